Context: an optimization exercise on an open-source flow, tuned for small area, a short achievable clock period and few clock cycles per item. The choices shown serve that exercise and are no tape-out recipe.
Function was checked by simulation only, so behaviour that the tests miss may differ from the original.
Order is by start time. A run may have started before the one above it ended, and the first run may already hold edits.
The series may have gaps, and a smaller design here may also do less where the tests do not look.
Power figures rest on the tool's default switching activity, not on a simulated workload.

--- design/flow/config.mk ---
export PLATFORM = sky130hd
export DESIGN_NAME = rs2sfx_flt
export DESIGN_NICKNAME = rs2sfx_flt
export VERILOG_FILES = /design/flow/design.v
export SDC_FILE = /design/flow/constraint.sdc
export NUM_CORES = 4
export LEC_CHECK = 0
export CAP_MARGIN = 20
export CORE_MARGIN = 2
export CORE_UTILIZATION = 40
export SLEW_MARGIN = 20
--- design/flow/constraint.sdc ---
create_clock -name core_clock -period 13.0 [get_ports {clk}]
set_input_delay 2.6000 -clock core_clock [delete_from_list [all_inputs] [get_ports {clk}]]
set_output_delay 2.6000 -clock core_clock [all_outputs]
set_load 0.01 [all_outputs]
--- design/flow/design.v ---
module rs2sfx_flt (
    input  wire        clk,
    input  wire        rst,         
    input  wire        cmd_valid,
    output wire        cmd_ready,
    input  wire [1:0]  cmd_op,
    input  wire [4:0]  cmd_addr,
    input  wire [31:0] cmd_data,
    output reg         res_valid,
    output reg  [31:0] res_data
);
    localparam OP_WRITE = 2'd0;
    localparam OP_STEP  = 2'd1;
    localparam OP_CLR   = 2'd2;
    localparam S_IDLE    = 2'd0;
    localparam S_UNITY   = 2'd1;
    localparam S_ONSET   = 2'd2;
    localparam S_RELEASE = 2'd3;
    reg [31:0] c16_0 [0:7];
    reg [31:0] c16_1 [0:7];
    reg [31:0] unity16;
    reg [3:0]  nco0;
    reg [3:0]  nco1;
    reg [31:0] xh [0:7];
    reg [31:0] yh [0:7];
    reg [1:0]  state;
    reg [2:0]  k;
    reg [31:0] x_r;
    reg [63:0] acc;
    assign cmd_ready = (state == S_IDLE);
    wire accept = cmd_valid && cmd_ready;
    wire [3:0] n0 = (nco0 > 4'd8) ? 4'd8 : nco0;
    wire [3:0] n1 = (nco1 > 4'd8) ? 4'd8 : nco1;
    reg [31:0] mul_a;
    reg [31:0] mul_b;
    always @(*) begin
        case (state)
            S_ONSET:   begin mul_a = xh[k];  mul_b = c16_0[k]; end
            S_RELEASE: begin mul_a = yh[k];  mul_b = c16_1[k]; end
            default:   begin mul_a = x_r;    mul_b = unity16;  end
        endcase
    end
    wire signed [63:0] prod = $signed(mul_a) * $signed(mul_b);
    wire signed [63:0] term = prod >>> 16;
    wire [63:0] acc_next = (state == S_RELEASE) ? acc - term : acc + term;
    wire last_onset   = ({1'b0, k} + 4'd1 >= n0);
    wire last_release = ({1'b0, k} + 4'd1 >= n1);
    reg  finish;
    always @(*) begin
        case (state)
            S_UNITY:   finish = (n0 == 4'd0) && (n1 == 4'd0);
            S_ONSET:   finish = last_onset && (n1 == 4'd0);
            S_RELEASE: finish = last_release;
            default:   finish = 1'b0;
        endcase
    end
    wire [31:0] y = acc_next[31:0];
    integer i;
    always @(posedge clk) begin
        if (rst) begin
            state     <= S_IDLE;
            k         <= 3'd0;
            x_r       <= 32'd0;
            acc       <= 64'd0;
            unity16   <= 32'd0;
            nco0      <= 4'd0;
            nco1      <= 4'd0;
            res_valid <= 1'b0;
            res_data  <= 32'd0;
            for (i = 0; i < 8; i = i + 1) begin
                c16_0[i] <= 32'd0;
                c16_1[i] <= 32'd0;
                xh[i]    <= 32'd0;
                yh[i]    <= 32'd0;
            end
        end else begin
            res_valid <= 1'b0;
            case (state)
                S_IDLE: begin
                    if (accept) begin
                        case (cmd_op)
                            OP_WRITE: begin
                                case (cmd_addr)
                                    5'd16: unity16 <= cmd_data;
                                    5'd17: nco0    <= cmd_data[3:0];
                                    5'd18: nco1    <= cmd_data[3:0];
                                    default: begin
                                        if (cmd_addr[4:3] == 2'b00)
                                            c16_0[cmd_addr[2:0]] <= cmd_data;
                                        else if (cmd_addr[4:3] == 2'b01)
                                            c16_1[cmd_addr[2:0]] <= cmd_data;
                                    end
                                endcase
                            end
                            OP_STEP: begin
                                x_r   <= cmd_data;
                                acc   <= 64'd0;
                                k     <= 3'd0;
                                state <= S_UNITY;
                            end
                            OP_CLR: begin
                                for (i = 0; i < 8; i = i + 1) begin
                                    xh[i] <= 32'd0;
                                    yh[i] <= 32'd0;
                                end
                            end
                            default: ;
                        endcase
                    end
                end
                default: begin
                    acc <= acc_next;
                    if (finish) begin
                        state     <= S_IDLE;
                        res_valid <= 1'b1;
                        res_data  <= y;
                        xh[0]     <= x_r;
                        yh[0]     <= y;
                        for (i = 1; i < 8; i = i + 1) begin
                            xh[i] <= xh[i-1];
                            yh[i] <= yh[i-1];
                        end
                    end else if (state == S_UNITY) begin
                        k     <= 3'd0;
                        state <= (n0 != 4'd0) ? S_ONSET : S_RELEASE;
                    end else if (state == S_ONSET && last_onset) begin
                        k     <= 3'd0;
                        state <= S_RELEASE;
                    end else begin
                        k <= k + 3'd1;
                    end
                end
            endcase
        end
    end
endmodule
--- design/flow/run.sh ---
#!/bin/bash
# synth_recipe.tcl (not shown) runs the flow's synth.tcl, then flattens the netlist and writes it again
# the make line also repeats each setting of config.mk as NAME=value (left out here)
make -C /OpenROAD-flow-scripts/flow DESIGN_CONFIG=/design/flow/config.mk WORK_HOME=/design/flow/orfs CLKGATE_MAP_FILE= SYNTH_SCRIPT=/design/flow/synth_recipe.tcl finish
==> out/metrics.csv, run 1 <==
metric,value,unit
drv_slew,0,
insertion_delay,0.77,ns
grt_max_degree,306,
die_x,456,um
finalSetupViolations,0,
r2r_slack,0.50,ns
worst_setup_path_start_kind,register,
cts_root_buffer,clkbuf_16,
max-vdd-ir-drop,0.000216,V
async_reset_ff_share,0,%
hp-start,res_data[30]$_SDFFE_PP0P_,
r2r-start,k[1]$_SDFFE_PP0P_,
finClkSkew,0.0513,ns
hp-class,register to register,
syn_to_final_growth,11.9,%
wirelength,269,mm
vias,63557,
timing.rr.end,acc[31]$_SDFFE_PP0P_,
die_area,208000,um2
cts_sinks,1169,
cp_slowest_cell,fa_1,
whs_endpoint,res_data[30]$_SDFFE_PP0P_,
syn_nets,9737,
cellPowerDensity,136,nW/um2
rr_worst_depth,47,
core_area,204000,um2
syn-instance-count,8643,
cpPeakStageDelay,0.57,ns
cp_common_cell,fa_1,
drv_cap,0,
worst_pin_slew,1.18,ns
layout_common_cells,"nor2_1, inv_1, nand2_1",
dp_slack,0.0928,ns
postCtsHoldBufs,0,
layout.nets,9629,
synth.avg_cell_area,9.47,um2
syn_area,81900,um2
yosys_register_bits,1169,
grt_pass1_vias,64510,
status,no timing/DRC/antenna violations,
grt_first_pass_wirelength,404,mm
path_clk_slew,0.06,ns
setup_slack,0.497,ns
port-buffer-count,75,
io_pins,76,
antenna_found_initial,9,
via_per_inst,5.61,
die_y,456,um
end_kind,register,
synth_warnings,3,
synth_enable_flop_cells,512,
synth_ff_type,dfxtp_1,
initial_core_util,40.1,%
final_common_cell,nor2_1,
overflow,0,
critPathKind,register to register,
fillers,19411,
period_needed,12.50,ns
worstPathMaxFanout,21,
cts_buffers,116,
antenna_left,0,
synth.distinct_cells,88,
drtIter0Drc,6994,
gp_congestion,0.959,
wl_per_cell,23.8,um
row_count,166,
detail_route.first_pass.iterations,6,
hold_violations,0,
power_leakage,39.7,nW
dp_hpwl,189,mm
clock_path_buffers,3,
grt_util_all_layers,25.4,%
cts_tree,done,
max_clock_freq,0.0800,GHz
crit_arrival,13.19,ns
final.setup.tns,0,ns
required,13.69,ns
yosysSeqAreaShare,34.8,%
drc,0,
period_share,96.2,%
layout-drive-gt1-share,10.0,%
max-slew-margin-rel,21.4,%
h-tree-depth,3,
hold_depth,2,
[worst max-delay path, delay by kind of cell (launching register included)]
family	cells	cell delay (ns)
AND/OR/NAND/NOR	8	1.27
adder cells (fa/ha/maj)	12	5.13
flip-flops	1	0.31
XOR/XNOR	2	0.44
buffers and inverters	6	0.88
AO/OA/AOI/OAI	19	4.36
[kinds of logic after synthesis]
group / share of synthesized area (%)
adder cells (fa/ha/maj): 23.8
flip-flops: 34.8
buffers and inverters: 7.22
XOR/XNOR: 1.31
AO/OA/AOI/OAI: 9.27
multiplexers: 4.29
AND/OR/NAND/NOR: 19.3
[sequential cells by signal, indices dropped and copies added, names as in the netlist, named ones only]
register / flops
k: 3
state: 2
yh: 256
res_data: 32
nco1: 4
c16_0: 256
xh: 256
acc: 32
res_valid: 1
c16_1: 256
nco0: 4
unity16: 32
x_r: 32
[how the worst max path moves through the flow]
| stage | start | end | slack [ns] |
|---|---|---|---|
| 2_1_floorplan | register | yh[0][31]$_SDFFE_PP0P_ | 0.02 |
| 3_3_place_gp | k[1]$_SDFFE_PP0P_ | acc[31]$_SDFFE_PP0P_ | 0.15 |
| 3_5_place_dp | k[1]$_SDFFE_PP0P_ | acc[31]$_SDFFE_PP0P_ | 0.09 |
| 4_1_cts | k[1]$_SDFFE_PP0P_ | acc[31]$_SDFFE_PP0P_ | 0.06 |
| 5_1_grt | k[1]$_SDFFE_PP0P_ | res_data[31]$_SDFFE_PP0P_ | -0.07 |
| 6_report | k[1]$_SDFFE_PP0P_ | acc[31]$_SDFFE_PP0P_ | 0.50 |
[per-layer routing]
metal / GRT usage (%) / vias up / part of all wire (%)
li1: - / 28174 / -
met4: 11.8 / 6 / 5.3
met2: 41.2 / 2714 / 47
met3: 3.38 / 572 / 7.8
met5: 0 / - / 0.013
met1: 33.6 / 32091 / 40
[metrics by stage]
step / util, % / hold WS (ns) / cell area, um2 / cells / total power [W]
after global placement: 42.8 / 0.437 / 87200 / 11086 / 0.00881
after global routing: 44.9 / 0.474 / 91600 / 11320 / 0.0130
after detailed placement: 42.8 / 0.447 / 87200 / 11086 / 0.00883
after CTS: 44.7 / 0.457 / 91100 / 11300 / 0.0123
after floorplan: - / 0.431 / 82000 / 8643 / 0.00703
final: 44.9 / 0.449 / 91600 / 11321 / 0.0125
[final cells by class]
class / count / area [um2] / share of cell area, %
diodes: 2 / 5.00 / 0.00546
clock buffers: 171 / 3310 / 3.61
clock inverters: 43 / 531 / 0.579
inverters: 922 / 3470 / 3.79
multi-input cells: 5905 / 48200 / 52.7
flip-flops and latches: 1169 / 28500 / 31.2
well taps: 2688 / 3360 / 3.67
repair buffers: 421 / 4130 / 4.51
[report_power, final]
| group | switching, W | internal, W | total (W) |
|---|---|---|---|
| clock network | 0.00151 | 0.00193 | 0.00343 |
| logic | 0.00317 | 0.00173 | 0.00490 |
| registers | 0.000139 | 0.00398 | 0.00412 |
| total | 0.00481 | 0.00764 | 0.0125 |
[Yosys cell counts (all sizes together), types with 19 or more instances]
library cell	n	share of area, %
a221o	26	0.32
xor2	36	0.39
mux4	126	3.5
xnor2	84	0.90
nand2	860	3.9
a222oi	67	0.82
clkbuf	593	2.7
or2	54	0.41
o21ai	60	0.37
and2	481	3.7
nor2	1118	5.1
nor2b	19	0.15
mux2	43	0.60
a21oi	735	4.5
dfxtp	657	16
fa	839	21
and3	566	4.3
a22oi	117	1.1
edfxtp	512	19
nand2b	57	0.44
a221oi	54	0.60
nand3	74	0.46
ha	213	3.3
nor3	37	0.23
buf	55	0.28
inv	914	4.2
a21o	43	0.39
[repair_timing]
item                                   CTS  global route
setup endpoints to repair                0            37
resized for setup                        0            51
endpoints found under the hold margin    0             0
setup buffers                            0            14
Testbench counts, summed over its fixed seeds: cycles 45,416, items 3,810.
==> run 2: too many edits to list; what changed since run 1 <==
design/flow/design.v: 136 -> 2144 lines; modules unchanged: 0
  rs2sfx_flt: edited, 136 -> 265 lines
  rs2sfx_flt_mac: new, 1543 lines, shown in part
  rs2sfx_flt_sum: new, 336 lines
==> module rs2sfx_flt as of run 2 <==
module rs2sfx_flt (
    input  wire        clk,
    input  wire        rst,         
    input  wire        cmd_valid,
    output wire        cmd_ready,
    input  wire [1:0]  cmd_op,
    input  wire [4:0]  cmd_addr,
    input  wire [31:0] cmd_data,
    output reg         res_valid,
    output reg  [31:0] res_data
);
    localparam OP_WRITE = 2'd0;
    localparam OP_STEP  = 2'd1;
    localparam OP_CLR   = 2'd2;
    reg [255:0] c0;    
    reg [255:0] c1;    
    reg [31:0] unity;
    reg [7:0]  cv0, cv1;
    reg        uv;
    reg [3:0]  nco0, nco1;
    reg [255:0] xh;    
    reg [255:0] yh;    
    reg [7:0]  xv, yv;
    reg        rdy;
    reg        b_v;
    reg [1:0]  b_op;
    reg [4:0]  b_addr;
    reg [31:0] b_data;
    reg        e_v;
    reg        e_last;
    reg [2:0]  e_cnt;
    reg [2:0]  e_tm1;
    reg [31:0] e_x;
    reg        tr_v, tr_first, tr_last;
    reg        fin_v;
    wire [31:0] y;
    assign cmd_ready = rdy;
    wire [3:0] n0c = (nco0 > 4'd8) ? 4'd8 : nco0;
    wire [3:0] n1c = (nco1 > 4'd8) ? 4'd8 : nco1;
    function take_f;
        input bv;
        input [1:0] bop;
        input ev, elast, trv, finv;
        begin
            take_f = bv && (!ev || elast) &&
                     (bop != OP_CLR || (!ev && !trv && !finv));
        end
    endfunction
    wire take       = take_f(b_v, b_op, e_v, e_last, tr_v, fin_v);
    wire step_start = take && (b_op == OP_STEP);
    wire shift      = e_v && e_last;    
    wire       b_v_n    = rdy ? cmd_valid : (b_v && !take);
    wire [1:0] b_op_n   = rdy ? cmd_op : b_op;
    wire       e_v_n    = step_start || (e_v && !e_last);
    wire       e_last_n = step_start ? 1'b0 : (e_v && !e_last && (e_cnt + 3'd1 == e_tm1));
    wire       tr_v_n   = e_v;
    wire       fin_v_n  = tr_v && tr_last;
    wire       rdy_n    = !b_v_n || take_f(b_v_n, b_op_n, e_v_n, e_last_n, tr_v_n, fin_v_n);
    localparam SELW = 17;
    wire act0_0 = 1'b1;
    wire act0_1 = (n0c > 4'd3);
    wire act0_2 = (n0c > 4'd7);
    wire act0_3 = (n1c > 4'd5);
    wire act0_4 = (n1c > 4'd6);
    wire act0_5 = (n1c > 4'd0);
    wire [2:0] cnt0 = {2'b0, act0_0} + {2'b0, act0_1} + {2'b0, act0_2} + {2'b0, act0_3} + {2'b0, act0_4} + {2'b0, act0_5};
    wire [2:0] rk0_0 = 3'd0;
    wire [2:0] rk0_1 = rk0_0 + {2'b0, act0_0};
    wire [2:0] rk0_2 = rk0_1 + {2'b0, act0_1};
    wire [2:0] rk0_3 = rk0_2 + {2'b0, act0_2};
    wire [2:0] rk0_4 = rk0_3 + {2'b0, act0_3};
    wire [2:0] rk0_5 = rk0_4 + {2'b0, act0_4};
    wire act1_0 = (n0c > 4'd0);
    wire act1_1 = (n0c > 4'd5);
    wire act1_2 = (n0c > 4'd6);
    wire act1_3 = (n1c > 4'd1);
    wire act1_4 = (n1c > 4'd2);
    wire act1_5 = (n1c > 4'd7);
    wire [2:0] cnt1 = {2'b0, act1_0} + {2'b0, act1_1} + {2'b0, act1_2} + {2'b0, act1_3} + {2'b0, act1_4} + {2'b0, act1_5};
    wire [2:0] rk1_0 = 3'd0;
    wire [2:0] rk1_1 = rk1_0 + {2'b0, act1_0};
    wire [2:0] rk1_2 = rk1_1 + {2'b0, act1_1};
    wire [2:0] rk1_3 = rk1_2 + {2'b0, act1_2};
    wire [2:0] rk1_4 = rk1_3 + {2'b0, act1_3};
    wire [2:0] rk1_5 = rk1_4 + {2'b0, act1_4};
    wire act2_0 = (n0c > 4'd1);
    wire act2_1 = (n0c > 4'd2);
    wire act2_2 = (n0c > 4'd4);
    wire act2_3 = (n1c > 4'd3);
    wire act2_4 = (n1c > 4'd4);
    wire [2:0] cnt2 = {2'b0, act2_0} + {2'b0, act2_1} + {2'b0, act2_2} + {2'b0, act2_3} + {2'b0, act2_4};
    wire [2:0] rk2_0 = 3'd0;
    wire [2:0] rk2_1 = rk2_0 + {2'b0, act2_0};
    wire [2:0] rk2_2 = rk2_1 + {2'b0, act2_1};
    wire [2:0] rk2_3 = rk2_2 + {2'b0, act2_2};
    wire [2:0] rk2_4 = rk2_3 + {2'b0, act2_3};
    wire [2:0] tmx0 = 3'd2;
    wire [2:0] tmx1 = (cnt0 > tmx0) ? cnt0 : tmx0;
    wire [2:0] tmx2 = (cnt1 > tmx1) ? cnt1 : tmx1;
    wire [2:0] tmx3 = (cnt2 > tmx2) ? cnt2 : tmx2;
    wire [2:0] sch_tm1 = tmx3 - 3'd1;
    wire [2:0] sch_cyc = step_start ? 3'd0 : (e_cnt + 3'd1);
    wire       sch_on  = step_start | (e_v & ~e_last);
    wire [SELW-1:0] sel_next;
    assign sel_next[0] = sch_on & act0_0 & (sch_cyc + cnt0 == tmx3 + rk0_0);
    assign sel_next[1] = sch_on & act0_1 & (sch_cyc + cnt0 == tmx3 + rk0_1);
    assign sel_next[2] = sch_on & act0_2 & (sch_cyc + cnt0 == tmx3 + rk0_2);
    assign sel_next[3] = sch_on & act0_3 & (sch_cyc + cnt0 == tmx3 + rk0_3);
    assign sel_next[4] = sch_on & act0_4 & (sch_cyc + cnt0 == tmx3 + rk0_4);
    assign sel_next[5] = sch_on & act0_5 & (sch_cyc + cnt0 == tmx3 + rk0_5);
    assign sel_next[6] = sch_on & act1_0 & (sch_cyc + cnt1 == tmx3 + rk1_0);
    assign sel_next[7] = sch_on & act1_1 & (sch_cyc + cnt1 == tmx3 + rk1_1);
    assign sel_next[8] = sch_on & act1_2 & (sch_cyc + cnt1 == tmx3 + rk1_2);
    assign sel_next[9] = sch_on & act1_3 & (sch_cyc + cnt1 == tmx3 + rk1_3);
    assign sel_next[10] = sch_on & act1_4 & (sch_cyc + cnt1 == tmx3 + rk1_4);
    assign sel_next[11] = sch_on & act1_5 & (sch_cyc + cnt1 == tmx3 + rk1_5);
    assign sel_next[12] = sch_on & act2_0 & (sch_cyc + cnt2 == tmx3 + rk2_0);
    assign sel_next[13] = sch_on & act2_1 & (sch_cyc + cnt2 == tmx3 + rk2_1);
    assign sel_next[14] = sch_on & act2_2 & (sch_cyc + cnt2 == tmx3 + rk2_2);
    assign sel_next[15] = sch_on & act2_3 & (sch_cyc + cnt2 == tmx3 + rk2_3);
    assign sel_next[16] = sch_on & act2_4 & (sch_cyc + cnt2 == tmx3 + rk2_4);
    reg  [SELW-1:0] sel;
    wire se0_0 = sel[0] & uv;
    wire se0_1 = sel[1] & (xv[3] & cv0[3]);
    wire se0_2 = sel[2] & (xv[7] & cv0[7]);
    wire se0_3 = sel[3] & (yv[5] & cv1[5]);
    wire se0_4 = sel[4] & (yv[6] & cv1[6]);
    wire se0_5 = sel[5] & (yv[0] & cv1[0]);
    wire [31:0] opa_n0 = ({32{se0_0}} & e_x) | ({32{se0_1}} & xh[127:96]) | ({32{se0_2}} & xh[255:224]) | ({32{se0_3}} & yh[191:160]) | ({32{se0_4}} & yh[223:192]) | ({32{se0_5}} & (fin_v ? y : yh[31:0]));
    wire [31:0] opb_n0 = ({32{se0_0}} & unity) | ({32{se0_1}} & c0[127:96]) | ({32{se0_2}} & c0[255:224]) | ({32{se0_3}} & c1[191:160]) | ({32{se0_4}} & c1[223:192]) | ({32{se0_5}} & c1[31:0]);
    wire ong_n0 = sel[3] | sel[4] | sel[5];
    reg  [31:0] opa0, opb0;
    reg         ong0;
    reg  [31:0] acs0, acc0;
    reg         ack0;
    wire [31:0] ns0, nc0;
    wire        nk0;
    rs2sfx_flt_mac u_mac0 (.a(opa0), .b(opb0), .ng(ong0), .first(tr_first),
        .acc_s(acs0), .acc_c(acc0), .cin(ack0), .o_s(ns0), .o_c(nc0), .c16(nk0));
    wire se1_0 = sel[6] & (xv[0] & cv0[0]);
    wire se1_1 = sel[7] & (xv[5] & cv0[5]);
    wire se1_2 = sel[8] & (xv[6] & cv0[6]);
    wire se1_3 = sel[9] & (yv[1] & cv1[1]);
    wire se1_4 = sel[10] & (yv[2] & cv1[2]);
    wire se1_5 = sel[11] & (yv[7] & cv1[7]);
    wire [31:0] opa_n1 = ({32{se1_0}} & xh[31:0]) | ({32{se1_1}} & xh[191:160]) | ({32{se1_2}} & xh[223:192]) | ({32{se1_3}} & yh[63:32]) | ({32{se1_4}} & yh[95:64]) | ({32{se1_5}} & yh[255:224]);
    wire [31:0] opb_n1 = ({32{se1_0}} & c0[31:0]) | ({32{se1_1}} & c0[191:160]) | ({32{se1_2}} & c0[223:192]) | ({32{se1_3}} & c1[63:32]) | ({32{se1_4}} & c1[95:64]) | ({32{se1_5}} & c1[255:224]);
    wire ong_n1 = sel[9] | sel[10] | sel[11];
    reg  [31:0] opa1, opb1;
    reg         ong1;
    reg  [31:0] acs1, acc1;
    reg         ack1;
    wire [31:0] ns1, nc1;
    wire        nk1;
    rs2sfx_flt_mac u_mac1 (.a(opa1), .b(opb1), .ng(ong1), .first(tr_first),
        .acc_s(acs1), .acc_c(acc1), .cin(ack1), .o_s(ns1), .o_c(nc1), .c16(nk1));
    wire se2_0 = sel[12] & (xv[1] & cv0[1]);
    wire se2_1 = sel[13] & (xv[2] & cv0[2]);
    wire se2_2 = sel[14] & (xv[4] & cv0[4]);
    wire se2_3 = sel[15] & (yv[3] & cv1[3]);
    wire se2_4 = sel[16] & (yv[4] & cv1[4]);
    wire [31:0] opa_n2 = ({32{se2_0}} & xh[63:32]) | ({32{se2_1}} & xh[95:64]) | ({32{se2_2}} & xh[159:128]) | ({32{se2_3}} & yh[127:96]) | ({32{se2_4}} & yh[159:128]);
    wire [31:0] opb_n2 = ({32{se2_0}} & c0[63:32]) | ({32{se2_1}} & c0[95:64]) | ({32{se2_2}} & c0[159:128]) | ({32{se2_3}} & c1[127:96]) | ({32{se2_4}} & c1[159:128]);
    wire ong_n2 = sel[15] | sel[16];
    reg  [31:0] opa2, opb2;
    reg         ong2;
    reg  [31:0] acs2, acc2;
    reg         ack2;
    wire [31:0] ns2, nc2;
    wire        nk2;
    rs2sfx_flt_mac u_mac2 (.a(opa2), .b(opb2), .ng(ong2), .first(tr_first),
        .acc_s(acs2), .acc_c(acc2), .cin(ack2), .o_s(ns2), .o_c(nc2), .c16(nk2));
    rs2sfx_flt_sum u_sum (.s0(acs0), .c0(acc0), .k0(ack0), .s1(acs1), .c1(acc1), .k1(ack1), .s2(acs2), .c2(acc2), .k2(ack2), .y(y));
    integer i;
    always @(posedge clk) begin
        if (rst) begin
            rdy      <= 1'b1;
            b_v      <= 1'b0;
            e_v      <= 1'b0;
            e_last   <= 1'b0;
            tr_v     <= 1'b0;
            tr_first <= 1'b0;
            tr_last  <= 1'b0;
            fin_v    <= 1'b0;
            res_valid <= 1'b0;
            cv0      <= 8'd0;
            cv1      <= 8'd0;
            uv       <= 1'b0;
            nco0     <= 4'd0;
            nco1     <= 4'd0;
            xv       <= 8'd0;
            yv       <= 8'd0;
        end else begin
            rdy <= rdy_n;
            if (rdy) begin
                b_v <= cmd_valid;
            end else if (take) begin
                b_v <= 1'b0;
            end
            if (step_start) begin
                e_v    <= 1'b1;
                e_last <= 1'b0;
                e_cnt  <= 3'd0;
                e_tm1  <= sch_tm1;
            end else if (e_v && !e_last) begin
                e_cnt  <= e_cnt + 3'd1;
                e_last <= (e_cnt + 3'd1 == e_tm1);
            end else begin
                e_v    <= 1'b0;
                e_last <= 1'b0;
            end
            tr_v     <= e_v;
            tr_first <= e_v && (e_cnt == 3'd0);
            tr_last  <= e_v && e_last;
            fin_v    <= tr_v && tr_last;
            res_valid <= fin_v;
            if (take && b_op == OP_WRITE) begin
                if (b_addr[4:3] == 2'b00) cv0[b_addr[2:0]] <= 1'b1;
                if (b_addr[4:3] == 2'b01) cv1[b_addr[2:0]] <= 1'b1;
                if (b_addr == 5'd16) uv <= 1'b1;
                if (b_addr == 5'd17) nco0 <= b_data[3:0];
                if (b_addr == 5'd18) nco1 <= b_data[3:0];
            end
            if (take && b_op == OP_CLR) begin
                xv <= 8'd0;
                yv <= 8'd0;
            end else if (shift) begin
                xv <= {xv[6:0], 1'b1};
                yv <= {yv[6:0], 1'b1};
            end
        end
    end
    always @(posedge clk) begin
        if (rdy) begin
            b_op   <= cmd_op;
            b_addr <= cmd_addr;
            b_data <= cmd_data;
        end
        if (step_start) e_x <= b_data;
        if (take && b_op == OP_WRITE) begin
            for (i = 0; i < 8; i = i + 1) begin
                if (b_addr == i)     c0[32*i +: 32] <= b_data;
                if (b_addr == i + 8) c1[32*i +: 32] <= b_data;
            end
            if (b_addr == 5'd16) unity <= b_data;
        end
        if (shift) begin
            xh <= {xh[223:0], e_x};
            yh[255:64] <= yh[223:32];
            yh[63:32]  <= fin_v ? y : yh[31:0];
        end else if (fin_v) begin
            yh[31:0] <= y;
        end
        if (fin_v) res_data <= y;
    end
    always @(posedge clk) begin
        sel <= sel_next;
        opa0 <= opa_n0; opb0 <= opb_n0; ong0 <= ong_n0;
        acs0 <= ns0; acc0 <= nc0; ack0 <= nk0;
        opa1 <= opa_n1; opb1 <= opb_n1; ong1 <= ong_n1;
        acs1 <= ns1; acc1 <= nc1; ack1 <= nk1;
        opa2 <= opa_n2; opb2 <= opb_n2; ong2 <= ong_n2;
        acs2 <= ns2; acc2 <= nc2; ack2 <= nk2;
    end
endmodule
==> module rs2sfx_flt_mac as of run 2, first 38 of 1543 lines <==
module rs2sfx_flt_mac (
    input  wire [31:0] a,
    input  wire [31:0] b,
    input  wire        ng,
    input  wire        first,
    input  wire [31:0] acc_s,
    input  wire [31:0] acc_c,
    input  wire        cin,
    output wire [31:0] o_s,
    output wire [31:0] o_c,
    output wire        c16
);
    wire [32:0] ax = {a[31], a};
    wire one0 = b[0] ^ 1'b0;
    wire two0 = (b[1] & ~b[0] & ~1'b0) | (~b[1] & b[0] & 1'b0);
    wire neg0 = b[1] ^ ng;
    wire p0_0 = (one0 & ax[0]) ^ neg0;
    wire p0_1 = ((one0 & ax[1]) | (two0 & ax[0])) ^ neg0;
    wire p0_2 = ((one0 & ax[2]) | (two0 & ax[1])) ^ neg0;
    wire p0_3 = ((one0 & ax[3]) | (two0 & ax[2])) ^ neg0;
    wire p0_4 = ((one0 & ax[4]) | (two0 & ax[3])) ^ neg0;
    wire p0_5 = ((one0 & ax[5]) | (two0 & ax[4])) ^ neg0;
    wire p0_6 = ((one0 & ax[6]) | (two0 & ax[5])) ^ neg0;
    wire p0_7 = ((one0 & ax[7]) | (two0 & ax[6])) ^ neg0;
    wire p0_8 = ((one0 & ax[8]) | (two0 & ax[7])) ^ neg0;
    wire p0_9 = ((one0 & ax[9]) | (two0 & ax[8])) ^ neg0;
    wire p0_10 = ((one0 & ax[10]) | (two0 & ax[9])) ^ neg0;
    wire p0_11 = ((one0 & ax[11]) | (two0 & ax[10])) ^ neg0;
    wire p0_12 = ((one0 & ax[12]) | (two0 & ax[11])) ^ neg0;
    wire p0_13 = ((one0 & ax[13]) | (two0 & ax[12])) ^ neg0;
    wire p0_14 = ((one0 & ax[14]) | (two0 & ax[13])) ^ neg0;
    wire p0_15 = ((one0 & ax[15]) | (two0 & ax[14])) ^ neg0;
    wire p0_16 = ((one0 & ax[16]) | (two0 & ax[15])) ^ neg0;
    wire p0_17 = ((one0 & ax[17]) | (two0 & ax[16])) ^ neg0;
    wire p0_18 = ((one0 & ax[18]) | (two0 & ax[17])) ^ neg0;
    wire p0_19 = ((one0 & ax[19]) | (two0 & ax[18])) ^ neg0;
    wire p0_20 = ((one0 & ax[20]) | (two0 & ax[19])) ^ neg0;
    wire p0_21 = ((one0 & ax[21]) | (two0 & ax[20])) ^ neg0;
==> module rs2sfx_flt_sum as of run 2 <==
module rs2sfx_flt_sum (
    input  wire [31:0] s0,
    input  wire [31:0] c0,
    input  wire        k0,
    input  wire [31:0] s1,
    input  wire [31:0] c1,
    input  wire        k1,
    input  wire [31:0] s2,
    input  wire [31:0] c2,
    input  wire        k2,
    output wire [31:0] y
);
    wire q1, q2;
    assign {q2, q1} = {1'b0, s0[0]} + {1'b0, c0[0]} + {1'b0, k0};
    wire q3, q4;
    assign {q4, q3} = {1'b0, s1[0]} + {1'b0, c1[0]};
    wire q5, q6;
    assign {q6, q5} = {1'b0, s0[1]} + {1'b0, c0[1]} + {1'b0, s1[1]};
    wire q7, q8;
    assign {q8, q7} = {1'b0, s0[2]} + {1'b0, c0[2]};
    wire q9, q10;
    assign {q10, q9} = {1'b0, s0[3]} + {1'b0, c0[3]};
    wire q11, q12;
    assign {q12, q11} = {1'b0, s0[4]} + {1'b0, c0[4]};
    wire q13, q14;
    assign {q14, q13} = {1'b0, s0[5]} + {1'b0, c0[5]};
    wire q15, q16;
    assign {q16, q15} = {1'b0, s0[6]} + {1'b0, c0[6]};
    wire q17, q18;
    assign {q18, q17} = {1'b0, s0[7]} + {1'b0, c0[7]};
    wire q19, q20;
    assign {q20, q19} = {1'b0, s0[8]} + {1'b0, c0[8]};
    wire q21, q22;
    assign {q22, q21} = {1'b0, s0[9]} + {1'b0, c0[9]};
    wire q23, q24;
    assign {q24, q23} = {1'b0, s0[10]} + {1'b0, c0[10]};
    wire q25, q26;
    assign {q26, q25} = {1'b0, s0[11]} + {1'b0, c0[11]};
    wire q27, q28;
    assign {q28, q27} = {1'b0, s0[12]} + {1'b0, c0[12]};
    wire q29, q30;
    assign {q30, q29} = {1'b0, s0[13]} + {1'b0, c0[13]};
    wire q31, q32;
    assign {q32, q31} = {1'b0, s0[14]} + {1'b0, c0[14]};
    wire q33, q34;
    assign {q34, q33} = {1'b0, s0[15]} + {1'b0, c0[15]};
    wire q35, q36;
    assign {q36, q35} = {1'b0, s0[16]} + {1'b0, c0[16]};
    wire q37, q38;
    assign {q38, q37} = {1'b0, s0[17]} + {1'b0, c0[17]};
    wire q39, q40;
    assign {q40, q39} = {1'b0, s0[18]} + {1'b0, c0[18]};
    wire q41, q42;
    assign {q42, q41} = {1'b0, s0[19]} + {1'b0, c0[19]};
    wire q43, q44;
    assign {q44, q43} = {1'b0, s0[20]} + {1'b0, c0[20]};
    wire q45, q46;
    assign {q46, q45} = {1'b0, s0[21]} + {1'b0, c0[21]};
    wire q47, q48;
    assign {q48, q47} = {1'b0, s0[22]} + {1'b0, c0[22]};
    wire q49, q50;
    assign {q50, q49} = {1'b0, s0[23]} + {1'b0, c0[23]};
    wire q51, q52;
    assign {q52, q51} = {1'b0, s0[24]} + {1'b0, c0[24]};
    wire q53, q54;
    assign {q54, q53} = {1'b0, s0[25]} + {1'b0, c0[25]};
    wire q55, q56;
    assign {q56, q55} = {1'b0, s0[26]} + {1'b0, c0[26]};
    wire q57, q58;
    assign {q58, q57} = {1'b0, s0[27]} + {1'b0, c0[27]};
    wire q59, q60;
    assign {q60, q59} = {1'b0, s0[28]} + {1'b0, c0[28]};
    wire q61, q62;
    assign {q62, q61} = {1'b0, s0[29]} + {1'b0, c0[29]};
    wire q63, q64;
    assign {q64, q63} = {1'b0, s0[30]} + {1'b0, c0[30]};
    wire q65, q66;
    assign {q66, q65} = {1'b0, s0[31]} + {1'b0, c0[31]};
    wire q67, q68;
    assign {q68, q67} = {1'b0, k1} + {1'b0, s2[0]} + {1'b0, c2[0]};
    wire q69, q70;
    assign {q70, q69} = {1'b0, c1[1]} + {1'b0, s2[1]} + {1'b0, c2[1]};
    wire q71, q72;
    assign {q72, q71} = {1'b0, q2} + {1'b0, q4};
    wire q73, q74;
    assign {q74, q73} = {1'b0, s1[2]} + {1'b0, c1[2]} + {1'b0, s2[2]};
    wire q75, q76;
    assign {q76, q75} = {1'b0, c2[2]} + {1'b0, q6} + {1'b0, q7};
    wire q77, q78;
    assign {q78, q77} = {1'b0, s1[3]} + {1'b0, c1[3]} + {1'b0, s2[3]};
    wire q79, q80;
    assign {q80, q79} = {1'b0, c2[3]} + {1'b0, q8} + {1'b0, q9};
    wire q81, q82;
    assign {q82, q81} = {1'b0, s1[4]} + {1'b0, c1[4]} + {1'b0, s2[4]};
    wire q83, q84;
    assign {q84, q83} = {1'b0, c2[4]} + {1'b0, q10} + {1'b0, q11};
    wire q85, q86;
    assign {q86, q85} = {1'b0, s1[5]} + {1'b0, c1[5]} + {1'b0, s2[5]};
    wire q87, q88;
    assign {q88, q87} = {1'b0, c2[5]} + {1'b0, q12} + {1'b0, q13};
    wire q89, q90;
    assign {q90, q89} = {1'b0, s1[6]} + {1'b0, c1[6]} + {1'b0, s2[6]};
    wire q91, q92;
    assign {q92, q91} = {1'b0, c2[6]} + {1'b0, q14} + {1'b0, q15};
    wire q93, q94;
    assign {q94, q93} = {1'b0, s1[7]} + {1'b0, c1[7]} + {1'b0, s2[7]};
    wire q95, q96;
    assign {q96, q95} = {1'b0, c2[7]} + {1'b0, q16} + {1'b0, q17};
    wire q97, q98;
    assign {q98, q97} = {1'b0, s1[8]} + {1'b0, c1[8]} + {1'b0, s2[8]};
    wire q99, q100;
    assign {q100, q99} = {1'b0, c2[8]} + {1'b0, q18} + {1'b0, q19};
    wire q101, q102;
    assign {q102, q101} = {1'b0, s1[9]} + {1'b0, c1[9]} + {1'b0, s2[9]};
    wire q103, q104;
    assign {q104, q103} = {1'b0, c2[9]} + {1'b0, q20} + {1'b0, q21};
    wire q105, q106;
    assign {q106, q105} = {1'b0, s1[10]} + {1'b0, c1[10]} + {1'b0, s2[10]};
    wire q107, q108;
    assign {q108, q107} = {1'b0, c2[10]} + {1'b0, q22} + {1'b0, q23};
    wire q109, q110;
    assign {q110, q109} = {1'b0, s1[11]} + {1'b0, c1[11]} + {1'b0, s2[11]};
    wire q111, q112;
    assign {q112, q111} = {1'b0, c2[11]} + {1'b0, q24} + {1'b0, q25};
    wire q113, q114;
    assign {q114, q113} = {1'b0, s1[12]} + {1'b0, c1[12]} + {1'b0, s2[12]};
    wire q115, q116;
    assign {q116, q115} = {1'b0, c2[12]} + {1'b0, q26} + {1'b0, q27};
    wire q117, q118;
    assign {q118, q117} = {1'b0, s1[13]} + {1'b0, c1[13]} + {1'b0, s2[13]};
    wire q119, q120;
    assign {q120, q119} = {1'b0, c2[13]} + {1'b0, q28} + {1'b0, q29};
    wire q121, q122;
    assign {q122, q121} = {1'b0, s1[14]} + {1'b0, c1[14]} + {1'b0, s2[14]};
    wire q123, q124;
    assign {q124, q123} = {1'b0, c2[14]} + {1'b0, q30} + {1'b0, q31};
    wire q125, q126;
    assign {q126, q125} = {1'b0, s1[15]} + {1'b0, c1[15]} + {1'b0, s2[15]};
    wire q127, q128;
    assign {q128, q127} = {1'b0, c2[15]} + {1'b0, q32} + {1'b0, q33};
    wire q129, q130;
    assign {q130, q129} = {1'b0, s1[16]} + {1'b0, c1[16]} + {1'b0, s2[16]};
    wire q131, q132;
    assign {q132, q131} = {1'b0, c2[16]} + {1'b0, q34} + {1'b0, q35};
    wire q133, q134;
    assign {q134, q133} = {1'b0, s1[17]} + {1'b0, c1[17]} + {1'b0, s2[17]};
    wire q135, q136;
    assign {q136, q135} = {1'b0, c2[17]} + {1'b0, q36} + {1'b0, q37};
    wire q137, q138;
    assign {q138, q137} = {1'b0, s1[18]} + {1'b0, c1[18]} + {1'b0, s2[18]};
    wire q139, q140;
    assign {q140, q139} = {1'b0, c2[18]} + {1'b0, q38} + {1'b0, q39};
    wire q141, q142;
    assign {q142, q141} = {1'b0, s1[19]} + {1'b0, c1[19]} + {1'b0, s2[19]};
    wire q143, q144;
    assign {q144, q143} = {1'b0, c2[19]} + {1'b0, q40} + {1'b0, q41};
    wire q145, q146;
    assign {q146, q145} = {1'b0, s1[20]} + {1'b0, c1[20]} + {1'b0, s2[20]};
    wire q147, q148;
    assign {q148, q147} = {1'b0, c2[20]} + {1'b0, q42} + {1'b0, q43};
    wire q149, q150;
    assign {q150, q149} = {1'b0, s1[21]} + {1'b0, c1[21]} + {1'b0, s2[21]};
    wire q151, q152;
    assign {q152, q151} = {1'b0, c2[21]} + {1'b0, q44} + {1'b0, q45};
    wire q153, q154;
    assign {q154, q153} = {1'b0, s1[22]} + {1'b0, c1[22]} + {1'b0, s2[22]};
    wire q155, q156;
    assign {q156, q155} = {1'b0, c2[22]} + {1'b0, q46} + {1'b0, q47};
    wire q157, q158;
    assign {q158, q157} = {1'b0, s1[23]} + {1'b0, c1[23]} + {1'b0, s2[23]};
    wire q159, q160;
    assign {q160, q159} = {1'b0, c2[23]} + {1'b0, q48} + {1'b0, q49};
    wire q161, q162;
    assign {q162, q161} = {1'b0, s1[24]} + {1'b0, c1[24]} + {1'b0, s2[24]};
    wire q163, q164;
    assign {q164, q163} = {1'b0, c2[24]} + {1'b0, q50} + {1'b0, q51};
    wire q165, q166;
    assign {q166, q165} = {1'b0, s1[25]} + {1'b0, c1[25]} + {1'b0, s2[25]};
    wire q167, q168;
    assign {q168, q167} = {1'b0, c2[25]} + {1'b0, q52} + {1'b0, q53};
    wire q169, q170;
    assign {q170, q169} = {1'b0, s1[26]} + {1'b0, c1[26]} + {1'b0, s2[26]};
    wire q171, q172;
    assign {q172, q171} = {1'b0, c2[26]} + {1'b0, q54} + {1'b0, q55};
    wire q173, q174;
    assign {q174, q173} = {1'b0, s1[27]} + {1'b0, c1[27]} + {1'b0, s2[27]};
    wire q175, q176;
    assign {q176, q175} = {1'b0, c2[27]} + {1'b0, q56} + {1'b0, q57};
    wire q177, q178;
    assign {q178, q177} = {1'b0, s1[28]} + {1'b0, c1[28]} + {1'b0, s2[28]};
    wire q179, q180;
    assign {q180, q179} = {1'b0, c2[28]} + {1'b0, q58} + {1'b0, q59};
    wire q181, q182;
    assign {q182, q181} = {1'b0, s1[29]} + {1'b0, c1[29]} + {1'b0, s2[29]};
    wire q183, q184;
    assign {q184, q183} = {1'b0, c2[29]} + {1'b0, q60} + {1'b0, q61};
    wire q185, q186;
    assign {q186, q185} = {1'b0, s1[30]} + {1'b0, c1[30]} + {1'b0, s2[30]};
    wire q187, q188;
    assign {q188, q187} = {1'b0, c2[30]} + {1'b0, q62} + {1'b0, q63};
    wire q189, q190;
    assign {q190, q189} = {1'b0, s1[31]} + {1'b0, c1[31]} + {1'b0, s2[31]};
    wire q191, q192;
    assign {q192, q191} = {1'b0, c2[31]} + {1'b0, q64} + {1'b0, q65};
    wire q193, q194;
    assign {q194, q193} = {1'b0, k2} + {1'b0, q67};
    wire q195, q196;
    assign {q196, q195} = {1'b0, q68} + {1'b0, q69} + {1'b0, q5};
    wire q197, q198;
    assign {q198, q197} = {1'b0, q70} + {1'b0, q73} + {1'b0, q72};
    wire q199, q200;
    assign {q200, q199} = {1'b0, q74} + {1'b0, q77} + {1'b0, q76};
    wire q201, q202;
    assign {q202, q201} = {1'b0, q78} + {1'b0, q81} + {1'b0, q80};
    wire q203, q204;
    assign {q204, q203} = {1'b0, q82} + {1'b0, q85} + {1'b0, q84};
    wire q205, q206;
    assign {q206, q205} = {1'b0, q86} + {1'b0, q89} + {1'b0, q88};
    wire q207, q208;
    assign {q208, q207} = {1'b0, q90} + {1'b0, q93} + {1'b0, q92};
    wire q209, q210;
    assign {q210, q209} = {1'b0, q94} + {1'b0, q97} + {1'b0, q96};
    wire q211, q212;
    assign {q212, q211} = {1'b0, q98} + {1'b0, q101} + {1'b0, q100};
    wire q213, q214;
    assign {q214, q213} = {1'b0, q102} + {1'b0, q105} + {1'b0, q104};
    wire q215, q216;
    assign {q216, q215} = {1'b0, q106} + {1'b0, q109} + {1'b0, q108};
    wire q217, q218;
    assign {q218, q217} = {1'b0, q110} + {1'b0, q113} + {1'b0, q112};
    wire q219, q220;
    assign {q220, q219} = {1'b0, q114} + {1'b0, q117} + {1'b0, q116};
    wire q221, q222;
    assign {q222, q221} = {1'b0, q118} + {1'b0, q121} + {1'b0, q120};
    wire q223, q224;
    assign {q224, q223} = {1'b0, q122} + {1'b0, q125} + {1'b0, q124};
    wire q225, q226;
    assign {q226, q225} = {1'b0, q126} + {1'b0, q129} + {1'b0, q128};
    wire q227, q228;
    assign {q228, q227} = {1'b0, q130} + {1'b0, q133} + {1'b0, q132};
    wire q229, q230;
    assign {q230, q229} = {1'b0, q134} + {1'b0, q137} + {1'b0, q136};
    wire q231, q232;
    assign {q232, q231} = {1'b0, q138} + {1'b0, q141} + {1'b0, q140};
    wire q233, q234;
    assign {q234, q233} = {1'b0, q142} + {1'b0, q145} + {1'b0, q144};
    wire q235, q236;
    assign {q236, q235} = {1'b0, q146} + {1'b0, q149} + {1'b0, q148};
    wire q237, q238;
    assign {q238, q237} = {1'b0, q150} + {1'b0, q153} + {1'b0, q152};
    wire q239, q240;
    assign {q240, q239} = {1'b0, q154} + {1'b0, q157} + {1'b0, q156};
    wire q241, q242;
    assign {q242, q241} = {1'b0, q158} + {1'b0, q161} + {1'b0, q160};
    wire q243, q244;
    assign {q244, q243} = {1'b0, q162} + {1'b0, q165} + {1'b0, q164};
    wire q245, q246;
    assign {q246, q245} = {1'b0, q166} + {1'b0, q169} + {1'b0, q168};
    wire q247, q248;
    assign {q248, q247} = {1'b0, q170} + {1'b0, q173} + {1'b0, q172};
    wire q249, q250;
    assign {q250, q249} = {1'b0, q174} + {1'b0, q177} + {1'b0, q176};
    wire q251, q252;
    assign {q252, q251} = {1'b0, q178} + {1'b0, q181} + {1'b0, q180};
    wire q253, q254;
    assign {q254, q253} = {1'b0, q182} + {1'b0, q185} + {1'b0, q184};
    wire q255, q256;
    assign {q256, q255} = {1'b0, q186} + {1'b0, q189} + {1'b0, q188};
    wire q257, q258;
    assign {q258, q257} = {1'b0, q1} + {1'b0, q3};
    wire q259, q260;
    assign {q260, q259} = {1'b0, q194} + {1'b0, q195} + {1'b0, q71};
    wire q261, q262;
    assign {q262, q261} = {1'b0, q196} + {1'b0, q75} + {1'b0, q197};
    wire q263, q264;
    assign {q264, q263} = {1'b0, q79} + {1'b0, q198} + {1'b0, q199};
    wire q265, q266;
    assign {q266, q265} = {1'b0, q83} + {1'b0, q200} + {1'b0, q201};
    wire q267, q268;
    assign {q268, q267} = {1'b0, q87} + {1'b0, q202} + {1'b0, q203};
    wire q269, q270;
    assign {q270, q269} = {1'b0, q91} + {1'b0, q204} + {1'b0, q205};
    wire q271, q272;
    assign {q272, q271} = {1'b0, q95} + {1'b0, q206} + {1'b0, q207};
    wire q273, q274;
    assign {q274, q273} = {1'b0, q99} + {1'b0, q208} + {1'b0, q209};
    wire q275, q276;
    assign {q276, q275} = {1'b0, q103} + {1'b0, q210} + {1'b0, q211};
    wire q277, q278;
    assign {q278, q277} = {1'b0, q107} + {1'b0, q212} + {1'b0, q213};
    wire q279, q280;
    assign {q280, q279} = {1'b0, q111} + {1'b0, q214} + {1'b0, q215};
    wire q281, q282;
    assign {q282, q281} = {1'b0, q115} + {1'b0, q216} + {1'b0, q217};
    wire q283, q284;
    assign {q284, q283} = {1'b0, q119} + {1'b0, q218} + {1'b0, q219};
    wire q285, q286;
    assign {q286, q285} = {1'b0, q123} + {1'b0, q220} + {1'b0, q221};
    wire q287, q288;
    assign {q288, q287} = {1'b0, q127} + {1'b0, q222} + {1'b0, q223};
    wire q289, q290;
    assign {q290, q289} = {1'b0, q131} + {1'b0, q224} + {1'b0, q225};
    wire q291, q292;
    assign {q292, q291} = {1'b0, q135} + {1'b0, q226} + {1'b0, q227};
    wire q293, q294;
    assign {q294, q293} = {1'b0, q139} + {1'b0, q228} + {1'b0, q229};
    wire q295, q296;
    assign {q296, q295} = {1'b0, q143} + {1'b0, q230} + {1'b0, q231};
    wire q297, q298;
    assign {q298, q297} = {1'b0, q147} + {1'b0, q232} + {1'b0, q233};
    wire q299, q300;
    assign {q300, q299} = {1'b0, q151} + {1'b0, q234} + {1'b0, q235};
    wire q301, q302;
    assign {q302, q301} = {1'b0, q155} + {1'b0, q236} + {1'b0, q237};
    wire q303, q304;
    assign {q304, q303} = {1'b0, q159} + {1'b0, q238} + {1'b0, q239};
    wire q305, q306;
    assign {q306, q305} = {1'b0, q163} + {1'b0, q240} + {1'b0, q241};
    wire q307, q308;
    assign {q308, q307} = {1'b0, q167} + {1'b0, q242} + {1'b0, q243};
    wire q309, q310;
    assign {q310, q309} = {1'b0, q171} + {1'b0, q244} + {1'b0, q245};
    wire q311, q312;
    assign {q312, q311} = {1'b0, q175} + {1'b0, q246} + {1'b0, q247};
    wire q313, q314;
    assign {q314, q313} = {1'b0, q179} + {1'b0, q248} + {1'b0, q249};
    wire q315, q316;
    assign {q316, q315} = {1'b0, q183} + {1'b0, q250} + {1'b0, q251};
    wire q317, q318;
    assign {q318, q317} = {1'b0, q187} + {1'b0, q252} + {1'b0, q253};
    wire q319, q320;
    assign {q320, q319} = {1'b0, q191} + {1'b0, q254} + {1'b0, q255};
    wire [31:0] r0 = {q318, q316, q314, q312, q310, q308, q306, q304, q302, q300, q298, q296, q294, q292, q290, q288, q286, q284, q282, q280, q278, q276, q274, q272, q270, q268, q266, q264, q262, q260, q258, q257};
    wire [31:0] r1 = {q319, q317, q315, q313, q311, q309, q307, q305, q303, q301, q299, q297, q295, q293, q291, q289, q287, q285, q283, q281, q279, q277, q275, q273, q271, q269, q267, q265, q263, q261, q259, q193};
    assign y = r0 + r1;
endmodule
==> run 2 against run 1 <==
  * Highest routed layer unchanged
  * Global-route usage up 3.6 points
  * Synthesized cell count is 23% higher
  * Area after synthesis up 51%
  * Sequential share of layout area up 1.4 points
  * Critical path type unchanged
  * Non-clock buffer count shrank 48
==> out/metrics.csv, run 2 <==
metric,value,unit
p_sw,0.0119,W
cts_tree,done,
yosysTopAreaCellShare,28.3,%
hp-class,register to register,
synth_ff_type,edfxtp_1,
wirelength,460,mm
rr_worst_depth,29,
max_clock_freq,0.115,GHz
hold_depth,0,
antenna_left,0,
worst_pin_slew,1.23,ns
max-vdd-ir-drop,0.000787,V
syn_area,123000,um2
status,no timing/DRC/antenna violations,
worst_setup_path_start_kind,register,
final_common_cell,fa_1,
fillers,28001,
die_area,313000,um2
synth_area_leaders,"edfxtp_1, fa_1, a22oi_1",
grt_pass1_vias,91759,
rsz0062_at_grt,false,
cp_slowest_cell,fa_1,
row_count,203,
synth_most_common_cell,fa_1,
cts_root_buffer,clkbuf_16,
period_share,67.0,%
post_cts_buffers,0,
cp_common_cell,ha_1,
cellPowerDensity,187,nW/um2
overflow,0,
layout.nets,12016,
die_y,560,um
cts-resized-gates,0,
cpPeakStageDelay,0.60,ns
wl_per_cell,31.8,um
finalSetupViolations,0,
yosys_register_bits,1614,
final_core_util,44.1,%
grt_util_all_layers,28.9,%
synth.distinct_cells,85,
drtIter0Drc,12856,
grt_first_pass_wirelength,662,mm
power_leakage,43.4,nW
cts_sinks,1614,
synth_area_leader_cell,edfxtp_1,
critPathKind,register to register,
crit_arrival,9.43,ns
finClkSkew,0.123,ns
netSwitchingFraction,46.8,%
hold_violations,0,
antenna_found_initial,46,
drc,0,
dp_hpwl,296,mm
layout_common_cells,"fa_1, a22oi_1, edfxtp_1",
syn_nets,12448,
clock_path_buffers,4,
power,0.0253,W
seqPwrFrac,25.6,%
grt_max_degree,219,
max-slew-margin-rel,17.8,%
pwr-share-comb,52.8,%
yosys-top-cells-count,"fa_1, a22oi_1, edfxtp_1",
io_pins,76,
die_x,560,um
gp_congestion,0.970,
worstPathMaxFanout,14,
initial_core_util,40.3,%
synth.avg_cell_area,11.6,um2
cts_buffers,182,
hold_ws,0.404,ns
end_kind,register,
syn-instance-count,10633,
required,13.72,ns
syn_to_final_growth,9.53,%
period_needed,8.71,ns
p_clk_share,21.6,%
async_reset_ff_share,0,%
layout-drive-gt1-share,9.24,%
drv_slew,0,
detail_route.first_pass.iterations,9,
path_clk_slew,0.06,ns
port-buffer-count,75,
h-tree-depth,4,
insertion_delay,0.90,ns
yosysSeqAreaShare,35.6,%
vias,89165,
p_int,0.0135,W
synth_enable_flop_cells,1163,
synth_warnings,1,
postCtsHoldBufs,0,
final.setup.tns,0,ns
drv_cap,0,
via_per_inst,6.15,
core_area,307000,um2
run 2: kinds of logic (layout without fill, tap and decap cells):
logic type | Yosys count | count (layout) | share of synthesized area (%)
AOI/OAI and AO/OA | 2337 | 2337 | 13.5
and+or+nand+nor | 1141 | 1141 | 4.46
xor gates and xnor gates | 1648 | 1648 | 11.8
other | 0 | 53 | 0
DFF | 1614 | 1614 | 35.6
adders and majority gates | 1817 | 1817 | 27.3
muxes | 153 | 153 | 1.41
buffers and inverters | 1923 | 1635 | 5.86
run 2: layer usage:
metal  track usage (%)  wire length (um)  part of all wire [%]  vias up
li1                  -                 -                     -    35828
met1              37.9            172000                    37    45315
met2              42.2            197000                    43     6597
met3              9.32             61500                    13     1405
met4              16.0             29700                   6.5       20
met5             0.107               197                 0.043        -
run 2: path summary, 6_finish.rpt:
| check | startpoint | slack (ns) | to |
|---|---|---|---|
| worst max-delay path | nco0[3]$_SDFFE_PP0P_ | 4.29 | sel[4]$_DFF_P_ |
| worst min-delay path | xh[193]$_DFFE_PP_ | 0.40 | xh[225]$_DFFE_PP_ |
| worst max register to register | nco0[3]$_SDFFE_PP0P_ | 4.29 | sel[4]$_DFF_P_ |
| worst min register to register | xh[193]$_DFFE_PP_ | 0.40 | xh[225]$_DFFE_PP_ |
run 2: worst max-delay path, delay by kind of cell (launching register included):
family          cells  cell delay [ns]
compound gates      5             1.02
simple gates        4             1.35
flops               1             0.38
xor+xnor            3             0.85
mux                 3             0.96
buf+inv             5             0.75
fa+ha+maj           9             3.30
run 2: through the flow:
| stage | worst slack [ns] | area [um2] | cells |
|---|---|---|---|
| floorplan | 4.85 | 123000 | 10633 |
| global placement | 4.25 | 129000 | 14115 |
| detailed placement | 4.22 | 129000 | 14115 |
| CTS | 4.18 | 135000 | 14443 |
| global route | 3.62 | 135000 | 14465 |
| finish | 4.29 | 135000 | 14498 |
run 2: power groups by stage:
stage | Clock [W] | Sequential (W) | Combinational, W
2_1_floorplan | 0 | 0.00633 | 0.00643
3_3_place_gp | 0 | 0.00657 | 0.0127
3_5_place_dp | 0 | 0.00658 | 0.0129
4_1_cts | 0.00550 | 0.00647 | 0.0130
5_1_grt | 0.00570 | 0.00649 | 0.0141
6_report | 0.00546 | 0.00648 | 0.0134
run 2: cell type report:
| cell class | instances | area (um2) | share of cell area [%] |
|---|---|---|---|
| Clock inverter | 105 | 1260 | 0.935 |
| Timing Repair Buffer | 373 | 3030 | 2.24 |
| Inverter | 934 | 3520 | 2.60 |
| Sequential cell | 1614 | 44000 | 32.5 |
| Antenna cell | 53 | 133 | 0.0981 |
| Clock buffer | 223 | 4940 | 3.66 |
| Tap cell | 4100 | 5130 | 3.79 |
| Multi-Input combinational cell | 7096 | 73200 | 54.1 |
Testbench counts for the RTL of run 2, summed over its fixed seeds: cycles 17,185, items 3,810.
==> run 3: too many edits to list; what changed since run 2 <==
design/flow/design.v: 2144 -> 2128 lines; modules unchanged: 1
  rs2sfx_flt: edited, 265 -> 278 lines
  rs2sfx_flt_mac: edited, 1543 -> 1497 lines, shown in part
  rs2sfx_flt_enc: new, 17 lines
==> module rs2sfx_flt as of run 3 <==
module rs2sfx_flt (
    input  wire        clk,
    input  wire        rst,         
    input  wire        cmd_valid,
    output wire        cmd_ready,
    input  wire [1:0]  cmd_op,
    input  wire [4:0]  cmd_addr,
    input  wire [31:0] cmd_data,
    output reg         res_valid,
    output reg  [31:0] res_data
);
    localparam OP_WRITE = 2'd0;
    localparam OP_STEP  = 2'd1;
    localparam OP_CLR   = 2'd2;
    reg [255:0] c0;    
    reg [255:0] c1;    
    reg [31:0] unity;
    reg [7:0]  cv0, cv1;
    reg        uv;
    reg [7:0]  th0, th1;
    reg [255:0] xh;    
    reg [255:0] yh;    
    reg [7:0]  xv, yv;
    reg        rdy;
    reg        b_v;
    reg [1:0]  b_op;
    reg [4:0]  b_addr;
    reg [31:0] b_data;
    reg        e_v;
    reg        e_last;
    reg [2:0]  e_cnt;
    reg [2:0]  e_tm1;
    reg [31:0] e_x;
    reg        tr_v, tr_first, tr_last;
    reg        fin_v;
    wire [31:0] y;
    assign cmd_ready = rdy;
    function take_f;
        input bv;
        input [1:0] bop;
        input ev, elast, trv, finv;
        begin
            take_f = bv && (!ev || elast) &&
                     (bop != OP_CLR || (!ev && !trv && !finv));
        end
    endfunction
    wire take       = take_f(b_v, b_op, e_v, e_last, tr_v, fin_v);
    wire step_start = take && (b_op == OP_STEP);
    wire shift      = e_v && e_last;    
    wire       b_v_n    = rdy ? cmd_valid : (b_v && !take);
    wire [1:0] b_op_n   = rdy ? cmd_op : b_op;
    wire       e_v_n    = step_start || (e_v && !e_last);
    wire       e_last_n = step_start ? 1'b0 : (e_v && !e_last && (e_cnt + 3'd1 == e_tm1));
    wire       tr_v_n   = e_v;
    wire       fin_v_n  = tr_v && tr_last;
    wire       rdy_n    = !b_v_n || take_f(b_v_n, b_op_n, e_v_n, e_last_n, tr_v_n, fin_v_n);
    localparam SELW = 17;
    wire act0_0 = 1'b1;
    wire act0_1 = th0[3];
    wire act0_2 = th0[7];
    wire act0_3 = th1[5];
    wire act0_4 = th1[6];
    wire act0_5 = th1[0];
    wire [2:0] cnt0 = {2'b0, act0_0} + {2'b0, act0_1} + {2'b0, act0_2} + {2'b0, act0_3} + {2'b0, act0_4} + {2'b0, act0_5};
    wire [2:0] rk0_0 = 3'd0;
    wire [2:0] rk0_1 = {2'b0, act0_0};
    wire [2:0] rk0_2 = {2'b0, act0_0} + {2'b0, act0_1};
    wire [2:0] rk0_3 = {2'b0, act0_0} + {2'b0, act0_1} + {2'b0, act0_2};
    wire [2:0] rk0_4 = {2'b0, act0_0} + {2'b0, act0_1} + {2'b0, act0_2} + {2'b0, act0_3};
    wire [2:0] rk0_5 = {2'b0, act0_0} + {2'b0, act0_1} + {2'b0, act0_2} + {2'b0, act0_3} + {2'b0, act0_4};
    wire act1_0 = th0[0];
    wire act1_1 = th0[5];
    wire act1_2 = th0[6];
    wire act1_3 = th1[1];
    wire act1_4 = th1[2];
    wire act1_5 = th1[7];
    wire [2:0] cnt1 = {2'b0, act1_0} + {2'b0, act1_1} + {2'b0, act1_2} + {2'b0, act1_3} + {2'b0, act1_4} + {2'b0, act1_5};
    wire [2:0] rk1_0 = 3'd0;
    wire [2:0] rk1_1 = {2'b0, act1_0};
    wire [2:0] rk1_2 = {2'b0, act1_0} + {2'b0, act1_1};
    wire [2:0] rk1_3 = {2'b0, act1_0} + {2'b0, act1_1} + {2'b0, act1_2};
    wire [2:0] rk1_4 = {2'b0, act1_0} + {2'b0, act1_1} + {2'b0, act1_2} + {2'b0, act1_3};
    wire [2:0] rk1_5 = {2'b0, act1_0} + {2'b0, act1_1} + {2'b0, act1_2} + {2'b0, act1_3} + {2'b0, act1_4};
    wire act2_0 = th0[1];
    wire act2_1 = th0[2];
    wire act2_2 = th0[4];
    wire act2_3 = th1[3];
    wire act2_4 = th1[4];
    wire [2:0] cnt2 = {2'b0, act2_0} + {2'b0, act2_1} + {2'b0, act2_2} + {2'b0, act2_3} + {2'b0, act2_4};
    wire [2:0] rk2_0 = 3'd0;
    wire [2:0] rk2_1 = {2'b0, act2_0};
    wire [2:0] rk2_2 = {2'b0, act2_0} + {2'b0, act2_1};
    wire [2:0] rk2_3 = {2'b0, act2_0} + {2'b0, act2_1} + {2'b0, act2_2};
    wire [2:0] rk2_4 = {2'b0, act2_0} + {2'b0, act2_1} + {2'b0, act2_2} + {2'b0, act2_3};
    wire [2:0] tmx0 = 3'd2;
    wire [2:0] tmx1 = (cnt0 > tmx0) ? cnt0 : tmx0;
    wire [2:0] tmx2 = (cnt1 > tmx1) ? cnt1 : tmx1;
    wire [2:0] tmx3 = (cnt2 > tmx2) ? cnt2 : tmx2;
    wire [2:0] sch_tm1 = tmx3 - 3'd1;
    wire [2:0] sch_cyc = step_start ? 3'd0 : (e_cnt + 3'd1);
    wire       sch_on  = step_start | (e_v & ~e_last);
    wire       sch_lst = !step_start && (e_cnt + 3'd1 == e_tm1);
    wire [SELW-1:0] sel_next;
    assign sel_next[0] = sch_on & act0_0 & (sch_cyc == rk0_0);
    assign sel_next[1] = sch_on & act0_1 & (sch_cyc == rk0_1);
    assign sel_next[2] = sch_on & act0_2 & (sch_cyc == rk0_2);
    assign sel_next[3] = sch_on & act0_3 & (sch_cyc == rk0_3);
    assign sel_next[4] = sch_on & act0_4 & (sch_cyc == rk0_4);
    assign sel_next[5] = sch_on & act0_5 & sch_lst;
    assign sel_next[6] = sch_on & act1_0 & (sch_cyc == rk1_0);
    assign sel_next[7] = sch_on & act1_1 & (sch_cyc == rk1_1);
    assign sel_next[8] = sch_on & act1_2 & (sch_cyc == rk1_2);
    assign sel_next[9] = sch_on & act1_3 & (sch_cyc == rk1_3);
    assign sel_next[10] = sch_on & act1_4 & (sch_cyc == rk1_4);
    assign sel_next[11] = sch_on & act1_5 & (sch_cyc == rk1_5);
    assign sel_next[12] = sch_on & act2_0 & (sch_cyc == rk2_0);
    assign sel_next[13] = sch_on & act2_1 & (sch_cyc == rk2_1);
    assign sel_next[14] = sch_on & act2_2 & (sch_cyc == rk2_2);
    assign sel_next[15] = sch_on & act2_3 & (sch_cyc == rk2_3);
    assign sel_next[16] = sch_on & act2_4 & (sch_cyc == rk2_4);
    reg  [SELW-1:0] sel;
    wire se0_0 = sel[0] & uv;
    wire se0_1 = sel[1] & (xv[3] & cv0[3]);
    wire se0_2 = sel[2] & (xv[7] & cv0[7]);
    wire se0_3 = sel[3] & (yv[5] & cv1[5]);
    wire se0_4 = sel[4] & (yv[6] & cv1[6]);
    wire se0_5 = sel[5] & (yv[0] & cv1[0]);
    wire [31:0] opa_n0 = ({32{se0_0}} & e_x) | ({32{se0_1}} & xh[127:96]) | ({32{se0_2}} & xh[255:224]) | ({32{se0_3}} & yh[191:160]) | ({32{se0_4}} & yh[223:192]) | ({32{se0_5}} & (fin_v ? y : yh[31:0]));
    wire [31:0] opb_n0 = ({32{se0_0}} & unity) | ({32{se0_1}} & c0[127:96]) | ({32{se0_2}} & c0[255:224]) | ({32{se0_3}} & c1[191:160]) | ({32{se0_4}} & c1[223:192]) | ({32{se0_5}} & c1[31:0]);
    wire ong_n0 = sel[3] | sel[4] | sel[5];
    wire [15:0] eo_n0, et_n0, en_n0;
    rs2sfx_flt_enc u_enc0 (.b(opb_n0), .ng(ong_n0), .one(eo_n0), .two(et_n0), .neg(en_n0));
    reg  [31:0] opa0;
    reg  [15:0] eo0, et0, en0;
    reg         ong0;
    reg  [31:0] acs0, acc0;
    reg         ack0;
    wire [31:0] ns0, nc0;
    wire        nk0;
    rs2sfx_flt_mac u_mac0 (.a(opa0), .one(eo0), .two(et0), .neg(en0), .ng(ong0), .first(tr_first),
        .acc_s(acs0), .acc_c(acc0), .cin(ack0), .o_s(ns0), .o_c(nc0), .c16(nk0));
    wire se1_0 = sel[6] & (xv[0] & cv0[0]);
    wire se1_1 = sel[7] & (xv[5] & cv0[5]);
    wire se1_2 = sel[8] & (xv[6] & cv0[6]);
    wire se1_3 = sel[9] & (yv[1] & cv1[1]);
    wire se1_4 = sel[10] & (yv[2] & cv1[2]);
    wire se1_5 = sel[11] & (yv[7] & cv1[7]);
    wire [31:0] opa_n1 = ({32{se1_0}} & xh[31:0]) | ({32{se1_1}} & xh[191:160]) | ({32{se1_2}} & xh[223:192]) | ({32{se1_3}} & yh[63:32]) | ({32{se1_4}} & yh[95:64]) | ({32{se1_5}} & yh[255:224]);
    wire [31:0] opb_n1 = ({32{se1_0}} & c0[31:0]) | ({32{se1_1}} & c0[191:160]) | ({32{se1_2}} & c0[223:192]) | ({32{se1_3}} & c1[63:32]) | ({32{se1_4}} & c1[95:64]) | ({32{se1_5}} & c1[255:224]);
    wire ong_n1 = sel[9] | sel[10] | sel[11];
    wire [15:0] eo_n1, et_n1, en_n1;
    rs2sfx_flt_enc u_enc1 (.b(opb_n1), .ng(ong_n1), .one(eo_n1), .two(et_n1), .neg(en_n1));
    reg  [31:0] opa1;
    reg  [15:0] eo1, et1, en1;
    reg         ong1;
    reg  [31:0] acs1, acc1;
    reg         ack1;
    wire [31:0] ns1, nc1;
    wire        nk1;
    rs2sfx_flt_mac u_mac1 (.a(opa1), .one(eo1), .two(et1), .neg(en1), .ng(ong1), .first(tr_first),
        .acc_s(acs1), .acc_c(acc1), .cin(ack1), .o_s(ns1), .o_c(nc1), .c16(nk1));
    wire se2_0 = sel[12] & (xv[1] & cv0[1]);
    wire se2_1 = sel[13] & (xv[2] & cv0[2]);
    wire se2_2 = sel[14] & (xv[4] & cv0[4]);
    wire se2_3 = sel[15] & (yv[3] & cv1[3]);
    wire se2_4 = sel[16] & (yv[4] & cv1[4]);
    wire [31:0] opa_n2 = ({32{se2_0}} & xh[63:32]) | ({32{se2_1}} & xh[95:64]) | ({32{se2_2}} & xh[159:128]) | ({32{se2_3}} & yh[127:96]) | ({32{se2_4}} & yh[159:128]);
    wire [31:0] opb_n2 = ({32{se2_0}} & c0[63:32]) | ({32{se2_1}} & c0[95:64]) | ({32{se2_2}} & c0[159:128]) | ({32{se2_3}} & c1[127:96]) | ({32{se2_4}} & c1[159:128]);
    wire ong_n2 = sel[15] | sel[16];
    wire [15:0] eo_n2, et_n2, en_n2;
    rs2sfx_flt_enc u_enc2 (.b(opb_n2), .ng(ong_n2), .one(eo_n2), .two(et_n2), .neg(en_n2));
    reg  [31:0] opa2;
    reg  [15:0] eo2, et2, en2;
    reg         ong2;
    reg  [31:0] acs2, acc2;
    reg         ack2;
    wire [31:0] ns2, nc2;
    wire        nk2;
    rs2sfx_flt_mac u_mac2 (.a(opa2), .one(eo2), .two(et2), .neg(en2), .ng(ong2), .first(tr_first),
        .acc_s(acs2), .acc_c(acc2), .cin(ack2), .o_s(ns2), .o_c(nc2), .c16(nk2));
    rs2sfx_flt_sum u_sum (.s0(acs0), .c0(acc0), .k0(ack0), .s1(acs1), .c1(acc1), .k1(ack1), .s2(acs2), .c2(acc2), .k2(ack2), .y(y));
    integer i;
    always @(posedge clk) begin
        if (rst) begin
            rdy      <= 1'b1;
            b_v      <= 1'b0;
            e_v      <= 1'b0;
            e_last   <= 1'b0;
            tr_v     <= 1'b0;
            tr_first <= 1'b0;
            tr_last  <= 1'b0;
            fin_v    <= 1'b0;
            res_valid <= 1'b0;
            cv0      <= 8'd0;
            cv1      <= 8'd0;
            uv       <= 1'b0;
            th0      <= 8'd0;
            th1      <= 8'd0;
            xv       <= 8'd0;
            yv       <= 8'd0;
        end else begin
            rdy <= rdy_n;
            if (rdy) begin
                b_v <= cmd_valid;
            end else if (take) begin
                b_v <= 1'b0;
            end
            if (step_start) begin
                e_v    <= 1'b1;
                e_last <= 1'b0;
                e_cnt  <= 3'd0;
                e_tm1  <= sch_tm1;
            end else if (e_v && !e_last) begin
                e_cnt  <= e_cnt + 3'd1;
                e_last <= (e_cnt + 3'd1 == e_tm1);
            end else begin
                e_v    <= 1'b0;
                e_last <= 1'b0;
            end
            tr_v     <= e_v;
            tr_first <= e_v && (e_cnt == 3'd0);
            tr_last  <= e_v && e_last;
            fin_v    <= tr_v && tr_last;
            res_valid <= fin_v;
            if (take && b_op == OP_WRITE) begin
                if (b_addr[4:3] == 2'b00) cv0[b_addr[2:0]] <= 1'b1;
                if (b_addr[4:3] == 2'b01) cv1[b_addr[2:0]] <= 1'b1;
                if (b_addr == 5'd16) uv <= 1'b1;
                for (i = 0; i < 8; i = i + 1) begin
                    if (b_addr == 5'd17) th0[i] <= (b_data[3:0] > i);
                    if (b_addr == 5'd18) th1[i] <= (b_data[3:0] > i);
                end
            end
            if (take && b_op == OP_CLR) begin
                xv <= 8'd0;
                yv <= 8'd0;
            end else if (shift) begin
                xv <= {xv[6:0], 1'b1};
                yv <= {yv[6:0], 1'b1};
            end
        end
    end
    always @(posedge clk) begin
        if (rdy) begin
            b_op   <= cmd_op;
            b_addr <= cmd_addr;
            b_data <= cmd_data;
        end
        if (step_start) e_x <= b_data;
        if (take && b_op == OP_WRITE) begin
            for (i = 0; i < 8; i = i + 1) begin
                if (b_addr == i)     c0[32*i +: 32] <= b_data;
                if (b_addr == i + 8) c1[32*i +: 32] <= b_data;
            end
            if (b_addr == 5'd16) unity <= b_data;
        end
        if (shift) begin
            xh <= {xh[223:0], e_x};
            yh[255:64] <= yh[223:32];
            yh[63:32]  <= fin_v ? y : yh[31:0];
        end else if (fin_v) begin
            yh[31:0] <= y;
        end
        if (fin_v) res_data <= y;
    end
    always @(posedge clk) begin
        sel <= sel_next;
        opa0 <= opa_n0; ong0 <= ong_n0;
        eo0 <= eo_n0; et0 <= et_n0; en0 <= en_n0;
        acs0 <= ns0; acc0 <= nc0; ack0 <= nk0;
        opa1 <= opa_n1; ong1 <= ong_n1;
        eo1 <= eo_n1; et1 <= et_n1; en1 <= en_n1;
        acs1 <= ns1; acc1 <= nc1; ack1 <= nk1;
        opa2 <= opa_n2; ong2 <= ong_n2;
        eo2 <= eo_n2; et2 <= et_n2; en2 <= en_n2;
        acs2 <= ns2; acc2 <= nc2; ack2 <= nk2;
    end
endmodule
==> module rs2sfx_flt_mac, changes in run 3, first 39 of 1120 lines <==
@@ -1,7 +1,9 @@
 module rs2sfx_flt_mac (
     input  wire [31:0] a,
-    input  wire [31:0] b,
-    input  wire        ng,
+    input  wire [15:0] one,    
+    input  wire [15:0] two,    
+    input  wire [15:0] neg,    
+    input  wire        ng,     
     input  wire        first,
     input  wire [31:0] acc_s,
     input  wire [31:0] acc_c,
@@ -11,527 +13,479 @@
     output wire        c16
 );
     wire [32:0] ax = {a[31], a};
-    wire one0 = b[0] ^ 1'b0;
-    wire two0 = (b[1] & ~b[0] & ~1'b0) | (~b[1] & b[0] & 1'b0);
-    wire neg0 = b[1] ^ ng;
-    wire p0_0 = (one0 & ax[0]) ^ neg0;
-    wire p0_1 = ((one0 & ax[1]) | (two0 & ax[0])) ^ neg0;
-    wire p0_2 = ((one0 & ax[2]) | (two0 & ax[1])) ^ neg0;
-    wire p0_3 = ((one0 & ax[3]) | (two0 & ax[2])) ^ neg0;
-    wire p0_4 = ((one0 & ax[4]) | (two0 & ax[3])) ^ neg0;
-    wire p0_5 = ((one0 & ax[5]) | (two0 & ax[4])) ^ neg0;
-    wire p0_6 = ((one0 & ax[6]) | (two0 & ax[5])) ^ neg0;
-    wire p0_7 = ((one0 & ax[7]) | (two0 & ax[6])) ^ neg0;
-    wire p0_8 = ((one0 & ax[8]) | (two0 & ax[7])) ^ neg0;
-    wire p0_9 = ((one0 & ax[9]) | (two0 & ax[8])) ^ neg0;
-    wire p0_10 = ((one0 & ax[10]) | (two0 & ax[9])) ^ neg0;
-    wire p0_11 = ((one0 & ax[11]) | (two0 & ax[10])) ^ neg0;
-    wire p0_12 = ((one0 & ax[12]) | (two0 & ax[11])) ^ neg0;
-    wire p0_13 = ((one0 & ax[13]) | (two0 & ax[12])) ^ neg0;
-    wire p0_14 = ((one0 & ax[14]) | (two0 & ax[13])) ^ neg0;
-    wire p0_15 = ((one0 & ax[15]) | (two0 & ax[14])) ^ neg0;
-    wire p0_16 = ((one0 & ax[16]) | (two0 & ax[15])) ^ neg0;
-    wire p0_17 = ((one0 & ax[17]) | (two0 & ax[16])) ^ neg0;
-    wire p0_18 = ((one0 & ax[18]) | (two0 & ax[17])) ^ neg0;
-    wire p0_19 = ((one0 & ax[19]) | (two0 & ax[18])) ^ neg0;
==> module rs2sfx_flt_enc as of run 3 <==
module rs2sfx_flt_enc (
    input  wire [31:0] b,
    input  wire        ng,
    output wire [15:0] one,
    output wire [15:0] two,
    output wire [15:0] neg
);
    wire [32:0] bx = {b, 1'b0};
    genvar j;
    generate
        for (j = 0; j < 16; j = j + 1) begin : g_dig
            assign one[j] = bx[2*j+1] ^ bx[2*j];
            assign two[j] = (bx[2*j+2] & ~bx[2*j+1] & ~bx[2*j]) | (~bx[2*j+2] & bx[2*j+1] & bx[2*j]);
            assign neg[j] = bx[2*j+2] ^ ng;
        end
    endgenerate
endmodule
==> run 3 against run 2 <==
  * Register-to-register slack improved by 2.6 ns
  * Maximum frequency increased by 43%
  * Clock power decreased by 2%
  * Count of clock-buffer cells in the layout grew 21
  * Area after synthesis decreased by 3.5%
  * Final cell count is 5.9% lower
  * First-iteration DRC count is 5.6% lower
  * Routed wire length decreased by 5.5%
  * Combinational power is 24% lower
==> out/metrics.csv, run 3 <==
metric,value,unit
synth_most_common_cell,a22oi_1,
p_sw,0.00945,W
final.setup.tns,0,ns
worst_pin_slew,1.25,ns
via_per_inst,6.11,
multi_input_area,67200,um2
pwr-share-comb,45.8,%
drv_slew,0,
hp-class,register to register,
hold_violations,0,
grt_first_pass_wirelength,626,mm
layout_common_cells,"a22oi_1, fa_1, edfxtp_1",
synth_area_leader_cell,edfxtp_1,
cts_root_buffer,clkbuf_16,
yosysSeqAreaShare,37.8,%
wirelength,435,mm
cts-resized-gates,0,
hold_depth,0,
synth_ff_type,edfxtp_1,
worstPathMaxFanout,89,
syn_nets,11639,
die_x,550,um
synth_warnings,1,
row_count,200,
p_clk_share,24.0,%
critPathKind,register to register,
cts_tree,done,
worstSetupStartpoint,tr_first$_SDFF_PP0_,
core_area,297000,um2
stdcell_area,130000,um2
power_leakage,42.1,nW
postCtsHoldBufs,0,
period_share,46.8,%
max_clock_freq,0.164,GHz
die_y,550,um
antenna_left,0,
period_needed,6.08,ns
grt_util_all_layers,28.6,%
hp-start,xh[207]$_DFFE_PP_,
layout.nets,11333,
clock_path_buffers,4,
rsz0062_at_grt,false,
port-buffer-count,75,
p_int,0.0129,W
syn_area,119000,um2
required,13.71,ns
max-vdd-ir-drop,0.000560,V
end_kind,register,
fillers,27030,
syn-instance-count,9849,
dp_hpwl,283,mm
vias,83403,
synth.distinct_cells,66,
initial_core_util,40.2,%
crit_arrival,6.79,ns
cts_sinks,1670,
post_cts_buffers,0,
h-tree-depth,4,
power,0.0224,W
synth.avg_cell_area,12.1,um2
seqPwrFrac,30.2,%
yosys_register_bits,1670,
grt_pass1_vias,87361,
drv_cap,0,
finClkSkew,0.122,ns
yosysTopAreaCellShare,29.3,%
ff_latch_area,45100,um2
final_common_cell,a22oi_1,
overflow,0,
r2r-start,tr_first$_SDFF_PP0_,
synth_enable_flop_cells,1163,
status,no timing/DRC/antenna violations,
dpl_cell_area,124000,um2
finalSetupViolations,0,
rr_worst_depth,11,
insertion_delay,0.89,ns
wl_per_cell,31.9,um
gp_congestion,0.953,
max-slew-margin-rel,16.3,%
layout-drive-gt1-share,7.64,%
detail_route.first_pass.iterations,7,
cts_buffers,186,
worst_setup_path_start_kind,register,
syn_to_final_growth,9.40,%
yosys-top-cells-count,"a22oi_1, fa_1, edfxtp_1",
path_clk_slew,0.06,ns
netSwitchingFraction,42.2,%
die_area,302000,um2
async_reset_ff_share,0,%
io_pins,76,
drtIter0Drc,12139,
drc,0,
synth_area_leaders,"edfxtp_1, fa_1, a22oi_1",
cellPowerDensity,172,nW/um2
antenna_found_initial,19,
grt_max_degree,154,
## run 3: cell types whose count changed after synthesis, sizes merged, moves of 56 or more
cell,previous run,this run
o21ai,221,87
nand2,487,324
xnor2,1020,642
clkbuf,827,724
mux2,144,27
a22oi,1462,1620
o22ai,63,3
dfxtp,451,507
xor2,620,973
nand3,138,80
a21oi,250,71
## run 3: final timing paths
kind,end,slack [ns]
worst min-delay path,xh[239]$_DFFE_PP_,0.40
worst max register to register,acc1[14]$_DFF_P_,6.92
worst max-delay path,acc1[14]$_DFF_P_,6.92
worst min register to register,xh[239]$_DFFE_PP_,0.40
## run 3: power groups by stage
stage | sequential, W | combinational [W] | clock (W)
6_report | 0.00676 | 0.0102 | 0.00537
5_1_grt | 0.00675 | 0.0111 | 0.00562
4_1_cts | 0.00674 | 0.0101 | 0.00542
3_5_place_dp | 0.00685 | 0.0100 | 0
3_3_place_gp | 0.00686 | 0.00990 | 0
2_1_floorplan | 0.00652 | 0.00648 | 0
## run 3: layout make-up
class / count / area share, %
Multi-Input combinational cell: 6317 / 51.6
Sequential cell: 1670 / 34.6
Timing Repair Buffer: 403 / 2.50
Tap cell: 3939 / 3.78
Clock inverter: 93 / 0.725
Antenna cell: 10 / 0.0192
Inverter: 965 / 2.79
Clock buffer: 244 / 3.95
## run 3: cell families (layout without fill, tap and decap cells)
group	Yosys count	in the layout	share of synthesized area, %
DFF	1670	1670	37.8
AOI/OAI and AO/OA	2064	2064	13.0
xor gates and xnor gates	1615	1615	11.9
and+or+nand+nor	857	857	3.46
buffers and inverters	1862	1705	5.87
adders and majority gates	1748	1748	27.6
other	0	10	0
muxes	33	33	0.309
## run 3: worst max-delay path: stages, from the launching register on
cell and delay [ns]:
dfxtp_4 0.71, buf_4 0.75, buf_4 0.94, nor2b_1 0.19, fa_1 0.56, inv_1 0.06, fa_1 0.56, fa_1 0.44
fa_1 0.48, fa_1 0.52, fa_1 0.55, inv_1 0.04
## run 3: routing by layer
layer  up-vias  track usage, %  part of all wire [%]
met4         6            15.5                   6.2
met2      6004            42.7                    44
met1     42935            37.3                    38
met5         -               0                0.0051
li1      33198               -                     -
met3      1260            8.29                    12
## run 3: stage by stage
| step | utilization (%) | worst slack (ns) | hold slack, ns | std cells |
|---|---|---|---|---|
| after CTS | 43.9 | 6.95 | 0.388 | 13626 |
| after floorplan | - | 5.18 | 0.418 | 9849 |
| after detailed placement | 41.8 | 6.96 | 0.428 | 13289 |
| final | 43.9 | 6.92 | 0.398 | 13641 |
| after global routing | 43.9 | 6.77 | 0.399 | 13633 |
| after global placement | 41.8 | 7.08 | 0.426 | 13285 |
Testbench counts for the RTL of run 3, summed over its fixed seeds: cycles 17,185, items 3,810.
==> run 4: changes to the inputs <==
--- a/design/flow/config.mk
+++ b/design/flow/config.mk
@@ -7,5 +7,6 @@
 export LEC_CHECK = 0
 export CAP_MARGIN = 20
 export CORE_MARGIN = 2
-export CORE_UTILIZATION = 40
+export CORE_UTILIZATION = 55
+export PLACE_DENSITY = 0.68
 export SLEW_MARGIN = 20
==> run 4 against run 3 <==
  * Count of clock-buffer cells in the layout shrank 30
  * Clock power shrank 4%
  * Design area shrank 1.1%
  * Critical endpoint is now acc1[25]$_DFF_P_
  * Worst setup slack gained 0.40 ns
  * Still clean on timing, DRC and antenna
  * Sequential share of layout area grew 0.40 points
  * Maximum frequency grew 7.1%
  * Register-to-register slack gained 0.40 ns
  * Utilization grew 16 points
  * Global-route usage grew 10 points
  * Combinational power grew 4%
  * Routed wire length shrank 1.9%
  * Sequential power is essentially flat
  * Highest routed layer unchanged
==> out/metrics.csv, run 4 <==
metric,value,unit
cp.depth,11,
grt_util_all_layers,38.5,%
hold_violations,0,
synth_most_common_cell,a22oi_1,
grt_pass1_vias,89004,
synth_compound_area_share,13.0,%
status,no timing/DRC/antenna violations,
crit_arrival,6.39,ns
h-tree-depth,4,
period_share,43.7,%
overflow,0,
synth_enable_flop_cells,1163,
io_pins,76,
layout.nets,11306,
final_common_cell,a22oi_1,
vias,85446,
syn_to_final_growth,8.19,%
die_area,220000,um2
cp_common_cell,fa_1,
layout-drive-gt1-share,7.65,%
timing.rr.end,acc1[25]$_DFF_P_,
antenna_found_initial,21,
postCtsHoldBufs,0,
syn_nets,11639,
cpPeakStageDelay,0.73,ns
synth.avg_cell_area,12.1,um2
max_clock_freq,0.176,GHz
endpoint,acc1[25]$_DFF_P_,
syn_area,119000,um2
initial_core_util,55.4,%
rr_worst_depth,11,
critPathKind,register to register,
period_needed,5.68,ns
core_area,215000,um2
path_clk_slew,0.07,ns
grt_first_pass_wirelength,617,mm
r2r-start,tr_first$_SDFF_PP0_,
clock_path_buffers,3,
r2r_slack,7.32,ns
async_reset_ff_share,0,%
max-slew-margin-rel,11.3,%
yosys-top-cells-count,"a22oi_1, fa_1, edfxtp_1",
drv_slew,0,
yosysSeqAreaShare,37.8,%
final.setup.tns,0,ns
yosysTopAreaCellShare,29.3,%
yosys_register_bits,1670,
syn-instance-count,9849,
via_per_inst,6.83,
synth_adder_area_share,27.6,%
insertion_delay,0.86,ns
worstPathMaxFanout,102,
synth_ff_type,edfxtp_1,
cp_cell_sequence,"buf_4, buf_6, nor2b_1, fa_1, fa_1, inv_1, fa_1, fa_1, fa_1, fa_1, inv_1",
row_count,170,
hold_ws,0.407,ns
required,13.71,ns
port-buffer-count,75,
muxShareOfSynthArea,0.309,%
gp_congestion,0.979,
drc,0,
die_x,469,um
synth_xor_area_share,11.9,%
rsz0062_at_grt,false,
dp_hpwl,271,mm
wirelength,427,mm
layout_common_cells,"a22oi_1, fa_1, edfxtp_1",
finClkSkew,0.0636,ns
cts_root_buffer,clkbuf_16,
cp_slowest_cell,buf_6,
wl_per_cell,34.1,um
die_y,469,um
synth_comb_area_leader,adder cells,
synth.distinct_cells,66,
finalSetupViolations,0,
crit_family,adder cells,
drv_cap,0,
post_cts_buffers,0,
grt_max_degree,226,
worstSetupStartpoint,tr_first$_SDFF_PP0_,
power_leakage,42.0,nW
worst_setup_path_start_kind,register,
worst_pin_slew,1.33,ns
drtIter0Drc,13745,
cts-resized-gates,0,
antenna_left,0,
hp-class,register to register,
max-vdd-ir-drop,0.000482,V
cts_tree,done,
synth_warnings,1,
cts_buffers,168,
detail_route.first_pass.iterations,9,
synthSimpleGateAreaFrac,3.46,%
end_kind,register,
cts_sinks,1670,
synth_area_leaders,"edfxtp_1, fa_1, a22oi_1",
synth_area_leader_cell,edfxtp_1,
cellPowerDensity,175,nW/um2
cp.buffers_inverters,4,
[run 4: cell counts after synthesis]
No cell type changed its count.
[run 4: routing by layer]
layer	vias up	global-route usage, %	part of all wire [%]
met5	-	0	0.024
met4	20	21.4	6.9
met3	1827	14.9	16
met2	7683	55.3	42
met1	42772	50.1	35
li1	33144	-	-
[run 4: how the worst min path moves through the flow]
stage,from,end,slack [ns],depth (start not counted)
6_report,xh[5]$_DFFE_PP_,xh[37]$_DFFE_PP_,0.41,0
3_5_place_dp,tr_last$_SDFF_PP0_,fin_v$_SDFF_PP0_,0.43,2
2_1_floorplan,tr_last$_SDFF_PP0_,fin_v$_SDFF_PP0_,0.42,2
5_1_grt,xh[5]$_DFFE_PP_,xh[37]$_DFFE_PP_,0.45,0
4_1_cts,xh[5]$_DFFE_PP_,xh[37]$_DFFE_PP_,0.41,0
3_3_place_gp,tr_last$_SDFF_PP0_,fin_v$_SDFF_PP0_,0.43,2
[run 4: area by class of cell]
class / instances / area, um2
Fill cell: 16965 / 86000
Clock inverter: 102 / 1320
Sequential cell: 1670 / 45200
Timing Repair Buffer: 394 / 3330
Antenna cell: 10 / 25.0
Tap cell: 2838 / 3550
Multi-Input combinational cell: 6317 / 67200
Clock buffer: 214 / 4610
Inverter: 965 / 3640
[run 4: kinds of logic (layout without fill, tap and decap cells)]
| family | count (synthesis) | count (layout) |
|---|---|---|
| adders and majority gates | 1748 | 1748 |
| buffers and inverters | 1862 | 1675 |
| xor gates and xnor gates | 1615 | 1615 |
| and+or+nand+nor | 857 | 857 |
| DFF | 1670 | 1670 |
| AOI/OAI and AO/OA | 2064 | 2064 |
| muxes | 33 | 33 |
| other | 0 | 10 |
[run 4: power by group]
part	switching, W	internal, W	total [W]
Sequential	0.000481	0.00627	0.00676
Combinational	0.00697	0.00366	0.0106
Clock	0.00228	0.00290	0.00518
Total	0.00974	0.0128	0.0226
[run 4: through the flow]
step / instance area, um2 / instances / utilization (%) / total power, W / setup slack [ns]
floorplan: 119000 / 9849 / - / 0.0130 / 5.18
CTS: 129000 / 12492 / 59.9 / 0.0224 / 7.11
detailed placement: 123000 / 12176 / 57.1 / 0.0172 / 7.19
global route: 129000 / 12501 / 60.0 / 0.0237 / 7.11
finish: 129000 / 12510 / 60.0 / 0.0226 / 7.32
global placement: 123000 / 12167 / 57.1 / 0.0172 / 7.28
==> run 5: changes to the inputs <==
--- a/design/flow/design.v
+++ b/design/flow/design.v
@@ -18,8 +18,9 @@
     reg [7:0]  cv0, cv1;
     reg        uv;
     reg [7:0]  th0, th1;
+    reg        nw1;
     reg [255:0] xh;    
-    reg [255:0] yh;    
+    reg [255:32] yh;   
     reg [7:0]  xv, yv;
     reg        rdy;
     reg        b_v;
@@ -38,13 +39,14 @@
     function take_f;
         input bv;
         input [1:0] bop;
-        input ev, elast, trv, finv;
+        input ev, elast, trv, finv, blk;
         begin
             take_f = bv && (!ev || elast) &&
-                     (bop != OP_CLR || (!ev && !trv && !finv));
+                     (bop != OP_CLR || (!ev && !trv && !finv)) &&
+                     (bop != OP_STEP || !blk);
         end
     endfunction
-    wire take       = take_f(b_v, b_op, e_v, e_last, tr_v, fin_v);
+    wire take       = take_f(b_v, b_op, e_v, e_last, tr_v, fin_v, nw1);
     wire step_start = take && (b_op == OP_STEP);
     wire shift      = e_v && e_last;    
     wire       b_v_n    = rdy ? cmd_valid : (b_v && !take);
@@ -53,7 +55,8 @@
     wire       e_last_n = step_start ? 1'b0 : (e_v && !e_last && (e_cnt + 3'd1 == e_tm1));
     wire       tr_v_n   = e_v;
     wire       fin_v_n  = tr_v && tr_last;
-    wire       rdy_n    = !b_v_n || take_f(b_v_n, b_op_n, e_v_n, e_last_n, tr_v_n, fin_v_n);
+    wire       nco_wr   = take && (b_op == OP_WRITE) && (b_addr == 5'd17 || b_addr == 5'd18);
+    wire       rdy_n    = !b_v_n || take_f(b_v_n, b_op_n, e_v_n, e_last_n, tr_v_n, fin_v_n, nco_wr);
     localparam SELW = 17;
     wire act0_0 = 1'b1;
     wire act0_1 = th0[3];
@@ -96,7 +99,8 @@
     wire [2:0] tmx1 = (cnt0 > tmx0) ? cnt0 : tmx0;
     wire [2:0] tmx2 = (cnt1 > tmx1) ? cnt1 : tmx1;
     wire [2:0] tmx3 = (cnt2 > tmx2) ? cnt2 : tmx2;
-    wire [2:0] sch_tm1 = tmx3 - 3'd1;
+    reg  [2:0] sch_tm1;   
+    always @(posedge clk) sch_tm1 <= tmx3 - 3'd1;
     wire [2:0] sch_cyc = step_start ? 3'd0 : (e_cnt + 3'd1);
     wire       sch_on  = step_start | (e_v & ~e_last);
     wire       sch_lst = !step_start && (e_cnt + 3'd1 == e_tm1);
@@ -125,7 +129,7 @@
     wire se0_3 = sel[3] & (yv[5] & cv1[5]);
     wire se0_4 = sel[4] & (yv[6] & cv1[6]);
     wire se0_5 = sel[5] & (yv[0] & cv1[0]);
-    wire [31:0] opa_n0 = ({32{se0_0}} & e_x) | ({32{se0_1}} & xh[127:96]) | ({32{se0_2}} & xh[255:224]) | ({32{se0_3}} & yh[191:160]) | ({32{se0_4}} & yh[223:192]) | ({32{se0_5}} & (fin_v ? y : yh[31:0]));
+    wire [31:0] opa_n0 = ({32{se0_0}} & e_x) | ({32{se0_1}} & xh[127:96]) | ({32{se0_2}} & xh[255:224]) | ({32{se0_3}} & yh[191:160]) | ({32{se0_4}} & yh[223:192]) | ({32{se0_5}} & (fin_v ? y : res_data));
     wire [31:0] opb_n0 = ({32{se0_0}} & unity) | ({32{se0_1}} & c0[127:96]) | ({32{se0_2}} & c0[255:224]) | ({32{se0_3}} & c1[191:160]) | ({32{se0_4}} & c1[223:192]) | ({32{se0_5}} & c1[31:0]);
     wire ong_n0 = sel[3] | sel[4] | sel[5];
     wire [15:0] eo_n0, et_n0, en_n0;
@@ -196,10 +200,12 @@
             uv       <= 1'b0;
             th0      <= 8'd0;
             th1      <= 8'd0;
+            nw1      <= 1'b1;
             xv       <= 8'd0;
             yv       <= 8'd0;
         end else begin
             rdy <= rdy_n;
+            nw1 <= nco_wr;
             if (rdy) begin
                 b_v <= cmd_valid;
             end else if (take) begin
@@ -257,9 +263,7 @@
         if (shift) begin
             xh <= {xh[223:0], e_x};
             yh[255:64] <= yh[223:32];
-            yh[63:32]  <= fin_v ? y : yh[31:0];
-        end else if (fin_v) begin
-            yh[31:0] <= y;
+            yh[63:32]  <= fin_v ? y : res_data;
         end
         if (fin_v) res_data <= y;
     end
==> design/flow/flow/run.sh (new file) <==
#!/bin/bash
# The standard ORFS layout (standard.sh, standard synthesis), with the
# timing repair after floorplan, CTS and global routing aiming for a setup
# slack of SETUP_SLACK_MARGIN at the design's own clock period and
# constraints, i.e. for a shorter cycle than the 13 ns clock asks for.
set -euo pipefail
export SETUP_SLACK_MARGIN=8.5
bash standard.sh synth > log_synth.log 2>&1
bash standard.sh floorplan > log_floorplan.log 2>&1
bash standard.sh place > log_place.log 2>&1
bash standard.sh cts > log_cts.log 2>&1
bash standard.sh route > log_route.log 2>&1
bash standard.sh finish > log_finish.log 2>&1
==> design/flow/standard.sh (new file) <==
#!/bin/bash
# synth_recipe.tcl (not shown) runs the flow's synth.tcl, then flattens the netlist and writes it again
# the make line also repeats each setting of config.mk as NAME=value (left out here)
make -C /OpenROAD-flow-scripts/flow DESIGN_CONFIG=/design/flow/config.mk WORK_HOME=/design/flow/orfs CLKGATE_MAP_FILE= SYNTH_SCRIPT=/design/flow/synth_recipe.tcl "${@:-finish}"
removed: design/flow/run.sh
==> run 5 against run 4 <==
  * Combinational power increased by 21%
  * Via count up 1.1%
  * Global-route usage rose by 0.85 points
  * Critical path type unchanged
  * Critical endpoint is now yh[62]$_DFFE_PP_
==> out/metrics.csv, run 5 <==
metric,value,unit
status,no timing/DRC/antenna violations,
gp_congestion,1.05,
period_needed,4.63,ns
drc,0,
finClkSkew,0.0890,ns
worst_setup_path_start_kind,register,
dp_hpwl,273,mm
period_share,35.6,%
io_pins,76,
cp_slowest_cell,fa_1,
worstPathMaxFanout,3,
row_count,169,
max-vdd-ir-drop,0.000576,V
synth_most_common_cell,a22oi_1,
max-slew-margin-rel,19.2,%
synth.distinct_cells,67,
port-buffer-count,75,
wl_per_cell,34.9,um
h-tree-depth,4,
detail_route.first_pass.iterations,12,
ff_latch_area,44200,um2
top_regs,"c0 x256, c1 x256, xh x256",
cts_root_buffer,clkbuf_16,
cts_buffers,172,
syn_nets,11610,
drv_slew,0,
wirelength,442,mm
die_x,467,um
async_reset_ff_share,0,%
drtIter0Drc,14129,
yosys-top-cells-count,"a22oi_1, fa_1, edfxtp_1",
grt_max_degree,178,
yosys_register_bits,1642,
cts_sinks,1642,
layout_common_cells,"a22oi_1, fa_1, edfxtp_1",
yosysSeqAreaShare,37.2,%
die_area,218000,um2
yosysTopAreaCellShare,28.0,%
synth_warnings,1,
crit_arrival,5.23,ns
finalSetupViolations,0,
synth.avg_cell_area,12.0,um2
layout.nets,11454,
fillers,16012,
cpPeakStageDelay,0.56,ns
antenna_left,0,
rsz0062_at_grt,true,
stdcell_area,133000,um2
power_leakage,43.4,nW
die_y,467,um
multi_input_area,68800,um2
hold_violations,0,
syn_area,118000,um2
cp_cell_sequence,"fa_1, inv_2, fa_1, inv_2, fa_1, inv_1, fa_2, nor2b_4, o2111ai_4, a21oi_4, nor2_2, buf_6, a221oi_4, buf_6, a221o_1, a21oi_2, xnor2_1, a21o_1",
final.setup.tns,0,ns
power,0.0241,W
grt_pass1_vias,89388,
syn_to_final_growth,13.2,%
antenna_found_initial,19,
required,13.60,ns
final_common_cell,a22oi_1,
initial_core_util,55.5,%
worst_pin_slew,1.21,ns
vias,86426,
grt_util_all_layers,39.4,%
cellPowerDensity,180,nW/um2
core_area,213000,um2
clock_path_buffers,3,
hp-class,register to register,
synth_area_leader_cell,edfxtp_1,
max_clock_freq,0.216,GHz
path_clk_slew,0.06,ns
overflow,0,
end_kind,register,
synth_enable_flop_cells,1099,
via_per_inst,6.83,
syn-instance-count,9819,
synth_area_leaders,"edfxtp_1, fa_1, a22oi_1",
cp_common_cell,fa_1,
synth_ff_type,edfxtp_1,
dpl_cell_area,121000,um2
insertion_delay,0.87,ns
critPathKind,register to register,
grt_first_pass_wirelength,620,mm
drv_cap,0,
layout-drive-gt1-share,13.1,%
cts_tree,done,
==> run 5: cell types whose count changed in the layout (fill, tap and decap cells not counted), moves of 37 or more <==
| cell | change |
|---|---|
| dfxtp_4 | +59 |
| buf_4 | -91 |
| fa_2 | +65 |
| dfxtp_1 | -43 |
| fa_1 | -65 |
| ha_1 | -37 |
| buf_12 | +89 |
| edfxtp_1 | -64 |
| inv_1 | -42 |
| buf_6 | +77 |
==> run 5: through the flow <==
| step | worst slack (ns) | util (%) | instances | hold slack (ns) |
|---|---|---|---|---|
| after global routing | 8.17 | 62.8 | 12636 | 0.412 |
| after global placement | 7.51 | 57.1 | 12115 | 0.391 |
| after CTS | 8.29 | 61.1 | 12513 | 0.405 |
| final | 8.37 | 62.8 | 12647 | 0.403 |
| after detailed placement | 7.45 | 57.2 | 12120 | 0.391 |
| after floorplan | 8.51 | - | 9819 | 0.386 |
==> run 5: kinds of logic after synthesis <==
logic type               synth area share, %
AND/OR/NAND/NOR                         3.41
multiplexers                           0.271
buffers and inverters                   5.93
flip-flops                              37.2
AO/OA/AOI/OAI                           13.3
XOR/XNOR                                12.0
adder cells (fa/ha/maj)                 27.9
==> run 5: layout make-up <==
type / count / share of cell area, %
timing repair buffer: 564 / 5.40
clock buffer: 228 / 3.55
sequential: 1642 / 33.1
clock inverter: 95 / 0.927
multi-input combinational: 6316 / 51.6
antenna: 14 / 0.0263
inverter: 967 / 2.76
tap: 2821 / 2.65
==> run 5: final timing paths <==
kind	startpoint	depth (start not counted)	endpoint	slack, ns
hold / removal	sch_tm1[2]$_DFF_P_	0	e_tm1[2]$_DFFE_PP_	0.40
hold reg to reg	sch_tm1[2]$_DFF_P_	0	e_tm1[2]$_DFFE_PP_	0.40
setup / recovery	acc1[1]$_DFF_P_	18	yh[62]$_DFFE_PP_	8.37
setup reg to reg	acc1[1]$_DFF_P_	18	yh[62]$_DFFE_PP_	8.37
==> run 5: what timing repair did <==
action / 4_1_cts / 5_1_grt
endpoints found under the setup margin: 333 / 311
setup buffers: 58 / 79
pin swaps: 59 / 129
resized for setup: 436 / 521
hold buffers: 0 / 0
gates cloned: 12 / 32
==> run 5: routing by layer <==
| metal | global-route usage, % | vias up | part of all wire (%) | routed length, um |
|---|---|---|---|---|
| li1 | - | 33389 | - | - |
| met5 | 0.220 | - | 0.095 | 418 |
| met3 | 14.3 | 1994 | 15 | 67400 |
| met2 | 56.7 | 7606 | 42 | 186000 |
| met1 | 49.6 | 43417 | 34 | 149000 |
| met4 | 26.9 | 20 | 8.8 | 38900 |
==> run 5: worst max-delay path, delay by kind of cell, from the launching register on <==
| family | cells | cell delay, ns |
|---|---|---|
| simple gates | 2 | 0.23 |
| buf+inv | 5 | 0.49 |
| fa+ha+maj | 4 | 2.02 |
| xor+xnor | 1 | 0.13 |
| flops | 1 | 0.33 |
| compound gates | 6 | 1.21 |
==> run 5: power by group <==
| group | switching [W] | internal, W | leakage [nW] |
|---|---|---|---|
| sequential | 0.000327 | 0.00580 | 14.4 |
| combinational | 0.00750 | 0.00527 | 26.1 |
| clock | 0.00220 | 0.00298 | 2.90 |
| total | 0.0100 | 0.0140 | 43.4 |
Testbench counts for the RTL of run 5, summed over its fixed seeds: cycles 17,190, items 3,810.
==> run 6: changes to the inputs <==
--- a/design/flow/design.v
+++ b/design/flow/design.v
@@ -18,7 +18,7 @@
     reg [7:0]  cv0, cv1;
     reg        uv;
     reg [7:0]  th0, th1;
-    reg        nw1;
+    reg        nw1, nw2;
     reg [255:0] xh;    
     reg [255:32] yh;   
     reg [7:0]  xv, yv;
@@ -46,7 +46,7 @@
                      (bop != OP_STEP || !blk);
         end
     endfunction
-    wire take       = take_f(b_v, b_op, e_v, e_last, tr_v, fin_v, nw1);
+    wire take       = take_f(b_v, b_op, e_v, e_last, tr_v, fin_v, nw1 | nw2);
     wire step_start = take && (b_op == OP_STEP);
     wire shift      = e_v && e_last;    
     wire       b_v_n    = rdy ? cmd_valid : (b_v && !take);
@@ -56,7 +56,7 @@
     wire       tr_v_n   = e_v;
     wire       fin_v_n  = tr_v && tr_last;
     wire       nco_wr   = take && (b_op == OP_WRITE) && (b_addr == 5'd17 || b_addr == 5'd18);
-    wire       rdy_n    = !b_v_n || take_f(b_v_n, b_op_n, e_v_n, e_last_n, tr_v_n, fin_v_n, nco_wr);
+    wire       rdy_n    = !b_v_n || take_f(b_v_n, b_op_n, e_v_n, e_last_n, tr_v_n, fin_v_n, nco_wr | nw1);
     localparam SELW = 17;
     wire act0_0 = 1'b1;
     wire act0_1 = th0[3];
@@ -95,10 +95,16 @@
     wire [2:0] rk2_2 = {2'b0, act2_0} + {2'b0, act2_1};
     wire [2:0] rk2_3 = {2'b0, act2_0} + {2'b0, act2_1} + {2'b0, act2_2};
     wire [2:0] rk2_4 = {2'b0, act2_0} + {2'b0, act2_1} + {2'b0, act2_2} + {2'b0, act2_3};
+    reg  [2:0] cntr0;
+    always @(posedge clk) cntr0 <= cnt0;
+    reg  [2:0] cntr1;
+    always @(posedge clk) cntr1 <= cnt1;
+    reg  [2:0] cntr2;
+    always @(posedge clk) cntr2 <= cnt2;
     wire [2:0] tmx0 = 3'd2;
-    wire [2:0] tmx1 = (cnt0 > tmx0) ? cnt0 : tmx0;
-    wire [2:0] tmx2 = (cnt1 > tmx1) ? cnt1 : tmx1;
-    wire [2:0] tmx3 = (cnt2 > tmx2) ? cnt2 : tmx2;
+    wire [2:0] tmx1 = (cntr0 > tmx0) ? cntr0 : tmx0;
+    wire [2:0] tmx2 = (cntr1 > tmx1) ? cntr1 : tmx1;
+    wire [2:0] tmx3 = (cntr2 > tmx2) ? cntr2 : tmx2;
     reg  [2:0] sch_tm1;   
     always @(posedge clk) sch_tm1 <= tmx3 - 3'd1;
     wire [2:0] sch_cyc = step_start ? 3'd0 : (e_cnt + 3'd1);
@@ -201,11 +207,13 @@
             th0      <= 8'd0;
             th1      <= 8'd0;
             nw1      <= 1'b1;
+            nw2      <= 1'b1;
             xv       <= 8'd0;
             yv       <= 8'd0;
         end else begin
             rdy <= rdy_n;
             nw1 <= nco_wr;
+            nw2 <= nw1;
             if (rdy) begin
                 b_v <= cmd_valid;
             end else if (take) begin
@@ -1809,324 +1817,260 @@
     wire q1, q2;
     assign {q2, q1} = {1'b0, s0[0]} + {1'b0, c0[0]} + {1'b0, k0};
     wire q3, q4;
-    assign {q4, q3} = {1'b0, s1[0]} + {1'b0, c1[0]};
+    assign {q4, q3} = {1'b0, s1[0]} + {1'b0, c1[0]} + {1'b0, k1};
     wire q5, q6;
-    assign {q6, q5} = {1'b0, s0[1]} + {1'b0, c0[1]} + {1'b0, s1[1]};
+    assign {q6, q5} = {1'b0, s2[0]} + {1'b0, c2[0]} + {1'b0, k2};
     wire q7, q8;
-    assign {q8, q7} = {1'b0, s0[2]} + {1'b0, c0[2]};
+    assign {q8, q7} = {1'b0, q1} + {1'b0, q3} + {1'b0, q5};
     wire q9, q10;
-    assign {q10, q9} = {1'b0, s0[3]} + {1'b0, c0[3]};
+    assign {q10, q9} = {1'b0, s0[1]} + {1'b0, c0[1]} + {1'b0, s1[1]};
     wire q11, q12;
-    assign {q12, q11} = {1'b0, s0[4]} + {1'b0, c0[4]};
+    assign {q12, q11} = {1'b0, c1[1]} + {1'b0, s2[1]} + {1'b0, c2[1]};
     wire q13, q14;
-    assign {q14, q13} = {1'b0, s0[5]} + {1'b0, c0[5]};
+    assign {q14, q13} = {1'b0, q2} + {1'b0, q4} + {1'b0, q6};
     wire q15, q16;
-    assign {q16, q15} = {1'b0, s0[6]} + {1'b0, c0[6]};
+    assign {q16, q15} = {1'b0, q9} + {1'b0, q11} + {1'b0, q8};
     wire q17, q18;
-    assign {q18, q17} = {1'b0, s0[7]} + {1'b0, c0[7]};
+    assign {q18, q17} = {1'b0, s0[2]} + {1'b0, c0[2]} + {1'b0, s1[2]};
     wire q19, q20;
-    assign {q20, q19} = {1'b0, s0[8]} + {1'b0, c0[8]};
+    assign {q20, q19} = {1'b0, c1[2]} + {1'b0, s2[2]} + {1'b0, c2[2]};
     wire q21, q22;
-    assign {q22, q21} = {1'b0, s0[9]} + {1'b0, c0[9]};
+    assign {q22, q21} = {1'b0, q10} + {1'b0, q12} + {1'b0, q17};
     wire q23, q24;
-    assign {q24, q23} = {1'b0, s0[10]} + {1'b0, c0[10]};
+    assign {q24, q23} = {1'b0, q19} + {1'b0, q14} + {1'b0, q21};
     wire q25, q26;
-    assign {q26, q25} = {1'b0, s0[11]} + {1'b0, c0[11]};
+    assign {q26, q25} = {1'b0, s0[3]} + {1'b0, c0[3]} + {1'b0, s1[3]};
     wire q27, q28;
-    assign {q28, q27} = {1'b0, s0[12]} + {1'b0, c0[12]};
+    assign {q28, q27} = {1'b0, c1[3]} + {1'b0, s2[3]} + {1'b0, c2[3]};
     wire q29, q30;
-    assign {q30, q29} = {1'b0, s0[13]} + {1'b0, c0[13]};
+    assign {q30, q29} = {1'b0, q18} + {1'b0, q20} + {1'b0, q25};
     wire q31, q32;
-    assign {q32, q31} = {1'b0, s0[14]} + {1'b0, c0[14]};
+    assign {q32, q31} = {1'b0, q27} + {1'b0, q22} + {1'b0, q29};
     wire q33, q34;
-    assign {q34, q33} = {1'b0, s0[15]} + {1'b0, c0[15]};
+    assign {q34, q33} = {1'b0, s0[4]} + {1'b0, c0[4]} + {1'b0, s1[4]};
     wire q35, q36;
-    assign {q36, q35} = {1'b0, s0[16]} + {1'b0, c0[16]};
+    assign {q36, q35} = {1'b0, c1[4]} + {1'b0, s2[4]} + {1'b0, c2[4]};
     wire q37, q38;
-    assign {q38, q37} = {1'b0, s0[17]} + {1'b0, c0[17]};
+    assign {q38, q37} = {1'b0, q26} + {1'b0, q28} + {1'b0, q33};
     wire q39, q40;
-    assign {q40, q39} = {1'b0, s0[18]} + {1'b0, c0[18]};
+    assign {q40, q39} = {1'b0, q35} + {1'b0, q30} + {1'b0, q37};
     wire q41, q42;
-    assign {q42, q41} = {1'b0, s0[19]} + {1'b0, c0[19]};
+    assign {q42, q41} = {1'b0, s0[5]} + {1'b0, c0[5]} + {1'b0, s1[5]};
     wire q43, q44;
-    assign {q44, q43} = {1'b0, s0[20]} + {1'b0, c0[20]};
+    assign {q44, q43} = {1'b0, c1[5]} + {1'b0, s2[5]} + {1'b0, c2[5]};
     wire q45, q46;
-    assign {q46, q45} = {1'b0, s0[21]} + {1'b0, c0[21]};
+    assign {q46, q45} = {1'b0, q34} + {1'b0, q36} + {1'b0, q41};
     wire q47, q48;
-    assign {q48, q47} = {1'b0, s0[22]} + {1'b0, c0[22]};
+    assign {q48, q47} = {1'b0, q43} + {1'b0, q38} + {1'b0, q45};
     wire q49, q50;
-    assign {q50, q49} = {1'b0, s0[23]} + {1'b0, c0[23]};
+    assign {q50, q49} = {1'b0, s0[6]} + {1'b0, c0[6]} + {1'b0, s1[6]};
     wire q51, q52;
-    assign {q52, q51} = {1'b0, s0[24]} + {1'b0, c0[24]};
+    assign {q52, q51} = {1'b0, c1[6]} + {1'b0, s2[6]} + {1'b0, c2[6]};
     wire q53, q54;
-    assign {q54, q53} = {1'b0, s0[25]} + {1'b0, c0[25]};
+    assign {q54, q53} = {1'b0, q42} + {1'b0, q44} + {1'b0, q49};
     wire q55, q56;
-    assign {q56, q55} = {1'b0, s0[26]} + {1'b0, c0[26]};
+    assign {q56, q55} = {1'b0, q51} + {1'b0, q46} + {1'b0, q53};
     wire q57, q58;
-    assign {q58, q57} = {1'b0, s0[27]} + {1'b0, c0[27]};
+    assign {q58, q57} = {1'b0, s0[7]} + {1'b0, c0[7]} + {1'b0, s1[7]};
     wire q59, q60;
-    assign {q60, q59} = {1'b0, s0[28]} + {1'b0, c0[28]};
+    assign {q60, q59} = {1'b0, c1[7]} + {1'b0, s2[7]} + {1'b0, c2[7]};
     wire q61, q62;
-    assign {q62, q61} = {1'b0, s0[29]} + {1'b0, c0[29]};
+    assign {q62, q61} = {1'b0, q50} + {1'b0, q52} + {1'b0, q57};
     wire q63, q64;
-    assign {q64, q63} = {1'b0, s0[30]} + {1'b0, c0[30]};
+    assign {q64, q63} = {1'b0, q59} + {1'b0, q54} + {1'b0, q61};
     wire q65, q66;
-    assign {q66, q65} = {1'b0, s0[31]} + {1'b0, c0[31]};
+    assign {q66, q65} = {1'b0, s0[8]} + {1'b0, c0[8]} + {1'b0, s1[8]};
     wire q67, q68;
-    assign {q68, q67} = {1'b0, k1} + {1'b0, s2[0]} + {1'b0, c2[0]};
+    assign {q68, q67} = {1'b0, c1[8]} + {1'b0, s2[8]} + {1'b0, c2[8]};
     wire q69, q70;
-    assign {q70, q69} = {1'b0, c1[1]} + {1'b0, s2[1]} + {1'b0, c2[1]};
+    assign {q70, q69} = {1'b0, q58} + {1'b0, q60} + {1'b0, q65};
     wire q71, q72;
-    assign {q72, q71} = {1'b0, q2} + {1'b0, q4};
+    assign {q72, q71} = {1'b0, q67} + {1'b0, q62} + {1'b0, q69};
     wire q73, q74;
-    assign {q74, q73} = {1'b0, s1[2]} + {1'b0, c1[2]} + {1'b0, s2[2]};
+    assign {q74, q73} = {1'b0, s0[9]} + {1'b0, c0[9]} + {1'b0, s1[9]};
     wire q75, q76;
-    assign {q76, q75} = {1'b0, c2[2]} + {1'b0, q6} + {1'b0, q7};
+    assign {q76, q75} = {1'b0, c1[9]} + {1'b0, s2[9]} + {1'b0, c2[9]};
     wire q77, q78;
-    assign {q78, q77} = {1'b0, s1[3]} + {1'b0, c1[3]} + {1'b0, s2[3]};
+    assign {q78, q77} = {1'b0, q66} + {1'b0, q68} + {1'b0, q73};
     wire q79, q80;
-    assign {q80, q79} = {1'b0, c2[3]} + {1'b0, q8} + {1'b0, q9};
+    assign {q80, q79} = {1'b0, q75} + {1'b0, q70} + {1'b0, q77};
     wire q81, q82;
-    assign {q82, q81} = {1'b0, s1[4]} + {1'b0, c1[4]} + {1'b0, s2[4]};
+    assign {q82, q81} = {1'b0, s0[10]} + {1'b0, c0[10]} + {1'b0, s1[10]};
     wire q83, q84;
-    assign {q84, q83} = {1'b0, c2[4]} + {1'b0, q10} + {1'b0, q11};
+    assign {q84, q83} = {1'b0, c1[10]} + {1'b0, s2[10]} + {1'b0, c2[10]};
     wire q85, q86;
-    assign {q86, q85} = {1'b0, s1[5]} + {1'b0, c1[5]} + {1'b0, s2[5]};
+    assign {q86, q85} = {1'b0, q74} + {1'b0, q76} + {1'b0, q81};
     wire q87, q88;
-    assign {q88, q87} = {1'b0, c2[5]} + {1'b0, q12} + {1'b0, q13};
+    assign {q88, q87} = {1'b0, q83} + {1'b0, q78} + {1'b0, q85};
     wire q89, q90;
-    assign {q90, q89} = {1'b0, s1[6]} + {1'b0, c1[6]} + {1'b0, s2[6]};
+    assign {q90, q89} = {1'b0, s0[11]} + {1'b0, c0[11]} + {1'b0, s1[11]};
     wire q91, q92;
-    assign {q92, q91} = {1'b0, c2[6]} + {1'b0, q14} + {1'b0, q15};
+    assign {q92, q91} = {1'b0, c1[11]} + {1'b0, s2[11]} + {1'b0, c2[11]};
     wire q93, q94;
-    assign {q94, q93} = {1'b0, s1[7]} + {1'b0, c1[7]} + {1'b0, s2[7]};
+    assign {q94, q93} = {1'b0, q82} + {1'b0, q84} + {1'b0, q89};
     wire q95, q96;
-    assign {q96, q95} = {1'b0, c2[7]} + {1'b0, q16} + {1'b0, q17};
+    assign {q96, q95} = {1'b0, q91} + {1'b0, q86} + {1'b0, q93};
     wire q97, q98;
-    assign {q98, q97} = {1'b0, s1[8]} + {1'b0, c1[8]} + {1'b0, s2[8]};
+    assign {q98, q97} = {1'b0, s0[12]} + {1'b0, c0[12]} + {1'b0, s1[12]};
     wire q99, q100;
-    assign {q100, q99} = {1'b0, c2[8]} + {1'b0, q18} + {1'b0, q19};
+    assign {q100, q99} = {1'b0, c1[12]} + {1'b0, s2[12]} + {1'b0, c2[12]};
     wire q101, q102;
-    assign {q102, q101} = {1'b0, s1[9]} + {1'b0, c1[9]} + {1'b0, s2[9]};
+    assign {q102, q101} = {1'b0, q90} + {1'b0, q92} + {1'b0, q97};
     wire q103, q104;
-    assign {q104, q103} = {1'b0, c2[9]} + {1'b0, q20} + {1'b0, q21};
+    assign {q104, q103} = {1'b0, q99} + {1'b0, q94} + {1'b0, q101};
     wire q105, q106;
-    assign {q106, q105} = {1'b0, s1[10]} + {1'b0, c1[10]} + {1'b0, s2[10]};
+    assign {q106, q105} = {1'b0, s0[13]} + {1'b0, c0[13]} + {1'b0, s1[13]};
     wire q107, q108;
-    assign {q108, q107} = {1'b0, c2[10]} + {1'b0, q22} + {1'b0, q23};
+    assign {q108, q107} = {1'b0, c1[13]} + {1'b0, s2[13]} + {1'b0, c2[13]};
     wire q109, q110;
-    assign {q110, q109} = {1'b0, s1[11]} + {1'b0, c1[11]} + {1'b0, s2[11]};
+    assign {q110, q109} = {1'b0, q98} + {1'b0, q100} + {1'b0, q105};
     wire q111, q112;
-    assign {q112, q111} = {1'b0, c2[11]} + {1'b0, q24} + {1'b0, q25};
+    assign {q112, q111} = {1'b0, q107} + {1'b0, q102} + {1'b0, q109};
     wire q113, q114;
-    assign {q114, q113} = {1'b0, s1[12]} + {1'b0, c1[12]} + {1'b0, s2[12]};
+    assign {q114, q113} = {1'b0, s0[14]} + {1'b0, c0[14]} + {1'b0, s1[14]};
     wire q115, q116;
-    assign {q116, q115} = {1'b0, c2[12]} + {1'b0, q26} + {1'b0, q27};
+    assign {q116, q115} = {1'b0, c1[14]} + {1'b0, s2[14]} + {1'b0, c2[14]};
     wire q117, q118;
-    assign {q118, q117} = {1'b0, s1[13]} + {1'b0, c1[13]} + {1'b0, s2[13]};
+    assign {q118, q117} = {1'b0, q106} + {1'b0, q108} + {1'b0, q113};
     wire q119, q120;
-    assign {q120, q119} = {1'b0, c2[13]} + {1'b0, q28} + {1'b0, q29};
+    assign {q120, q119} = {1'b0, q115} + {1'b0, q110} + {1'b0, q117};
     wire q121, q122;
-    assign {q122, q121} = {1'b0, s1[14]} + {1'b0, c1[14]} + {1'b0, s2[14]};
+    assign {q122, q121} = {1'b0, s0[15]} + {1'b0, c0[15]} + {1'b0, s1[15]};
     wire q123, q124;
-    assign {q124, q123} = {1'b0, c2[14]} + {1'b0, q30} + {1'b0, q31};
+    assign {q124, q123} = {1'b0, c1[15]} + {1'b0, s2[15]} + {1'b0, c2[15]};
     wire q125, q126;
-    assign {q126, q125} = {1'b0, s1[15]} + {1'b0, c1[15]} + {1'b0, s2[15]};
+    assign {q126, q125} = {1'b0, q114} + {1'b0, q116} + {1'b0, q121};
     wire q127, q128;
-    assign {q128, q127} = {1'b0, c2[15]} + {1'b0, q32} + {1'b0, q33};
+    assign {q128, q127} = {1'b0, q123} + {1'b0, q118} + {1'b0, q125};
     wire q129, q130;
-    assign {q130, q129} = {1'b0, s1[16]} + {1'b0, c1[16]} + {1'b0, s2[16]};
+    assign {q130, q129} = {1'b0, s0[16]} + {1'b0, c0[16]} + {1'b0, s1[16]};
     wire q131, q132;
-    assign {q132, q131} = {1'b0, c2[16]} + {1'b0, q34} + {1'b0, q35};
+    assign {q132, q131} = {1'b0, c1[16]} + {1'b0, s2[16]} + {1'b0, c2[16]};
     wire q133, q134;
-    assign {q134, q133} = {1'b0, s1[17]} + {1'b0, c1[17]} + {1'b0, s2[17]};
+    assign {q134, q133} = {1'b0, q122} + {1'b0, q124} + {1'b0, q129};
     wire q135, q136;
-    assign {q136, q135} = {1'b0, c2[17]} + {1'b0, q36} + {1'b0, q37};
+    assign {q136, q135} = {1'b0, q131} + {1'b0, q126} + {1'b0, q133};
     wire q137, q138;
-    assign {q138, q137} = {1'b0, s1[18]} + {1'b0, c1[18]} + {1'b0, s2[18]};
+    assign {q138, q137} = {1'b0, s0[17]} + {1'b0, c0[17]} + {1'b0, s1[17]};
     wire q139, q140;
-    assign {q140, q139} = {1'b0, c2[18]} + {1'b0, q38} + {1'b0, q39};
+    assign {q140, q139} = {1'b0, c1[17]} + {1'b0, s2[17]} + {1'b0, c2[17]};
     wire q141, q142;
-    assign {q142, q141} = {1'b0, s1[19]} + {1'b0, c1[19]} + {1'b0, s2[19]};
+    assign {q142, q141} = {1'b0, q130} + {1'b0, q132} + {1'b0, q137};
     wire q143, q144;
-    assign {q144, q143} = {1'b0, c2[19]} + {1'b0, q40} + {1'b0, q41};
+    assign {q144, q143} = {1'b0, q139} + {1'b0, q134} + {1'b0, q141};
     wire q145, q146;
-    assign {q146, q145} = {1'b0, s1[20]} + {1'b0, c1[20]} + {1'b0, s2[20]};
+    assign {q146, q145} = {1'b0, s0[18]} + {1'b0, c0[18]} + {1'b0, s1[18]};
     wire q147, q148;
-    assign {q148, q147} = {1'b0, c2[20]} + {1'b0, q42} + {1'b0, q43};
+    assign {q148, q147} = {1'b0, c1[18]} + {1'b0, s2[18]} + {1'b0, c2[18]};
     wire q149, q150;
-    assign {q150, q149} = {1'b0, s1[21]} + {1'b0, c1[21]} + {1'b0, s2[21]};
+    assign {q150, q149} = {1'b0, q138} + {1'b0, q140} + {1'b0, q145};
     wire q151, q152;
-    assign {q152, q151} = {1'b0, c2[21]} + {1'b0, q44} + {1'b0, q45};
+    assign {q152, q151} = {1'b0, q147} + {1'b0, q142} + {1'b0, q149};
     wire q153, q154;
-    assign {q154, q153} = {1'b0, s1[22]} + {1'b0, c1[22]} + {1'b0, s2[22]};
+    assign {q154, q153} = {1'b0, s0[19]} + {1'b0, c0[19]} + {1'b0, s1[19]};
     wire q155, q156;
-    assign {q156, q155} = {1'b0, c2[22]} + {1'b0, q46} + {1'b0, q47};
+    assign {q156, q155} = {1'b0, c1[19]} + {1'b0, s2[19]} + {1'b0, c2[19]};
     wire q157, q158;
-    assign {q158, q157} = {1'b0, s1[23]} + {1'b0, c1[23]} + {1'b0, s2[23]};
+    assign {q158, q157} = {1'b0, q146} + {1'b0, q148} + {1'b0, q153};
     wire q159, q160;
-    assign {q160, q159} = {1'b0, c2[23]} + {1'b0, q48} + {1'b0, q49};
+    assign {q160, q159} = {1'b0, q155} + {1'b0, q150} + {1'b0, q157};
     wire q161, q162;
-    assign {q162, q161} = {1'b0, s1[24]} + {1'b0, c1[24]} + {1'b0, s2[24]};
+    assign {q162, q161} = {1'b0, s0[20]} + {1'b0, c0[20]} + {1'b0, s1[20]};
     wire q163, q164;
-    assign {q164, q163} = {1'b0, c2[24]} + {1'b0, q50} + {1'b0, q51};
+    assign {q164, q163} = {1'b0, c1[20]} + {1'b0, s2[20]} + {1'b0, c2[20]};
     wire q165, q166;
-    assign {q166, q165} = {1'b0, s1[25]} + {1'b0, c1[25]} + {1'b0, s2[25]};
+    assign {q166, q165} = {1'b0, q154} + {1'b0, q156} + {1'b0, q161};
     wire q167, q168;
-    assign {q168, q167} = {1'b0, c2[25]} + {1'b0, q52} + {1'b0, q53};
+    assign {q168, q167} = {1'b0, q163} + {1'b0, q158} + {1'b0, q165};
     wire q169, q170;
-    assign {q170, q169} = {1'b0, s1[26]} + {1'b0, c1[26]} + {1'b0, s2[26]};
+    assign {q170, q169} = {1'b0, s0[21]} + {1'b0, c0[21]} + {1'b0, s1[21]};
     wire q171, q172;
-    assign {q172, q171} = {1'b0, c2[26]} + {1'b0, q54} + {1'b0, q55};
+    assign {q172, q171} = {1'b0, c1[21]} + {1'b0, s2[21]} + {1'b0, c2[21]};
     wire q173, q174;
-    assign {q174, q173} = {1'b0, s1[27]} + {1'b0, c1[27]} + {1'b0, s2[27]};
+    assign {q174, q173} = {1'b0, q162} + {1'b0, q164} + {1'b0, q169};
     wire q175, q176;
-    assign {q176, q175} = {1'b0, c2[27]} + {1'b0, q56} + {1'b0, q57};
+    assign {q176, q175} = {1'b0, q171} + {1'b0, q166} + {1'b0, q173};
     wire q177, q178;
-    assign {q178, q177} = {1'b0, s1[28]} + {1'b0, c1[28]} + {1'b0, s2[28]};
+    assign {q178, q177} = {1'b0, s0[22]} + {1'b0, c0[22]} + {1'b0, s1[22]};
     wire q179, q180;
-    assign {q180, q179} = {1'b0, c2[28]} + {1'b0, q58} + {1'b0, q59};
+    assign {q180, q179} = {1'b0, c1[22]} + {1'b0, s2[22]} + {1'b0, c2[22]};
     wire q181, q182;
-    assign {q182, q181} = {1'b0, s1[29]} + {1'b0, c1[29]} + {1'b0, s2[29]};
+    assign {q182, q181} = {1'b0, q170} + {1'b0, q172} + {1'b0, q177};
     wire q183, q184;
-    assign {q184, q183} = {1'b0, c2[29]} + {1'b0, q60} + {1'b0, q61};
+    assign {q184, q183} = {1'b0, q179} + {1'b0, q174} + {1'b0, q181};
     wire q185, q186;
-    assign {q186, q185} = {1'b0, s1[30]} + {1'b0, c1[30]} + {1'b0, s2[30]};
+    assign {q186, q185} = {1'b0, s0[23]} + {1'b0, c0[23]} + {1'b0, s1[23]};
     wire q187, q188;
-    assign {q188, q187} = {1'b0, c2[30]} + {1'b0, q62} + {1'b0, q63};
+    assign {q188, q187} = {1'b0, c1[23]} + {1'b0, s2[23]} + {1'b0, c2[23]};
     wire q189, q190;
-    assign {q190, q189} = {1'b0, s1[31]} + {1'b0, c1[31]} + {1'b0, s2[31]};
+    assign {q190, q189} = {1'b0, q178} + {1'b0, q180} + {1'b0, q185};
     wire q191, q192;
-    assign {q192, q191} = {1'b0, c2[31]} + {1'b0, q64} + {1'b0, q65};
+    assign {q192, q191} = {1'b0, q187} + {1'b0, q182} + {1'b0, q189};
     wire q193, q194;
-    assign {q194, q193} = {1'b0, k2} + {1'b0, q67};
+    assign {q194, q193} = {1'b0, s0[24]} + {1'b0, c0[24]} + {1'b0, s1[24]};
     wire q195, q196;
-    assign {q196, q195} = {1'b0, q68} + {1'b0, q69} + {1'b0, q5};
+    assign {q196, q195} = {1'b0, c1[24]} + {1'b0, s2[24]} + {1'b0, c2[24]};
     wire q197, q198;
-    assign {q198, q197} = {1'b0, q70} + {1'b0, q73} + {1'b0, q72};
+    assign {q198, q197} = {1'b0, q186} + {1'b0, q188} + {1'b0, q193};
     wire q199, q200;
-    assign {q200, q199} = {1'b0, q74} + {1'b0, q77} + {1'b0, q76};
+    assign {q200, q199} = {1'b0, q195} + {1'b0, q190} + {1'b0, q197};
     wire q201, q202;
-    assign {q202, q201} = {1'b0, q78} + {1'b0, q81} + {1'b0, q80};
+    assign {q202, q201} = {1'b0, s0[25]} + {1'b0, c0[25]} + {1'b0, s1[25]};
     wire q203, q204;
-    assign {q204, q203} = {1'b0, q82} + {1'b0, q85} + {1'b0, q84};
+    assign {q204, q203} = {1'b0, c1[25]} + {1'b0, s2[25]} + {1'b0, c2[25]};
     wire q205, q206;
-    assign {q206, q205} = {1'b0, q86} + {1'b0, q89} + {1'b0, q88};
+    assign {q206, q205} = {1'b0, q194} + {1'b0, q196} + {1'b0, q201};
     wire q207, q208;
-    assign {q208, q207} = {1'b0, q90} + {1'b0, q93} + {1'b0, q92};
+    assign {q208, q207} = {1'b0, q203} + {1'b0, q198} + {1'b0, q205};
     wire q209, q210;
-    assign {q210, q209} = {1'b0, q94} + {1'b0, q97} + {1'b0, q96};
+    assign {q210, q209} = {1'b0, s0[26]} + {1'b0, c0[26]} + {1'b0, s1[26]};
     wire q211, q212;
-    assign {q212, q211} = {1'b0, q98} + {1'b0, q101} + {1'b0, q100};
+    assign {q212, q211} = {1'b0, c1[26]} + {1'b0, s2[26]} + {1'b0, c2[26]};
     wire q213, q214;
-    assign {q214, q213} = {1'b0, q102} + {1'b0, q105} + {1'b0, q104};
+    assign {q214, q213} = {1'b0, q202} + {1'b0, q204} + {1'b0, q209};
     wire q215, q216;
-    assign {q216, q215} = {1'b0, q106} + {1'b0, q109} + {1'b0, q108};
+    assign {q216, q215} = {1'b0, q211} + {1'b0, q206} + {1'b0, q213};
     wire q217, q218;
-    assign {q218, q217} = {1'b0, q110} + {1'b0, q113} + {1'b0, q112};
+    assign {q218, q217} = {1'b0, s0[27]} + {1'b0, c0[27]} + {1'b0, s1[27]};
     wire q219, q220;
-    assign {q220, q219} = {1'b0, q114} + {1'b0, q117} + {1'b0, q116};
+    assign {q220, q219} = {1'b0, c1[27]} + {1'b0, s2[27]} + {1'b0, c2[27]};
     wire q221, q222;
-    assign {q222, q221} = {1'b0, q118} + {1'b0, q121} + {1'b0, q120};
+    assign {q222, q221} = {1'b0, q210} + {1'b0, q212} + {1'b0, q217};
     wire q223, q224;
-    assign {q224, q223} = {1'b0, q122} + {1'b0, q125} + {1'b0, q124};
+    assign {q224, q223} = {1'b0, q219} + {1'b0, q214} + {1'b0, q221};
     wire q225, q226;
-    assign {q226, q225} = {1'b0, q126} + {1'b0, q129} + {1'b0, q128};
+    assign {q226, q225} = {1'b0, s0[28]} + {1'b0, c0[28]} + {1'b0, s1[28]};
     wire q227, q228;
-    assign {q228, q227} = {1'b0, q130} + {1'b0, q133} + {1'b0, q132};
+    assign {q228, q227} = {1'b0, c1[28]} + {1'b0, s2[28]} + {1'b0, c2[28]};
     wire q229, q230;
-    assign {q230, q229} = {1'b0, q134} + {1'b0, q137} + {1'b0, q136};
+    assign {q230, q229} = {1'b0, q218} + {1'b0, q220} + {1'b0, q225};
     wire q231, q232;
-    assign {q232, q231} = {1'b0, q138} + {1'b0, q141} + {1'b0, q140};
+    assign {q232, q231} = {1'b0, q227} + {1'b0, q222} + {1'b0, q229};
     wire q233, q234;
-    assign {q234, q233} = {1'b0, q142} + {1'b0, q145} + {1'b0, q144};
+    assign {q234, q233} = {1'b0, s0[29]} + {1'b0, c0[29]} + {1'b0, s1[29]};
     wire q235, q236;
-    assign {q236, q235} = {1'b0, q146} + {1'b0, q149} + {1'b0, q148};
+    assign {q236, q235} = {1'b0, c1[29]} + {1'b0, s2[29]} + {1'b0, c2[29]};
     wire q237, q238;
-    assign {q238, q237} = {1'b0, q150} + {1'b0, q153} + {1'b0, q152};
+    assign {q238, q237} = {1'b0, q226} + {1'b0, q228} + {1'b0, q233};
     wire q239, q240;
-    assign {q240, q239} = {1'b0, q154} + {1'b0, q157} + {1'b0, q156};
+    assign {q240, q239} = {1'b0, q235} + {1'b0, q230} + {1'b0, q237};
     wire q241, q242;
-    assign {q242, q241} = {1'b0, q158} + {1'b0, q161} + {1'b0, q160};
+    assign {q242, q241} = {1'b0, s0[30]} + {1'b0, c0[30]} + {1'b0, s1[30]};
     wire q243, q244;
-    assign {q244, q243} = {1'b0, q162} + {1'b0, q165} + {1'b0, q164};
+    assign {q244, q243} = {1'b0, c1[30]} + {1'b0, s2[30]} + {1'b0, c2[30]};
     wire q245, q246;
-    assign {q246, q245} = {1'b0, q166} + {1'b0, q169} + {1'b0, q168};
+    assign {q246, q245} = {1'b0, q234} + {1'b0, q236} + {1'b0, q241};
     wire q247, q248;
-    assign {q248, q247} = {1'b0, q170} + {1'b0, q173} + {1'b0, q172};
+    assign {q248, q247} = {1'b0, q243} + {1'b0, q238} + {1'b0, q245};
     wire q249, q250;
-    assign {q250, q249} = {1'b0, q174} + {1'b0, q177} + {1'b0, q176};
+    assign {q250, q249} = {1'b0, s0[31]} + {1'b0, c0[31]} + {1'b0, s1[31]};
     wire q251, q252;
-    assign {q252, q251} = {1'b0, q178} + {1'b0, q181} + {1'b0, q180};
+    assign {q252, q251} = {1'b0, c1[31]} + {1'b0, s2[31]} + {1'b0, c2[31]};
     wire q253, q254;
-    assign {q254, q253} = {1'b0, q182} + {1'b0, q185} + {1'b0, q184};
+    assign {q254, q253} = {1'b0, q242} + {1'b0, q244} + {1'b0, q249};
     wire q255, q256;
-    assign {q256, q255} = {1'b0, q186} + {1'b0, q189} + {1'b0, q188};
-    wire q257, q258;
-    assign {q258, q257} = {1'b0, q1} + {1'b0, q3};
-    wire q259, q260;
-    assign {q260, q259} = {1'b0, q194} + {1'b0, q195} + {1'b0, q71};
-    wire q261, q262;
-    assign {q262, q261} = {1'b0, q196} + {1'b0, q75} + {1'b0, q197};
-    wire q263, q264;
-    assign {q264, q263} = {1'b0, q79} + {1'b0, q198} + {1'b0, q199};
-    wire q265, q266;
-    assign {q266, q265} = {1'b0, q83} + {1'b0, q200} + {1'b0, q201};
-    wire q267, q268;
-    assign {q268, q267} = {1'b0, q87} + {1'b0, q202} + {1'b0, q203};
-    wire q269, q270;
-    assign {q270, q269} = {1'b0, q91} + {1'b0, q204} + {1'b0, q205};
-    wire q271, q272;
-    assign {q272, q271} = {1'b0, q95} + {1'b0, q206} + {1'b0, q207};
-    wire q273, q274;
-    assign {q274, q273} = {1'b0, q99} + {1'b0, q208} + {1'b0, q209};
-    wire q275, q276;
-    assign {q276, q275} = {1'b0, q103} + {1'b0, q210} + {1'b0, q211};
-    wire q277, q278;
-    assign {q278, q277} = {1'b0, q107} + {1'b0, q212} + {1'b0, q213};
-    wire q279, q280;
-    assign {q280, q279} = {1'b0, q111} + {1'b0, q214} + {1'b0, q215};
-    wire q281, q282;
-    assign {q282, q281} = {1'b0, q115} + {1'b0, q216} + {1'b0, q217};
-    wire q283, q284;
-    assign {q284, q283} = {1'b0, q119} + {1'b0, q218} + {1'b0, q219};
-    wire q285, q286;
-    assign {q286, q285} = {1'b0, q123} + {1'b0, q220} + {1'b0, q221};
-    wire q287, q288;
-    assign {q288, q287} = {1'b0, q127} + {1'b0, q222} + {1'b0, q223};
-    wire q289, q290;
-    assign {q290, q289} = {1'b0, q131} + {1'b0, q224} + {1'b0, q225};
-    wire q291, q292;
-    assign {q292, q291} = {1'b0, q135} + {1'b0, q226} + {1'b0, q227};
-    wire q293, q294;
-    assign {q294, q293} = {1'b0, q139} + {1'b0, q228} + {1'b0, q229};
-    wire q295, q296;
-    assign {q296, q295} = {1'b0, q143} + {1'b0, q230} + {1'b0, q231};
-    wire q297, q298;
-    assign {q298, q297} = {1'b0, q147} + {1'b0, q232} + {1'b0, q233};
-    wire q299, q300;
-    assign {q300, q299} = {1'b0, q151} + {1'b0, q234} + {1'b0, q235};
-    wire q301, q302;
-    assign {q302, q301} = {1'b0, q155} + {1'b0, q236} + {1'b0, q237};
-    wire q303, q304;
-    assign {q304, q303} = {1'b0, q159} + {1'b0, q238} + {1'b0, q239};
-    wire q305, q306;
-    assign {q306, q305} = {1'b0, q163} + {1'b0, q240} + {1'b0, q241};
-    wire q307, q308;
-    assign {q308, q307} = {1'b0, q167} + {1'b0, q242} + {1'b0, q243};
-    wire q309, q310;
-    assign {q310, q309} = {1'b0, q171} + {1'b0, q244} + {1'b0, q245};
-    wire q311, q312;
-    assign {q312, q311} = {1'b0, q175} + {1'b0, q246} + {1'b0, q247};
-    wire q313, q314;
-    assign {q314, q313} = {1'b0, q179} + {1'b0, q248} + {1'b0, q249};
-    wire q315, q316;
-    assign {q316, q315} = {1'b0, q183} + {1'b0, q250} + {1'b0, q251};
-    wire q317, q318;
-    assign {q318, q317} = {1'b0, q187} + {1'b0, q252} + {1'b0, q253};
-    wire q319, q320;
-    assign {q320, q319} = {1'b0, q191} + {1'b0, q254} + {1'b0, q255};
-    wire [31:0] r0 = {q318, q316, q314, q312, q310, q308, q306, q304, q302, q300, q298, q296, q294, q292, q290, q288, q286, q284, q282, q280, q278, q276, q274, q272, q270, q268, q266, q264, q262, q260, q258, q257};
-    wire [31:0] r1 = {q319, q317, q315, q313, q311, q309, q307, q305, q303, q301, q299, q297, q295, q293, q291, q289, q287, q285, q283, q281, q279, q277, q275, q273, q271, q269, q267, q265, q263, q261, q259, q193};
+    assign {q256, q255} = {1'b0, q251} + {1'b0, q246} + {1'b0, q253};
+    wire [31:0] r0 = {q248, q240, q232, q224, q216, q208, q200, q192, q184, q176, q168, q160, q152, q144, q136, q128, q120, q112, q104, q96, q88, q80, q72, q64, q56, q48, q40, q32, q24, q16, q13, q7};
+    wire [31:0] r1 = {q255, q247, q239, q231, q223, q215, q207, q199, q191, q183, q175, q167, q159, q151, q143, q135, q127, q119, q111, q103, q95, q87, q79, q71, q63, q55, q47, q39, q31, q23, q15, 1'b0};
     assign y = r0 + r1;
 endmodule
==> run 6 against run 5 <==
  * Still clean
  * Synthesized cell count rose by 0.38%
  * Sequential power rose by 4.4%
  * Maximum frequency down 2.3%
  * Critical endpoint is now yh[59]$_DFFE_PP_
  * Largest power group unchanged
==> out/metrics.csv, run 6 <==
metric,value,unit
status,no timing/DRC/antenna violations,
cts_sinks,1652,
io_pins,76,
drc,0,
cp_slowest_cell,fa_2,
gp_congestion,0.946,
cts_tree,done,
stdcell_area,132000,um2
drtIter0Drc,13361,
finClkSkew,0.0916,ns
wl_per_cell,34.2,um
syn_to_final_growth,11.5,%
layout-drive-gt1-share,10.4,%
dpl_cell_area,122000,um2
row_count,170,
synth_warnings,1,
grt_util_all_layers,38.9,%
cp_common_cell,fa_2,
worst_pin_slew,1.24,ns
layout_common_cells,"a22oi_1, fa_1, edfxtp_1",
synth.avg_cell_area,12.0,um2
die_x,468,um
syn-instance-count,9856,
final_common_cell,a22oi_1,
hp-class,register to register,
layout.nets,11368,
worstPathMaxFanout,4,
port-buffer-count,75,
overflow,0,
initial_core_util,55.3,%
path_clk_slew,0.06,ns
cp_cell_sequence,"fa_2, clkinvlp_4, fa_2, fa_1, inv_2, ha_4, fa_2, a211oi_4, o211ai_1, a21o_1, a21o_4, o41ai_4, xnor2_4, a21o_1",
end_kind,register,
max_clock_freq,0.211,GHz
dp_slack,7.16,ns
max-vdd-ir-drop,0.000896,V
drv_slew,0,
cellPowerDensity,184,nW/um2
drv_cap,0,
rsz0062_at_grt,true,
power,0.0242,W
vias,85516,
fillers,16332,
period_share,36.5,%
yosysTopAreaCellShare,27.9,%
final.setup.tns,0,ns
required,13.62,ns
max-slew-margin-rel,17.0,%
via_per_inst,6.78,
core_area,214000,um2
finalSetupViolations,0,
insertion_delay,0.87,ns
synth_enable_flop_cells,1099,
worst_setup_path_start_kind,register,
yosysSeqAreaShare,37.2,%
setup_slack,8.26,ns
syn_area,118000,um2
synth_most_common_cell,a22oi_1,
wirelength,431,mm
cp.depth,14,
critPathKind,register to register,
grt_pass1_vias,88968,
antenna_found_initial,13,
yosys-top-cells-count,"a22oi_1, fa_1, edfxtp_1",
synth.distinct_cells,81,
h-tree-depth,4,
syn_nets,11614,
multi_input_area,68200,um2
top_regs,"c0 x256, c1 x256, xh x256",
detail_route.first_pass.iterations,9,
die_y,468,um
dp_hpwl,263,mm
crit_family,adder cells,
cp.buffers_inverters,2,
crit_arrival,5.36,ns
hold_depth,0,
period_needed,4.74,ns
hold_violations,0,
synth_area_leader_cell,edfxtp_1,
antenna_left,0,
die_area,219000,um2
cts_buffers,173,
cts_root_buffer,clkbuf_16,
rr_worst_depth,14,
yosys_register_bits,1652,
grt_first_pass_wirelength,616,mm
synth_area_leaders,"edfxtp_1, fa_1, a22oi_1",
async_reset_ff_share,0,%
clock_path_buffers,3,
synth_ff_type,edfxtp_1,
power_leakage,43.0,nW
cpPeakStageDelay,0.57,ns
ff_latch_area,44300,um2
grt_max_degree,183,
-- run 6: cell count changes after synthesis, moves of 7 or more --
cell      delta
a21o_1      +18
a221oi_1    -30
a221oi_2    +26
and3_1       +9
buf_2       +45
clkbuf_1    -35
dfxtp_1     +10
ha_1        -35
inv_1       -18
mux2_2       -7
nand2_1     +31
nand3_1     -16
nor2b_1     +11
-- run 6: worst paths after layout --
| kind | from | to | slack [ns] |
|---|---|---|---|
| worst max-delay path | acc2[0]$_DFF_P_ | yh[59]$_DFFE_PP_ | 8.26 |
| worst min-delay path | sch_tm1[2]$_DFF_P_ | e_tm1[2]$_DFFE_PP_ | 0.41 |
| worst min register to register | sch_tm1[2]$_DFF_P_ | e_tm1[2]$_DFFE_PP_ | 0.41 |
| worst max register to register | acc2[0]$_DFF_P_ | yh[59]$_DFFE_PP_ | 8.26 |
-- run 6: per-stage QoR --
stage          hold WS, ns  cells  util [%]
2_1_floorplan        0.386   9856         -
3_3_place_gp         0.395  12159      56.8
3_5_place_dp         0.389  12164      56.9
4_1_cts              0.405  12517      60.3
5_1_grt              0.424  12600      61.6
6_report             0.406  12605      61.6
-- run 6: area by class of cell --
class                      instances  area share, %
antenna                            6         0.0114
clock buffer                     238           3.60
clock inverter                    88          0.884
inverter                         949           2.74
multi-input combinational       6351           51.7
sequential                      1652           33.6
tap                             2838           2.69
timing repair buffer             483           4.74
-- run 6: cell families (layout without fill, tap and decap cells) --
kind of cell | count (synthesis) | count (layout) | synth area share [%]
AND/OR/NAND/NOR | 914 | 914 | 3.80
multiplexers | 25 | 25 | 0.228
XOR/XNOR | 1610 | 1610 | 11.9
AO/OA/AOI/OAI | 2086 | 2086 | 13.4
other | 0 | 6 | 0
buffers and inverters | 1853 | 1758 | 5.95
adder cells (fa/ha/maj) | 1716 | 1716 | 27.5
flip-flops | 1652 | 1652 | 37.2
-- run 6: worst reg2reg max path: cells and delay by family (launching register included) --
kind | cells | cell delay, ns
AO/OA/AOI/OAI | 6 | 1.53
XOR/XNOR | 1 | 0.20
adder cells (fa/ha/maj) | 5 | 2.07
buffers and inverters | 2 | 0.34
flip-flops | 1 | 0.36
-- run 6: per-layer routing --
layer  track usage [%]  wire, um  vias up
met5             0.242       103        -
met4              23.7     34100       10
li1                  -         -    33300
met3              13.3     63100     1798
met2              57.1    185000     7298
met1              49.7    149000    43110
-- run 6: timing repair --
item | 4_1_cts | 5_1_grt
endpoints found under the setup margin | 254 | 141
setup buffers | 22 | 54
gates resized for setup | 246 | 457
pin swaps | 26 | 42
hold buffers | 0 | 0
gates cloned | 5 | 21
-- run 6: report_power, final --
group	internal, W	total, W	switching [W]
Combinational	0.00522	0.0127	0.00747
Clock	0.00288	0.00515	0.00226
Sequential	0.00583	0.00639	0.000567
Total	0.0139	0.0242	0.0103
Testbench counts for the RTL of run 6, summed over its fixed seeds: cycles 17,195, items 3,810.
==> run 7: changes to the inputs <==
--- a/design/flow/design.v
+++ b/design/flow/design.v
@@ -135,7 +135,8 @@
     wire se0_3 = sel[3] & (yv[5] & cv1[5]);
     wire se0_4 = sel[4] & (yv[6] & cv1[6]);
     wire se0_5 = sel[5] & (yv[0] & cv1[0]);
-    wire [31:0] opa_n0 = ({32{se0_0}} & e_x) | ({32{se0_1}} & xh[127:96]) | ({32{se0_2}} & xh[255:224]) | ({32{se0_3}} & yh[191:160]) | ({32{se0_4}} & yh[223:192]) | ({32{se0_5}} & (fin_v ? y : res_data));
+    wire byp0 = se0_5 & fin_v;
+    wire [31:0] opa_n0 = byp0 ? y : (({32{se0_0}} & e_x) | ({32{se0_1}} & xh[127:96]) | ({32{se0_2}} & xh[255:224]) | ({32{se0_3}} & yh[191:160]) | ({32{se0_4}} & yh[223:192]) | ({32{se0_5 & ~fin_v}} & res_data));
     wire [31:0] opb_n0 = ({32{se0_0}} & unity) | ({32{se0_1}} & c0[127:96]) | ({32{se0_2}} & c0[255:224]) | ({32{se0_3}} & c1[191:160]) | ({32{se0_4}} & c1[223:192]) | ({32{se0_5}} & c1[31:0]);
     wire ong_n0 = sel[3] | sel[4] | sel[5];
     wire [15:0] eo_n0, et_n0, en_n0;
--- a/design/flow/config.mk
+++ b/design/flow/config.mk
@@ -7,6 +7,6 @@
 export LEC_CHECK = 0
 export CAP_MARGIN = 20
 export CORE_MARGIN = 2
-export CORE_UTILIZATION = 55
-export PLACE_DENSITY = 0.68
+export CORE_UTILIZATION = 65
+export PLACE_DENSITY = 0.76
 export SLEW_MARGIN = 20
==> run 7 against run 6 <==
  * Design area is 1.5% lower
  * Combinational power hardly changed
  * First-iteration DRC count is 13% higher
==> out/metrics.csv, run 7 <==
metric,value,unit
r2r_slack,8.40,ns
use_met1,56.3,%
netSwitchingFraction,42.4,%
hold_violations,0,
dp_hpwl,259,mm
synth_enable_flop_cells,1099,
synth.avg_cell_area,12.0,um2
yosys-top-cells-count,"a22oi_1, fa_1, edfxtp_1",
syn_to_final_growth,10.1,%
synth_ff_type,edfxtp_1,
crit_arrival,5.22,ns
antenna_left,0,
synth.distinct_cells,76,
syn_nets,11618,
stdcell_area,130000,um2
period_share,35.4,%
top_regs,"c0 x256, c1 x256, xh x256",
status,no timing/DRC/antenna violations,
p_int,0.0137,W
port-buffer-count,75,
insertion_delay,0.87,ns
initial_core_util,65.4,%
worstPathMaxFanout,4,
synth_area_leaders,"edfxtp_1, fa_1, a22oi_1",
layout-drive-gt1-share,10.3,%
cellPowerDensity,183,nW/um2
grt_util_all_layers,45.2,%
final_common_cell,a22oi_1,
met3_usage,19.5,%
rsz0062_at_grt,true,
drtIter0Drc,15070,
grt_first_pass_wirelength,605,mm
syn-instance-count,9860,
layout_common_cells,"a22oi_1, fa_1, edfxtp_1",
io_pins,76,
synth_most_common_cell,a22oi_1,
power,0.0237,W
timing.rr.end,yh[55]$_DFFE_PP_,
antenna_found_initial,30,
busiest_layer,met2,
met2_usage,64.0,%
hp-class,register to register,
drv_slew,0,
p_sw,0.0101,W
vias,86675,
max_clock_freq,0.217,GHz
worst_setup_path_start_kind,register,
detail_route.first_pass.iterations,13,
required,13.62,ns
die_y,430,um
via_per_inst,7.16,
wl_per_cell,34.8,um
cts_tree,done,
synth_warnings,1,
fillers,11913,
grt_pass1_vias,90236,
overflow,0,
final.setup.tns,0,ns
die_x,430,um
wirelength,421,mm
synth_area_leader_cell,edfxtp_1,
h-tree-depth,4,
cts_root_buffer,clkbuf_16,
gp_congestion,0.983,
yosys_register_bits,1652,
async_reset_ff_share,0,%
die_area,185000,um2
syn_area,118000,um2
p_clk_share,21.0,%
max-slew-margin-rel,18.4,%
seqPwrFrac,26.9,%
layout.nets,11341,
finalSetupViolations,0,
dpl_cell_area,121000,um2
drc,0,
yosysSeqAreaShare,37.3,%
row_count,156,
yosysTopAreaCellShare,28.0,%
drv_cap,0,
worst_pin_slew,1.22,ns
r2r-start,acs2[0]$_DFF_P_,
worstSetupStartpoint,acs2[0]$_DFF_P_,
cts_sinks,1652,
path_clk_slew,0.07,ns
grt_max_degree,183,
cts_buffers,165,
period_needed,4.60,ns
critPathKind,register to register,
endpoint,yh[55]$_DFFE_PP_,
end_kind,register,
pwr-share-comb,52.0,%
core_area,181000,um2
rr_worst_depth,16,
clock_path_buffers,3,
power_leakage,42.3,nW
max-vdd-ir-drop,0.000751,V
finClkSkew,0.0852,ns
==> run 7: cell types whose count changed after synthesis, sizes merged, moves of 9 or more <==
| cell | delta |
|---|---|
| a21o | -16 |
| a21oi | -9 |
| a221oi | +19 |
| a222oi | -18 |
| a22oi | -12 |
| buf | -13 |
| clkbuf | +13 |
| nand2 | -16 |
| nor2 | +20 |
| o21ai | +25 |
==> run 7: worst min path at each step <==
| stage | slack (ns) | cells after the start | to | from |
|---|---|---|---|---|
| 2_1_floorplan | 0.39 | 0 | e_tm1[0]$_DFFE_PP_ | sch_tm1[0]$_DFF_P_ |
| 3_3_place_gp | 0.39 | 0 | e_tm1[1]$_DFFE_PP_ | sch_tm1[1]$_DFF_P_ |
| 3_5_place_dp | 0.39 | 0 | e_tm1[1]$_DFFE_PP_ | sch_tm1[1]$_DFF_P_ |
| 4_1_cts | 0.41 | 0 | e_tm1[1]$_DFFE_PP_ | sch_tm1[1]$_DFF_P_ |
| 5_1_grt | 0.40 | 0 | xh[232]$_DFFE_PP_ | xh[200]$_DFFE_PP_ |
| 6_report | 0.39 | 0 | xh[232]$_DFFE_PP_ | xh[200]$_DFFE_PP_ |
==> run 7: cells by family after synthesis <==
group,after synthesis,share of synthesized area (%)
AO/OA/AOI/OAI,2093,13.2
buffers and inverters,1852,5.91
adder cells (fa/ha/maj),1716,27.6
flip-flops,1652,37.3
XOR/XNOR,1609,11.9
AND/OR/NAND/NOR,904,3.69
multiplexers,34,0.317
==> run 7: power groups by stage <==
stage                     clock, W  sequential, W  combinational (W)
after floorplan                  0        0.00609            0.00619
final                      0.00499        0.00639             0.0124
after global placement           0        0.00645            0.00908
after detailed placement         0        0.00644            0.00923
after CTS                  0.00499        0.00635             0.0108
after global routing       0.00518        0.00637             0.0131
==> run 7: metal layers <==
metal,part of all wire [%],up-vias
li1,-,33228
met1,32,42892
met5,0.070,-
met3,17,2140
met2,42,8387
met4,8.5,28
==> run 7: cell type report <==
| cell class | count | area (um2) | share of cell area [%] |
|---|---|---|---|
| inverter | 948 | 3610 | 2.78 |
| antenna | 12 | 30.0 | 0.0231 |
| timing repair buffer | 460 | 5360 | 4.13 |
| clock inverter | 103 | 1270 | 0.975 |
| sequential | 1652 | 44400 | 34.2 |
| clock buffer | 207 | 4380 | 3.37 |
| multi-input combinational | 6356 | 67900 | 52.3 |
| tap | 2370 | 2970 | 2.28 |
==> run 7: timing repair <==
action                                  4_1_cts  5_1_grt
cloned                                        2       11
pin swaps                                    41       50
resized for setup                           294      363
endpoints found under the setup margin      246      109
hold buffers                                  0        0
setup buffers                                30       31
==> run 7: critical path, cell delays in order, from the launching register on <==
cell and delay, ns:
dfxtp_2 0.33, fa_2 0.91, fa_2 0.31, inv_2 0.04, fa_1 0.45, inv_1 0.07, ha_2 0.18, inv_2 0.04
fa_2 0.34, nand2b_4 0.16, a211o_4 0.38, nand3_4 0.12, a31oi_4 0.10, o31a_1 0.30, o21bai_2 0.19, xor2_2 0.14
mux2_4 0.29
==> run 7: per-stage QoR <==
stage / cells / worst slack, ns / hold WS, ns / utilization [%]
floorplan: 9860 / 8.51 / 0.386 / -
global placement: 11695 / 7.23 / 0.391 / 66.9
detailed placement: 11697 / 7.14 / 0.394 / 66.9
CTS: 12039 / 8.42 / 0.408 / 70.8
global route: 12103 / 8.38 / 0.400 / 72.0
finish: 12108 / 8.40 / 0.392 / 72.0
Testbench counts for the RTL of run 7, summed over its fixed seeds: cycles 17,195, items 3,810.
==> run 8: changes to the inputs <==
--- a/design/flow/config.mk
+++ b/design/flow/config.mk
@@ -7,6 +7,6 @@
 export LEC_CHECK = 0
 export CAP_MARGIN = 20
 export CORE_MARGIN = 2
-export CORE_UTILIZATION = 65
-export PLACE_DENSITY = 0.76
+export CORE_UTILIZATION = 60
+export PLACE_DENSITY = 0.72
 export SLEW_MARGIN = 20
==> run 8 against run 7 <==
  * Largest cell class unchanged
  * Sequential cell count is the same
  * First-iteration DRC count grew 1.5%
  * Count of clock-buffer cells in the layout increased by 16
  * Clock power is essentially flat
  * Register-to-register slack is essentially flat
  * Clock skew is 0.018 ns lower
  * Worst setup slack got worse by 0.014 ns
  * Routed wire length rose by 5.6%
  * Sequential share of layout area decreased by 0.34 points
  * Design area is 1.1% higher
  * Combinational power down 9.7%
==> out/metrics.csv, run 8 <==
metric,value,unit
grt_pass1_vias,90166,
hp-start,sch_tm1[0]$_DFF_P_,
drtIter0Drc,15293,
synth_enable_flop_cells,1099,
hold_depth,0,
worst_setup_path_start_kind,register,
async_reset_ff_share,0,%
gp_congestion,0.990,
synth.avg_cell_area,12.0,um2
yosysTopAreaCellShare,28.0,%
hold_violations,0,
syn_nets,11618,
synth_most_common_cell,a22oi_1,
synth_area_leaders,"edfxtp_1, fa_1, a22oi_1",
dp_slack,7.68,ns
grt_util_all_layers,43.3,%
wl_per_cell,35.7,um
drv_cap,0,
synth_ff_type,edfxtp_1,
final.setup.tns,0,ns
dp.cells,11968,
wirelength,444,mm
via_per_inst,7.04,
antenna_found_initial,28,
finClkSkew,0.0673,ns
status,no timing/DRC/antenna violations,
multi_input_area,67700,um2
row_count,162,
hp-class,register to register,
required,13.59,ns
worst_pin_slew,1.21,ns
clock_path_buffers,3,
antenna_left,0,
max_clock_freq,0.217,GHz
stdcell_area,131000,um2
cts_buffers,167,
synth_warnings,1,
cellPowerDensity,171,nW/um2
crit_arrival,5.21,ns
whs_endpoint,e_tm1[0]$_DFFE_PP_,
syn_to_final_growth,11.3,%
detail_route.first_pass.iterations,13,
period_share,35.5,%
timing.rr.end,yh[55]$_DFFE_PP_,
postCtsHoldBufs,0,
syn_area,118000,um2
top_regs,"c0 x256, c1 x256, xh x256",
rr_worst_depth,17,
overflow,0,
layout.nets,11414,
die_y,448,um
yosys-top-cells-count,"a22oi_1, fa_1, edfxtp_1",
synth_area_leader_cell,edfxtp_1,
dpl_cell_area,121000,um2
max-slew-margin-rel,19.5,%
grt_first_pass_wirelength,622,mm
die_area,200000,um2
layout-drive-gt1-share,10.7,%
cts_root_buffer,clkbuf_16,
yosys_register_bits,1652,
end_kind,register,
drv_slew,0,
io_pins,76,
final_common_cell,a22oi_1,
synth.distinct_cells,76,
power_leakage,42.8,nW
initial_core_util,60.5,%
path_clk_slew,0.06,ns
rsz0062_at_grt,true,
r2r-start,ack2$_DFF_P_,
h-tree-depth,4,
max-vdd-ir-drop,0.000515,V
dp_hpwl,271,mm
layout.cells.non_filler,12439,
vias,87612,
grt_max_degree,180,
yosysSeqAreaShare,37.3,%
core_area,195000,um2
critPathKind,register to register,
die_x,448,um
syn-instance-count,9860,
fillers,13809,
cts_sinks,1652,
worstPathMaxFanout,3,
port-buffer-count,75,
r2r_slack,8.38,ns
ff_latch_area,44400,um2
finalSetupViolations,0,
setup_slack,8.38,ns
cts_tree,done,
layout_common_cells,"a22oi_1, fa_1, edfxtp_1",
insertion_delay,0.85,ns
drc,0,
period_needed,4.62,ns
## run 8: how the worst max path moves through the flow
stage                         from                to  slack (ns)  depth (start not counted)
3_5_place_dp      acs1[12]$_DFF_P_  yh[55]$_DFFE_PP_        7.68                         13
6_report              ack2$_DFF_P_  yh[55]$_DFFE_PP_        8.38                         17
3_3_place_gp      acs1[12]$_DFF_P_  opa0[19]$_DFF_P_        7.37                         13
4_1_cts        tr_first$_SDFF_PP0_   acc2[7]$_DFF_P_        8.38                         10
5_1_grt               ack2$_DFF_P_  yh[55]$_DFFE_PP_        8.38                         17
2_1_floorplan       en0[6]$_DFF_P_  acc0[23]$_DFF_P_        8.51                         14
## run 8: power by group
part           internal (W)  switching, W  leakage (nW)
registers           0.00583      0.000493          14.7
logic               0.00449       0.00670          25.3
clock network       0.00276       0.00222          2.73
total                0.0131       0.00941          42.8
## run 8: kinds of logic after synthesis
logic type               count (synthesis)  synth area share [%]
adder cells (fa/ha/maj)               1716                  27.6
XOR/XNOR                              1609                  11.9
buffers and inverters                 1852                  5.91
AO/OA/AOI/OAI                         2093                  13.2
flip-flops                            1652                  37.3
multiplexers                            34                 0.317
AND/OR/NAND/NOR                        904                  3.69
## run 8: layout make-up
type	instances	area share (%)
Sequential cell	1652	33.8
Tap cell	2624	2.50
Multi-Input combinational cell	6356	51.6
Inverter	948	2.76
Clock buffer	223	3.50
Clock inverter	91	0.797
Antenna cell	14	0.0267
Timing Repair Buffer	531	5.03
## run 8: through the flow
stage                     util [%]  hold slack (ns)  power [W]
final                         67.3            0.408     0.0225
after CTS                     65.8            0.410     0.0213
after floorplan                  -            0.386     0.0123
after global placement        62.1            0.396     0.0155
after detailed placement      62.2            0.397     0.0156
after global routing          67.3            0.418     0.0233
## run 8: critical path: stages (launching register included)
cell      delay (ns)
dfxtp_2         0.33
fa_2            0.83
fa_2            0.29
inv_2           0.04
fa_1            0.44
inv_1           0.08
ha_2            0.21
inv_2           0.05
fa_2            0.36
nand2b_4        0.16
a211o_1         0.30
buf_6           0.14
nand3_4         0.09
a31oi_4         0.12
o31a_1          0.32
o21bai_2        0.20
xor2_2          0.14
mux2_4          0.29
## run 8: repair_timing
item / 4_1_cts / 5_1_grt
setup endpoints to repair: 237 / 130
cloned: 7 / 30
pin swaps: 17 / 49
resized for setup: 286 / 428
setup buffers: 23 / 74
## run 8: metal layers
| metal | global-route usage [%] | up-vias | share of wire (%) | wire length (um) |
|---|---|---|---|---|
| met2 | 61.9 | 8433 | 42 | 186000 |
| met4 | 26.1 | 38 | 8.1 | 35800 |
| met1 | 54.1 | 43579 | 33 | 145000 |
| met5 | 0.440 | - | 0.12 | 519 |
| met3 | 19.0 | 2186 | 17 | 77100 |
| li1 | - | 33376 | - | - |

-- re-timing with driven ports --
The flow's constraints put no driver on any port. The routed layouts listed below were extracted and timed again, unchanged, in two steps.
Step 1, drivers: a clkbuf_16 drives clk and a buf_2 each remaining input, both assumed.
Step 2 adds t to the input delays and takes it off the output delays; t is the mean of the earliest and latest rising clock arrival at the registers after step 1. Input paths then give back, and output paths get back, about the clock's delay inside the block.
Slacks: ideal ports / drivers / drivers and shift; pairs: ideal ports / drivers.
run | t, ns | setup slack, ns | worst hold slack (ns) | worst setup path at the end | worst slew at a driven data input, ns
run 1 | 0.825 | 0.497 / 0.497 / 0.497 | 0.449 / 0.449 / 0.449 | register to register | 0.09
run 2 | 0.940 | 4.288 / 4.288 / 4.288 | 0.404 / 0.404 / 0.404 | register to register | 0.06
run 3 | 0.928 | 6.918 / 6.918 / 6.918 | 0.398 / 0.398 / 0.398 | register to register | 0.05
run 4 | 0.916 | 7.321 / 7.321 / 7.321 | 0.407 / 0.407 / 0.407 | register to register | 0.05
run 5 | 0.907 | 8.366 / 8.366 / 8.366 | 0.403 / 0.403 / 0.403 | register to register | 0.04
run 6 | 0.929 | 8.259 / 8.259 / 8.259 | 0.406 / 0.406 / 0.406 | register to register | 0.06
run 7 | 0.917 | 8.395 / 8.395 / 8.395 | 0.392 / 0.392 / 0.392 | register to register | 0.05
run 8 | 0.901 | 8.381 / 8.381 / 8.381 | 0.408 / 0.408 / 0.408 | register to register | 0.06
After both steps every run listed still meets setup and hold.
